This design comes from an exercise in tuning for small area on the open sky130 flow, not from production work. Where RTL was checked, it was by simulation tests only, not by an equivalence proof against the original. Order is by start time. A run may have started before the one above it ended, and the first run may already hold edits. The series may have gaps, and a smaller design here may also do less where the tests do not look. Only the layout flow was run in runs 3 and 4; the RTL was not checked for function there. Power is estimated from default activity; no workload was simulated. No driver is modelled on the clock port, so clocking that relies on it looks cheaper here than on a real chip.

==> design/flow/design.v <==
module softled_div (
  input             clk,
  input             rst,
  input             start,
  input      [31:0] dividend,
  input      [15:0] divisor,
  output reg        busy,
  output reg        done,
  output     [31:0] quotient
);
  reg [31:0] q;
  reg [15:0] r;
  reg [15:0] d;
  reg [5:0]  cnt;
  wire [16:0] r_shift = {r, q[31]};
  wire        fits    = r_shift >= {1'b0, d};
  wire [16:0] r_sub   = r_shift - {1'b0, d};
  assign quotient = q;
  always @(posedge clk) begin
    if (rst) begin
      q    <= 32'd0;
      r    <= 16'd0;
      d    <= 16'd0;
      cnt  <= 6'd0;
      busy <= 1'b0;
      done <= 1'b0;
    end else begin
      done <= 1'b0;
      if (start) begin
        q    <= dividend;
        r    <= 16'd0;
        d    <= divisor;
        cnt  <= 6'd32;
        busy <= 1'b1;
      end else if (busy) begin
        r   <= fits ? r_sub[15:0] : r_shift[15:0];
        q   <= {q[30:0], fits};
        cnt <= cnt - 6'd1;
        if (cnt == 6'd1) begin
          busy <= 1'b0;
          done <= 1'b1;
        end
      end
    end
  end
endmodule
module itcs_softled #(
  parameter NLED            = 8,
  parameter PERIOD          = 2000,   
  parameter CYCLE_MS        = 2,      
  parameter MIN_DUTY        = 20,     
  parameter DEFAULT_RISE_MS = 50      
) (
  input                 clk,
  input                 rst,
  input                 cmd_valid,
  input      [7:0]      cmd_op,
  input      [7:0]      cmd_ch,
  input      [15:0]     cmd_a,
  input                 cmd_f0,
  output reg            rsp_valid,
  output reg            rsp_result,
  output reg            rsp_err,
  output                frame_start,
  output     [NLED-1:0] led_out
);
  localparam [2:0] ST_NA  = 3'd0, ST_OFF = 3'd1, ST_ON  = 3'd2, ST_ACT = 3'd3,
                   ST_UPL = 3'd4, ST_UPC = 3'd5, ST_DNL = 3'd6, ST_DNC = 3'd7;
  localparam [7:0] OP_NOP = 8'h00, OP_ATTACH = 8'h20, OP_ON = 8'h21, OP_OFF = 8'h22,
                   OP_TOGGLE = 8'h23, OP_WRITE = 8'h24, OP_RISE = 8'h25;
  localparam [15:0] DEFAULT_MAX = (DEFAULT_RISE_MS / CYCLE_MS) < 1 ? 16'd1 : (DEFAULT_RISE_MS / CYCLE_MS);
  localparam [2:0] E_IDLE = 3'd0, E_JOB = 3'd1, E_DIVF = 3'd2, E_DIVD = 3'd3, E_DIVR = 3'd4;
  reg  [15:0] ph;
  wire        bnd = (ph == PERIOD - 1);
  assign frame_start = (ph == 16'd0);
  always @(posedge clk) begin
    if (rst)      ph <= 16'd0;
    else if (bnd) ph <= 16'd0;
    else          ph <= ph + 16'd1;
  end
  reg [2:0]  state     [0:NLED-1];
  reg        set_on    [0:NLED-1];
  reg        invert    [0:NLED-1];
  reg [31:0] on_target [0:NLED-1];
  reg [15:0] ramp_step [0:NLED-1];
  reg [15:0] step_max  [0:NLED-1];
  reg        pwm_run   [0:NLED-1];
  reg [31:0] duty      [0:NLED-1];
  reg        edge_ie   [0:NLED-1];
  reg        level     [0:NLED-1];
  reg        need_duty [0:NLED-1];
  reg        o_run  [0:NLED-1];
  reg [31:0] o_duty [0:NLED-1];
  reg        o_inv  [0:NLED-1];
  reg        o_lvl  [0:NLED-1];
  genvar g;
  generate
    for (g = 0; g < NLED; g = g + 1) begin : gen_pin
      assign led_out[g] = o_run[g] ? (({16'd0, ph} < o_duty[g]) ^ o_inv[g]) : o_lvl[g];
    end
  endgenerate
  reg [2:0]  eng;
  reg [2:0]  jl;           
  reg        job_rescale;  
  reg        job_cmd;      
  reg [15:0] job_newmax;
  reg  [31:0] mul_a;
  reg  [15:0] mul_b;
  wire [47:0] mul_p = mul_a * mul_b;
  reg         div_start;
  reg  [31:0] div_dividend;
  reg  [15:0] div_divisor;
  wire        div_busy, div_done;
  wire [31:0] div_q;
  softled_div u_div (
    .clk(clk), .rst(rst), .start(div_start),
    .dividend(div_dividend), .divisor(div_divisor),
    .busy(div_busy), .done(div_done), .quotient(div_q)
  );
  wire job_curve = (state[jl] == ST_UPC) || (state[jl] == ST_DNC);
  always @(*) begin
    mul_a        = 32'd0;
    mul_b        = 16'd0;
    div_start    = 1'b0;
    div_dividend = 32'd0;
    div_divisor  = step_max[jl];
    case (eng)
      E_JOB: begin
        div_start = 1'b1;
        if (job_rescale) begin
          mul_a = {16'd0, ramp_step[jl]};
          mul_b = job_newmax;
        end else if (job_curve) begin
          mul_a = {16'd0, ramp_step[jl]};
          mul_b = ramp_step[jl];
        end else begin
          mul_a = on_target[jl];
          mul_b = ramp_step[jl];
        end
        div_dividend = mul_p[31:0];
      end
      E_DIVF: begin
        div_start    = div_done;
        mul_a        = on_target[jl];
        mul_b        = div_q[15:0];
        div_dividend = mul_p[31:0];
      end
      default: ;
    endcase
  end
  function [31:0] clamp_duty(input [31:0] d);
    if (d < MIN_DUTY)                clamp_duty = MIN_DUTY;
    else if (d > PERIOD - MIN_DUTY)  clamp_duty = PERIOD - MIN_DUTY;
    else                             clamp_duty = d;
  endfunction
  wire [2:0]  cl       = cmd_ch[2:0];
  wire        c_valid  = (cmd_ch < NLED);
  wire        c_att    = c_valid && (state[cl] != ST_NA);
  wire [15:0] c_bright = (cmd_a > 16'd100) ? 16'd100 : cmd_a;
  wire [31:0] c_target = (c_bright * PERIOD) / 100;
  wire [15:0] c_newmax = ((cmd_a / CYCLE_MS) == 16'd0) ? 16'd1 : (cmd_a / CYCLE_MS);
  reg       want_on;
  reg [2:0] pick;
  reg       any_need;
  integer   i;
  always @(*) begin
    case (cmd_op)
      OP_ON:     want_on = 1'b1;
      OP_OFF:    want_on = 1'b0;
      OP_TOGGLE: want_on = !set_on[cl];
      OP_WRITE:  want_on = (c_bright != 16'd0);
      default:   want_on = set_on[cl];
    endcase
    pick     = 3'd0;
    any_need = 1'b0;
    for (i = NLED - 1; i >= 0; i = i - 1)
      if (need_duty[i]) begin
        pick     = i[2:0];
        any_need = 1'b1;
      end
  end
  always @(posedge clk) begin
    if (rst) begin
      for (i = 0; i < NLED; i = i + 1) begin
        state[i]     <= ST_NA;
        set_on[i]    <= 1'b0;
        invert[i]    <= 1'b0;
        on_target[i] <= PERIOD;
        ramp_step[i] <= 16'd0;
        step_max[i]  <= DEFAULT_MAX;
        pwm_run[i]   <= 1'b0;
        duty[i]      <= 32'd0;
        edge_ie[i]   <= 1'b0;
        level[i]     <= 1'b0;
        need_duty[i] <= 1'b0;
        o_run[i]     <= 1'b0;
        o_duty[i]    <= 32'd0;
        o_inv[i]     <= 1'b0;
        o_lvl[i]     <= 1'b0;
      end
      eng         <= E_IDLE;
      jl          <= 3'd0;
      job_rescale <= 1'b0;
      job_cmd     <= 1'b0;
      job_newmax  <= 16'd0;
      rsp_valid   <= 1'b0;
      rsp_result  <= 1'b0;
      rsp_err     <= 1'b0;
    end else begin
      rsp_valid <= 1'b0;
      case (eng)
        E_IDLE: begin
          if (cmd_valid) begin
            rsp_valid  <= 1'b1;
            rsp_result <= 1'b0;
            rsp_err    <= 1'b0;
            case (cmd_op)
              OP_NOP: ;
              OP_ATTACH: begin
                if (c_valid && !c_att) begin
                  state[cl]     <= ST_OFF;
                  set_on[cl]    <= 1'b0;
                  invert[cl]    <= cmd_f0;
                  on_target[cl] <= PERIOD;
                  ramp_step[cl] <= 16'd0;
                  step_max[cl]  <= DEFAULT_MAX;
                  pwm_run[cl]   <= 1'b0;
                  duty[cl]      <= 32'd0;
                  edge_ie[cl]   <= 1'b0;
                  level[cl]     <= 1'b0;
                  rsp_result    <= 1'b1;
                end
              end
              OP_ON, OP_OFF, OP_TOGGLE, OP_WRITE: begin
                if (c_att) begin
                  if (cmd_op == OP_WRITE && c_bright != 16'd0)
                    on_target[cl] <= c_target;
                  if (want_on != set_on[cl]) begin
                    set_on[cl] <= want_on;
                    state[cl]  <= want_on ? (cmd_f0 ? ST_UPC : ST_UPL)
                                          : (cmd_f0 ? ST_DNC : ST_DNL);
                    edge_ie[cl] <= 1'b1;
                    if (!pwm_run[cl]) begin
                      pwm_run[cl] <= 1'b1;
                      rsp_valid   <= 1'b0;
                      eng         <= E_JOB;
                      jl          <= cl;
                      job_rescale <= 1'b0;
                      job_cmd     <= 1'b1;
                    end
                  end else if (cmd_op == OP_WRITE && c_bright != 16'd0 &&
                               (state[cl] == ST_ON || state[cl] == ST_ACT)) begin
                    edge_ie[cl] <= 1'b0;
                    if (c_target >= PERIOD) begin
                      state[cl]   <= ST_ON;
                      pwm_run[cl] <= 1'b0;
                      duty[cl]    <= 32'd0;
                      level[cl]   <= 1'b1;
                    end else begin
                      state[cl]   <= ST_ACT;
                      pwm_run[cl] <= 1'b1;
                      duty[cl]    <= c_target;
                    end
                  end
                end
              end
              OP_RISE: begin
                if (c_att) begin
                  rsp_valid   <= 1'b0;
                  eng         <= E_JOB;
                  jl          <= cl;
                  job_rescale <= 1'b1;
                  job_cmd     <= 1'b1;
                  job_newmax  <= c_newmax;
                end
              end
              default: rsp_err <= 1'b1;
            endcase
          end else if (any_need) begin
            eng         <= E_JOB;
            jl          <= pick;
            job_rescale <= 1'b0;
            job_cmd     <= 1'b0;
          end
        end
        E_JOB: begin
          if (job_rescale)    eng <= E_DIVR;
          else if (job_curve) eng <= E_DIVF;
          else                eng <= E_DIVD;
        end
        E_DIVF: begin
          if (div_done) eng <= E_DIVD;
        end
        E_DIVD: begin
          if (div_done) begin
            duty[jl]      <= clamp_duty(div_q);
            need_duty[jl] <= 1'b0;
            eng           <= E_IDLE;
            if (job_cmd) begin
              rsp_valid  <= 1'b1;
              rsp_result <= 1'b0;
              rsp_err    <= 1'b0;
            end
          end
        end
        E_DIVR: begin
          if (div_done) begin
            ramp_step[jl] <= div_q[15:0];
            step_max[jl]  <= job_newmax;
            eng           <= E_IDLE;
            rsp_valid     <= 1'b1;
            rsp_result    <= 1'b0;
            rsp_err       <= 1'b0;
          end
        end
        default: eng <= E_IDLE;
      endcase
      if (bnd) begin
        for (i = 0; i < NLED; i = i + 1) begin
          o_run[i]  <= pwm_run[i];
          o_duty[i] <= duty[i];
          o_inv[i]  <= invert[i];
          o_lvl[i]  <= level[i] ^ invert[i];
          if (pwm_run[i] && edge_ie[i]) begin
            if (state[i] == ST_UPL || state[i] == ST_UPC) begin
              if (ramp_step[i] + 16'd1 >= step_max[i]) begin
                ramp_step[i] <= step_max[i];
                edge_ie[i]   <= 1'b0;
                if (on_target[i] >= PERIOD) begin
                  state[i]   <= ST_ON;
                  pwm_run[i] <= 1'b0;
                  duty[i]    <= 32'd0;
                  level[i]   <= 1'b1;
                end else begin
                  state[i]   <= ST_ACT;
                  duty[i]    <= on_target[i];
                end
              end else begin
                ramp_step[i] <= ramp_step[i] + 16'd1;
                need_duty[i] <= 1'b1;
              end
            end else begin
              if (ramp_step[i] <= 16'd1) begin
                ramp_step[i] <= 16'd0;
                edge_ie[i]   <= 1'b0;
                state[i]     <= ST_OFF;
                pwm_run[i]   <= 1'b0;
                duty[i]      <= 32'd0;
                level[i]     <= 1'b0;
              end else begin
                ramp_step[i] <= ramp_step[i] - 16'd1;
                need_duty[i] <= 1'b1;
              end
            end
          end
        end
      end
    end
  end
endmodule
==> design/flow/run.sh <==
#!/bin/bash
# synth_recipe.tcl (not shown) runs the flow's synth.tcl, then flattens the netlist and writes it again
# the make line also repeats each setting of config.mk as NAME=value (left out here)
make -C /OpenROAD-flow-scripts/flow DESIGN_CONFIG=/design/flow/config.mk WORK_HOME=/design/flow/orfs CLKGATE_MAP_FILE= SYNTH_SCRIPT=/design/flow/synth_recipe.tcl finish
==> design/flow/config.mk <==
export PLATFORM = sky130hd
export DESIGN_NAME = itcs_softled
export DESIGN_NICKNAME = itcs_softled
export VERILOG_FILES = /design/flow/design.v
export SDC_FILE = /design/flow/constraint.sdc
export NUM_CORES = 4
export LEC_CHECK = 0
export CAP_MARGIN = 20
export CORE_MARGIN = 2
export CORE_UTILIZATION = 40
export SLEW_MARGIN = 20
==> design/flow/constraint.sdc <==
create_clock -name core_clock -period 30.0 [get_ports {clk}]
set_input_delay 6.0000 -clock core_clock [delete_from_list [all_inputs] [get_ports {clk}]]
set_output_delay 6.0000 -clock core_clock [all_outputs]
set_load 0.01 [all_outputs]
==> results.py, run 1 <==
metrics = {
    "sta": {
        "timing.final.setup_violations": 0,
        "post_route_fraction_of_the_period_consumed_by_the_critical_path_pct": 87.87,
        "clock-skew-final_ps": 81.94,
        "unrepaired_setup_endpoints_after_global_routing": "no",
        "slew_at_the_pin_closest_to_its_max_slew_limit_ps": 1220,
        "hold_violations": 0,
        "max_clock_freq_mhz": 37.93,
        "hold_ws_ps": 449.0,
        "slew-limit-headroom_pct": 18.06,
        "postLayoutSetupSlackWorst_ps": 3639,
        "post-route-min-period_ps": 26360,
        "report.final.slew_viol_count": 0,
        "fin_tns_setup_ps": 0,
    },
    "setup_path": {
        "critical_path_arrival_ps": 26880,
        "setup.worst_path.class": "primary input to flip-flop",
        "critical_path.startpoint_type": "primary input",
        "cpMaxStageDelayCell": "sky130_fd_sc_hd__o2111ai_1",
        "critical_path.max_fanout": 13,
        "critical-path-max-stage-delay_ps": 780,
        "timing.critical_path.to_type": "flip-flop",
        "crit_top_cell": "sky130_fd_sc_hd__xnor2_1",
        "required_time_at_the_worst_slack_endpoint_ps": 30520,
    },
    "detailed_routing": {
        "drt_first_iter_violations": 6750,
        "antenna_violating_nets_post_route": 0,
        "firstDrtPassIters": 9,
        "remaining_drc_errors": 0,
        "drt-total-wl_um": 269000,
        "drt-vias-per-instance": 5.815,
        "post_drt_wl_per_cell_um": 24.08,
        "detailroute.via_count": 64970,
    },
    "placement": {
        "dp.cells": 10910,
        "hpwlAfterDp_um": 199400,
        "globalplace.congestion": 0.9853,
        "place_ws_ps": 2888,
        "port_buffers": 47,
    },
    "synthesis": {
        "synth_top_cell_by_area": "sky130_fd_sc_hd__edfxtp_1",
        "post_synth_edffs": 736,
        "yosysWarningCount": 6,
        "netlist_top_cells_area": "sky130_fd_sc_hd__edfxtp_1, sky130_fd_sc_hd__dfxtp_1, sky130_fd_sc_hd__fa_1",
        "syn-instance-count": 8441,
        "ys.flop_type": "sky130_fd_sc_hd__edfxtp_1",
        "postSynthAreaPerCell_um2": 9.272,
        "synth.distinct_cells": 131,
        "yosysTopAreaCellShare_pct": 28.24,
        "register_bit_total_from_synthesis": 1140,
        "synth.yosys.seq_area_share_pct": 38.57,
        "syn_area_mm2": 0.07826,
        "synthArstFlopShare_pct": 0,
    },
    "min_path": {
        "min-delay-path-class": "flip-flop to flip-flop",
    },
    "clock_network": {
        "cts_post_setup_buffers_inserted": 0,
        "ctsHtreeMaxLevel": 4,
        "cts_tree": "done",
        "cts-root-to-sink-buffers": 3,
        "post_cts_hold_buffer_count": 0,
        "clkTransAtPathRegs_ps": 60,
        "tritoncts_num_sinks": 1140,
        "cts_made_buffers": 134,
        "ctsResizeCount": 0,
        "clk_latency_ps": 830,
        "clock-root-buffer": "sky130_fd_sc_hd__clkbuf_16",
    },
    "global_routing": {
        "global_route_wire_length_before_repair_um": 401100,
        "globalRouteOverflowTotal": 0,
        "via_count_of_the_first_global_routing_pass": 62710,
        "total_global_routing_track_utilization_pct": 26.77,
        "grt_max_degree": 111,
        "grt_antenna_before_repair": 10,
    },
    "finish": {
        "post_route_cells_drive_above_1_share_pct": 6.845,
        "most-common-layout-cells": "sky130_fd_sc_hd__nand2_1, sky130_fd_sc_hd__edfxtp_1, sky130_fd_sc_hd__nor2_1, sky130_fd_sc_hd__inv_1, sky130_fd_sc_hd__a21oi_1",
        "num-fill-cells": 18780,
        "layout.nets": 9285,
        "multi_input_area_mm2": 0.04457,
        "layout-area-overhead-vs-synth_pct": 10.69,
        "post_layout_nonfiller_instances": 11170,
        "seqCellArea_mm2": 0.03020,
        "mostFrequentLayoutCell": "sky130_fd_sc_hd__nand2_1",
    },
    "die": {
        "die_height_um": 446.3,
        "die_width_um": 446.3,
        "rows": 162,
        "io_pins": 48,
        "core_region_area_mm2": 0.1946,
        "fp.dieArea_mm2": 0.1992,
        "initial_core_util_pct": 40.22,
    },
    "flow_run": {
        "max_cap_violations": 0,
    },
    "outcome": {
        "outcome": "complete, no violations",
    },
}
-- cell type report --
type | instances | area share, %
antenna | 10 | 0.02889
clock buffer | 173 | 4.227
clock inverter | 75 | 0.9864
inverter | 687 | 2.978
multi-input combinational | 6354 | 51.44
sequential | 1140 | 34.86
tap | 2542 | 3.671
timing repair buffer | 191 | 1.804
-- path summary, 6_finish.rpt --
check        cells after the start     startpoint            end  slack [ps]
max                             64      cmd_a[12]     duty[6][0]        3640
min                              2  o_duty[3][23]  o_duty[3][23]         450
max reg2reg                     56      flip-flop    u_div.q[31]       16700
min reg2reg                      2  o_duty[3][23]  o_duty[3][23]         450
-- critical path: cells and delay by family --
family / cells / cell delay [ps]
buf+inv: 4 / 870
mux: 1 / 380
compound gates: 37 / 12600
simple gates: 10 / 2550
xor+xnor: 5 / 1610
fa+ha+maj: 7 / 2810
-- sequential cells by signal, indices dropped and copies added, names as in the netlist, 15 cells and up, named ones only --
name,flops
u_div.r,16
ramp_step,128
step_max,120
o_duty,256
job_newmax,15
ph,16
on_target,168
duty,256
state,24
u_div.q,32
u_div.d,15
-- per-stage QoR --
| stage | instance area (µm²) | utilization, % |
|---|---|---|
| 2_1_floorplan | 79130 | - |
| 3_3_place_gp | 82010 | 42.15 |
| 3_5_place_dp | 82030 | 42.15 |
| 4_1_cts | 86540 | 44.48 |
| 5_1_grt | 86610 | 44.51 |
| 6_report | 86630 | 44.52 |
-- metal layers --
metal  up-vias  wire [µm]  global-route usage, %
met5         -         13                      0
met4         2      16150                  14.03
met3       702      23500                  5.582
met2      2955     122200                  42.53
met1     31850     107100                  34.28
li1      29460          -                      -
-- kinds of logic (layout without fill, tap and decap cells) --
kind of cell | count (synthesis) | after routing | share of synthesized area [%]
compound gates | 1698 | 1698 | 13.97
buf+inv | 1178 | 1126 | 5.835
xor+xnor | 348 | 348 | 3.938
simple gates | 3039 | 3039 | 17.63
other cells | 2 | 243 | 0.009596
mux | 290 | 290 | 5.146
flops | 1140 | 1140 | 38.57
fa+ha+maj | 746 | 746 | 14.89
-- cell usage after synthesis (15+ instances only) --
cell type                   count
sky130_fd_sc_hd__a211oi_1      99
sky130_fd_sc_hd__a21boi_0      15
sky130_fd_sc_hd__a21o_1        45
sky130_fd_sc_hd__a21oi_1      543
sky130_fd_sc_hd__a221oi_1      36
sky130_fd_sc_hd__a222oi_1      15
sky130_fd_sc_hd__a22o_1       116
sky130_fd_sc_hd__a22oi_1       21
sky130_fd_sc_hd__a311oi_1      17
sky130_fd_sc_hd__a31oi_1       42
sky130_fd_sc_hd__and2_1        70
sky130_fd_sc_hd__and3_1        69
sky130_fd_sc_hd__buf_1         20
sky130_fd_sc_hd__buf_4         19
sky130_fd_sc_hd__clkbuf_1     431
sky130_fd_sc_hd__dfxtp_1      404
sky130_fd_sc_hd__edfxtp_1     736
sky130_fd_sc_hd__fa_1         311
sky130_fd_sc_hd__ha_1         430
sky130_fd_sc_hd__inv_1        686
sky130_fd_sc_hd__mux2_2        20
sky130_fd_sc_hd__mux2i_1      180
sky130_fd_sc_hd__mux4_2        86
sky130_fd_sc_hd__nand2_1     1270
sky130_fd_sc_hd__nand2b_1     126
sky130_fd_sc_hd__nand3_1      185
sky130_fd_sc_hd__nand4_1       71
sky130_fd_sc_hd__nor2_1       724
sky130_fd_sc_hd__nor2b_1      142
sky130_fd_sc_hd__nor3_1       126
sky130_fd_sc_hd__nor4_1       111
sky130_fd_sc_hd__o2111ai_1     25
sky130_fd_sc_hd__o211ai_1      27
sky130_fd_sc_hd__o21ai_0      366
sky130_fd_sc_hd__o21ai_1       32
sky130_fd_sc_hd__o22ai_1      114
sky130_fd_sc_hd__or2_2         25
sky130_fd_sc_hd__or3_1         36
sky130_fd_sc_hd__or4_1         25
sky130_fd_sc_hd__xnor2_1      231
sky130_fd_sc_hd__xor2_1       114
Power of run 1 is left out: the tool's default activity adds up to more than one toggle a clock period on the data nets, which glitch-free logic cannot reach.
==> run 2, diff against run 1 <==
==> design/flow/design.v (replaced) <==
module itcs_softled (
  input             clk,
  input             rst,
  input             cmd_valid,
  input      [7:0]  cmd_op,
  input      [7:0]  cmd_ch,
  input      [15:0] cmd_a,
  input             cmd_f0,
  output reg        rsp_valid,
  output reg        rsp_result,
  output reg        rsp_err,
  output            frame_start,
  output     [7:0]  led_out
);
  localparam [2:0] ST_NA  = 3'd0, ST_OFF = 3'd1, ST_ON  = 3'd2, ST_ACT = 3'd3,
                   ST_UPL = 3'd4, ST_UPC = 3'd5, ST_DNL = 3'd6, ST_DNC = 3'd7;
  localparam [2:0] PC_NONE = 3'd0, PC_ATT = 3'd1, PC_ON = 3'd2, PC_OFF = 3'd3,
                   PC_TOG = 3'd4, PC_WR = 3'd5, PC_RISE = 3'd6;
  localparam [2:0] E_IDLE = 3'd0, E_MULA = 3'd1, E_DIVA = 3'd2, E_MULB = 3'd3,
                   E_DIVB = 3'd4, E_MULR = 3'd5, E_DIVR = 3'd6;
  reg  [10:0] ph;
  wire        bnd     = (ph == 11'd1999);
  wire        ph_lo8  = (ph[10:3] == 8'd0);     
  wire        ph_last = (ph[10:3] == 8'd249);   
  wire [2:0]  hl      = ph[2:0];                
  assign frame_start = (ph == 11'd0);
  always @(posedge clk) begin
    if (rst || bnd) ph <= 11'd0;
    else            ph <= ph + 11'd1;
  end
  reg [2:0]  r_st   [0:7];
  reg        r_inv  [0:7];
  reg [6:0]  r_v    [0:7];    
  reg [14:0] r_s    [0:7];    
  reg [14:0] r_m    [0:7];    
  reg [10:0] r_duty [0:7];    
  reg [10:0] r_od   [0:7];    
  wire [2:0]  h_st   = r_st[0];
  wire        h_inv  = r_inv[0];
  wire [6:0]  h_v    = r_v[0];
  wire [14:0] h_s    = r_s[0];
  wire [14:0] h_m    = r_m[0];
  wire [10:0] h_duty = r_duty[0];
  wire [10:0] h_od   = r_od[0];
  wire h_ramp  = h_st[2];
  wire h_up    = h_st[2] & ~h_st[1];
  wire h_curve = h_st[0];
  wire h_run   = h_st[2] | (h_st == ST_ACT);
  wire h_seton = (h_st == ST_ON) | (h_st == ST_ACT) | h_up;
  wire h_att   = (h_st != ST_NA);
  reg [2:0]  n_st;
  reg        n_inv;
  reg [6:0]  n_v;
  reg [14:0] n_s;
  reg [14:0] n_m;
  reg [10:0] n_duty;
  reg [10:0] n_od;
  integer k;
  always @(posedge clk) begin
    for (k = 0; k < 7; k = k + 1) begin
      r_st[k]   <= r_st[k+1];
      r_inv[k]  <= r_inv[k+1];
      r_v[k]    <= r_v[k+1];
      r_s[k]    <= r_s[k+1];
      r_m[k]    <= r_m[k+1];
      r_duty[k] <= r_duty[k+1];
      r_od[k]   <= r_od[k+1];
    end
    r_st[7]   <= n_st;
    r_inv[7]  <= n_inv;
    r_v[7]    <= n_v;
    r_s[7]    <= n_s;
    r_m[7]    <= n_m;
    r_duty[7] <= n_duty;
    r_od[7]   <= n_od;
    if (rst)
      for (k = 0; k < 8; k = k + 1) r_st[k] <= ST_NA;
  end
  reg  [2:0]  eng;
  reg         v2;       
  reg  [14:0] H;        
  reg  [14:0] L;        
  reg  [14:0] B;        
  reg  [2:0]  cur;      
  reg         fs;       
  reg  [2:0]  pc;       
  wire        at_cur = (hl == cur);
  wire        sw     = at_cur & v2;      
  wire        cmd_here = (pc != PC_NONE) & at_cur;
  wire        is_div = (eng == E_DIVA) | (eng == E_DIVB) | (eng == E_DIVR);
  wire [15:0] add_a  = is_div ? {H, L[14]} : {1'b0, H};
  wire [15:0] add_b  = is_div ? ~{1'b0, B} : (L[0] ? {1'b0, B} : 16'd0);
  wire [16:0] add_s  = {1'b0, add_a} + {1'b0, add_b} + {16'd0, is_div};
  wire        q_bit  = add_s[16];        
  wire [10:0] raw    = L[10:0];
  wire [10:0] clamped = (raw < 11'd20) ? 11'd20 : (raw > 11'd1980) ? 11'd1980 : raw;
  wire [10:0] v20 = {n_v, 4'd0} + {2'd0, n_v, 2'd0};
  wire        op_att  = (cmd_op == 8'h20);
  wire        op_on   = (cmd_op == 8'h21);
  wire        op_off  = (cmd_op == 8'h22);
  wire        op_tog  = (cmd_op == 8'h23);
  wire        op_wr   = (cmd_op == 8'h24);
  wire        op_rise = (cmd_op == 8'h25);
  wire        op_nop  = (cmd_op == 8'h00);
  wire        op_led  = op_att | op_on | op_off | op_tog | op_wr | op_rise;
  wire        ch_ok   = (cmd_ch[7:3] == 5'd0);
  wire [6:0]  c_v     = (cmd_a > 16'd100) ? 7'd100 : cmd_a[6:0];
  wire [14:0] c_nm    = (cmd_a[15:1] == 15'd0) ? 15'd1 : cmd_a[15:1];
  wire [2:0]  c_pc    = op_att ? PC_ATT : op_on ? PC_ON : op_off ? PC_OFF :
                        op_tog ? PC_TOG : op_wr ? PC_WR : PC_RISE;
  wire [6:0]  b_v     = B[6:0];
  wire        b_f0    = B[14];
  wire        want_on = (pc == PC_ON)  ? 1'b1 :
                        (pc == PC_OFF) ? 1'b0 :
                        (pc == PC_TOG) ? ~h_seton :
                                         (b_v != 7'd0);
  wire        is_sw   = (pc == PC_ON) | (pc == PC_OFF) | (pc == PC_TOG) | (pc == PC_WR);
  wire [15:0] s_inc  = {1'b0, h_s} + 16'd1;
  wire [14:0] s_dec  = h_s - 15'd1;
  always @(*) begin
    n_st   = h_st;
    n_inv  = h_inv;
    n_v    = h_v;
    n_s    = h_s;
    n_m    = h_m;
    n_duty = h_duty;
    n_od   = h_od;
    if (ph_lo8) begin
      n_od = h_run ? h_duty : 11'd0;
      if (h_ramp) begin
        if (h_up) begin
          if (s_inc >= {1'b0, h_m}) begin
            n_s = h_m;
            if (h_v == 7'd100) n_st = ST_ON;
            else               n_st = ST_ACT;
          end else
            n_s = s_inc[14:0];
        end else begin
          if (h_s <= 15'd1) begin
            n_s  = 15'd0;
            n_st = ST_OFF;
          end else
            n_s = s_dec;
        end
      end
    end
    if (cmd_here) begin
      if (pc == PC_ATT) begin
        if (!h_att) begin
          n_st  = ST_OFF;
          n_inv = b_f0;
          n_v   = 7'd100;
          n_s   = 15'd0;
          n_m   = 15'd25;
        end
      end else if (is_sw && h_att) begin
        if (pc == PC_WR && b_v != 7'd0)
          n_v = b_v;
        if (want_on != h_seton) begin
          n_st = want_on ? (b_f0 ? ST_UPC : ST_UPL) : (b_f0 ? ST_DNC : ST_DNL);
          if (!h_run) n_duty = (h_st == ST_ON) ? 11'd1980 : 11'd20;
        end else if (pc == PC_WR && b_v != 7'd0 &&
                     (h_st == ST_ON || h_st == ST_ACT)) begin
          if (b_v == 7'd100) n_st = ST_ON;
          else               n_st = ST_ACT;
        end
      end
    end
    if (n_st == ST_ACT) n_duty = v20;
    if (sw && eng == E_MULR) n_m = B;                 
    if (sw && eng == E_DIVR) n_s = L;                 
    if (sw && eng == E_DIVB) n_duty = clamped;        
  end
  always @(posedge clk) begin
    if (rst) begin
      eng <= E_IDLE;
      v2  <= 1'b0;
      fs  <= 1'b0;
      pc  <= PC_NONE;
      rsp_valid  <= 1'b0;
      rsp_result <= 1'b0;
      rsp_err    <= 1'b0;
    end else begin
      rsp_valid <= 1'b0;
      if (cmd_valid) begin
        if (op_led && ch_ok) begin
          pc  <= c_pc;
          cur <= cmd_ch[2:0];
          B   <= op_rise ? c_nm : {cmd_f0, 7'd0, c_v};
        end else begin
          rsp_valid  <= 1'b1;
          rsp_result <= 1'b0;
          rsp_err    <= ~op_nop & ~op_led;
        end
      end
      if (cmd_here) begin
        pc         <= PC_NONE;
        rsp_valid  <= 1'b1;
        rsp_result <= (pc == PC_ATT) & ~h_att;
        rsp_err    <= 1'b0;
      end
      if (ph == 11'd7) begin
        fs  <= 1'b1;
        cur <= 3'd0;
      end
      case (eng)
        E_IDLE: begin
          v2 <= 1'b0;
          H  <= 15'd0;
          if (cmd_here && pc == PC_RISE && h_att) begin
            eng <= E_MULR;
            L   <= h_s;
          end else if (fs && at_cur && !ph_lo8) begin
            if (h_ramp) begin
              eng <= h_curve ? E_MULA : E_MULB;
              L   <= h_s;
              B   <= h_curve ? h_s : v20;
            end else begin
              cur <= cur + 3'd1;
              if (cur == 3'd7) fs <= 1'b0;
            end
          end
        end
        E_MULA, E_MULB, E_MULR: begin
          if (sw) begin
            v2  <= 1'b0;
            B   <= h_m;
            eng <= (eng == E_MULA) ? E_DIVA : (eng == E_MULB) ? E_DIVB : E_DIVR;
          end else begin
            if (at_cur) v2 <= 1'b1;
            H <= add_s[15:1];
            L <= {add_s[0], L[14:1]};
          end
        end
        default: begin  
          if (sw) begin
            v2 <= 1'b0;
            if (eng == E_DIVA) begin
              eng <= E_MULB;
              H   <= 15'd0;
              B   <= v20;
            end else begin
              eng <= E_IDLE;
              if (eng == E_DIVB) begin
                cur <= cur + 3'd1;
                if (cur == 3'd7) fs <= 1'b0;
              end
            end
          end else begin
            if (at_cur) v2 <= 1'b1;
            H <= q_bit ? add_s[14:0] : {H[13:0], L[14]};
            L <= {L[13:0], q_bit};
          end
        end
      endcase
    end
  end
  reg  [7:0] pin;
  reg  [2:0] tmr [0:7];
  assign led_out = pin;
  wire        h_init = h_att & (h_inv ^ (h_st != ST_OFF));      
  wire [10:0] ev_at  = ph_last ? 11'd2000 : h_od;
  wire        ev_val = ph_last ? h_init : h_inv;
  wire [10:0] ev_d   = ev_at - ph - 11'd1;
  wire        sched  = ~ph_lo8 & (ev_d[10:3] == 8'd0) & (ev_val != pin[hl]);
  genvar g;
  generate
    for (g = 0; g < 8; g = g + 1) begin : gen_pin
      wire vis  = (hl == g);
      wire ld   = vis & sched;
      wire fire = (ld & (ev_d[2:0] == 3'd0)) | (tmr[g] == 3'd1);
      always @(posedge clk) begin
        if (rst) begin
          pin[g] <= 1'b0;
          tmr[g] <= 3'd0;
        end else begin
          if (fire) pin[g] <= ~pin[g];
          if (ld && ev_d[2:0] != 3'd0) tmr[g] <= ev_d[2:0];
          else if (tmr[g] != 3'd0)     tmr[g] <= tmr[g] - 3'd1;
        end
      end
    end
  endgenerate
endmodule
==> run 2 against run 1 <==
Still clean on timing, DRC and antenna. Fmax rose to 3.0 times the previous value. Die area fell by 72%. Routed wire length fell by 81%. Cell count fell by 75%. First-iteration DRC count fell by 83%. Worst hold slack got worse by 150 ps.
==> results.py, run 2 <==
metrics = {
    "setup_path": {
        "critical_path.max_fanout": 26,
        "required_time_at_the_worst_slack_endpoint_ps": 30380,
        "critical_path.startpoint_type": "primary input",
        "timing.critical_path.to_type": "flip-flop",
        "critical_path_arrival_ps": 9240,
        "setup.worst_path.class": "primary input to flip-flop",
    },
    "sta": {
        "timing.final.setup_violations": 0,
        "fin_tns_setup_ps": 0,
        "clock-skew-final_ps": 31.59,
        "slew-limit-headroom_pct": 28.63,
        "unrepaired_setup_endpoints_after_global_routing": "no",
        "post-route-min-period_ps": 8860,
        "slew_at_the_pin_closest_to_its_max_slew_limit_ps": 1061,
        "report.final.slew_viol_count": 0,
        "hold_violations": 0,
        "post_route_fraction_of_the_period_consumed_by_the_critical_path_pct": 29.53,
        "max_clock_freq_mhz": 112.9,
    },
    "detailed_routing": {
        "post_drt_wl_per_cell_um": 18.11,
        "firstDrtPassIters": 5,
        "detailroute.via_count": 14950,
        "drt_first_iter_violations": 1122,
        "drt-vias-per-instance": 5.331,
        "antenna_violating_nets_post_route": 0,
        "remaining_drc_errors": 0,
        "drt-total-wl_um": 50770,
    },
    "synthesis": {
        "synth.cells.most_frequent": "sky130_fd_sc_hd__dfxtp_1, sky130_fd_sc_hd__nand2_1, sky130_fd_sc_hd__nor2_1",
        "register_bit_total_from_synthesis": 606,
        "synth.yosys.seq_area_share_pct": 59.38,
        "syn_area_mm2": 0.02124,
        "yosysTopAreaCellShare_pct": 52.59,
        "syn-instance-count": 2042,
        "post_synth_edffs": 48,
        "post-synth-top-count-cell": "sky130_fd_sc_hd__dfxtp_1",
        "synth_top_cell_by_area": "sky130_fd_sc_hd__dfxtp_1",
        "ys.flop_type": "sky130_fd_sc_hd__dfxtp_1",
        "postSynthAreaPerCell_um2": 10.40,
        "synth.distinct_cells": 80,
        "yosysWarningCount": 9,
        "netlist_top_cells_area": "sky130_fd_sc_hd__dfxtp_1, sky130_fd_sc_hd__edfxtp_1, sky130_fd_sc_hd__ha_1",
        "synthArstFlopShare_pct": 0,
    },
    "die": {
        "initial_core_util_pct": 40.42,
        "rows": 84,
        "die_height_um": 234.4,
        "core_region_area_mm2": 0.05255,
        "fp.dieArea_mm2": 0.05496,
        "die_width_um": 234.4,
        "io_pins": 48,
    },
    "clock_network": {
        "cts_post_setup_buffers_inserted": 0,
        "clk_latency_ps": 630,
        "ctsHtreeMaxLevel": 2,
        "clkTransAtPathRegs_ps": 70,
        "tritoncts_num_sinks": 606,
        "ctsResizeCount": 0,
        "post_cts_hold_buffer_count": 0,
        "cts-root-to-sink-buffers": 3,
        "cts_made_buffers": 56,
        "cts_tree": "done",
        "clock-root-buffer": "sky130_fd_sc_hd__clkbuf_16",
    },
    "finish": {
        "post_route_cells_drive_above_1_share_pct": 7.231,
        "finish.utilization_pct": 46.19,
        "mostFrequentLayoutCell": "sky130_fd_sc_hd__dfxtp_1",
        "stdcell_area_mm2": 0.02427,
        "antenna_cells": 0,
        "num-fill-cells": 4883,
        "layout-area-overhead-vs-synth_pct": 14.29,
        "most-common-layout-cells": "sky130_fd_sc_hd__dfxtp_1, sky130_fd_sc_hd__nand2_1, sky130_fd_sc_hd__nor2_1, sky130_fd_sc_hd__o21ai_0, sky130_fd_sc_hd__a21oi_1",
        "largestRegisters": "r_m (120), r_s (120)",
        "layout.nets": 2188,
    },
    "global_routing": {
        "total_global_routing_track_utilization_pct": 18.47,
        "grt_max_degree": 79,
        "globalRouteOverflowTotal": 0,
        "global_route_wire_length_before_repair_um": 78710,
        "grt_antenna_before_repair": 0,
        "via_count_of_the_first_global_routing_pass": 14410,
    },
    "pwr": {
        "seq_power_share_pct": 45.5,
        "power_frac_clock_pct": 36.0,
        "power_switching_share_pct": 28.20,
        "net-switching-power_mw": 0.5637,
        "power_per_cell_area_mw_per_mm2": 82.34,
        "p_leak_nw": 9.502,
        "comb_power_share_pct": 18.5,
        "p_int_mw": 1.435,
        "vdd_drop_max_mv": 0.06358,
    },
    "min_path": {
        "min-delay-path-class": "flip-flop to flip-flop",
    },
    "placement": {
        "port_buffers": 47,
        "placed_cell_area_mm2": 0.02235,
        "hpwlAfterDp_um": 35390,
        "globalplace.congestion": 0.8903,
    },
    "flow_run": {
        "max_cap_violations": 0,
    },
    "outcome": {
        "outcome": "complete, no violations",
    },
}
[run 2: changes by cell type in the layout (fill, tap and decap cells not counted), sizes merged, moves of 154 or more]
cell | before | now
nand2 | 1271 | 196
edfxtp | 736 | 48
inv | 690 | 83
nor2 | 726 | 159
a21oi | 545 | 101
ha | 430 | 79
fa | 311 | 4
o21ai | 400 | 106
conb | 233 | 0
xnor2 | 234 | 35
mux2i | 181 | 19
dfxtp | 404 | 558
[run 2: cells by family after synthesis]
kind of cell / count (synthesis) / synth area share, %
AOI/OAI and AO/OA: 454 / 14.01
xor gates and xnor gates: 54 / 2.227
adders and majority gates: 83 / 5.031
buffers and inverters: 173 / 3.128
DFF: 606 / 59.38
muxes: 27 / 1.426
and+or+nand+nor: 645 / 14.80
[run 2: per-layer routing]
layer / vias to the layer above / global-route usage [%] / share of wire, %
li1: 7268 / - / -
met1: 7168 / 24.20 / 46
met2: 390 / 29.45 / 45
met3: 121 / 3.440 / 4.9
met4: 0 / 8.884 / 4.3
met5: - / 0 / 0
[run 2: power groups by stage]
| stage | logic, mW | clock network [mW] | registers (mW) |
|---|---|---|---|
| 2_1_floorplan | 0.282 | 0 | 0.910 |
| 3_3_place_gp | 0.354 | 0 | 0.925 |
| 3_5_place_dp | 0.365 | 0 | 0.927 |
| 4_1_cts | 0.368 | 0.738 | 0.909 |
| 5_1_grt | 0.413 | 0.769 | 0.915 |
| 6_report | 0.370 | 0.719 | 0.910 |
[run 2: metrics by stage]
stage | power (mW) | worst slack, ps | hold WS [ps] | std cells
2_1_floorplan | 1.192 | 21870 | 309.6 | 2042
3_5_place_dp | 1.292 | 20550 | 312.1 | 2699
5_1_grt | 2.097 | 20790 | 301.2 | 2804
4_1_cts | 2.014 | 21220 | 293.9 | 2804
6_report | 1.999 | 21140 | 297.3 | 2804
3_3_place_gp | 1.278 | 20640 | 309.9 | 2699
[run 2: final timing paths]
path,to,slack [ps],from,depth (start not counted)
worst max-delay path,B[14],21140,cmd_op[3],9
worst min-delay path,r_v[5][1],300,r_v[6][1],0
worst max register to register,H[5],24540,eng[0],16
worst min register to register,r_v[5][1],300,r_v[6][1],0
[run 2: worst max-delay path, stage by stage]
cell,delay [ps]
sky130_fd_sc_hd__clkdlybuf4s50_1,400
sky130_fd_sc_hd__nor4_1,360
sky130_fd_sc_hd__nand2_1,200
sky130_fd_sc_hd__a2111oi_0,670
sky130_fd_sc_hd__nand2_1,680
sky130_fd_sc_hd__a221o_1,470
sky130_fd_sc_hd__o21ai_0,80
sky130_fd_sc_hd__a21oi_1,60
sky130_fd_sc_hd__a211o_1,310
[run 2: area by class of cell]
| cell class | count | area (µm²) | area share [%] |
|---|---|---|---|
| clock buffers | 73 | 1535 | 6.324 |
| clock inverters | 32 | 372.9 | 1.536 |
| inverters | 73 | 274.0 | 1.129 |
| multi-input cells | 1263 | 7989 | 32.91 |
| flip-flops and latches | 606 | 12610 | 51.96 |
| well taps | 688 | 860.8 | 3.546 |
| repair buffers | 69 | 630.6 | 2.598 |
==> run 3, diff against run 2 <==
--- a/design/flow/design.v
+++ b/design/flow/design.v
@@ -18,4 +18,4 @@
                    PC_TOG = 3'd4, PC_WR = 3'd5, PC_RISE = 3'd6;
-  localparam [2:0] E_IDLE = 3'd0, E_MULA = 3'd1, E_DIVA = 3'd2, E_MULB = 3'd3,
-                   E_DIVB = 3'd4, E_MULR = 3'd5, E_DIVR = 3'd6;
+  localparam [2:0] E_IDLE = 3'd0, E_EDGE = 3'd1, E_MULA = 3'd2, E_DIVA = 3'd3,
+                   E_MULB = 3'd4, E_DIVB = 3'd5;
   reg  [10:0] ph;
@@ -80,3 +80,5 @@
   reg         v2;       
-  reg  [14:0] H;        
+  reg         f;        
+  reg         c;        
+  reg  [15:0] H;        
   reg  [14:0] L;        
@@ -86,12 +88,13 @@
   reg  [2:0]  pc;       
-  wire        at_cur = (hl == cur);
-  wire        sw     = at_cur & v2;      
+  wire        at_cur   = (hl == cur);
+  wire        sw       = at_cur & v2;      
   wire        cmd_here = (pc != PC_NONE) & at_cur;
-  wire        is_div = (eng == E_DIVA) | (eng == E_DIVB) | (eng == E_DIVR);
-  wire [15:0] add_a  = is_div ? {H, L[14]} : {1'b0, H};
-  wire [15:0] add_b  = is_div ? ~{1'b0, B} : (L[0] ? {1'b0, B} : 16'd0);
-  wire [16:0] add_s  = {1'b0, add_a} + {1'b0, add_b} + {16'd0, is_div};
-  wire        q_bit  = add_s[16];        
-  wire [10:0] raw    = L[10:0];
-  wire [10:0] clamped = (raw < 11'd20) ? 11'd20 : (raw > 11'd1980) ? 11'd1980 : raw;
+  wire        e_mul  = (eng == E_MULA) | (eng == E_MULB);
+  wire        e_div  = (eng == E_DIVA) | (eng == E_DIVB);
+  wire        e_edge = (eng == E_EDGE);
+  wire        sub    = e_div | (e_edge & sw);
+  wire [15:0] add_b  = {sub, B & {15{sub | (e_mul & L[0])}}};
+  wire [16:0] add_s  = {1'b0, H} + {1'b0, add_b} + {16'd0, sub};
+  wire        q_bit  = add_s[16] & ~(e_mul & sw);    
+  wire [14:0] rem    = q_bit ? add_s[14:0] : H[14:0];
   wire [10:0] v20 = {n_v, 4'd0} + {2'd0, n_v, 2'd0};
@@ -117,4 +120,7 @@
   wire        is_sw   = (pc == PC_ON) | (pc == PC_OFF) | (pc == PC_TOG) | (pc == PC_WR);
-  wire [15:0] s_inc  = {1'b0, h_s} + 16'd1;
-  wire [14:0] s_dec  = h_s - 15'd1;
+  wire        edge_end = e_edge & sw;
+  wire        settle   = f ? (add_s[16] | c) : (h_s[14:1] == 14'd0);
+  reg         d_wr;     
+  reg  [10:0] d_x;      
+  wire [10:0] d_cl = (d_x < 11'd20) ? 11'd20 : (d_x > 11'd1980) ? 11'd1980 : d_x;
   always @(*) begin
@@ -125,23 +131,7 @@
     n_m    = h_m;
-    n_duty = h_duty;
     n_od   = h_od;
-    if (ph_lo8) begin
-      n_od = h_run ? h_duty : 11'd0;
-      if (h_ramp) begin
-        if (h_up) begin
-          if (s_inc >= {1'b0, h_m}) begin
-            n_s = h_m;
-            if (h_v == 7'd100) n_st = ST_ON;
-            else               n_st = ST_ACT;
-          end else
-            n_s = s_inc[14:0];
-        end else begin
-          if (h_s <= 15'd1) begin
-            n_s  = 15'd0;
-            n_st = ST_OFF;
-          end else
-            n_s = s_dec;
-        end
-      end
-    end
+    d_wr   = 1'b0;
+    d_x    = 11'd0;
+    if (ph_lo8)
+      n_od = h_run ? (h_duty - {8'd0, hl} - 11'd1) : 11'd0;
     if (cmd_here) begin
@@ -160,3 +150,6 @@
           n_st = want_on ? (b_f0 ? ST_UPC : ST_UPL) : (b_f0 ? ST_DNC : ST_DNL);
-          if (!h_run) n_duty = (h_st == ST_ON) ? 11'd1980 : 11'd20;
+          if (!h_run) begin
+            d_wr = 1'b1;
+            d_x  = (h_st == ST_ON) ? v20 : 11'd0;
+          end
         end else if (pc == PC_WR && b_v != 7'd0 &&
@@ -168,6 +161,28 @@
     end
-    if (n_st == ST_ACT) n_duty = v20;
-    if (sw && eng == E_MULR) n_m = B;                 
-    if (sw && eng == E_DIVR) n_s = L;                 
-    if (sw && eng == E_DIVB) n_duty = clamped;        
+    if (edge_end) begin
+      if (settle) begin
+        if (f) begin
+          n_s = h_m;
+          if (h_v == 7'd100) n_st = ST_ON;
+          else               n_st = ST_ACT;
+        end else begin
+          n_s  = 15'd0;
+          n_st = ST_OFF;
+        end
+      end else
+        n_s = H[14:0];
+    end
+    if (n_st == ST_ACT) begin
+      d_wr = 1'b1;
+      d_x  = v20;
+    end
+    if (sw && eng == E_MULB && f) n_m = B;            
+    if (sw && eng == E_DIVB) begin
+      if (f) n_s = L;                                 
+      else begin                                      
+        d_wr = 1'b1;
+        d_x  = L[10:0];
+      end
+    end
+    n_duty = d_wr ? d_cl : h_duty;
   end
@@ -205,14 +220,16 @@
       end
+      if (at_cur) v2 <= ~v2 & (eng != E_IDLE);
       case (eng)
         E_IDLE: begin
-          v2 <= 1'b0;
-          H  <= 15'd0;
+          H <= 16'd0;
+          L <= n_s;
           if (cmd_here && pc == PC_RISE && h_att) begin
-            eng <= E_MULR;
-            L   <= h_s;
+            eng <= E_MULB;
+            f   <= 1'b1;
           end else if (fs && at_cur && !ph_lo8) begin
             if (h_ramp) begin
-              eng <= h_curve ? E_MULA : E_MULB;
-              L   <= h_s;
-              B   <= h_curve ? h_s : v20;
+              eng <= E_EDGE;
+              f   <= h_up;
+              c   <= 1'b1;
+              B   <= ~h_m;
             end else begin
@@ -223,10 +240,29 @@
         end
-        E_MULA, E_MULB, E_MULR: begin
+        E_EDGE: begin
           if (sw) begin
-            v2  <= 1'b0;
-            B   <= h_m;
-            eng <= (eng == E_MULA) ? E_DIVA : (eng == E_MULB) ? E_DIVB : E_DIVR;
+            H <= 16'd0;
+            L <= n_s;
+            f <= 1'b0;
+            if (settle) begin
+              eng <= E_IDLE;
+              cur <= cur + 3'd1;
+              if (cur == 3'd7) fs <= 1'b0;
+            end else begin
+              eng <= h_curve ? E_MULA : E_MULB;
+              B   <= h_curve ? n_s : v20;
+            end
           end else begin
-            if (at_cur) v2 <= 1'b1;
-            H <= add_s[15:1];
+            H <= {1'b0, L[0] ^ c, add_s[14:1]};
+            L <= {add_s[0], L[14:1]};
+            c <= c & ~(L[0] ^ f);
+          end
+        end
+        E_MULA, E_MULB: begin
+          if (sw) begin
+            eng <= (eng == E_MULA) ? E_DIVA : E_DIVB;
+            B   <= ~h_m;
+            H   <= {rem, L[14]};
+            L   <= {L[13:0], 1'b0};
+          end else begin
+            H <= {1'b0, add_s[15:1]};
             L <= {add_s[0], L[14:1]};
@@ -236,6 +272,5 @@
           if (sw) begin
-            v2 <= 1'b0;
             if (eng == E_DIVA) begin
               eng <= E_MULB;
-              H   <= 15'd0;
+              H   <= 16'd0;
               B   <= v20;
@@ -243,10 +278,7 @@
               eng <= E_IDLE;
-              if (eng == E_DIVB) begin
-                cur <= cur + 3'd1;
-                if (cur == 3'd7) fs <= 1'b0;
-              end
+              cur <= cur + 3'd1;
+              if (cur == 3'd7) fs <= 1'b0;
             end
           end else begin
-            if (at_cur) v2 <= 1'b1;
-            H <= q_bit ? add_s[14:0] : {H[13:0], L[14]};
+            H <= {rem, L[14]};
             L <= {L[13:0], q_bit};
@@ -261,6 +293,6 @@
   wire        h_init = h_att & (h_inv ^ (h_st != ST_OFF));      
-  wire [10:0] ev_at  = ph_last ? 11'd2000 : h_od;
+  wire        ev_tr  = (h_od[10:3] == ph[10:3]);               
+  wire [2:0]  ev_d   = ph_last ? ~hl : h_od[2:0];              
   wire        ev_val = ph_last ? h_init : h_inv;
-  wire [10:0] ev_d   = ev_at - ph - 11'd1;
-  wire        sched  = ~ph_lo8 & (ev_d[10:3] == 8'd0) & (ev_val != pin[hl]);
+  wire        sched  = ~ph_lo8 & (ph_last | ev_tr) & (ev_val != pin[hl]);
   genvar g;
@@ -270,3 +302,3 @@
       wire ld   = vis & sched;
-      wire fire = (ld & (ev_d[2:0] == 3'd0)) | (tmr[g] == 3'd1);
+      wire fire = (ld & (ev_d == 3'd0)) | (tmr[g] == 3'd1);
       always @(posedge clk) begin
@@ -277,3 +309,3 @@
           if (fire) pin[g] <= ~pin[g];
-          if (ld && ev_d[2:0] != 3'd0) tmr[g] <= ev_d[2:0];
+          if (ld && ev_d != 3'd0) tmr[g] <= ev_d;
           else if (tmr[g] != 3'd0)     tmr[g] <= tmr[g] - 3'd1;
--- a/design/flow/config.mk
+++ b/design/flow/config.mk
@@ -7,5 +7,6 @@
 export LEC_CHECK = 0
-export CAP_MARGIN = 20
+export CAP_MARGIN = 0
 export CORE_MARGIN = 2
-export CORE_UTILIZATION = 40
-export SLEW_MARGIN = 20
+export CORE_UTILIZATION = 60
+export CTS_BUF_LIST = sky130_fd_sc_hd__clkbuf_8
+export SLEW_MARGIN = 0
==> run 3 against run 2 <==
Power is 17% lower. Synthesized cell count is 12% lower. Largest power group unchanged. Register-to-register slack got worse by 850 ps. Still clean on timing, DRC and antenna. Fmax fell by 3.2%. Final area decreased by 6.6%. Die area decreased by 37%. Via count is 8.2% lower.
==> results.py, run 3 <==
metrics = {
    "outcome": {
        "outcome": "complete, no violations",
    },
    "finish": {
        "layout-area-overhead-vs-synth_pct": 13.52,
        "mostFrequentLayoutCell": "sky130_fd_sc_hd__dfxtp_1",
        "largestRegisters": "r_m (120), r_s (120)",
        "finish.utilization_pct": 69.35,
        "layout.nets": 1983,
        "num-fill-cells": 2496,
        "most-common-layout-cells": "sky130_fd_sc_hd__dfxtp_1, sky130_fd_sc_hd__nor2_1, sky130_fd_sc_hd__nand2_1, sky130_fd_sc_hd__a21oi_1, sky130_fd_sc_hd__clkbuf_8",
        "post_route_cells_drive_above_1_share_pct": 9.714,
        "antenna_cells": 0,
        "seqCellArea_mm2": 0.01270,
        "multi_input_area_mm2": 0.006758,
    },
    "synthesis": {
        "syn_area_mm2": 0.01998,
        "synth.cells.most_frequent": "sky130_fd_sc_hd__dfxtp_1, sky130_fd_sc_hd__nor2_1, sky130_fd_sc_hd__nand2_1",
        "ys.flop_type": "sky130_fd_sc_hd__dfxtp_1",
        "register_bit_total_from_synthesis": 609,
        "synth_top_cell_by_area": "sky130_fd_sc_hd__dfxtp_1",
        "synthArstFlopShare_pct": 0,
        "netlist_top_cells_area": "sky130_fd_sc_hd__dfxtp_1, sky130_fd_sc_hd__edfxtp_1, sky130_fd_sc_hd__ha_1",
        "synth.yosys.seq_area_share_pct": 63.58,
        "postSynthAreaPerCell_um2": 11.12,
        "synth.distinct_cells": 88,
        "post_synth_edffs": 51,
        "yosysWarningCount": 9,
        "post-synth-top-count-cell": "sky130_fd_sc_hd__dfxtp_1",
        "yosysTopAreaCellShare_pct": 55.92,
        "syn-instance-count": 1797,
    },
    "min_path": {
        "min-delay-path-class": "flip-flop to flip-flop",
    },
    "die": {
        "rows": 66,
        "die_width_um": 186.5,
        "fp.dieArea_mm2": 0.03477,
        "io_pins": 48,
        "core_region_area_mm2": 0.03270,
        "initial_core_util_pct": 61.09,
        "die_height_um": 186.5,
    },
    "clock_network": {
        "clock-root-buffer": "sky130_fd_sc_hd__clkbuf_8",
        "tritoncts_num_sinks": 609,
        "ctsHtreeMaxLevel": 3,
        "cts_made_buffers": 88,
        "post_cts_hold_buffer_count": 0,
        "ctsResizeCount": 0,
        "cts-root-to-sink-buffers": 3,
        "clkTransAtPathRegs_ps": 60,
        "cts_post_setup_buffers_inserted": 0,
        "cts_tree": "done",
        "clk_latency_ps": 660,
    },
    "sta": {
        "report.final.slew_viol_count": 0,
        "slew-limit-headroom_pct": 11.47,
        "fin_tns_setup_ps": 0,
        "slew_at_the_pin_closest_to_its_max_slew_limit_ps": 1328,
        "post_route_fraction_of_the_period_consumed_by_the_critical_path_pct": 30.51,
        "postLayoutSetupSlackWorst_ps": 20850,
        "clock-skew-final_ps": 42.51,
        "timing.final.setup_violations": 0,
        "unrepaired_setup_endpoints_after_global_routing": "no",
        "post-route-min-period_ps": 9154,
        "hold_violations": 0,
        "max_clock_freq_mhz": 109.2,
    },
    "placement": {
        "place_ws_ps": 20140,
        "globalplace.congestion": 0.9674,
        "hpwlAfterDp_um": 32690,
        "port_buffers": 47,
    },
    "global_routing": {
        "via_count_of_the_first_global_routing_pass": 13410,
        "grt_use_met2_pct": 43.83,
        "total_global_routing_track_utilization_pct": 27.27,
        "grt_antenna_before_repair": 1,
        "globalRouteOverflowTotal": 0,
        "global_route_wire_length_before_repair_um": 74150,
        "grt_max_degree": 65,
        "grt_util_met1_pct": 34.15,
        "globalRoute.busiestLayer": "met2",
        "gr-usage-met3_pct": 5.642,
    },
    "setup_path": {
        "critical_path.max_fanout": 26,
        "setup.worst_path.class": "primary input to flip-flop",
        "worstPathCellList": "clkdlybuf4s50_1 > nor4_1 > nand2_1 > a2111oi_0 > nand2_1 > a211oi_1 > a21oi_1 > nor2_1 > nor3_1 > or2_2 > a221oi_1",
        "timing.critical_path.to_type": "flip-flop",
        "cpMaxStageDelayCell": "sky130_fd_sc_hd__nand2_1",
        "crit_top_cell": "sky130_fd_sc_hd__nand2_1",
        "critical-path-max-stage-delay_ps": 680,
        "required_time_at_the_worst_slack_endpoint_ps": 30490,
        "critical_path_arrival_ps": 9640,
        "critical_path.startpoint_type": "primary input",
    },
    "detailed_routing": {
        "drt-vias-per-instance": 5.724,
        "post_drt_wl_per_cell_um": 19.63,
        "detailroute.via_count": 13730,
        "drt_first_iter_violations": 1317,
        "firstDrtPassIters": 7,
        "drt-total-wl_um": 47080,
        "antenna_violating_nets_post_route": 0,
        "remaining_drc_errors": 0,
    },
    "flow_run": {
        "max_cap_violations": 0,
    },
    "pwr": {
        "finalPower_mw": 1.662,
        "power_per_cell_area_mw_per_mm2": 73.28,
        "vdd_drop_max_mv": 0.06562,
        "p_leak_nw": 9.376,
    },
}
run 3: changes by cell type after synthesis, sizes merged, moves of 16 or more:
| cell | before | now |
|---|---|---|
| nor3 | 45 | 28 |
| ha | 79 | 56 |
| o211ai | 22 | 2 |
| nand2 | 196 | 143 |
| clkbuf | 87 | 58 |
| a222oi | 4 | 21 |
| nor2 | 159 | 143 |
| o21ai | 106 | 73 |
| a22oi | 7 | 31 |
run 3: layer usage:
metal	wire length, µm	share of wire, %	vias up
li1	-	-	6506
met1	19240	41	6472
met2	21690	46	576
met3	3252	6.9	172
met4	2903	6.2	0
met5	0	0	-
run 3: worst paths after layout:
check,slack (ps),startpoint,depth (start not counted),to
setup / recovery,20850,cmd_op[3],11,B[0]
hold / removal,310,r_m[4][9],0,r_m[3][9]
setup reg to reg,23690,ph[1],21,B[12]
hold reg to reg,310,r_m[4][9],0,r_m[3][9]
run 3: cells by family after synthesis:
| kind of cell | after synthesis | synth area share [%] |
|---|---|---|
| flip-flops | 609 | 63.58 |
| multiplexers | 24 | 1.390 |
| buffers and inverters | 138 | 2.706 |
| AO/OA/AOI/OAI | 384 | 12.88 |
| AND/OR/NAND/NOR | 522 | 12.76 |
| adder cells (fa/ha/maj) | 60 | 3.908 |
| XOR/XNOR | 60 | 2.775 |
run 3: final cells by class:
cell class,count,share of cell area [%]
Inverter,71,1.175
Sequential cell,609,56.01
Timing Repair Buffer,67,2.714
Clock inverter,55,1.550
Clock buffer,104,6.312
Tap cell,442,2.439
Multi-Input combinational cell,1050,29.80
run 3: worst max-delay path: cells and delay by family:
family / cells / cell delay, ps
compound gates: 4 / 1420
buf+inv: 1 / 400
simple gates: 6 / 1810
run 3: power by group:
| group | switching, mW | internal [mW] | leakage [nW] |
|---|---|---|---|
| combinational | 0.0731 | 0.0740 | 3.31 |
| clock | 0.304 | 0.345 | 1.05 |
| sequential | 0.0226 | 0.843 | 5.02 |
| total | 0.399 | 1.26 | 9.38 |
run 3: through the flow:
stage          std cells  hold WS (ps)  instance area (µm²)
4_1_cts             2398         317.5                22680
2_1_floorplan       1797         309.6                19980
6_report            2398         309.3                22680
3_3_place_gp        2239         309.5                20900
5_1_grt             2398         312.6                22680
3_5_place_dp        2239         312.1                20900
==> run 4, diff against run 3 <==
--- a/design/flow/design.v
+++ b/design/flow/design.v
@@ -95,3 +95,3 @@
   wire        sub    = e_div | (e_edge & sw);
-  wire [15:0] add_b  = {sub, B & {15{sub | (e_mul & L[0])}}};
+  wire [15:0] add_b  = {sub | (e_edge & (L[0] ^ c)), B & {15{sub | (e_mul & L[0])}}};
   wire [16:0] add_s  = {1'b0, H} + {1'b0, add_b} + {16'd0, sub};
@@ -172,3 +172,3 @@
       end else
-        n_s = H[14:0];
+        n_s = L;
     end
@@ -191,8 +191,4 @@
       eng <= E_IDLE;
-      v2  <= 1'b0;
-      fs  <= 1'b0;
       pc  <= PC_NONE;
       rsp_valid  <= 1'b0;
-      rsp_result <= 1'b0;
-      rsp_err    <= 1'b0;
     end else begin
@@ -254,4 +250,4 @@
           end else begin
-            H <= {1'b0, L[0] ^ c, add_s[14:1]};
-            L <= {add_s[0], L[14:1]};
+            H <= {1'b0, add_s[15:1]};
+            L <= {L[0] ^ c, L[14:1]};
             c <= c & ~(L[0] ^ f);
@@ -290,3 +286,3 @@
   reg  [7:0] pin;
-  reg  [2:0] tmr [0:7];
+  reg  [2:0] lf [0:7];
   assign led_out = pin;
@@ -297,2 +293,17 @@
   wire        sched  = ~ph_lo8 & (ph_last | ev_tr) & (ev_val != pin[hl]);
+  wire        fire_now = sched & (ev_d == 3'd0);
+  reg  [2:0]  ev_x;
+  always @(*) begin
+    case (ev_d)
+      3'd1: ev_x = 3'd1;
+      3'd2: ev_x = 3'd4;
+      3'd3: ev_x = 3'd6;
+      3'd4: ev_x = 3'd7;
+      3'd5: ev_x = 3'd3;
+      3'd6: ev_x = 3'd5;
+      3'd7: ev_x = 3'd2;
+      default: ev_x = 3'd0;
+    endcase
+    if (!sched) ev_x = 3'd0;
+  end
   genvar g;
@@ -301,13 +312,7 @@
       wire vis  = (hl == g);
-      wire ld   = vis & sched;
-      wire fire = (ld & (ev_d == 3'd0)) | (tmr[g] == 3'd1);
+      wire fire = vis ? fire_now : (~ph_lo8 & (lf[g] == 3'd1));
       always @(posedge clk) begin
-        if (rst) begin
-          pin[g] <= 1'b0;
-          tmr[g] <= 3'd0;
-        end else begin
-          if (fire) pin[g] <= ~pin[g];
-          if (ld && ev_d != 3'd0) tmr[g] <= ev_d;
-          else if (tmr[g] != 3'd0)     tmr[g] <= tmr[g] - 3'd1;
-        end
+        if (rst)       pin[g] <= 1'b0;
+        else if (fire) pin[g] <= ~pin[g];
+        lf[g] <= vis ? ev_x : {lf[g][1:0], lf[g][2] ^ lf[g][1]};
       end
==> design/flow/flow/run.sh (new file) <==
#!/bin/bash
export CTS_ARGS="-sink_clustering_enable -repair_clock_nets -dont_use_dummy_load -sink_clustering_size 26 -sink_clustering_max_diameter 100 -buf_list sky130_fd_sc_hd__clkbuf_16"
export BUFFER_PORTS_ARGS="-buffer_cell sky130_fd_sc_hd__buf_1"
bash standard.sh > standard.log 2>&1
==> design/flow/standard.sh (new file) <==
#!/bin/bash
# synth_recipe.tcl (not shown) runs the flow's synth.tcl, then flattens the netlist and writes it again
# the make line also repeats each setting of config.mk as NAME=value (left out here)
make -C /OpenROAD-flow-scripts/flow DESIGN_CONFIG=/design/flow/config.mk WORK_HOME=/design/flow/orfs CLKGATE_MAP_FILE= SYNTH_SCRIPT=/design/flow/synth_recipe.tcl "${@:-finish}"
--- a/design/flow/config.mk
+++ b/design/flow/config.mk
@@ -7,6 +7,5 @@
 export LEC_CHECK = 0
-export CAP_MARGIN = 0
+export CAP_MARGIN = 20
 export CORE_MARGIN = 2
 export CORE_UTILIZATION = 60
-export CTS_BUF_LIST = sky130_fd_sc_hd__clkbuf_8
-export SLEW_MARGIN = 0
+export SLEW_MARGIN = 20
removed: design/flow/run.sh
==> run 4 against run 3 <==
Highest routed layer unchanged. Critical path type unchanged. Still clean. Critical path depth fell by 2. Sequential power fell by 2%. Worst setup slack better by 750 ps. Routed wire length decreased by 9.1%. Cell count shrank 11%.
==> results.py, run 4 <==
metrics = {
    "sta": {
        "fin_tns_setup_ps": 0,
        "post_route_fraction_of_the_period_consumed_by_the_critical_path_pct": 28.02,
        "clock-skew-final_ps": 57.19,
        "post-route-min-period_ps": 8406,
        "postLayoutSetupSlackWorst_ps": 21590,
        "slew_at_the_pin_closest_to_its_max_slew_limit_ps": 1114,
        "max_clock_freq_mhz": 119.0,
        "timing.final.setup_violations": 0,
        "hold_violations": 0,
        "slew-limit-headroom_pct": 25.22,
        "unrepaired_setup_endpoints_after_global_routing": "no",
        "hold_ws_ps": 301.0,
        "report.final.slew_viol_count": 0,
    },
    "finish": {
        "seqCellArea_mm2": 0.01274,
        "num-fill-cells": 2519,
        "mostFrequentLayoutCell": "sky130_fd_sc_hd__dfxtp_1",
        "layout-area-overhead-vs-synth_pct": 6.433,
        "finish.utilization_pct": 65.03,
        "largestRegisters": "r_m (120), r_s (120)",
        "stdcell_area_mm2": 0.02057,
        "layout.nets": 1797,
        "antenna_cells": 0,
        "most-common-layout-cells": "sky130_fd_sc_hd__dfxtp_1, sky130_fd_sc_hd__nand2_1, sky130_fd_sc_hd__nor2_1, sky130_fd_sc_hd__o21ai_0, sky130_fd_sc_hd__a21oi_1",
        "multi_input_area_mm2": 0.006123,
        "post_route_cells_drive_above_1_share_pct": 4.469,
    },
    "detailed_routing": {
        "drt_first_iter_violations": 1018,
        "antenna_violating_nets_post_route": 0,
        "drt-total-wl_um": 42790,
        "drt-vias-per-instance": 5.864,
        "detailroute.via_count": 12460,
        "remaining_drc_errors": 0,
        "firstDrtPassIters": 6,
        "post_drt_wl_per_cell_um": 20.13,
    },
    "setup_path": {
        "timing.critical_path.to_type": "flip-flop",
        "timing.critical_path.max_delay_family": "simple AND/OR/NAND/NOR gates",
        "critical_path_arrival_ps": 8740,
        "critical_path.max_fanout": 23,
        "worstPathCellList": "buf_1 > nor4_1 > nand2_1 > or4_1 > nand2_1 > nand2_1 > a221oi_1 > o31ai_1 > o2bb2ai_1",
        "critical-path-max-stage-delay_ps": 990,
        "cpMaxStageDelayCell": "sky130_fd_sc_hd__or4_1",
        "setup.worst_path.class": "primary input to flip-flop",
        "crit_top_cell": "sky130_fd_sc_hd__nand2_1",
        "critical_path.startpoint_type": "primary input",
        "path_buf_inv": 1,
        "required_time_at_the_worst_slack_endpoint_ps": 30340,
    },
    "synthesis": {
        "syn-instance-count": 1694,
        "post_synth_edffs": 55,
        "synthArstFlopShare_pct": 0,
        "yosysWarningCount": 9,
        "synth.cells.most_frequent": "sky130_fd_sc_hd__dfxtp_1, sky130_fd_sc_hd__nand2_1, sky130_fd_sc_hd__nor2_1",
        "yosysTopAreaCellShare_pct": 57.37,
        "postSynthAreaPerCell_um2": 11.41,
        "synth_top_cell_by_area": "sky130_fd_sc_hd__dfxtp_1",
        "synth.yosys.seq_area_share_pct": 65.92,
        "ys.flop_type": "sky130_fd_sc_hd__dfxtp_1",
        "post-synth-top-count-cell": "sky130_fd_sc_hd__dfxtp_1",
        "synth.distinct_cells": 86,
        "syn_area_mm2": 0.01933,
        "netlist_top_cells_area": "sky130_fd_sc_hd__dfxtp_1, sky130_fd_sc_hd__edfxtp_1, sky130_fd_sc_hd__nand2_1",
        "register_bit_total_from_synthesis": 609,
    },
    "clock_network": {
        "post_cts_hold_buffer_count": 0,
        "ctsHtreeMaxLevel": 1,
        "clk_latency_ps": 590,
        "clock-root-buffer": "sky130_fd_sc_hd__clkbuf_16",
        "cts_made_buffers": 27,
        "ctsResizeCount": 0,
        "clkTransAtPathRegs_ps": 110,
        "cts_post_setup_buffers_inserted": 0,
        "cts_tree": "done",
        "cts-root-to-sink-buffers": 3,
        "tritoncts_num_sinks": 609,
    },
    "die": {
        "die_height_um": 183.5,
        "rows": 65,
        "fp.dieArea_mm2": 0.03367,
        "initial_core_util_pct": 61.10,
        "core_region_area_mm2": 0.03164,
        "io_pins": 48,
        "die_width_um": 183.5,
    },
    "global_routing": {
        "global_route_wire_length_before_repair_um": 66720,
        "globalRouteOverflowTotal": 0,
        "grt_max_degree": 45,
        "via_count_of_the_first_global_routing_pass": 11990,
        "total_global_routing_track_utilization_pct": 25.63,
        "grt_antenna_before_repair": 0,
    },
    "placement": {
        "place_ws_ps": 21000,
        "globalplace.congestion": 0.9620,
        "hpwlAfterDp_um": 30620,
        "port_buffers": 47,
        "placed_cell_area_mm2": 0.01989,
    },
    "flow_run": {
        "max_cap_violations": 0,
    },
    "outcome": {
        "outcome": "complete, no violations",
    },
    "min_path": {
        "min-delay-path-class": "flip-flop to flip-flop",
    },
    "pwr": {
        "p_leak_nw": 7.873,
        "vdd_drop_max_mv": 0.05374,
        "power_per_cell_area_mw_per_mm2": 63.01,
    },
}
-- run 4: changes by cell type in the layout (fill, tap and decap cells not counted), sizes merged, moves of 11 or more --
cell | before | now
clkbuf | 104 | 28
a21oi | 113 | 66
clkdlybuf4s50 | 46 | 0
inv | 108 | 63
buf | 21 | 61
nor2 | 143 | 113
ha | 56 | 32
a222oi | 21 | 0
o31ai | 10 | 31
and3 | 21 | 6
clkinv | 15 | 1
o21ai | 73 | 87
nand2 | 143 | 155
nor2b | 42 | 31
-- run 4: per-stage QoR --
step,instances,power [mW]
3_5_place_dp,2098,0.9255
5_1_grt,2125,1.344
3_3_place_gp,2098,0.9232
4_1_cts,2125,1.305
6_report,2125,1.296
2_1_floorplan,1694,0.9066
-- run 4: worst reg2reg max path: cells and delay by family (launching register included) --
kind | cells | cell delay, ps
buffers and inverters | 2 | 310
XOR/XNOR | 1 | 250
AO/OA/AOI/OAI | 9 | 3040
AND/OR/NAND/NOR | 3 | 550
flip-flops | 1 | 720
adder cells (fa/ha/maj) | 2 | 630
-- run 4: cell type report --
cell class | count | share of cell area, %
Multi-Input combinational cell | 961 | 29.76
Inverter | 64 | 1.168
Clock buffer | 27 | 3.284
Tap cell | 402 | 2.445
Timing Repair Buffer | 62 | 1.411
Sequential cell | 609 | 61.93
-- run 4: per-layer routing --
layer | track usage, % | vias to the layer above | part of all wire (%)
met3 | 2.991 | 98 | 5.8
li1 | - | 5967 | -
met4 | 10.69 | 0 | 4.5
met5 | 0 | - | 0
met1 | 33.78 | 5957 | 43
met2 | 43.14 | 438 | 47
-- run 4: power breakdown --
group          total [mW]  internal (mW)  switching [mW]
combinational      0.0567         0.0222          0.0345
sequential          0.851          0.836          0.0150
clock               0.389          0.161           0.228
total                1.30           1.02           0.277
-- run 4: cells by family (layout without fill, tap and decap cells) --
kind of cell | Yosys count | in the layout | share of synthesized area (%)
AO/OA/AOI/OAI | 361 | 361 | 12.71
XOR/XNOR | 64 | 64 | 2.900
adder cells (fa/ha/maj) | 37 | 37 | 2.537
buffers and inverters | 124 | 153 | 2.518
flip-flops | 609 | 609 | 65.92
multiplexers | 20 | 20 | 1.184
AND/OR/NAND/NOR | 479 | 479 | 12.24
-- run 4: worst paths after layout --
| check | slack [ps] | endpoint | cells after the start | startpoint |
|---|---|---|---|---|
| max reg2reg | 24270 | B[3] | 17 | ph[0] |
| max | 21590 | B[12] | 9 | cmd_op[3] |
| min | 300 | r_v[0][2] | 0 | r_v[1][2] |
| min reg2reg | 300 | r_v[0][2] | 0 | r_v[1][2] |
==> run 5, diff against run 4 <==
--- a/design/flow/design.v
+++ b/design/flow/design.v
@@ -31,3 +31,2 @@
   reg [2:0]  r_st   [0:7];
-  reg        r_inv  [0:7];
   reg [6:0]  r_v    [0:7];    
@@ -38,3 +37,2 @@
   wire [2:0]  h_st   = r_st[0];
-  wire        h_inv  = r_inv[0];
   wire [6:0]  h_v    = r_v[0];
@@ -51,3 +49,2 @@
   reg [2:0]  n_st;
-  reg        n_inv;
   reg [6:0]  n_v;
@@ -61,3 +58,2 @@
       r_st[k]   <= r_st[k+1];
-      r_inv[k]  <= r_inv[k+1];
       r_v[k]    <= r_v[k+1];
@@ -69,3 +65,2 @@
     r_st[7]   <= n_st;
-    r_inv[7]  <= n_inv;
     r_v[7]    <= n_v;
@@ -127,3 +122,2 @@
     n_st   = h_st;
-    n_inv  = h_inv;
     n_v    = h_v;
@@ -135,3 +129,3 @@
     if (ph_lo8)
-      n_od = h_run ? (h_duty - {8'd0, hl} - 11'd1) : 11'd0;
+      n_od = h_run ? (h_duty - {8'd0, hl} - 11'd1) : (h_st == ST_ON) ? 11'd2047 : 11'd0;
     if (cmd_here) begin
@@ -140,3 +134,3 @@
           n_st  = ST_OFF;
-          n_inv = b_f0;
+          n_od  = b_f0 ? 11'd2047 : 11'd0;    
           n_v   = 7'd100;
@@ -188,98 +182,94 @@
   end
+  wire job_rise = cmd_here & (pc == PC_RISE) & h_att;
+  wire job_edge = fs & at_cur & h_ramp;
   always @(posedge clk) begin
     if (rst) begin
-      eng <= E_IDLE;
-      pc  <= PC_NONE;
-      rsp_valid  <= 1'b0;
-    end else begin
+      eng       <= E_IDLE;
+      pc        <= PC_NONE;
       rsp_valid <= 1'b0;
-      if (cmd_valid) begin
-        if (op_led && ch_ok) begin
-          pc  <= c_pc;
-          cur <= cmd_ch[2:0];
-          B   <= op_rise ? c_nm : {cmd_f0, 7'd0, c_v};
-        end else begin
-          rsp_valid  <= 1'b1;
-          rsp_result <= 1'b0;
-          rsp_err    <= ~op_nop & ~op_led;
+    end else begin
+      rsp_valid <= cmd_here | (cmd_valid & ~(op_led & ch_ok));
+      if (cmd_valid && op_led && ch_ok) pc <= c_pc;
+      if (cmd_here)                     pc <= PC_NONE;
+      case (eng)
+        E_IDLE:         if (job_rise) eng <= E_MULB;
+                        else if (job_edge) eng <= E_EDGE;
+        E_EDGE:         if (sw) eng <= settle ? E_IDLE : h_curve ? E_MULA : E_MULB;
+        E_MULA:         if (sw) eng <= E_DIVA;
+        E_MULB:         if (sw) eng <= E_DIVB;
+        E_DIVA:         if (sw) eng <= E_MULB;
+        default:        if (sw) eng <= E_IDLE;
+      endcase
+    end
+  end
+  always @(posedge clk) begin
+    rsp_result <= cmd_here & (pc == PC_ATT) & ~h_att;
+    rsp_err    <= cmd_valid & ~op_nop & ~op_led;
+    if (cmd_valid && op_led && ch_ok) begin
+      cur <= cmd_ch[2:0];
+      B   <= op_rise ? c_nm : {cmd_f0, 7'd0, c_v};
+    end
+    if (ph == 11'd7) begin
+      fs  <= 1'b1;
+      cur <= 3'd0;
+    end
+    if (at_cur) v2 <= ~v2 & (eng != E_IDLE);
+    case (eng)
+      E_IDLE: begin
+        H <= 16'd0;
+        L <= n_s;
+        c <= 1'b1;
+        if (job_rise)
+          f <= 1'b1;
+        else if (fs && at_cur) begin
+          if (h_ramp) begin
+            f <= h_up;
+            B <= ~h_m;
+          end else begin
+            cur <= cur + 3'd1;
+            if (cur == 3'd7) fs <= 1'b0;
+          end
         end
       end
-      if (cmd_here) begin
-        pc         <= PC_NONE;
-        rsp_valid  <= 1'b1;
-        rsp_result <= (pc == PC_ATT) & ~h_att;
-        rsp_err    <= 1'b0;
-      end
-      if (ph == 11'd7) begin
-        fs  <= 1'b1;
-        cur <= 3'd0;
-      end
-      if (at_cur) v2 <= ~v2 & (eng != E_IDLE);
-      case (eng)
-        E_IDLE: begin
+      E_EDGE: begin
+        if (sw) begin
           H <= 16'd0;
           L <= n_s;
-          if (cmd_here && pc == PC_RISE && h_att) begin
-            eng <= E_MULB;
-            f   <= 1'b1;
-          end else if (fs && at_cur && !ph_lo8) begin
-            if (h_ramp) begin
-              eng <= E_EDGE;
-              f   <= h_up;
-              c   <= 1'b1;
-              B   <= ~h_m;
-            end else begin
-              cur <= cur + 3'd1;
-              if (cur == 3'd7) fs <= 1'b0;
-            end
-          end
-        end
-        E_EDGE: begin
-          if (sw) begin
-            H <= 16'd0;
-            L <= n_s;
-            f <= 1'b0;
-            if (settle) begin
-              eng <= E_IDLE;
-              cur <= cur + 3'd1;
-              if (cur == 3'd7) fs <= 1'b0;
-            end else begin
-              eng <= h_curve ? E_MULA : E_MULB;
-              B   <= h_curve ? n_s : v20;
-            end
-          end else begin
-            H <= {1'b0, add_s[15:1]};
-            L <= {L[0] ^ c, L[14:1]};
-            c <= c & ~(L[0] ^ f);
-          end
+          f <= 1'b0;
+          if (settle) begin
+            cur <= cur + 3'd1;
+            if (cur == 3'd7) fs <= 1'b0;
+          end else
+            B <= h_curve ? n_s : v20;
+        end else begin
+          H <= {1'b0, add_s[15:1]};
+          L <= {L[0] ^ c, L[14:1]};
+          c <= c & ~(L[0] ^ f);
         end
-        E_MULA, E_MULB: begin
-          if (sw) begin
-            eng <= (eng == E_MULA) ? E_DIVA : E_DIVB;
-            B   <= ~h_m;
-            H   <= {rem, L[14]};
-            L   <= {L[13:0], 1'b0};
-          end else begin
-            H <= {1'b0, add_s[15:1]};
-            L <= {add_s[0], L[14:1]};
-          end
+      end
+      E_MULA, E_MULB: begin
+        if (sw) begin
+          B <= ~h_m;
+          H <= {rem, L[14]};
+          L <= {L[13:0], 1'b0};
+        end else begin
+          H <= {1'b0, add_s[15:1]};
+          L <= {add_s[0], L[14:1]};
         end
-        default: begin  
-          if (sw) begin
-            if (eng == E_DIVA) begin
-              eng <= E_MULB;
-              H   <= 16'd0;
-              B   <= v20;
-            end else begin
-              eng <= E_IDLE;
-              cur <= cur + 3'd1;
-              if (cur == 3'd7) fs <= 1'b0;
-            end
-          end else begin
-            H <= {rem, L[14]};
-            L <= {L[13:0], q_bit};
+      end
+      default: begin  
+        if (sw) begin
+          H <= 16'd0;
+          if (eng == E_DIVA)
+            B <= v20;
+          else begin
+            cur <= cur + 3'd1;
+            if (cur == 3'd7) fs <= 1'b0;
           end
+        end else begin
+          H <= {rem, L[14]};
+          L <= {L[13:0], q_bit};
         end
-      endcase
-    end
+      end
+    endcase
   end
@@ -288,7 +278,7 @@
   assign led_out = pin;
-  wire        h_init = h_att & (h_inv ^ (h_st != ST_OFF));      
+  wire        h_high = h_att & (h_st != ST_OFF);
+  wire        h_top  = &h_od[10:6];
   wire        ev_tr  = (h_od[10:3] == ph[10:3]);               
   wire [2:0]  ev_d   = ph_last ? ~hl : h_od[2:0];              
-  wire        ev_val = ph_last ? h_init : h_inv;
-  wire        sched  = ~ph_lo8 & (ph_last | ev_tr) & (ev_val != pin[hl]);
+  wire        sched  = ~ph_lo8 & (ph_last ? (h_high ^ h_top) : ev_tr);
   wire        fire_now = sched & (ev_d == 3'd0);
==> run 5 against run 4 <==
Still clean on timing, DRC and antenna. Synthesized cell count is 1.4% lower. Register-to-register slack got worse by 490 ps. Global-route usage down 1.6 points. Clock-buffer cell count is the same. Largest cell class unchanged. Largest power group unchanged. Highest routed layer unchanged.
==> results.py, run 5 <==
metrics = {
    "outcome": {
        "outcome": "complete, no violations",
    },
    "synthesis": {
        "syn-instance-count": 1671,
        "post_synth_edffs": 18,
        "netlist_top_cells_area": "sky130_fd_sc_hd__dfxtp_1, sky130_fd_sc_hd__o21ai_0, sky130_fd_sc_hd__edfxtp_1",
        "ys.flop_type": "sky130_fd_sc_hd__dfxtp_1",
        "synth.cells.most_frequent": "sky130_fd_sc_hd__dfxtp_1, sky130_fd_sc_hd__nand2_1, sky130_fd_sc_hd__nor2_1",
        "postSynthAreaPerCell_um2": 11.15,
        "synthArstFlopShare_pct": 0,
        "synth.yosys.seq_area_share_pct": 65.53,
        "post-synth-top-count-cell": "sky130_fd_sc_hd__dfxtp_1",
        "syn_area_mm2": 0.01864,
        "yosysWarningCount": 8,
        "register_bit_total_from_synthesis": 601,
        "synth_top_cell_by_area": "sky130_fd_sc_hd__dfxtp_1",
        "yosysTopAreaCellShare_pct": 62.63,
        "synth.distinct_cells": 81,
    },
    "min_path": {
        "worstHoldPathCells": 0,
        "min-delay-path-class": "flip-flop to flip-flop",
    },
    "finish": {
        "layout.nets": 1765,
        "largestRegisters": "r_m (120), r_s (120)",
        "post_route_cells_drive_above_1_share_pct": 4.376,
        "stdcell_area_mm2": 0.01980,
        "post_layout_nonfiller_instances": 2087,
        "antenna_cells": 0,
        "layout-area-overhead-vs-synth_pct": 6.230,
        "most-common-layout-cells": "sky130_fd_sc_hd__dfxtp_1, sky130_fd_sc_hd__nand2_1, sky130_fd_sc_hd__nor2_1, sky130_fd_sc_hd__o21ai_0, sky130_fd_sc_hd__a21oi_1",
        "mostFrequentLayoutCell": "sky130_fd_sc_hd__dfxtp_1",
    },
    "clock_network": {
        "cts_tree": "done",
        "ctsHtreeMaxLevel": 1,
        "post_cts_hold_buffer_count": 0,
        "cts_post_setup_buffers_inserted": 0,
        "clk_latency_ps": 560,
        "cts-root-to-sink-buffers": 3,
        "cts_made_buffers": 27,
        "tritoncts_num_sinks": 601,
        "clkTransAtPathRegs_ps": 90,
        "ctsResizeCount": 0,
        "clock-root-buffer": "sky130_fd_sc_hd__clkbuf_16",
    },
    "setup_path": {
        "critical_path.startpoint_type": "flip-flop",
        "setup.worst_path.class": "flip-flop to primary output",
        "path_buf_inv": 2,
        "required_time_at_the_worst_slack_endpoint_ps": 24000,
        "ff2ff_path_depth": 17,
        "timing.critical_path.to_type": "primary output",
        "regToRegSetupSlack_ps": 23780,
        "critical_path.max_fanout": 14,
        "worstPathCellList": "clkinv_1 > nand2_1 > nor2_1 > buf_1",
        "cp.depth": 4,
        "critical-path-max-stage-delay_ps": 730,
        "cpMaxStageDelayCell": "sky130_fd_sc_hd__dfxtp_1",
        "critical_path_arrival_ps": 2320,
        "timing.critical_path.max_delay_family": "flip-flops",
    },
    "detailed_routing": {
        "detailroute.via_count": 11930,
        "drt_first_iter_violations": 989,
        "post_drt_wl_per_cell_um": 18.93,
        "drt-vias-per-instance": 5.717,
        "firstDrtPassIters": 5,
        "antenna_violating_nets_post_route": 0,
        "drt-total-wl_um": 39510,
        "remaining_drc_errors": 0,
    },
    "sta": {
        "clock-skew-final_ps": 54.09,
        "slew_at_the_pin_closest_to_its_max_slew_limit_ps": 1065,
        "report.final.slew_viol_count": 0,
        "fin_tns_setup_ps": 0,
        "timing.final.setup_violations": 0,
        "unrepaired_setup_endpoints_after_global_routing": "no",
        "slew-limit-headroom_pct": 28.45,
        "post-route-min-period_ps": 8320,
        "hold_violations": 0,
        "post_route_fraction_of_the_period_consumed_by_the_critical_path_pct": 27.73,
        "max_clock_freq_mhz": 120.2,
    },
    "placement": {
        "placed_cell_area_mm2": 0.01911,
        "dp.cells": 2060,
        "port_buffers": 47,
        "globalplace.congestion": 0.9363,
        "hpwlAfterDp_um": 27760,
    },
    "die": {
        "rows": 64,
        "initial_core_util_pct": 60.93,
        "die_height_um": 180.2,
        "fp.dieArea_mm2": 0.03249,
        "io_pins": 48,
        "core_region_area_mm2": 0.03059,
        "die_width_um": 180.2,
    },
    "global_routing": {
        "total_global_routing_track_utilization_pct": 24.03,
        "global_route_wire_length_before_repair_um": 62110,
        "via_count_of_the_first_global_routing_pass": 11440,
        "globalRouteOverflowTotal": 0,
        "grt_max_degree": 39,
        "grt_antenna_before_repair": 1,
    },
    "pwr": {
        "power_per_cell_area_mw_per_mm2": 65.18,
        "p_leak_nw": 7.927,
        "finalPower_mw": 1.291,
        "vdd_drop_max_mv": 0.06476,
    },
    "flow_run": {
        "max_cap_violations": 0,
    },
}
[run 5: cell count changes in the layout (fill, tap and decap cells not counted), moves of 15 or more]
| cell | previous run | this run |
|---|---|---|
| sky130_fd_sc_hd__xnor2_1 | 32 | 17 |
| sky130_fd_sc_hd__nor2_1 | 111 | 132 |
| sky130_fd_sc_hd__edfxtp_1 | 55 | 18 |
| sky130_fd_sc_hd__a21oi_1 | 65 | 95 |
| sky130_fd_sc_hd__o21ai_1 | 16 | 0 |
| sky130_fd_sc_hd__o31ai_1 | 31 | 6 |
| sky130_fd_sc_hd__xor2_1 | 32 | 47 |
| sky130_fd_sc_hd__o21ai_0 | 69 | 112 |
| sky130_fd_sc_hd__nand3_1 | 36 | 21 |
| sky130_fd_sc_hd__nand2_1 | 155 | 133 |
| sky130_fd_sc_hd__inv_1 | 61 | 46 |
| sky130_fd_sc_hd__dfxtp_1 | 554 | 582 |
[run 5: per-layer routing]
layer	up-vias	part of all wire (%)	GRT usage, %
met2	406	46	39.65
met3	108	6.2	3.193
met1	5623	44	32.20
met5	-	0	0
met4	0	4.3	9.742
li1	5795	-	-
[run 5: metrics by stage]
step	setup slack [ps]	hold WS [ps]	util, %
2_1_floorplan	21920	309.6	-
3_3_place_gp	21360	309.7	62.49
3_5_place_dp	21280	312.1	62.49
4_1_cts	21630	272.8	64.70
5_1_grt	21490	268.3	64.72
6_report	21680	278.0	64.72
[run 5: final timing paths]
kind / start / to
worst max-delay path: ph[2] / frame_start
worst min-delay path: r_m[3][10] / r_m[2][10]
worst max register to register: ph[2] / r_duty[7][1]
worst min register to register: r_m[3][10] / r_m[2][10]
[run 5: where the power goes]
part	total [mW]	switching (mW)	internal [mW]
Sequential	0.843	0.0224	0.821
Clock	0.383	0.223	0.161
Combinational	0.0639	0.0356	0.0282
Total	1.29	0.281	1.01
[run 5: logic make-up (layout without fill, tap and decap cells)]
family          count (synthesis)  count (layout)  synth area share, %
flops                         601             601                65.53
mux                            21              21                1.148
compound gates                392             392                13.40
simple gates                  441             441                11.35
fa+ha+maj                      36              36                2.578
buf+inv                       112             132                2.464
xor+xnor                       68              68                3.538
[run 5: final cells by class]
| cell class | instances | area, µm² |
|---|---|---|
| sequential | 601 | 12210 |
| fill | 2484 | 10790 |
| inverter | 47 | 176.4 |
| timing repair buffer | 58 | 260.3 |
| clock buffer | 27 | 675.6 |
| tap | 396 | 495.5 |
| multi-input combinational | 958 | 5977 |
==> run 6, diff against run 5 <==
--- a/design/flow/design.v
+++ b/design/flow/design.v
@@ -189,3 +189,8 @@
       rsp_valid <= 1'b0;
+      fs        <= 1'b0;
     end else begin
+      if (ph == 11'd7)                                  fs <= 1'b1;
+      if (eng == E_IDLE && !job_rise && fs && at_cur && !h_ramp && cur == 3'd7) fs <= 1'b0;
+      if (eng == E_EDGE && sw && settle && cur == 3'd7)             fs <= 1'b0;
+      if (eng == E_DIVB && sw && cur == 3'd7)                       fs <= 1'b0;
       rsp_valid <= cmd_here | (cmd_valid & ~(op_led & ch_ok));
@@ -211,6 +216,3 @@
     end
-    if (ph == 11'd7) begin
-      fs  <= 1'b1;
-      cur <= 3'd0;
-    end
+    if (ph == 11'd7) cur <= 3'd0;
     if (at_cur) v2 <= ~v2 & (eng != E_IDLE);
@@ -227,6 +229,4 @@
             B <= ~h_m;
-          end else begin
+          end else
             cur <= cur + 3'd1;
-            if (cur == 3'd7) fs <= 1'b0;
-          end
         end
@@ -238,6 +238,5 @@
           f <= 1'b0;
-          if (settle) begin
+          if (settle)
             cur <= cur + 3'd1;
-            if (cur == 3'd7) fs <= 1'b0;
-          end else
+          else
             B <= h_curve ? n_s : v20;
@@ -264,6 +263,4 @@
             B <= v20;
-          else begin
+          else
             cur <= cur + 3'd1;
-            if (cur == 3'd7) fs <= 1'b0;
-          end
         end else begin
==> design/flow/flow/run.sh (replaced) <==
#!/bin/bash
export CTS_ARGS="-sink_clustering_enable -repair_clock_nets -dont_use_dummy_load -sink_clustering_size 28 -sink_clustering_max_diameter 60 -buf_list sky130_fd_sc_hd__clkbuf_16"
export BUFFER_PORTS_ARGS="-buffer_cell sky130_fd_sc_hd__buf_1"
bash standard.sh > standard.log 2>&1
==> run 6 against run 5 <==
Synthesized cell count is 0.96% higher. Utilization up 0.70 points. Clock power increased by 15%. Power is 4.9% higher. Via count increased by 4.0%. Combinational power is 8.5% higher. First-iteration DRC count grew 9.4%. Critical endpoint is now B[0]. Critical path type is now primary input to flip-flop. Critical path depth rose by 6.
==> results.py, run 6 <==
metrics = {
    "detailed_routing": {
        "drt_first_iter_violations": 1082,
        "antenna_violating_nets_post_route": 0,
        "post_drt_wl_per_cell_um": 20.08,
        "drt-vias-per-instance": 5.877,
        "remaining_drc_errors": 0,
        "firstDrtPassIters": 6,
        "drt-total-wl_um": 42400,
        "detailroute.via_count": 12410,
    },
    "finish": {
        "post_route_cells_drive_above_1_share_pct": 4.490,
        "layout.nets": 1789,
        "finish.utilization_pct": 65.42,
        "stdcell_area_mm2": 0.02012,
        "mostFrequentLayoutCell": "sky130_fd_sc_hd__dfxtp_1",
        "most-common-layout-cells": "sky130_fd_sc_hd__dfxtp_1, sky130_fd_sc_hd__nand2_1, sky130_fd_sc_hd__nor2_1, sky130_fd_sc_hd__a21oi_1, sky130_fd_sc_hd__o21ai_0",
        "antenna_cells": 0,
        "largestRegisters": "r_m (120), r_s (120)",
        "layout-area-overhead-vs-synth_pct": 7.065,
    },
    "synthesis": {
        "netlist_top_cells_area": "sky130_fd_sc_hd__dfxtp_1, sky130_fd_sc_hd__nand2_1, sky130_fd_sc_hd__edfxtp_1",
        "synth-compound-area-share_pct": 13.05,
        "synth_comb_area_leader": "compound AO/OA/AOI/OAI gates",
        "syn-instance-count": 1687,
        "synth.yosys.seq_area_share_pct": 64.99,
        "synth_top_cell_by_area": "sky130_fd_sc_hd__dfxtp_1",
        "muxShareOfSynthArea_pct": 1.232,
        "synth.cells.most_frequent": "sky130_fd_sc_hd__dfxtp_1, sky130_fd_sc_hd__nand2_1, sky130_fd_sc_hd__nor2_1",
        "yosysTopAreaCellShare_pct": 62.12,
        "ys.flop_type": "sky130_fd_sc_hd__dfxtp_1",
        "synth_simple_gate_area_share_pct": 12.59,
        "post_synth_edffs": 18,
        "post-synth-top-count-cell": "sky130_fd_sc_hd__dfxtp_1",
        "synth-adder-area-share_pct": 2.610,
        "synth.distinct_cells": 90,
        "synthArstFlopShare_pct": 0,
        "register_bit_total_from_synthesis": 601,
        "syn_area_mm2": 0.01879,
        "post_synth_xor_area_fraction_pct": 3.077,
        "yosysWarningCount": 8,
        "postSynthAreaPerCell_um2": 11.14,
    },
    "sta": {
        "hold_violations": 0,
        "fin_tns_setup_ps": 0,
        "timing.final.setup_violations": 0,
        "clock-skew-final_ps": 46.06,
        "post-route-min-period_ps": 8520,
        "report.final.slew_viol_count": 0,
        "post_route_fraction_of_the_period_consumed_by_the_critical_path_pct": 28.40,
        "slew_at_the_pin_closest_to_its_max_slew_limit_ps": 1132,
        "unrepaired_setup_endpoints_after_global_routing": "no",
        "postLayoutSetupSlackWorst_ps": 21480,
        "max_clock_freq_mhz": 117.4,
        "slew-limit-headroom_pct": 23.92,
    },
    "pwr": {
        "vdd_drop_max_mv": 0.04941,
        "p_leak_nw": 8.186,
        "power_per_cell_area_mw_per_mm2": 67.29,
    },
    "clock_network": {
        "ctsHtreeMaxLevel": 2,
        "cts-root-to-sink-buffers": 3,
        "tritoncts_num_sinks": 601,
        "clk_latency_ps": 540,
        "clock-root-buffer": "sky130_fd_sc_hd__clkbuf_16",
        "cts_made_buffers": 35,
        "post_cts_hold_buffer_count": 0,
        "ctsResizeCount": 0,
        "cts_tree": "done",
        "cts_post_setup_buffers_inserted": 0,
        "clkTransAtPathRegs_ps": 100,
    },
    "placement": {
        "port_buffers": 47,
        "globalplace.congestion": 0.9616,
        "hpwlAfterDp_um": 29830,
        "placed_cell_area_mm2": 0.01924,
        "place_ws_ps": 21020,
    },
    "die": {
        "die_height_um": 181.0,
        "initial_core_util_pct": 61.10,
        "fp.dieArea_mm2": 0.03275,
        "io_pins": 48,
        "core_region_area_mm2": 0.03075,
        "die_width_um": 181.0,
        "rows": 64,
    },
    "setup_path": {
        "critical_path_arrival_ps": 8930,
        "worstPathCellList": "buf_1 > nor4_1 > nand2_1 > a2111oi_0 > nand2_1 > a211oi_1 > a21o_1 > nand2b_1 > a21boi_0 > o221ai_1",
        "timing.critical_path.to_type": "flip-flop",
        "cpMaxStageDelayCell": "sky130_fd_sc_hd__nand2_1",
        "setup.worst_path.class": "primary input to flip-flop",
        "critical_path.startpoint_type": "primary input",
        "required_time_at_the_worst_slack_endpoint_ps": 30410,
        "critical-path-max-stage-delay_ps": 730,
        "critical_path.max_fanout": 29,
        "crit_top_cell": "sky130_fd_sc_hd__nand2_1",
    },
    "min_path": {
        "min-delay-path-class": "flip-flop to flip-flop",
    },
    "global_routing": {
        "grt_antenna_before_repair": 0,
        "global_route_wire_length_before_repair_um": 65170,
        "globalRouteOverflowTotal": 0,
        "via_count_of_the_first_global_routing_pass": 11760,
        "grt_max_degree": 40,
        "total_global_routing_track_utilization_pct": 25.53,
    },
    "flow_run": {
        "max_cap_violations": 0,
    },
    "outcome": {
        "outcome": "complete, no violations",
    },
}
[run 6: cell families after synthesis]
family / Yosys count
compound gates: 369
xor+xnor: 66
fa+ha+maj: 37
buf+inv: 107
flops: 601
mux: 23
simple gates: 484
[run 6: layout make-up]
| cell class | instances | area, µm² |
|---|---|---|
| sequential | 601 | 12210 |
| tap | 396 | 495.5 |
| clock buffer | 35 | 875.8 |
| fill | 2451 | 10630 |
| multi-input combinational | 979 | 6120 |
| timing repair buffer | 57 | 252.7 |
| inverter | 43 | 161.4 |
[run 6: per-layer routing]
layer / vias up / wire length (µm) / track usage, %
met1: 5872 / 17980 / 32.38
met2: 466 / 19500 / 42.28
li1: 5910 / - / -
met4: 0 / 2407 / 13.89
met5: - / 0 / 0
met3: 158 / 2505 / 3.850
[run 6: critical path: cells and delay by family]
family	cells	cell delay (ps)
compound gates	5	1410
buf+inv	1	70
simple gates	4	1440
[run 6: through the flow]
| stage | total power [mW] | std cells | hold WS (ps) |
|---|---|---|---|
| 2_1_floorplan | 0.9074 | 1687 | 309.6 |
| 3_3_place_gp | 0.9281 | 2076 | 309.8 |
| 3_5_place_dp | 0.9314 | 2076 | 312.1 |
| 4_1_cts | 1.363 | 2111 | 301.2 |
| 5_1_grt | 1.402 | 2111 | 300.9 |
| 6_report | 1.354 | 2111 | 296.6 |
[run 6: power breakdown]
part           internal (mW)  switching (mW)  total, mW
Combinational         0.0299          0.0394     0.0693
Clock                  0.208           0.231      0.439
Sequential             0.822          0.0233      0.845
Total                   1.06           0.294       1.35
[run 6: final timing paths]
check / startpoint / end / slack, ps / cells after the start
hold reg to reg: r_m[2][14] / r_m[1][14] / 300 / 0
setup reg to reg: ph[2] / B[6] / 23230 / 21
setup / recovery: cmd_op[3] / B[0] / 21480 / 10
hold / removal: r_m[2][14] / r_m[1][14] / 300 / 0
==> run 7, diff against run 6 <==
==> design/flow/flow/run.sh (replaced) <==
#!/bin/bash
export CTS_ARGS="-sink_clustering_enable -repair_clock_nets -dont_use_dummy_load -sink_clustering_size 26 -sink_clustering_max_diameter 100 -buf_list sky130_fd_sc_hd__clkbuf_16"
export BUFFER_PORTS_ARGS="-buffer_cell sky130_fd_sc_hd__buf_1"
bash standard.sh > standard.log 2>&1
==> run 7 against run 6 <==
Still clean on timing, DRC and antenna. Fmax is 0.90% higher. Sequential cell count did not move. Synthesized area did not move. Critical path type unchanged.
==> results.py, run 7 <==
metrics = {
    "finish": {
        "antenna_cells": 0,
        "seqCellArea_mm2": 0.01221,
        "post_layout_nonfiller_instances": 2103,
        "most-common-layout-cells": "sky130_fd_sc_hd__dfxtp_1, sky130_fd_sc_hd__nand2_1, sky130_fd_sc_hd__nor2_1, sky130_fd_sc_hd__a21oi_1, sky130_fd_sc_hd__o21ai_0",
        "layout.nets": 1781,
        "largestRegisters": "r_m (120), r_s (120)",
        "layout-area-overhead-vs-synth_pct": 6.000,
        "stdcell_area_mm2": 0.01992,
        "num-fill-cells": 2484,
        "mostFrequentLayoutCell": "sky130_fd_sc_hd__dfxtp_1",
        "multi_input_area_mm2": 0.006120,
        "post_route_cells_drive_above_1_share_pct": 4.042,
    },
    "sta": {
        "unrepaired_setup_endpoints_after_global_routing": "no",
        "clock-skew-final_ps": 40.01,
        "max_clock_freq_mhz": 118.4,
        "slew_at_the_pin_closest_to_its_max_slew_limit_ps": 1143,
        "report.final.slew_viol_count": 0,
        "slew-limit-headroom_pct": 23.23,
        "fin_tns_setup_ps": 0,
        "timing.final.setup_violations": 0,
        "hold_violations": 0,
        "post-route-min-period_ps": 8444,
        "post_route_fraction_of_the_period_consumed_by_the_critical_path_pct": 28.15,
    },
    "placement": {
        "hpwlAfterDp_um": 29830,
        "dp.cells": 2076,
        "globalplace.congestion": 0.9616,
        "port_buffers": 47,
        "placed_cell_area_mm2": 0.01924,
    },
    "clock_network": {
        "cts-root-to-sink-buffers": 3,
        "clkTransAtPathRegs_ps": 90,
        "cts_made_buffers": 27,
        "post_cts_hold_buffer_count": 0,
        "cts_post_setup_buffers_inserted": 0,
        "ctsResizeCount": 0,
        "ctsHtreeMaxLevel": 1,
        "tritoncts_num_sinks": 601,
        "clk_latency_ps": 570,
        "cts_tree": "done",
        "clock-root-buffer": "sky130_fd_sc_hd__clkbuf_16",
    },
    "die": {
        "rows": 64,
        "core_region_area_mm2": 0.03075,
        "io_pins": 48,
        "fp.dieArea_mm2": 0.03275,
        "die_width_um": 181.0,
        "initial_core_util_pct": 61.10,
        "die_height_um": 181.0,
    },
    "synthesis": {
        "ys.flop_type": "sky130_fd_sc_hd__dfxtp_1",
        "synthArstFlopShare_pct": 0,
        "syn-instance-count": 1687,
        "postSynthAreaPerCell_um2": 11.14,
        "synth.yosys.seq_area_share_pct": 64.99,
        "yosysWarningCount": 8,
        "synth.cells.most_frequent": "sky130_fd_sc_hd__dfxtp_1, sky130_fd_sc_hd__nand2_1, sky130_fd_sc_hd__nor2_1",
        "post_synth_edffs": 18,
        "netlist_top_cells_area": "sky130_fd_sc_hd__dfxtp_1, sky130_fd_sc_hd__nand2_1, sky130_fd_sc_hd__edfxtp_1",
        "yosysTopAreaCellShare_pct": 62.12,
        "synth_top_cell_by_area": "sky130_fd_sc_hd__dfxtp_1",
        "register_bit_total_from_synthesis": 601,
        "synth.distinct_cells": 90,
        "post-synth-top-count-cell": "sky130_fd_sc_hd__dfxtp_1",
        "syn_area_mm2": 0.01879,
    },
    "setup_path": {
        "required_time_at_the_worst_slack_endpoint_ps": 30460,
        "critical_path.startpoint_type": "primary input",
        "critical_path_arrival_ps": 8900,
        "timing.critical_path.to_type": "flip-flop",
        "critical_path.max_fanout": 29,
        "worstPathCellList": "buf_1 > nor4_1 > nand2_1 > a2111oi_0 > nand2_1 > a211oi_1 > a21o_1 > nand2b_1 > a21boi_0 > o221ai_1",
        "crit_top_cell": "sky130_fd_sc_hd__nand2_1",
        "critical-path-max-stage-delay_ps": 710,
        "cpMaxStageDelayCell": "sky130_fd_sc_hd__nand2_1",
        "setup.worst_path.class": "primary input to flip-flop",
    },
    "global_routing": {
        "global_route_wire_length_before_repair_um": 64610,
        "total_global_routing_track_utilization_pct": 25.16,
        "via_count_of_the_first_global_routing_pass": 11680,
        "globalRouteOverflowTotal": 0,
        "grt_antenna_before_repair": 0,
        "grt_max_degree": 40,
    },
    "flow_run": {
        "max_cap_violations": 0,
    },
    "detailed_routing": {
        "drt-vias-per-instance": 5.858,
        "detailroute.via_count": 12320,
        "drt-total-wl_um": 42080,
        "firstDrtPassIters": 6,
        "antenna_violating_nets_post_route": 0,
        "remaining_drc_errors": 0,
        "post_drt_wl_per_cell_um": 20.01,
        "drt_first_iter_violations": 920,
    },
    "pwr": {
        "p_leak_nw": 8.088,
        "power_per_cell_area_mw_per_mm2": 65.03,
        "vdd_drop_max_mv": 0.06396,
        "finalPower_mw": 1.295,
    },
    "min_path": {
        "min-delay-path-class": "flip-flop to flip-flop",
    },
    "outcome": {
        "outcome": "complete, no violations",
    },
}
run 7: cell counts after synthesis:
Identical to the previous run, type by type.
run 7: layout make-up:
type,count,share of cell area (%)
clock buffer,27,3.392
sequential,601,61.31
timing repair buffer,57,1.269
inverter,43,0.8104
multi-input combinational,979,30.73
tap,396,2.488
run 7: worst paths after layout:
| path | cells past startpoint | slack, ps | to | start |
|---|---|---|---|---|
| min reg2reg | 0 | 290 | r_m[4][14] | r_m[5][14] |
| max | 10 | 21560 | B[0] | cmd_op[3] |
| min | 0 | 290 | r_m[4][14] | r_m[5][14] |
| max reg2reg | 21 | 23110 | B[2] | ph[2] |
run 7: worst max-delay path: cells and delay by family:
family / cells / cell delay [ps]
compound gates: 5 / 1400
simple gates: 4 / 1410
buf+inv: 1 / 70
run 7: cell families after synthesis:
family / share of synthesized area, %
muxes: 1.232
AOI/OAI and AO/OA: 13.05
and+or+nand+nor: 12.59
DFF: 64.99
adders and majority gates: 2.610
buffers and inverters: 2.450
xor gates and xnor gates: 3.076
run 7: layer usage:
| metal | wire [µm] | GRT usage (%) | up-vias |
|---|---|---|---|
| met3 | 2269 | 3.870 | 162 |
| met1 | 17770 | 31.52 | 5843 |
| li1 | - | - | 5882 |
| met5 | 0 | 0 | - |
| met4 | 2623 | 13.95 | 0 |
| met2 | 19410 | 41.94 | 433 |
run 7: report_power, final:
group,switching [mW],internal (mW)
Combinational,0.0395,0.0299
Sequential,0.0231,0.822
Clock,0.220,0.161
Total,0.283,1.01
run 7: stage by stage:
stage | hold WS, ps | setup WS, ps | utilization (%)
finish | 294.2 | 21560 | 64.77
global route | 294.9 | 20850 | 64.77
CTS | 295.2 | 21590 | 64.76
detailed placement | 312.1 | 21020 | 62.57
global placement | 309.8 | 21120 | 62.57
floorplan | 309.6 | 21830 | -
==> run 8, diff against run 7 <==
--- a/design/flow/config.mk
+++ b/design/flow/config.mk
@@ -10,2 +10,3 @@
 export CORE_UTILIZATION = 60
+export PLACE_DENSITY = 0.75
 export SLEW_MARGIN = 20
==> run 8 against run 7 <==
Clock skew is 2.8 ps higher. Via count is 0.29% higher. Power is 0.40% higher. First-iteration DRC count is 26% higher. Global-route usage is 0.23 points higher. Still clean. Clock-buffer cell count stayed put. Synthesized area stayed put. Sequential power hardly changed. Critical path type unchanged. Largest cell class unchanged. Cell count hardly changed. Final area hardly changed. Worst hold slack worse by 2.4 ps. Utilization is 0.053 points higher.
==> results.py, run 8 <==
metrics = {
    "finish": {
        "most-common-layout-cells": "sky130_fd_sc_hd__dfxtp_1, sky130_fd_sc_hd__nand2_1, sky130_fd_sc_hd__nor2_1, sky130_fd_sc_hd__a21oi_1, sky130_fd_sc_hd__o21ai_0",
        "layout.nets": 1782,
        "num-fill-cells": 2442,
        "layout-area-overhead-vs-synth_pct": 6.087,
        "mostFrequentLayoutCell": "sky130_fd_sc_hd__dfxtp_1",
        "largestRegisters": "r_m (120), r_s (120)",
        "post_layout_nonfiller_instances": 2105,
        "post_route_cells_drive_above_1_share_pct": 4.157,
    },
    "synthesis": {
        "synth.distinct_cells": 90,
        "synth.yosys.seq_area_share_pct": 64.99,
        "synth_top_cell_by_area": "sky130_fd_sc_hd__dfxtp_1",
        "synthArstFlopShare_pct": 0,
        "postSynthAreaPerCell_um2": 11.14,
        "netlist_top_cells_area": "sky130_fd_sc_hd__dfxtp_1, sky130_fd_sc_hd__nand2_1, sky130_fd_sc_hd__edfxtp_1",
        "yosysWarningCount": 8,
        "post-synth-top-count-cell": "sky130_fd_sc_hd__dfxtp_1",
        "ys.flop_type": "sky130_fd_sc_hd__dfxtp_1",
        "syn-instance-count": 1687,
        "yosysTopAreaCellShare_pct": 62.12,
        "register_bit_total_from_synthesis": 601,
        "synth.cells.most_frequent": "sky130_fd_sc_hd__dfxtp_1, sky130_fd_sc_hd__nand2_1, sky130_fd_sc_hd__nor2_1",
        "post_synth_edffs": 18,
        "syn_area_mm2": 0.01879,
    },
    "sta": {
        "post-route-min-period_ps": 8405,
        "max_clock_freq_mhz": 119.0,
        "hold_violations": 0,
        "slew_at_the_pin_closest_to_its_max_slew_limit_ps": 1125,
        "fin_tns_setup_ps": 0,
        "report.final.slew_viol_count": 0,
        "hold_ws_ps": 291.8,
        "timing.final.setup_violations": 0,
        "slew-limit-headroom_pct": 25.03,
        "post_route_fraction_of_the_period_consumed_by_the_critical_path_pct": 28.02,
        "clock-skew-final_ps": 42.86,
        "unrepaired_setup_endpoints_after_global_routing": "no",
    },
    "clock_network": {
        "cts-root-to-sink-buffers": 3,
        "clock-root-buffer": "sky130_fd_sc_hd__clkbuf_16",
        "cts_made_buffers": 27,
        "cts_post_setup_buffers_inserted": 0,
        "ctsHtreeMaxLevel": 1,
        "post_cts_hold_buffer_count": 0,
        "cts_tree": "done",
        "clkTransAtPathRegs_ps": 90,
        "clk_latency_ps": 580,
        "ctsResizeCount": 0,
        "tritoncts_num_sinks": 601,
    },
    "pwr": {
        "vdd_drop_max_mv": 0.05913,
        "finalPower_mw": 1.300,
        "power_per_cell_area_mw_per_mm2": 65.24,
        "p_leak_nw": 8.095,
    },
    "detailed_routing": {
        "drt-vias-per-instance": 5.870,
        "firstDrtPassIters": 6,
        "antenna_violating_nets_post_route": 0,
        "remaining_drc_errors": 0,
        "drt_first_iter_violations": 1160,
        "drt-total-wl_um": 42100,
        "post_drt_wl_per_cell_um": 20.00,
        "detailroute.via_count": 12360,
    },
    "global_routing": {
        "grt_antenna_before_repair": 3,
        "globalRouteOverflowTotal": 0,
        "total_global_routing_track_utilization_pct": 25.39,
        "global_route_wire_length_before_repair_um": 65280,
        "via_count_of_the_first_global_routing_pass": 12010,
        "grt_max_degree": 40,
    },
    "setup_path": {
        "cpMaxStageDelayCell": "sky130_fd_sc_hd__nand2_1",
        "worstPathCellList": "buf_1 > nor4_1 > nand2_1 > a2111oi_0 > nand2_1 > a21oi_1 > nor2_1 > a21oi_1 > o221ai_1 > o21bai_1",
        "r2r-start": "ph[2]",
        "critical_path.max_fanout": 29,
        "crit_start": "cmd_op[3]",
        "critical-path-max-stage-delay_ps": 710,
        "regToRegSetupSlack_ps": 22820,
        "timing.critical_path.to_type": "flip-flop",
        "cp.depth": 10,
        "rr_endpoint": "B[6]",
        "critical_path_arrival_ps": 8860,
        "timing.critical_path.max_delay_family": "simple AND/OR/NAND/NOR gates",
        "required_time_at_the_worst_slack_endpoint_ps": 30450,
        "worst_setup_path_endpoint": "B[7]",
        "path_buf_inv": 1,
        "critical_path.startpoint_type": "primary input",
        "ff2ff_path_depth": 20,
        "setup.worst_path.class": "primary input to flip-flop",
    },
    "die": {
        "initial_core_util_pct": 61.10,
        "die_height_um": 181.0,
        "rows": 64,
        "die_width_um": 181.0,
        "io_pins": 48,
        "core_region_area_mm2": 0.03075,
        "fp.dieArea_mm2": 0.03275,
    },
    "outcome": {
        "outcome": "complete, no violations",
    },
    "placement": {
        "hpwlAfterDp_um": 29550,
        "dp.cells": 2077,
        "globalplace.congestion": 0.9535,
        "port_buffers": 47,
    },
    "flow_run": {
        "max_cap_violations": 0,
    },
    "min_path": {
        "min-delay-path-class": "flip-flop to flip-flop",
    },
}
## run 8: worst min path at each step
stage / endpoint / slack, ps / start / cells after the start
floorplan: r_duty[0][0] / 310 / r_duty[1][0] / 0
global placement: r_m[4][4] / 310 / r_m[5][4] / 0
detailed placement: r_m[6][12] / 310 / r_m[7][12] / 0
CTS: r_m[3][13] / 290 / r_m[4][13] / 0
global route: r_m[3][13] / 300 / r_m[4][13] / 0
finish: r_m[3][13] / 290 / r_m[4][13] / 0
## run 8: layout make-up
class	instances	area [µm²]	share of cell area, %
Antenna cell	1	2.502	0.01255
Inverter	43	161.4	0.8097
Multi-Input combinational cell	979	6126	30.73
Sequential cell	601	12210	61.26
Tap cell	396	495.5	2.486
Clock buffer	27	675.6	3.390
Timing Repair Buffer	58	260.3	1.306
## run 8: power by group
| group | total [mW] | internal, mW | switching (mW) |
|---|---|---|---|
| clock | 0.385 | 0.161 | 0.224 |
| combinational | 0.0712 | 0.0304 | 0.0408 |
| sequential | 0.844 | 0.822 | 0.0224 |
## run 8: cells by family after synthesis
| group | count (synthesis) | share of synthesized area, % |
|---|---|---|
| flip-flops | 601 | 64.99 |
| AND/OR/NAND/NOR | 484 | 12.59 |
| AO/OA/AOI/OAI | 369 | 13.05 |
| buffers and inverters | 107 | 2.450 |
| XOR/XNOR | 66 | 3.076 |
| adder cells (fa/ha/maj) | 37 | 2.610 |
| multiplexers | 23 | 1.232 |
## run 8: stage by stage
| step | instance area (µm²) | setup slack (ps) | utilization (%) |
|---|---|---|---|
| after floorplan | 18790 | 21830 | - |
| after global placement | 19250 | 21080 | 62.59 |
| after detailed placement | 19250 | 21020 | 62.60 |
| after CTS | 19930 | 21640 | 64.80 |
| after global routing | 19930 | 21140 | 64.82 |
| final | 19930 | 21590 | 64.82 |
## run 8: routing by layer
| metal | track usage, % | up-vias | routed length, µm |
|---|---|---|---|
| li1 | - | 5890 | - |
| met5 | 0 | - | 13 |
| met4 | 12.91 | 2 | 2346 |
| met1 | 32.49 | 5864 | 17550 |
| met2 | 42.25 | 465 | 19620 |
| met3 | 3.669 | 135 | 2564 |
==> run 9, diff against run 8 <==
--- a/design/flow/design.v
+++ b/design/flow/design.v
@@ -189,8 +189,3 @@
       rsp_valid <= 1'b0;
-      fs        <= 1'b0;
     end else begin
-      if (ph == 11'd7)                                  fs <= 1'b1;
-      if (eng == E_IDLE && !job_rise && fs && at_cur && !h_ramp && cur == 3'd7) fs <= 1'b0;
-      if (eng == E_EDGE && sw && settle && cur == 3'd7)             fs <= 1'b0;
-      if (eng == E_DIVB && sw && cur == 3'd7)                       fs <= 1'b0;
       rsp_valid <= cmd_here | (cmd_valid & ~(op_led & ch_ok));
@@ -216,3 +211,6 @@
     end
-    if (ph == 11'd7) cur <= 3'd0;
+    if (ph == 11'd7) begin
+      fs  <= 1'b1;
+      cur <= 3'd0;
+    end
     if (at_cur) v2 <= ~v2 & (eng != E_IDLE);
@@ -229,4 +227,6 @@
             B <= ~h_m;
-          end else
+          end else begin
             cur <= cur + 3'd1;
+            if (cur == 3'd7) fs <= 1'b0;
+          end
         end
@@ -238,5 +238,6 @@
           f <= 1'b0;
-          if (settle)
+          if (settle) begin
             cur <= cur + 3'd1;
-          else
+            if (cur == 3'd7) fs <= 1'b0;
+          end else
             B <= h_curve ? n_s : v20;
@@ -263,4 +264,6 @@
             B <= v20;
-          else
+          else begin
             cur <= cur + 3'd1;
+            if (cur == 3'd7) fs <= 1'b0;
+          end
         end else begin
==> design/flow/flow/run.sh (replaced) <==
#!/bin/bash
export CTS_ARGS="-sink_clustering_enable -repair_clock_nets -dont_use_dummy_load -sink_clustering_size 32 -sink_clustering_max_diameter 100 -buf_list sky130_fd_sc_hd__clkbuf_16"
export BUFFER_PORTS_ARGS="-buffer_cell sky130_fd_sc_hd__buf_1"
bash standard.sh > standard.log 2>&1
==> run 9 against run 8 <==
Non-clock buffer count shrank 2. Utilization shrank 0.53 points. Die area shrank 0.79%. Sequential share of layout area grew 0.83 points. Critical endpoint is now frame_start. Largest cell class unchanged.
==> results.py, run 9 <==
metrics = {
    "global_routing": {
        "total_global_routing_track_utilization_pct": 22.90,
        "via_count_of_the_first_global_routing_pass": 11230,
        "global_route_wire_length_before_repair_um": 59850,
        "grt_max_degree": 39,
        "grt_antenna_before_repair": 0,
        "globalRouteOverflowTotal": 0,
    },
    "synthesis": {
        "post_synth_edffs": 18,
        "postSynthAreaPerCell_um2": 11.15,
        "post-synth-top-count-cell": "sky130_fd_sc_hd__dfxtp_1",
        "synth.cells.most_frequent": "sky130_fd_sc_hd__dfxtp_1, sky130_fd_sc_hd__nand2_1, sky130_fd_sc_hd__nor2_1",
        "yosysWarningCount": 8,
        "register_bit_total_from_synthesis": 601,
        "netlist_top_cells_area": "sky130_fd_sc_hd__dfxtp_1, sky130_fd_sc_hd__o21ai_0, sky130_fd_sc_hd__edfxtp_1",
        "synth.distinct_cells": 81,
        "ys.flop_type": "sky130_fd_sc_hd__dfxtp_1",
        "yosysTopAreaCellShare_pct": 62.63,
        "synthArstFlopShare_pct": 0,
        "syn_area_mm2": 0.01864,
        "synth_top_cell_by_area": "sky130_fd_sc_hd__dfxtp_1",
        "syn-instance-count": 1671,
        "synth.yosys.seq_area_share_pct": 65.53,
    },
    "finish": {
        "most-common-layout-cells": "sky130_fd_sc_hd__dfxtp_1, sky130_fd_sc_hd__nor2_1, sky130_fd_sc_hd__nand2_1, sky130_fd_sc_hd__o21ai_0, sky130_fd_sc_hd__a21oi_1",
        "layout-area-overhead-vs-synth_pct": 5.532,
        "mostFrequentLayoutCell": "sky130_fd_sc_hd__dfxtp_1",
        "post_route_cells_drive_above_1_share_pct": 3.919,
        "seqCellArea_mm2": 0.01221,
        "num-fill-cells": 2420,
        "antenna_cells": 0,
        "layout.nets": 1758,
        "largestRegisters": "r_m (120), r_s (120)",
        "multi_input_area_mm2": 0.005988,
        "post_layout_nonfiller_instances": 2080,
    },
    "clock_network": {
        "clkTransAtPathRegs_ps": 120,
        "ctsHtreeMaxLevel": 1,
        "clock-root-buffer": "sky130_fd_sc_hd__clkbuf_16",
        "cts_made_buffers": 22,
        "clk_latency_ps": 570,
        "cts-root-to-sink-buffers": 3,
        "cts_post_setup_buffers_inserted": 0,
        "cts_tree": "done",
        "tritoncts_num_sinks": 601,
        "post_cts_hold_buffer_count": 0,
        "ctsResizeCount": 0,
    },
    "die": {
        "initial_core_util_pct": 60.93,
        "core_region_area_mm2": 0.03059,
        "io_pins": 48,
        "die_height_um": 180.2,
        "rows": 64,
        "die_width_um": 180.2,
        "fp.dieArea_mm2": 0.03249,
    },
    "pwr": {
        "power_frac_clock_pct": 28.0,
        "p_leak_nw": 7.852,
        "vdd_drop_max_mv": 0.05277,
        "p_int_mw": 0.9826,
        "power_per_cell_area_mw_per_mm2": 64.09,
        "net-switching-power_mw": 0.2778,
        "power_switching_share_pct": 22.04,
        "seq_power_share_pct": 66.9,
        "comb_power_share_pct": 5.1,
    },
    "sta": {
        "post-route-min-period_ps": 8271,
        "max_clock_freq_mhz": 120.9,
        "fin_tns_setup_ps": 0,
        "hold_ws_ps": 322.0,
        "slew-limit-headroom_pct": 28.47,
        "post_route_fraction_of_the_period_consumed_by_the_critical_path_pct": 27.57,
        "unrepaired_setup_endpoints_after_global_routing": "no",
        "slew_at_the_pin_closest_to_its_max_slew_limit_ps": 1069,
        "postLayoutSetupSlackWorst_ps": 21730,
        "report.final.slew_viol_count": 0,
        "timing.final.setup_violations": 0,
        "hold_violations": 0,
        "clock-skew-final_ps": 31.56,
    },
    "setup_path": {
        "r2r-start": "ph[2]",
        "timing.critical_path.to_type": "primary output",
        "regToRegSetupSlack_ps": 23900,
        "path_buf_inv": 2,
        "rr_endpoint": "L[14]",
        "timing.critical_path.max_delay_family": "flip-flops",
        "critical_path_arrival_ps": 2270,
        "required_time_at_the_worst_slack_endpoint_ps": 24000,
        "setup.worst_path.class": "flip-flop to primary output",
        "critical_path.startpoint_type": "flip-flop",
        "critical-path-max-stage-delay_ps": 750,
        "worstPathCellList": "clkinv_1 > nand2_1 > nor2_1 > buf_1",
        "cpMaxStageDelayCell": "sky130_fd_sc_hd__dfxtp_1",
        "ff2ff_path_depth": 16,
        "critical_path.max_fanout": 14,
    },
    "flow_run": {
        "max_cap_violations": 0,
    },
    "placement": {
        "dp.cells": 2058,
        "place_ws_ps": 21500,
        "hpwlAfterDp_um": 26990,
        "port_buffers": 47,
        "globalplace.congestion": 0.9594,
    },
    "detailed_routing": {
        "drt_first_iter_violations": 913,
        "drt-total-wl_um": 38280,
        "detailroute.via_count": 11840,
        "drt-vias-per-instance": 5.693,
        "remaining_drc_errors": 0,
        "firstDrtPassIters": 7,
        "post_drt_wl_per_cell_um": 18.40,
        "antenna_violating_nets_post_route": 0,
    },
    "outcome": {
        "outcome": "complete, no violations",
    },
    "min_path": {
        "worstHoldPathCells": 0,
        "min-delay-path-class": "flip-flop to flip-flop",
        "timing.hold.worst.start": "r_s[2][0]",
        "worstHoldEndpoint": "r_s[1][0]",
    },
}
## run 9: changes by cell type in the layout (fill, tap and decap cells not counted), moves of 14 or more
cell,delta
sky130_fd_sc_hd__o211ai_1,-16
sky130_fd_sc_hd__nand3_1,-20
sky130_fd_sc_hd__nor2_1,+14
sky130_fd_sc_hd__nor2b_1,-15
sky130_fd_sc_hd__nand2_1,-22
sky130_fd_sc_hd__o21ai_0,+30
sky130_fd_sc_hd__and2_1,+16
## run 9: worst max path at each step
| stage | start | endpoint | slack (ps) | depth (start not counted) |
|---|---|---|---|---|
| detailed placement | cmd_op[3] | B[3] | 21500 | 10 |
| CTS | ph[2] | frame_start | 21660 | 4 |
| global route | ph[2] | frame_start | 21480 | 4 |
| finish | ph[2] | frame_start | 21730 | 4 |
| global placement | cmd_op[3] | B[14] | 21420 | 10 |
| floorplan | cmd_op[3] | B[3] | 21920 | 10 |
## run 9: area by class of cell
class                           instances  share of cell area (%)
Tap cell                              396                   2.519
Inverter                               47                  0.8970
Multi-Input combinational cell        958                   30.45
Sequential cell                       601                   62.09
Timing Repair Buffer                   56                   1.247
Clock buffer                           22                   2.799
## run 9: routing by layer
metal / wire (µm) / vias to the layer above / global-route usage (%)
met2: 17290 / 444 / 37.71
met4: 1570 / 0 / 8.355
met3: 2474 / 104 / 3.133
met1: 16940 / 5520 / 31.05
li1: - / 5774 / -
met5: 0 / - / 0
## run 9: worst reg2reg max path: stages (launching register included)
cell and delay [ps]:
sky130_fd_sc_hd__dfxtp_1 750, sky130_fd_sc_hd__xnor2_4 230, sky130_fd_sc_hd__nand4_2 570, sky130_fd_sc_hd__o21a_1 440, sky130_fd_sc_hd__nor2_1 570, sky130_fd_sc_hd__and2_1 250
sky130_fd_sc_hd__fa_1 200, sky130_fd_sc_hd__inv_1 60, sky130_fd_sc_hd__fa_1 430, sky130_fd_sc_hd__nor2b_1 170, sky130_fd_sc_hd__o31a_1 200, sky130_fd_sc_hd__o211a_1 240
sky130_fd_sc_hd__o311a_1 760, sky130_fd_sc_hd__a22oi_1 200, sky130_fd_sc_hd__o21ai_0 640, sky130_fd_sc_hd__a222oi_1 190, sky130_fd_sc_hd__inv_1 80
## run 9: power by group through the flow
| stage | clock network, mW | logic, mW | registers, mW |
|---|---|---|---|
| floorplan | 0 | 0.0512 | 0.853 |
| global placement | 0 | 0.0605 | 0.861 |
| detailed placement | 0 | 0.0630 | 0.862 |
| CTS | 0.359 | 0.0637 | 0.844 |
| global route | 0.385 | 0.0726 | 0.847 |
| finish | 0.353 | 0.0638 | 0.844 |
## run 9: logic make-up (layout without fill, tap and decap cells)
group                    count (synthesis)  count (layout)  share of synthesized area, %
buffers and inverters                  112             125                         2.464
XOR/XNOR                                68              68                         3.538
multiplexers                            21              21                         1.148
AND/OR/NAND/NOR                        441             441                         11.35
AO/OA/AOI/OAI                          392             392                         13.40
adder cells (fa/ha/maj)                 36              36                         2.578
flip-flops                             601             601                         65.53
## run 9: per-stage QoR
step           power [mW]  instance area [µm²]  util [%]
6_report            1.260                19670     64.30
5_1_grt             1.305                19670     64.30
4_1_cts             1.267                19660     64.28
3_5_place_dp       0.9251                19110     62.48
3_3_place_gp       0.9210                19110     62.47
2_1_floorplan      0.9043                18640         -
==> run 10, diff against run 9 <==
--- a/design/flow/design.v
+++ b/design/flow/design.v
@@ -74,3 +74,2 @@
   reg  [2:0]  eng;
-  reg         v2;       
   reg         f;        
@@ -84,4 +83,4 @@
   wire        at_cur   = (hl == cur);
-  wire        sw       = at_cur & v2;      
-  wire        cmd_here = (pc != PC_NONE) & at_cur;
+  wire        sw       = at_cur & ~ph[3];
+  wire        cmd_here = (pc != PC_NONE) & sw;
   wire        e_mul  = (eng == E_MULA) | (eng == E_MULB);
@@ -106,4 +105,3 @@
   wire [14:0] c_nm    = (cmd_a[15:1] == 15'd0) ? 15'd1 : cmd_a[15:1];
-  wire [2:0]  c_pc    = op_att ? PC_ATT : op_on ? PC_ON : op_off ? PC_OFF :
-                        op_tog ? PC_TOG : op_wr ? PC_WR : PC_RISE;
+  wire [2:0]  c_pc    = cmd_op[2:0] + 3'd1;     
   wire [6:0]  b_v     = B[6:0];
@@ -183,3 +181,3 @@
   wire job_rise = cmd_here & (pc == PC_RISE) & h_att;
-  wire job_edge = fs & at_cur & h_ramp;
+  wire job_edge = fs & sw & h_ramp;
   always @(posedge clk) begin
@@ -215,3 +213,2 @@
     end
-    if (at_cur) v2 <= ~v2 & (eng != E_IDLE);
     case (eng)
@@ -223,3 +220,3 @@
           f <= 1'b1;
-        else if (fs && at_cur) begin
+        else if (fs && sw) begin
           if (h_ramp) begin
==> design/flow/flow/run.sh (replaced) <==
#!/bin/bash
export CTS_ARGS="-sink_clustering_enable -repair_clock_nets -dont_use_dummy_load -sink_clustering_size 30 -sink_clustering_max_diameter 100 -buf_list sky130_fd_sc_hd__clkbuf_16"
export BUFFER_PORTS_ARGS="-buffer_cell sky130_fd_sc_hd__buf_1"
bash standard.sh > standard.log 2>&1
==> run 10 against run 9 <==
Non-clock buffer count unchanged. Power increased by 3.3%. Clock-buffer cell count increased by 1. Die area decreased by 0.96%. Largest cell class unchanged. Worst setup slack got worse by 240 ps. Synthesized area decreased by 0.98%. Register-to-register slack got worse by 170 ps.
==> results.py, run 10 <==
metrics = {
    "outcome": {
        "outcome": "complete, no violations",
    },
    "setup_path": {
        "ff2ff_path_depth": 18,
        "required_time_at_the_worst_slack_endpoint_ps": 30470,
        "setup.worst_path.class": "primary input to flip-flop",
        "cpMaxStageDelayCell": "sky130_fd_sc_hd__nand2_1",
        "crit_top_cell": "sky130_fd_sc_hd__a21oi_1",
        "cp.depth": 11,
        "path_buf_inv": 1,
        "worstPathCellList": "buf_1 > ha_1 > nor2_1 > o21bai_1 > a21oi_1 > nor4_1 > nand2_1 > a21oi_1 > o22ai_1 > a21oi_1 > o221ai_1",
        "timing.critical_path.to_type": "flip-flop",
        "critical_path.max_fanout": 27,
        "r2r-start": "ph[2]",
        "timing.critical_path.max_delay_family": "simple AND/OR/NAND/NOR gates",
        "critical-path-max-stage-delay_ps": 760,
        "critical_path.startpoint_type": "primary input",
        "regToRegSetupSlack_ps": 23730,
        "critical_path_arrival_ps": 8970,
        "rr_endpoint": "B[9]",
    },
    "placement": {
        "globalplace.congestion": 0.9267,
        "hpwlAfterDp_um": 27650,
        "placed_cell_area_mm2": 0.01898,
        "port_buffers": 47,
    },
    "clock_network": {
        "cts_post_setup_buffers_inserted": 0,
        "post_cts_hold_buffer_count": 0,
        "cts_made_buffers": 23,
        "clkTransAtPathRegs_ps": 130,
        "clk_latency_ps": 580,
        "clock-root-buffer": "sky130_fd_sc_hd__clkbuf_16",
        "ctsHtreeMaxLevel": 1,
        "ctsResizeCount": 0,
        "cts-root-to-sink-buffers": 3,
        "cts_tree": "done",
        "tritoncts_num_sinks": 600,
    },
    "pwr": {
        "net-switching-power_mw": 0.3030,
        "p_int_mw": 0.9996,
        "power_switching_share_pct": 23.26,
        "seq_power_share_pct": 66.5,
        "p_leak_nw": 7.907,
        "vdd_drop_max_mv": 0.06096,
        "power_frac_clock_pct": 27.6,
        "comb_power_share_pct": 5.9,
        "power_per_cell_area_mw_per_mm2": 66.59,
    },
    "synthesis": {
        "synth.cells.most_frequent": "sky130_fd_sc_hd__dfxtp_1, sky130_fd_sc_hd__nand2_1, sky130_fd_sc_hd__nor2_1",
        "ys.flop_type": "sky130_fd_sc_hd__dfxtp_1",
        "synthArstFlopShare_pct": 0,
        "syn-instance-count": 1639,
        "synth_top_cell_by_area": "sky130_fd_sc_hd__dfxtp_1",
        "post-synth-top-count-cell": "sky130_fd_sc_hd__dfxtp_1",
        "yosysTopAreaCellShare_pct": 63.24,
        "syn_area_mm2": 0.01845,
        "post_synth_edffs": 17,
        "yosysWarningCount": 8,
        "synth.distinct_cells": 76,
        "postSynthAreaPerCell_um2": 11.26,
        "register_bit_total_from_synthesis": 600,
        "netlist_top_cells_area": "sky130_fd_sc_hd__dfxtp_1, sky130_fd_sc_hd__nand2_1, sky130_fd_sc_hd__o21ai_0",
        "synth.yosys.seq_area_share_pct": 66.01,
    },
    "global_routing": {
        "global_route_wire_length_before_repair_um": 61380,
        "grt_max_degree": 39,
        "globalRouteOverflowTotal": 0,
        "total_global_routing_track_utilization_pct": 24.70,
        "via_count_of_the_first_global_routing_pass": 11260,
        "grt_antenna_before_repair": 0,
    },
    "finish": {
        "most-common-layout-cells": "sky130_fd_sc_hd__dfxtp_1, sky130_fd_sc_hd__nand2_1, sky130_fd_sc_hd__nor2_1, sky130_fd_sc_hd__o21ai_0, sky130_fd_sc_hd__a21oi_1",
        "num-fill-cells": 2402,
        "layout.nets": 1739,
        "finish.utilization_pct": 64.28,
        "stdcell_area_mm2": 0.01956,
        "layout-area-overhead-vs-synth_pct": 6.001,
        "antenna_cells": 0,
        "post_route_cells_drive_above_1_share_pct": 3.070,
        "largestRegisters": "r_m (120), r_s (120)",
        "mostFrequentLayoutCell": "sky130_fd_sc_hd__dfxtp_1",
    },
    "sta": {
        "max_clock_freq_mhz": 117.6,
        "timing.final.setup_violations": 0,
        "fin_tns_setup_ps": 0,
        "unrepaired_setup_endpoints_after_global_routing": "no",
        "post-route-min-period_ps": 8506,
        "hold_violations": 0,
        "slew_at_the_pin_closest_to_its_max_slew_limit_ps": 1141,
        "hold_ws_ps": 314.4,
        "report.final.slew_viol_count": 0,
        "slew-limit-headroom_pct": 23.93,
        "post_route_fraction_of_the_period_consumed_by_the_critical_path_pct": 28.35,
        "clock-skew-final_ps": 29.56,
    },
    "min_path": {
        "worstHoldPathCells": 0,
        "worstHoldEndpoint": "r_s[0][13]",
        "min-delay-path-class": "flip-flop to flip-flop",
        "timing.hold.worst.start": "r_s[1][13]",
    },
    "detailed_routing": {
        "firstDrtPassIters": 5,
        "detailroute.via_count": 11820,
        "antenna_violating_nets_post_route": 0,
        "remaining_drc_errors": 0,
        "drt-total-wl_um": 39250,
        "post_drt_wl_per_cell_um": 19.08,
        "drt_first_iter_violations": 1062,
        "drt-vias-per-instance": 5.744,
    },
    "flow_run": {
        "max_cap_violations": 0,
    },
    "die": {
        "die_height_um": 179.4,
        "die_width_um": 179.4,
        "initial_core_util_pct": 60.65,
        "rows": 64,
        "io_pins": 48,
        "core_region_area_mm2": 0.03043,
        "fp.dieArea_mm2": 0.03218,
    },
}
run 10: kinds of logic (layout without fill, tap and decap cells):
group           Yosys count  count (layout)  synth area share [%]
fa+ha+maj                40              40                 2.875
simple gates            451             451                 11.82
mux                      25              25                 1.376
buf+inv                 100             122                 2.048
compound gates          356             356                 12.69
flops                   600             600                 66.01
xor+xnor                 67              67                 3.180
run 10: routing by layer:
| metal | wire (µm) | track usage [%] | vias to the layer above |
|---|---|---|---|
| met5 | 0 | 0 | - |
| met2 | 17850 | 41.03 | 413 |
| met4 | 1806 | 10.69 | 0 |
| met1 | 17160 | 32.64 | 5573 |
| met3 | 2435 | 3.143 | 111 |
| li1 | - | - | 5719 |
run 10: layout make-up:
class / instances / area (µm²) / share of cell area [%]
clock buffer: 23 / 575.6 / 2.942
multi-input combinational: 939 / 5902 / 30.17
tap: 396 / 495.5 / 2.533
inverter: 43 / 161.4 / 0.8251
sequential: 600 / 12180 / 62.27
timing repair buffer: 56 / 245.2 / 1.254
run 10: worst max-delay path by stage:
| stage | startpoint | end |
|---|---|---|
| 6_report | cmd_op[0] | B[11] |
| 5_1_grt | cmd_op[3] | B[11] |
| 4_1_cts | cmd_op[0] | B[11] |
| 3_5_place_dp | cmd_op[0] | B[11] |
| 3_3_place_gp | cmd_op[0] | B[11] |
| 2_1_floorplan | cmd_op[3] | cur[0] |
run 10: power by group through the flow:
stage          clock network, mW  logic, mW  registers [mW]
2_1_floorplan                  0     0.0596           0.864
3_5_place_dp                   0     0.0763           0.884
4_1_cts                    0.367     0.0765           0.866
6_report                   0.359     0.0771           0.866
3_3_place_gp                   0     0.0715           0.883
5_1_grt                    0.393     0.0876           0.871
run 10: through the flow:
| stage | worst slack (ps) | instances | total power, mW |
|---|---|---|---|
| global route | 21290 | 2057 | 1.351 |
| global placement | 21110 | 2034 | 0.9543 |
| finish | 21490 | 2057 | 1.303 |
| detailed placement | 20970 | 2034 | 0.9605 |
| CTS | 21570 | 2057 | 1.309 |
| floorplan | 22220 | 1639 | 0.9238 |
==> run 11, diff against run 10 <==
==> design/flow/flow/run.sh (replaced) <==
#!/bin/bash
export CTS_ARGS="-sink_clustering_enable -repair_clock_nets -dont_use_dummy_load -sink_clustering_size 32 -sink_clustering_max_diameter 100 -buf_list sky130_fd_sc_hd__clkbuf_16"
export BUFFER_PORTS_ARGS="-buffer_cell sky130_fd_sc_hd__buf_1"
bash standard.sh > standard.log 2>&1
==> run 11 against run 10 <==
Die area stayed put. Clock-buffer cell count is 1 lower. Critical endpoint unchanged. Sequential power hardly changed. Cell count hardly changed.
==> results.py, run 11 <==
metrics = {
    "outcome": {
        "outcome": "complete, no violations",
    },
    "finish": {
        "multi_input_area_mm2": 0.005902,
        "antenna_cells": 0,
        "finish.utilization_pct": 64.20,
        "seqCellArea_mm2": 0.01218,
        "post_route_cells_drive_above_1_share_pct": 3.012,
        "layout.nets": 1738,
        "layout-area-overhead-vs-synth_pct": 5.865,
        "most-common-layout-cells": "sky130_fd_sc_hd__dfxtp_1, sky130_fd_sc_hd__nand2_1, sky130_fd_sc_hd__nor2_1, sky130_fd_sc_hd__o21ai_0, sky130_fd_sc_hd__a21oi_1",
        "num-fill-cells": 2414,
        "post_layout_nonfiller_instances": 2056,
        "mostFrequentLayoutCell": "sky130_fd_sc_hd__dfxtp_1",
        "largestRegisters": "r_m (120), r_s (120)",
        "stdcell_area_mm2": 0.01954,
    },
    "synthesis": {
        "synth-adder-area-share_pct": 2.875,
        "post_synth_xor_area_fraction_pct": 3.180,
        "yosysTopAreaCellShare_pct": 63.24,
        "ys.flop_type": "sky130_fd_sc_hd__dfxtp_1",
        "synthArstFlopShare_pct": 0,
        "muxShareOfSynthArea_pct": 1.376,
        "netlist_top_cells_area": "sky130_fd_sc_hd__dfxtp_1, sky130_fd_sc_hd__nand2_1, sky130_fd_sc_hd__o21ai_0",
        "synth-compound-area-share_pct": 12.69,
        "synth_simple_gate_area_share_pct": 11.82,
        "yosysWarningCount": 8,
        "register_bit_total_from_synthesis": 600,
        "syn-instance-count": 1639,
        "synth_top_cell_by_area": "sky130_fd_sc_hd__dfxtp_1",
        "synth.cells.most_frequent": "sky130_fd_sc_hd__dfxtp_1, sky130_fd_sc_hd__nand2_1, sky130_fd_sc_hd__nor2_1",
        "synth_comb_area_leader": "compound AO/OA/AOI/OAI gates",
        "post-synth-top-count-cell": "sky130_fd_sc_hd__dfxtp_1",
        "synth.yosys.seq_area_share_pct": 66.01,
        "synth.distinct_cells": 76,
        "postSynthAreaPerCell_um2": 11.26,
        "post_synth_edffs": 17,
        "syn_area_mm2": 0.01845,
    },
    "placement": {
        "place_ws_ps": 20970,
        "dp.cells": 2034,
        "port_buffers": 47,
        "globalplace.congestion": 0.9267,
        "placed_cell_area_mm2": 0.01898,
        "hpwlAfterDp_um": 27650,
    },
    "setup_path": {
        "critical_path.max_fanout": 27,
        "required_time_at_the_worst_slack_endpoint_ps": 30440,
        "critical_path_arrival_ps": 8850,
        "setup.worst_path.class": "primary input to flip-flop",
        "critical_path.startpoint_type": "primary input",
        "timing.critical_path.to_type": "flip-flop",
    },
    "detailed_routing": {
        "firstDrtPassIters": 5,
        "drt-total-wl_um": 38900,
        "drt_first_iter_violations": 1142,
        "antenna_violating_nets_post_route": 0,
        "remaining_drc_errors": 0,
        "post_drt_wl_per_cell_um": 18.92,
        "drt-vias-per-instance": 5.752,
        "detailroute.via_count": 11830,
    },
    "clock_network": {
        "ctsResizeCount": 0,
        "clk_latency_ps": 570,
        "cts-root-to-sink-buffers": 3,
        "cts_tree": "done",
        "tritoncts_num_sinks": 600,
        "cts_post_setup_buffers_inserted": 0,
        "clock-root-buffer": "sky130_fd_sc_hd__clkbuf_16",
        "post_cts_hold_buffer_count": 0,
        "clkTransAtPathRegs_ps": 130,
        "ctsHtreeMaxLevel": 1,
        "cts_made_buffers": 22,
    },
    "global_routing": {
        "via_count_of_the_first_global_routing_pass": 11220,
        "grt_max_degree": 39,
        "global_route_wire_length_before_repair_um": 60510,
        "globalRouteOverflowTotal": 0,
        "grt_antenna_before_repair": 0,
        "total_global_routing_track_utilization_pct": 24.32,
    },
    "die": {
        "core_region_area_mm2": 0.03043,
        "initial_core_util_pct": 60.65,
        "die_height_um": 179.4,
        "fp.dieArea_mm2": 0.03218,
        "die_width_um": 179.4,
        "io_pins": 48,
        "rows": 64,
    },
    "sta": {
        "clock-skew-final_ps": 26.69,
        "max_clock_freq_mhz": 118.9,
        "slew_at_the_pin_closest_to_its_max_slew_limit_ps": 1160,
        "postLayoutSetupSlackWorst_ps": 21590,
        "slew-limit-headroom_pct": 22.65,
        "hold_violations": 0,
        "report.final.slew_viol_count": 0,
        "hold_ws_ps": 314.5,
        "unrepaired_setup_endpoints_after_global_routing": "no",
        "fin_tns_setup_ps": 0,
        "post-route-min-period_ps": 8413,
        "post_route_fraction_of_the_period_consumed_by_the_critical_path_pct": 28.04,
        "timing.final.setup_violations": 0,
    },
    "flow_run": {
        "max_cap_violations": 0,
    },
    "pwr": {
        "power_per_cell_area_mw_per_mm2": 66.31,
        "vdd_drop_max_mv": 0.04914,
        "finalPower_mw": 1.295,
        "p_leak_nw": 7.895,
    },
    "min_path": {
        "min-delay-path-class": "flip-flop to flip-flop",
    },
}
[run 11: cell count changes in the layout (fill, tap and decap cells not counted), sizes merged]
cell	before	now
clkbuf	24	23
[run 11: cell type report]
| cell class | instances | share of cell area [%] |
|---|---|---|
| sequential | 600 | 62.35 |
| timing repair buffer | 56 | 1.255 |
| tap | 396 | 2.536 |
| multi-input combinational | 939 | 30.21 |
| clock buffer | 22 | 2.818 |
| inverter | 43 | 0.8262 |
[run 11: final timing paths]
check	from	end	slack [ps]	depth (start not counted)
setup / recovery	cmd_op[0]	B[11]	21590	11
hold / removal	r_m[3][5]	r_m[2][5]	310	0
setup reg to reg	ph[2]	B[9]	23790	18
hold reg to reg	r_m[3][5]	r_m[2][5]	310	0
[run 11: worst max-delay path: stages]
cell and delay, ps:
sky130_fd_sc_hd__buf_1 200, sky130_fd_sc_hd__ha_1 230, sky130_fd_sc_hd__nor2_1 50, sky130_fd_sc_hd__o21bai_1 120, sky130_fd_sc_hd__a21oi_1 90, sky130_fd_sc_hd__nor4_1 540, sky130_fd_sc_hd__nand2_1 720, sky130_fd_sc_hd__a21oi_1 480
sky130_fd_sc_hd__o22ai_1 150, sky130_fd_sc_hd__a21oi_1 160, sky130_fd_sc_hd__o221ai_1 120
[run 11: per-layer routing]
metal | GRT usage, % | share of wire [%] | vias up | wire length [µm]
li1 | - | - | 5704 | -
met1 | 31.86 | 43 | 5562 | 16870
met2 | 40.71 | 46 | 448 | 17840
met3 | 3.333 | 6.5 | 112 | 2516
met4 | 10.18 | 4.3 | 0 | 1678
met5 | 0 | 0 | - | 0
[run 11: logic make-up after synthesis]
| logic type | count (synthesis) |
|---|---|
| fa+ha+maj | 40 |
| simple gates | 451 |
| xor+xnor | 67 |
| flops | 600 |
| buf+inv | 100 |
| mux | 25 |
| compound gates | 356 |
[run 11: power by group]
part	leakage [nW]	total, mW	switching [mW]	internal [mW]
sequential	4.91	0.867	0.0388	0.828
clock	0.271	0.351	0.218	0.133
combinational	2.71	0.0770	0.0444	0.0326
total	7.89	1.30	0.301	0.994
==> run 12, diff against run 11 <==
--- a/design/flow/design.v
+++ b/design/flow/design.v
@@ -106,2 +106,10 @@
   wire [2:0]  c_pc    = cmd_op[2:0] + 3'd1;     
+  wire [2:0]  c_st    = r_st[cmd_ch[2:0] - hl];
+  wire        c_att   = ch_ok & (c_st != ST_NA);
+  wire        c_seton = (c_st == ST_ON) | (c_st == ST_ACT) | (c_st[2] & ~c_st[1]);
+  wire        c_want  = op_on | (op_tog & ~c_seton) | (op_wr & (cmd_a != 16'd0));
+  wire        c_start = c_att & (op_on | op_off | op_tog | op_wr) & (c_want != c_seton) &
+                        ((c_st == ST_OFF) | (c_st == ST_ON));
+  wire        c_late  = c_start | (c_att & op_rise);
+  reg  [6:0]  rcnt;
   wire [6:0]  b_v     = B[6:0];
@@ -187,4 +195,8 @@
       rsp_valid <= 1'b0;
+      rcnt      <= 7'd0;
     end else begin
-      rsp_valid <= cmd_here | (cmd_valid & ~(op_led & ch_ok));
+      rsp_valid <= (cmd_valid & ~c_late) | (rcnt == 7'd1);
+      if (cmd_valid & c_late)  rcnt <= (c_start & cmd_f0) ? 7'd98 : 7'd82;
+      else if (rcnt == 7'd1)   rcnt <= 7'd0;
+      else                     rcnt <= {rcnt[5:0], rcnt[6] ^ rcnt[5]};
       if (cmd_valid && op_led && ch_ok) pc <= c_pc;
@@ -203,3 +215,3 @@
   always @(posedge clk) begin
-    rsp_result <= cmd_here & (pc == PC_ATT) & ~h_att;
+    rsp_result <= cmd_valid & op_att & ch_ok & (c_st == ST_NA);
     rsp_err    <= cmd_valid & ~op_nop & ~op_led;
==> design/flow/flow/run.sh (replaced) <==
#!/bin/bash
export CTS_ARGS="-sink_clustering_enable -repair_clock_nets -dont_use_dummy_load -sink_clustering_size 26 -sink_clustering_max_diameter 100 -buf_list sky130_fd_sc_hd__clkbuf_16"
export BUFFER_PORTS_ARGS="-buffer_cell sky130_fd_sc_hd__buf_1"
bash standard.sh > standard.log 2>&1
==> run 12 against run 11 <==
Die area increased by 3.8%. Final area increased by 3.9%. Critical path depth is 4 higher. Non-clock buffer count fell by 3. Synthesized cell count is 4.1% higher. Still clean. Highest routed layer unchanged. Largest cell class unchanged.
==> results.py, run 12 <==
metrics = {
    "outcome": {
        "outcome": "complete, no violations",
    },
    "finish": {
        "layout-area-overhead-vs-synth_pct": 5.859,
        "layout.nets": 1805,
        "post_layout_nonfiller_instances": 2127,
        "antenna_cells": 0,
        "num-fill-cells": 2453,
        "multi_input_area_mm2": 0.006402,
        "seqCellArea_mm2": 0.01232,
        "stdcell_area_mm2": 0.02030,
        "largestRegisters": "r_m (120), r_s (120)",
        "mostFrequentLayoutCell": "sky130_fd_sc_hd__dfxtp_1",
        "most-common-layout-cells": "sky130_fd_sc_hd__dfxtp_1, sky130_fd_sc_hd__nand2_1, sky130_fd_sc_hd__nor2_1, sky130_fd_sc_hd__o21ai_0, sky130_fd_sc_hd__a21oi_1",
        "post_route_cells_drive_above_1_share_pct": 4.000,
    },
    "clock_network": {
        "clk_latency_ps": 580,
        "ctsHtreeMaxLevel": 1,
        "cts_made_buffers": 27,
        "cts-root-to-sink-buffers": 3,
        "tritoncts_num_sinks": 607,
        "ctsResizeCount": 0,
        "clkTransAtPathRegs_ps": 100,
        "cts_tree": "done",
        "clock-root-buffer": "sky130_fd_sc_hd__clkbuf_16",
        "post_cts_hold_buffer_count": 0,
        "cts_post_setup_buffers_inserted": 0,
    },
    "min_path": {
        "worstHoldEndpoint": "r_v[5][2]",
        "timing.hold.worst.start": "r_v[6][2]",
        "min-delay-path-class": "flip-flop to flip-flop",
        "worstHoldPathCells": 0,
    },
    "synthesis": {
        "synth.cells.most_frequent": "sky130_fd_sc_hd__dfxtp_1, sky130_fd_sc_hd__nand2_1, sky130_fd_sc_hd__nor2_1",
        "ys.flop_type": "sky130_fd_sc_hd__dfxtp_1",
        "synth.distinct_cells": 88,
        "post_synth_xor_area_fraction_pct": 3.255,
        "synth-adder-area-share_pct": 2.936,
        "yosysWarningCount": 8,
        "postSynthAreaPerCell_um2": 11.24,
        "muxShareOfSynthArea_pct": 2.029,
        "synth_simple_gate_area_share_pct": 11.95,
        "synth.yosys.seq_area_share_pct": 64.25,
        "synth-compound-area-share_pct": 13.15,
        "syn-instance-count": 1707,
        "yosysTopAreaCellShare_pct": 61.59,
        "netlist_top_cells_area": "sky130_fd_sc_hd__dfxtp_1, sky130_fd_sc_hd__nand2_1, sky130_fd_sc_hd__edfxtp_1",
        "synth_comb_area_leader": "compound AO/OA/AOI/OAI gates",
        "post_synth_edffs": 17,
        "synthArstFlopShare_pct": 0,
        "register_bit_total_from_synthesis": 607,
        "post-synth-top-count-cell": "sky130_fd_sc_hd__dfxtp_1",
        "syn_area_mm2": 0.01918,
        "synth_top_cell_by_area": "sky130_fd_sc_hd__dfxtp_1",
    },
    "placement": {
        "port_buffers": 47,
        "placed_cell_area_mm2": 0.01961,
        "place_ws_ps": 20650,
        "hpwlAfterDp_um": 27810,
        "dp.cells": 2100,
        "globalplace.congestion": 0.9604,
    },
    "pwr": {
        "power_per_cell_area_mw_per_mm2": 67.15,
        "finalPower_mw": 1.363,
        "vdd_drop_max_mv": 0.06482,
        "p_leak_nw": 8.101,
    },
    "global_routing": {
        "grt_antenna_before_repair": 0,
        "globalRouteOverflowTotal": 0,
        "total_global_routing_track_utilization_pct": 23.63,
        "via_count_of_the_first_global_routing_pass": 11840,
        "global_route_wire_length_before_repair_um": 62870,
        "grt_max_degree": 42,
    },
    "sta": {
        "slew-limit-headroom_pct": 26.55,
        "postLayoutSetupSlackWorst_ps": 21230,
        "fin_tns_setup_ps": 0,
        "timing.final.setup_violations": 0,
        "max_clock_freq_mhz": 114.0,
        "post_route_fraction_of_the_period_consumed_by_the_critical_path_pct": 29.24,
        "hold_violations": 0,
        "unrepaired_setup_endpoints_after_global_routing": "no",
        "slew_at_the_pin_closest_to_its_max_slew_limit_ps": 1085,
        "post-route-min-period_ps": 8771,
        "clock-skew-final_ps": 38.60,
        "report.final.slew_viol_count": 0,
    },
    "setup_path": {
        "rr_endpoint": "B[8]",
        "ff2ff_path_depth": 18,
        "setup.worst_path.class": "primary input to flip-flop",
        "timing.critical_path.to_type": "flip-flop",
        "required_time_at_the_worst_slack_endpoint_ps": 30410,
        "critical_path.startpoint_type": "primary input",
        "r2r-start": "ph[2]",
        "critical_path_arrival_ps": 9180,
        "crit_start": "cmd_ch[0]",
        "critical_path.max_fanout": 9,
        "regToRegSetupSlack_ps": 23880,
    },
    "detailed_routing": {
        "firstDrtPassIters": 5,
        "drt_first_iter_violations": 1069,
        "antenna_violating_nets_post_route": 0,
        "post_drt_wl_per_cell_um": 18.72,
        "drt-total-wl_um": 39810,
        "detailroute.via_count": 12290,
        "drt-vias-per-instance": 5.777,
        "remaining_drc_errors": 0,
    },
    "die": {
        "initial_core_util_pct": 60.78,
        "die_height_um": 182.8,
        "io_pins": 48,
        "die_width_um": 182.8,
        "core_region_area_mm2": 0.03156,
        "rows": 65,
        "fp.dieArea_mm2": 0.03341,
    },
    "flow_run": {
        "max_cap_violations": 0,
    },
}
==> run 12: report_power, final <==
| group | internal (mW) | leakage [nW] | switching (mW) | total, mW |
|---|---|---|---|---|
| logic | 0.0440 | 2.80 | 0.0583 | 0.102 |
| registers | 0.838 | 4.96 | 0.0369 | 0.875 |
| clock network | 0.161 | 0.333 | 0.225 | 0.386 |
==> run 12: metal layers <==
| layer | routed length (µm) | global-route usage (%) | up-vias |
|---|---|---|---|
| li1 | - | - | 5948 |
| met1 | 17310 | 30.92 | 5802 |
| met2 | 18300 | 39.54 | 431 |
| met3 | 2254 | 2.383 | 106 |
| met4 | 1940 | 11.68 | 0 |
| met5 | 0 | 0 | - |
==> run 12: worst max-delay path by stage <==
stage	slack (ps)	end	cells after the start
3_5_place_dp	20650	rcnt[5]	15
4_1_cts	21240	rcnt[5]	15
3_3_place_gp	20740	rcnt[5]	15
5_1_grt	21040	rcnt[2]	15
6_report	21230	rcnt[5]	15
2_1_floorplan	21030	rcnt[5]	14
==> run 12: worst max-delay path, cell delays in order <==
cell and delay, ps:
sky130_fd_sc_hd__buf_1 80, sky130_fd_sc_hd__inv_1 60, sky130_fd_sc_hd__ha_1 130, sky130_fd_sc_hd__inv_1 50
sky130_fd_sc_hd__fa_1 370, sky130_fd_sc_hd__xnor3_2 490, sky130_fd_sc_hd__mux2i_1 180, sky130_fd_sc_hd__o211ai_1 110
sky130_fd_sc_hd__a221o_1 420, sky130_fd_sc_hd__or3_4 410, sky130_fd_sc_hd__a2111oi_4 350, sky130_fd_sc_hd__nor2_2 90
sky130_fd_sc_hd__nor3_4 230, sky130_fd_sc_hd__nand2b_1 150, sky130_fd_sc_hd__a21oi_1 60
==> run 12: logic make-up (layout without fill, tap and decap cells) <==
kind of cell,Yosys count,in the layout
buffers and inverters,109,127
DFF,607,607
muxes,34,34
adders and majority gates,42,42
xor gates and xnor gates,68,68
AOI/OAI and AO/OA,375,375
and+or+nand+nor,472,472
==> run 12: area by class of cell <==
type / count / share of cell area (%)
repair buffers: 53 / 1.097
flip-flops and latches: 607 / 60.69
well taps: 402 / 2.477
multi-input cells: 991 / 31.54
inverters: 47 / 0.8690
clock buffers: 27 / 3.328
==> run 12: metrics by stage <==
step | utilization [%] | hold WS (ps)
after detailed placement | 62.16 | 312.1
after global routing | 64.34 | 326.9
after global placement | 62.16 | 309.6
final | 64.34 | 315.2
after floorplan | - | 309.6
after CTS | 64.30 | 323.4
==> run 13, diff against run 12 <==
==> design/flow/flow/run.sh (replaced) <==
#!/bin/bash
export CTS_ARGS="-sink_clustering_enable -repair_clock_nets -dont_use_dummy_load -sink_clustering_size 30 -sink_clustering_max_diameter 100 -buf_list sky130_fd_sc_hd__clkbuf_16"
export BUFFER_PORTS_ARGS="-buffer_cell sky130_fd_sc_hd__buf_1"
bash standard.sh > standard.log 2>&1
==> run 13 against run 12 <==
Global-route usage down 0.19 points. Die area unchanged. Critical path type unchanged. Fmax down 0.11%. Final area down 0.37%. Synthesized area unchanged. Power down 1.6%. Combinational power about the same. Still clean on timing, DRC and antenna. First-iteration DRC count up 2.5%. Clock-buffer cell count down 3. Sequential cell count unchanged. Clock skew down 3.6 ps. Synthesized cell count unchanged.
==> results.py, run 13 <==
metrics = {
    "clock_network": {
        "cts_made_buffers": 24,
        "clk_latency_ps": 570,
        "ctsResizeCount": 0,
        "cts-root-to-sink-buffers": 3,
        "post_cts_hold_buffer_count": 0,
        "ctsHtreeMaxLevel": 1,
        "clkTransAtPathRegs_ps": 110,
        "cts_post_setup_buffers_inserted": 0,
        "clock-root-buffer": "sky130_fd_sc_hd__clkbuf_16",
        "tritoncts_num_sinks": 607,
        "cts_tree": "done",
    },
    "setup_path": {
        "setup.worst_path.class": "primary input to flip-flop",
        "required_time_at_the_worst_slack_endpoint_ps": 30410,
        "ff2ff_path_depth": 18,
        "timing.critical_path.max_delay_family": "compound AO/OA/AOI/OAI gates",
        "regToRegSetupSlack_ps": 23890,
        "worstPathCellList": "buf_1 > inv_1 > ha_1 > inv_1 > fa_1 > xnor3_2 > mux2i_1 > o211ai_1 > a221o_1 > or3_4 > a2111oi_4 > nor2_2 > nor3_4 > nand2b_1 > a21oi_1",
        "critical_path_arrival_ps": 9190,
        "critical_path.startpoint_type": "primary input",
        "critical_path.max_fanout": 9,
        "timing.critical_path.to_type": "flip-flop",
        "cpMaxStageDelayCell": "sky130_fd_sc_hd__xnor3_2",
        "rr_endpoint": "B[8]",
        "critical-path-max-stage-delay_ps": 490,
        "path_buf_inv": 3,
        "r2r-start": "ph[2]",
        "crit_top_cell": "sky130_fd_sc_hd__inv_1",
    },
    "pwr": {
        "p_leak_nw": 8.069,
        "finalPower_mw": 1.342,
        "vdd_drop_max_mv": 0.06915,
        "power_per_cell_area_mw_per_mm2": 66.33,
    },
    "min_path": {
        "timing.hold.worst.start": "r_s[1][5]",
        "min-delay-path-class": "flip-flop to flip-flop",
        "worstHoldEndpoint": "r_s[0][5]",
        "worstHoldPathCells": 0,
    },
    "placement": {
        "placed_cell_area_mm2": 0.01961,
        "hpwlAfterDp_um": 27810,
        "globalplace.congestion": 0.9604,
        "dp.cells": 2100,
        "port_buffers": 47,
        "place_ws_ps": 20650,
    },
    "finish": {
        "num-fill-cells": 2462,
        "post_route_cells_drive_above_1_share_pct": 3.831,
        "largestRegisters": "r_m (120), r_s (120)",
        "stdcell_area_mm2": 0.02023,
        "most-common-layout-cells": "sky130_fd_sc_hd__dfxtp_1, sky130_fd_sc_hd__nand2_1, sky130_fd_sc_hd__nor2_1, sky130_fd_sc_hd__o21ai_0, sky130_fd_sc_hd__a21oi_1",
        "post_layout_nonfiller_instances": 2125,
        "layout.nets": 1803,
        "finish.utilization_pct": 64.10,
        "layout-area-overhead-vs-synth_pct": 5.467,
        "mostFrequentLayoutCell": "sky130_fd_sc_hd__dfxtp_1",
        "antenna_cells": 0,
    },
    "sta": {
        "slew-limit-headroom_pct": 27.52,
        "hold_ws_ps": 324.1,
        "report.final.slew_viol_count": 0,
        "timing.final.setup_violations": 0,
        "post-route-min-period_ps": 8781,
        "post_route_fraction_of_the_period_consumed_by_the_critical_path_pct": 29.27,
        "hold_violations": 0,
        "clock-skew-final_ps": 35.00,
        "unrepaired_setup_endpoints_after_global_routing": "no",
        "max_clock_freq_mhz": 113.9,
        "fin_tns_setup_ps": 0,
        "slew_at_the_pin_closest_to_its_max_slew_limit_ps": 1083,
        "postLayoutSetupSlackWorst_ps": 21220,
    },
    "synthesis": {
        "synth.distinct_cells": 88,
        "netlist_top_cells_area": "sky130_fd_sc_hd__dfxtp_1, sky130_fd_sc_hd__nand2_1, sky130_fd_sc_hd__edfxtp_1",
        "yosysWarningCount": 8,
        "synth_top_cell_by_area": "sky130_fd_sc_hd__dfxtp_1",
        "syn-instance-count": 1707,
        "post_synth_edffs": 17,
        "synth.cells.most_frequent": "sky130_fd_sc_hd__dfxtp_1, sky130_fd_sc_hd__nand2_1, sky130_fd_sc_hd__nor2_1",
        "synth.yosys.seq_area_share_pct": 64.25,
        "synthArstFlopShare_pct": 0,
        "yosysTopAreaCellShare_pct": 61.59,
        "postSynthAreaPerCell_um2": 11.24,
        "ys.flop_type": "sky130_fd_sc_hd__dfxtp_1",
        "post-synth-top-count-cell": "sky130_fd_sc_hd__dfxtp_1",
        "register_bit_total_from_synthesis": 607,
        "syn_area_mm2": 0.01918,
    },
    "detailed_routing": {
        "antenna_violating_nets_post_route": 0,
        "remaining_drc_errors": 0,
        "post_drt_wl_per_cell_um": 18.61,
        "drt-vias-per-instance": 5.761,
        "firstDrtPassIters": 6,
        "drt-total-wl_um": 39540,
        "drt_first_iter_violations": 1096,
        "detailroute.via_count": 12240,
    },
    "outcome": {
        "outcome": "complete, no violations",
    },
    "flow_run": {
        "max_cap_violations": 0,
    },
    "global_routing": {
        "grt_max_degree": 42,
        "global_route_wire_length_before_repair_um": 62220,
        "total_global_routing_track_utilization_pct": 23.44,
        "via_count_of_the_first_global_routing_pass": 11730,
        "globalRouteOverflowTotal": 0,
        "grt_antenna_before_repair": 0,
    },
    "die": {
        "rows": 65,
        "fp.dieArea_mm2": 0.03341,
        "core_region_area_mm2": 0.03156,
        "die_height_um": 182.8,
        "die_width_um": 182.8,
        "initial_core_util_pct": 60.78,
        "io_pins": 48,
    },
}
## run 13: cell types whose count changed in the layout (fill, tap and decap cells not counted)
cell                        previous run  this run
sky130_fd_sc_hd__clkbuf_16            27        24
sky130_fd_sc_hd__o311ai_2              1         0
sky130_fd_sc_hd__o311ai_1              1         2
sky130_fd_sc_hd__buf_4                 6         7
## run 13: routing by layer
metal / global-route usage (%) / up-vias / share of wire (%)
met1: 31.08 / 5748 / 44
met5: 0 / - / 0
met3: 2.482 / 114 / 5.3
met2: 38.45 / 433 / 45
li1: - / 5947 / -
met4: 12.03 / 0 / 5.3
## run 13: how the worst max path moves through the flow
stage / startpoint / end / slack [ps] / cells past startpoint
6_report: cmd_ch[0] / rcnt[5] / 21220 / 15
5_1_grt: cmd_ch[0] / rcnt[2] / 21050 / 15
4_1_cts: cmd_ch[0] / rcnt[5] / 21240 / 15
3_5_place_dp: cmd_ch[0] / rcnt[5] / 20650 / 15
3_3_place_gp: cmd_ch[0] / rcnt[5] / 20740 / 15
2_1_floorplan: cmd_ch[0] / rcnt[5] / 21030 / 14
## run 13: logic make-up (layout without fill, tap and decap cells)
family	after synthesis	count (layout)	share of synthesized area (%)
AOI/OAI and AO/OA	375	375	13.15
xor gates and xnor gates	68	68	3.255
adders and majority gates	42	42	2.936
buffers and inverters	109	125	2.433
DFF	607	607	64.25
muxes	34	34	2.029
and+or+nand+nor	472	472	11.95
## run 13: layout make-up
cell class | instances | area (µm²) | area share [%]
inverter | 47 | 176.4 | 0.8722
clock buffer | 24 | 600.6 | 2.969
multi-input combinational | 991 | 6395 | 31.62
timing repair buffer | 54 | 230.2 | 1.138
tap | 402 | 503.0 | 2.487
sequential | 607 | 12320 | 60.92
## run 13: report_power, final
group	internal (mW)	switching (mW)
clock network	0.144	0.220
registers	0.838	0.0371
logic	0.0440	0.0584
total	1.03	0.316
==> run 14, diff against run 13 <==
--- a/design/flow/design.v
+++ b/design/flow/design.v
@@ -106,3 +106,4 @@
   wire [2:0]  c_pc    = cmd_op[2:0] + 3'd1;     
-  wire [2:0]  c_st    = r_st[cmd_ch[2:0] - hl];
+  wire [2:0]  c_slot  = cmd_ch[2:0] - hl;         
+  wire [2:0]  c_st    = r_st[c_slot];
   wire        c_att   = ch_ok & (c_st != ST_NA);
==> run 14 against run 13 <==
Routed wire length grew 1.5%. Largest cell class unchanged. Die area grew 0.30%. Combinational power shrank 6%. Register-to-register slack gained 210 ps. Non-clock buffer count is the same. Cell count grew 0.47%. Largest power group unchanged. First-iteration DRC count shrank 15%. Critical path type unchanged.
==> results.py, run 14 <==
metrics = {
    "setup_path": {
        "path_buf_inv": 3,
        "setup.worst_path.class": "primary input to flip-flop",
        "required_time_at_the_worst_slack_endpoint_ps": 30460,
        "cpMaxStageDelayCell": "sky130_fd_sc_hd__xnor3_2",
        "critical_path.max_fanout": 8,
        "worstPathCellList": "buf_1 > inv_1 > ha_1 > inv_1 > fa_1 > xnor3_2 > mux4_2 > mux2i_1 > o221a_2 > nor2b_1 > mux2i_1 > a211oi_4 > nor2_1 > and2_1",
        "regToRegSetupSlack_ps": 24100,
        "r2r-start": "ph[2]",
        "timing.critical_path.max_delay_family": "multiplexers",
        "ff2ff_path_depth": 17,
        "critical_path_arrival_ps": 9190,
        "critical_path.startpoint_type": "primary input",
        "critical-path-max-stage-delay_ps": 530,
        "rr_endpoint": "L[1]",
        "timing.critical_path.to_type": "flip-flop",
    },
    "synthesis": {
        "post_synth_edffs": 17,
        "synthArstFlopShare_pct": 0,
        "ys.flop_type": "sky130_fd_sc_hd__dfxtp_1",
        "netlist_top_cells_area": "sky130_fd_sc_hd__dfxtp_1, sky130_fd_sc_hd__nand2_1, sky130_fd_sc_hd__edfxtp_1",
        "post-synth-top-count-cell": "sky130_fd_sc_hd__dfxtp_1",
        "yosysTopAreaCellShare_pct": 61.40,
        "synth.cells.most_frequent": "sky130_fd_sc_hd__dfxtp_1, sky130_fd_sc_hd__nand2_1, sky130_fd_sc_hd__nor2_1",
        "synth_top_cell_by_area": "sky130_fd_sc_hd__dfxtp_1",
        "synth.distinct_cells": 84,
        "synth.yosys.seq_area_share_pct": 64.05,
        "syn_area_mm2": 0.01924,
        "postSynthAreaPerCell_um2": 11.18,
        "syn-instance-count": 1720,
        "register_bit_total_from_synthesis": 607,
        "yosysWarningCount": 8,
    },
    "detailed_routing": {
        "remaining_drc_errors": 0,
        "antenna_violating_nets_post_route": 0,
        "drt-vias-per-instance": 5.820,
        "drt_first_iter_violations": 934,
        "drt-total-wl_um": 40110,
        "firstDrtPassIters": 6,
        "post_drt_wl_per_cell_um": 18.79,
        "detailroute.via_count": 12430,
    },
    "die": {
        "die_width_um": 183.1,
        "core_region_area_mm2": 0.03156,
        "die_height_um": 183.1,
        "fp.dieArea_mm2": 0.03351,
        "initial_core_util_pct": 60.96,
        "rows": 65,
        "io_pins": 48,
    },
    "finish": {
        "antenna_cells": 0,
        "post_route_cells_drive_above_1_share_pct": 3.289,
        "layout-area-overhead-vs-synth_pct": 5.528,
        "layout.nets": 1813,
        "largestRegisters": "r_m (120), r_s (120)",
        "finish.utilization_pct": 64.33,
        "most-common-layout-cells": "sky130_fd_sc_hd__dfxtp_1, sky130_fd_sc_hd__nand2_1, sky130_fd_sc_hd__nor2_1, sky130_fd_sc_hd__o21ai_0, sky130_fd_sc_hd__a21oi_1",
        "num-fill-cells": 2466,
        "mostFrequentLayoutCell": "sky130_fd_sc_hd__dfxtp_1",
    },
    "pwr": {
        "power_frac_clock_pct": 27.4,
        "power_per_cell_area_mw_per_mm2": 65.89,
        "power_switching_share_pct": 23.47,
        "seq_power_share_pct": 65.4,
        "comb_power_share_pct": 7.2,
        "vdd_drop_max_mv": 0.05909,
        "p_leak_nw": 8.183,
        "net-switching-power_mw": 0.3140,
        "p_int_mw": 1.024,
    },
    "min_path": {
        "worstHoldEndpoint": "r_m[0][11]",
        "worstHoldPathCells": 0,
        "min-delay-path-class": "flip-flop to flip-flop",
        "timing.hold.worst.start": "r_m[1][11]",
    },
    "clock_network": {
        "cts_made_buffers": 24,
        "clock-root-buffer": "sky130_fd_sc_hd__clkbuf_16",
        "cts-root-to-sink-buffers": 3,
        "ctsHtreeMaxLevel": 1,
        "ctsResizeCount": 0,
        "clkTransAtPathRegs_ps": 110,
        "tritoncts_num_sinks": 607,
        "cts_post_setup_buffers_inserted": 0,
        "clk_latency_ps": 560,
        "cts_tree": "done",
        "post_cts_hold_buffer_count": 0,
    },
    "global_routing": {
        "grt_max_degree": 45,
        "globalRouteOverflowTotal": 0,
        "total_global_routing_track_utilization_pct": 23.75,
        "global_route_wire_length_before_repair_um": 63070,
        "via_count_of_the_first_global_routing_pass": 11910,
        "grt_antenna_before_repair": 0,
    },
    "sta": {
        "unrepaired_setup_endpoints_after_global_routing": "no",
        "slew-limit-headroom_pct": 29.15,
        "clock-skew-final_ps": 59.83,
        "post-route-min-period_ps": 8734,
        "timing.final.setup_violations": 0,
        "slew_at_the_pin_closest_to_its_max_slew_limit_ps": 1062,
        "post_route_fraction_of_the_period_consumed_by_the_critical_path_pct": 29.11,
        "fin_tns_setup_ps": 0,
        "hold_violations": 0,
        "max_clock_freq_mhz": 114.5,
        "report.final.slew_viol_count": 0,
    },
    "flow_run": {
        "max_cap_violations": 0,
    },
    "placement": {
        "port_buffers": 47,
        "globalplace.congestion": 0.9705,
        "hpwlAfterDp_um": 28380,
    },
    "outcome": {
        "outcome": "complete, no violations",
    },
}
run 14: cell types whose count changed after synthesis, sizes merged, moves of 8 or more:
cell / previous run / this run
nor2: 139 / 117
a21oi: 80 / 65
nand2: 139 / 154
xor2: 33 / 47
a22o: 28 / 15
nor2b: 46 / 33
nand3: 35 / 23
nor3: 21 / 33
and2: 14 / 25
xnor2: 33 / 22
inv: 47 / 55
run 14: logic make-up (layout without fill, tap and decap cells):
family / after synthesis / after routing / share of synthesized area, %
adder cells (fa/ha/maj): 42 / 42 / 2.927
AND/OR/NAND/NOR: 474 / 474 / 12.00
XOR/XNOR: 70 / 70 / 3.265
flip-flops: 607 / 607 / 64.05
buffers and inverters: 120 / 133 / 2.524
AO/OA/AOI/OAI: 371 / 371 / 13.09
multiplexers: 36 / 36 / 2.146
run 14: power by group through the flow:
stage | Sequential [mW] | Combinational, mW | Clock [mW]
2_1_floorplan | 0.875 | 0.0740 | 0
3_3_place_gp | 0.890 | 0.0893 | 0
3_5_place_dp | 0.891 | 0.0950 | 0
4_1_cts | 0.873 | 0.0950 | 0.374
5_1_grt | 0.877 | 0.107 | 0.401
6_report | 0.874 | 0.0963 | 0.367
run 14: layer usage:
layer | routed length [µm] | share of wire, % | track usage, %
met1 | 17090 | 43 | 31.23
met2 | 18360 | 46 | 39.30
met3 | 2790 | 7.0 | 3.376
met4 | 1875 | 4.7 | 10.56
met5 | 0 | 0 | 0
run 14: area by class of cell:
cell class	count	area, µm²	area share (%)
sequential	607	12320	60.70
multi-input combinational	993	6439	31.72
clock buffer	24	600.6	2.958
tap	402	503.0	2.478
timing repair buffer	54	230.2	1.134
inverter	55	206.4	1.017
run 14: stage by stage:
stage | setup WS, ps | instances | total power [mW] | hold slack (ps) | instance area [µm²]
after floorplan | 21090 | 1720 | 0.9494 | 309.6 | 19240
after global placement | 20750 | 2110 | 0.9794 | 309.9 | 19690
after detailed placement | 20670 | 2110 | 0.9863 | 312.1 | 19690
after CTS | 21260 | 2134 | 1.343 | 257.8 | 20290
after global routing | 21080 | 2135 | 1.385 | 258.6 | 20300
final | 21270 | 2135 | 1.338 | 255.0 | 20300
run 14: worst register-to-register path: cells and delay by family, from the launching register on:
family,cells,cell delay [ps]
simple gates,5,2030
flops,1,660
xor+xnor,1,180
fa+ha+maj,2,640
buf+inv,2,380
compound gates,7,1910
run 14: worst max-delay path by stage:
stage,start,to,slack [ps],depth (start not counted)
2_1_floorplan,cmd_ch[0],rcnt[5],21090,13
3_3_place_gp,cmd_ch[0],rcnt[2],20750,14
3_5_place_dp,cmd_ch[0],rcnt[3],20670,14
4_1_cts,cmd_ch[0],rcnt[2],21260,14
5_1_grt,cmd_ch[0],rcnt[2],21080,14
6_report,cmd_ch[0],rcnt[2],21270,14

[port drivers added, routing unchanged]
The results above use ideal ports. As a check the final layouts listed here were re-extracted and re-timed, cells and wires unchanged. Step 1: set_driving_cell puts a clkbuf_16 on clk and a buf_2 on each other input, an assumption about the parent block. Step 2 adds t to the input delays and takes it off the output delays; t is the mean of the earliest and latest rising clock arrival at the registers after step 1. Input paths then give back, and output paths get back, about the clock's delay inside the block. Three values: no drivers, after step 1, after step 2; two values: the first two.
| run | t (ns) | slack for setup (ns) | hold WS [ns] | worst data-port slew with drivers (ns) | pins driven straight from the clock port |
|---|---|---|---|---|---|
| run 1 | 0.884 | 3.639 / 3.714 / 2.830 | 0.449 / 0.449 / 0.449 | 0.19 | 1 |
| run 2 | 0.668 | 21.140 / 21.167 / 20.499 | 0.297 / 0.297 / 0.297 | 0.13 | 1 |
| run 3 | 0.696 | 20.846 / 20.872 / 20.176 | 0.309 / 0.309 / 0.309 | 0.04 | 1 |
| run 4 | 0.619 | 21.594 / 21.629 / 21.009 | 0.301 / 0.301 / 0.301 | 0.07 | 1 |
| run 5 | 0.599 | 21.680 / 21.627 / 21.256 | 0.278 / 0.278 / 0.278 | 0.08 | 1 |
| run 6 | 0.569 | 21.480 / 21.513 / 20.945 | 0.297 / 0.297 / 0.297 | 0.04 | 1 |
| run 7 | 0.603 | 21.556 / 21.590 / 20.987 | 0.294 / 0.294 / 0.294 | 0.04 | 1 |
| run 8 | 0.611 | 21.595 / 21.624 / 21.013 | 0.292 / 0.292 / 0.292 | 0.06 | 1 |
| run 9 | 0.602 | 21.729 / 21.677 / 21.461 | 0.322 / 0.322 / 0.322 | 0.04 | 1 |
| run 10 | 0.609 | 21.494 / 21.471 / 20.862 | 0.314 / 0.314 / 0.314 | 0.07 | 1 |
| run 11 | 0.601 | 21.587 / 21.570 / 20.969 | 0.314 / 0.314 / 0.314 | 0.07 | 1 |
| run 12 | 0.611 | 21.229 / 21.239 / 20.628 | 0.315 / 0.315 / 0.315 | 0.05 | 1 |
| run 13 | 0.597 | 21.219 / 21.222 / 20.624 | 0.324 / 0.324 / 0.324 | 0.06 | 1 |
| run 14 | 0.587 | 21.267 / 21.269 / 20.682 | 0.255 / 0.255 / 0.255 | 0.06 | 1 |
After both steps setup and hold are still met in every run listed. The setup slack of run 1, which loses most, moves by +0.075 ns with the drivers and by -0.809 ns with both steps.
